Context: an optimization exercise on an open-source flow, tuned for small area, a short achievable clock period and few clock cycles. The choices shown serve that exercise and are no tape-out recipe. Where RTL was checked, it was by simulation tests only, not by an equivalence proof against the original. Order is by start time. A run may have started before the one above it ended, and the first run may already hold edits. Not every run is shown, and edits may drop behaviour that the tests do not exercise. Function not checked in runs 3 to 5, 8, 9 and 11 to 16: the RTL went through the layout flow alone. No activity file was given, so power comes from the tool's default toggle rates.

## run.sh

```bash
#!/bin/bash
# synth_recipe.tcl (not shown) runs the flow's synth.tcl, then flattens the netlist and writes it again
# the make line also repeats each setting of config.mk as NAME=value (left out here)
make -C /OpenROAD-flow-scripts/flow DESIGN_CONFIG=/design/flow/config.mk WORK_HOME=/design/flow/orfs CLKGATE_MAP_FILE= SYNTH_SCRIPT=/design/flow/synth_recipe.tcl finish
```

## config.mk

```make
export PLATFORM = sky130hd
export DESIGN_NAME = vcore
export DESIGN_NICKNAME = vcore
export VERILOG_FILES = /design/flow/design.v
export SDC_FILE = /design/flow/constraint.sdc
export NUM_CORES = 4
export LEC_CHECK = 0
export CAP_MARGIN = 20
export CORE_MARGIN = 2
export CORE_UTILIZATION = 40
export SLEW_MARGIN = 20
```

## constraint.sdc

```tcl
create_clock -name core_clock -period 10.0 [get_ports {clk}]
set_input_delay 2.0000 -clock core_clock [delete_from_list [all_inputs] [get_ports {clk}]]
set_output_delay 2.0000 -clock core_clock [all_outputs]
set_load 0.01 [all_outputs]
```

## design.v

```verilog
module vcore (
    input  wire        clk,
    input  wire        rst,
    input  wire        mode_no_site_id,
    input  wire        mode_spad_mon,
    input  wire        mode_bs_relaxed,
    input  wire        cfg_valid,
    input  wire [11:0] cfg_def,
    output reg  [2:0]  cfg_err,
    output reg  [2:0]  nmod,
    output reg  [7:0]  frame_words,
    input  wire        in_valid,
    output wire        in_ready,
    input  wire [31:0] in_data,
    output reg         res_valid,
    output reg  [1:0]  res_mod,
    output reg         res_ok,
    output reg         res_es,
    output reg  [5:0]  res_ec,
    output reg  [6:0]  res_spad_chg,
    output reg         res_bs_ran,
    output reg         res_bs_disc,
    output reg  [1:0]  res_aux_chg,
    output reg  [31:0] res_seq
);
    localparam NMOD  = 4;
    localparam MAGIC = 32'hE5E5E5E5;
    reg [2:0] d_site   [0:NMOD-1];
    reg [2:0] d_n      [0:NMOD-1];    
    reg       d_s      [0:NMOD-1];
    reg       d_p      [0:NMOD-1];
    reg       d_sfirst [0:NMOD-1];
    reg [1:0] d_var    [0:NMOD-1];    
    reg       d_spm    [0:NMOD-1];
    reg [5:0] d_len    [0:NMOD-1];
    wire [2:0] cd_site = cfg_def[2:0];
    wire [2:0] cd_n    = {2'b00, cfg_def[3]} + {2'b00, cfg_def[4]} +
                         {2'b00, cfg_def[5]} + {2'b00, cfg_def[6]};
    wire       cd_s    = cfg_def[7];
    wire       cd_p    = cfg_def[8];
    wire       cd_sf   = cfg_def[9];
    wire       cd_l    = cfg_def[10];
    wire       cd_m    = cfg_def[11];
    wire [5:0] cd_len  = {cd_n, 3'b000} + (cd_s ? 6'd8 : 6'd0) + (cd_p ? 6'd1 : 6'd0);
    reg [2:0] cd_err;
    always @* begin
        if (nmod == NMOD)                cd_err = 3'd1;
        else if (cd_site == 3'd7)        cd_err = 3'd2;
        else if (cd_l && cd_m)           cd_err = 3'd3;
        else if (cd_len == 6'd0)         cd_err = 3'd4;
        else if ((cd_l || cd_m) && cd_n != 3'd4) cd_err = 3'd5;
        else                             cd_err = 3'd0;
    end
    integer k;
    always @(posedge clk) begin
        if (rst) begin
            nmod        <= 3'd0;
            frame_words <= 8'd0;
            cfg_err     <= 3'd0;
            for (k = 0; k < NMOD; k = k + 1) begin
                d_site[k] <= 3'd0; d_n[k] <= 3'd0; d_s[k] <= 1'b0; d_p[k] <= 1'b0;
                d_sfirst[k] <= 1'b0; d_var[k] <= 2'd0; d_spm[k] <= 1'b0; d_len[k] <= 6'd0;
            end
        end else if (cfg_valid) begin
            cfg_err <= cd_err;
            if (cd_err == 3'd0) begin
                d_site[nmod[1:0]]   <= cd_site;
                d_n[nmod[1:0]]      <= cd_n;
                d_s[nmod[1:0]]      <= cd_s;
                d_p[nmod[1:0]]      <= cd_p;
                d_sfirst[nmod[1:0]] <= cd_sf;
                d_var[nmod[1:0]]    <= cd_l ? 2'd1 : (cd_m ? 2'd2 : 2'd0);
                d_spm[nmod[1:0]]    <= mode_spad_mon;
                d_len[nmod[1:0]]    <= cd_len;
                nmod                <= nmod + 3'd1;
                frame_words         <= frame_words + {2'b00, cd_len};
            end
        end
    end
    reg [31:0] last_cnt [0:NMOD-1];
    reg [31:0] spad     [0:NMOD*7-1];
    reg        bs_prim  [0:NMOD-1];
    reg [31:0] bs_seq   [0:NMOD-1];
    reg [31:0] bs_aux0  [0:NMOD-1];
    reg [31:0] bs_aux1  [0:NMOD-1];
    reg [1:0]  cur_m;
    reg [5:0]  cur_i;
    reg        cand;           
    reg        es_skip;        
    reg [5:0]  ec_acc;
    reg [6:0]  chg_acc;
    reg [31:0] pl5, pl6, pl7;  
    reg        rp_active;
    reg [1:0]  rp_idx;
    reg [31:0] rp_hold;
    assign in_ready = (nmod != 3'd0) && !rp_active;
    wire       acc     = in_valid && in_ready;
    wire [5:0] cur_len = d_len[cur_m];
    wire       cur_last = (cur_i == cur_len - 6'd1);
    reg        p_en;       
    reg [5:0]  p_i;
    reg [31:0] p_v;
    reg        p_last;     
    reg        p_adv;      
    reg        es_emit;    
    reg        set_cand, set_es, start_rp;
    always @* begin
        p_en = 1'b0; p_i = cur_i; p_v = in_data; p_last = 1'b0; p_adv = 1'b0;
        es_emit = 1'b0; set_cand = 1'b0; set_es = 1'b0; start_rp = 1'b0;
        if (rp_active) begin
            p_en = 1'b1;
            if ({4'd0, rp_idx} != cur_i) begin
                p_i = {4'd0, rp_idx};
                p_v = MAGIC;
            end else begin
                p_i    = cur_i;
                p_v    = rp_hold;
                p_last = cur_last;
                p_adv  = 1'b1;
            end
        end else if (acc) begin
            p_adv = 1'b1;
            if (es_skip) begin
                es_emit = cur_last;
            end else if (cur_len >= 6'd4 && cur_i <= 6'd3 && (cur_i == 6'd0 || cand)) begin
                if (in_data == MAGIC) begin
                    if (cur_i == 6'd3) begin
                        set_es  = 1'b1;
                        es_emit = cur_last;
                    end else begin
                        set_cand = 1'b1;
                    end
                end else if (cur_i == 6'd0) begin
                    p_en   = 1'b1;
                    p_last = cur_last;
                end else begin
                    start_rp = 1'b1;
                    p_adv    = 1'b0;
                end
            end else begin
                p_en   = 1'b1;
                p_last = cur_last;
            end
        end
    end
    localparam T_NONE = 2'd0, T_ID = 2'd1, T_SC = 2'd2, T_SP = 2'd3;
    wire [2:0] m_site = d_site[cur_m];
    wire [2:0] m_n    = d_n[cur_m];
    wire       m_s    = d_s[cur_m];
    wire       m_p    = d_p[cur_m];
    wire       m_sf   = d_sfirst[cur_m];
    wire [1:0] m_var  = d_var[cur_m];
    wire       m_spm  = d_spm[cur_m];
    reg [1:0] t_kind;
    reg [7:0] t_id;
    reg [2:0] t_slot;
    reg [5:0] n4, n8, rel, jj;
    reg [2:0] kk, ww, gg;
    always @* begin
        t_kind = T_NONE; t_id = 8'd0; t_slot = 3'd0;
        n4 = {1'b0, m_n, 2'b00};
        n8 = {m_n, 3'b000};
        rel = 6'd0; jj = 6'd0; kk = 3'd0; ww = 3'd0; gg = 3'd0;
        if (p_i < n8) begin
            t_kind = T_ID;
            if (p_i < n4) begin
                kk = p_i[4:2];
                ww = {1'b0, p_i[1:0]};
            end else begin
                rel = p_i - n4;
                gg  = rel[4:2];
                kk  = m_n - 3'd1 - gg;
                ww  = {1'b1, p_i[1:0]};
            end
            t_id = {m_site, kk[1:0], ww};
        end else begin
            jj = p_i - n8;
            if (m_s && (!m_p || m_sf)) begin
                if (jj == 6'd0) t_kind = T_SC;
                else if (jj <= 6'd7) begin
                    t_kind = m_spm ? T_SP : T_NONE;
                    t_slot = jj[2:0] - 3'd1;
                end
            end else if (m_s) begin
                if (jj == 6'd1) t_kind = T_SC;
                else if (jj >= 6'd2) begin
                    t_kind = m_spm ? T_SP : T_NONE;
                    t_slot = jj[2:0] - 3'd2;
                end
            end
        end
    end
    wire [7:0]  mask    = mode_no_site_id ? 8'h1F : 8'hFF;
    wire [31:0] lc_cur  = last_cnt[cur_m];
    wire [4:0]  sp_idx  = {3'd0, cur_m} * 5'd7 + {2'd0, t_slot};
    wire [31:0] sp_cur  = spad[sp_idx];
    wire id_fail = (t_kind == T_ID) && ((p_v[7:0] & mask) != (t_id & mask));
    wire sc_pass = (p_v == lc_cur + 32'd1);
    wire sc_fail = (t_kind == T_SC) && !sc_pass;
    wire sp_chg  = (t_kind == T_SP) && (p_v != sp_cur);
    wire [5:0] ec_new  = ((p_i == 6'd0) ? 6'd0 : ec_acc) + {5'd0, id_fail | sc_fail};
    wire [6:0] chg_bit = sp_chg ? (7'd1 << t_slot) : 7'd0;
    wire [6:0] chg_new = ((p_i == 6'd0) ? 7'd0 : chg_acc) | chg_bit;
    reg [31:0] pl5_n, pl6_n, pl7_n;
    always @* begin
        pl5_n = pl5; pl6_n = pl6; pl7_n = pl7;
        if (p_i < 6'd32) begin
            pl5_n[p_i[4:0]] = p_v[5];
            pl6_n[p_i[4:0]] = p_v[6];
            pl7_n[p_i[4:0]] = p_v[7];
        end
    end
    function [31:0] rev32(input [31:0] x);
        integer b;
        begin
            for (b = 0; b < 32; b = b + 1) rev32[b] = x[31-b];
        end
    endfunction
    wire        bs_run  = p_en && p_last && (m_var != 2'd0) && (ec_new == 6'd0);
    wire [31:0] seq_d   = (m_var == 2'd1) ? pl5_n : rev32(pl5_n);
    wire [31:0] aux0_d  = (m_var == 2'd1) ? pl6_n : rev32(pl6_n);
    wire [31:0] aux1_d  = (m_var == 2'd1) ? pl7_n : rev32(pl7_n);
    wire        bs_disc = bs_prim[cur_m] && !mode_bs_relaxed && (seq_d != bs_seq[cur_m] + 32'd1);
    wire [1:0]  aux_chg = bs_prim[cur_m] ? {aux1_d != bs_aux1[cur_m], aux0_d != bs_aux0[cur_m]} : 2'b00;
    always @(posedge clk) begin
        if (rst) begin
            cur_m <= 2'd0; cur_i <= 6'd0; cand <= 1'b0; es_skip <= 1'b0;
            ec_acc <= 6'd0; chg_acc <= 7'd0; pl5 <= 32'd0; pl6 <= 32'd0; pl7 <= 32'd0;
            rp_active <= 1'b0; rp_idx <= 2'd0; rp_hold <= 32'd0;
            res_valid <= 1'b0; res_mod <= 2'd0; res_ok <= 1'b0; res_es <= 1'b0;
            res_ec <= 6'd0; res_spad_chg <= 7'd0; res_bs_ran <= 1'b0; res_bs_disc <= 1'b0;
            res_aux_chg <= 2'd0; res_seq <= 32'd0;
            for (k = 0; k < NMOD; k = k + 1) begin
                last_cnt[k] <= 32'd0; bs_prim[k] <= 1'b0;
                bs_seq[k] <= 32'd0; bs_aux0[k] <= 32'd0; bs_aux1[k] <= 32'd0;
            end
            for (k = 0; k < NMOD*7; k = k + 1) spad[k] <= 32'd0;
        end else begin
            res_valid <= 1'b0;
            if (set_cand) cand <= 1'b1;
            if (set_es)   es_skip <= 1'b1;
            if (start_rp) begin
                rp_active <= 1'b1;
                rp_idx    <= 2'd0;
                rp_hold   <= in_data;
                cand      <= 1'b0;
            end else if (rp_active) begin
                if ({4'd0, rp_idx} == cur_i) rp_active <= 1'b0;
                else                         rp_idx <= rp_idx + 2'd1;
            end
            if (p_en) begin
                ec_acc  <= ec_new;
                chg_acc <= chg_new;
                pl5 <= pl5_n; pl6 <= pl6_n; pl7 <= pl7_n;
                if (t_kind == T_SC && sc_pass) last_cnt[cur_m] <= p_v;
                if (t_kind == T_SP) spad[sp_idx] <= p_v;
                if (p_last) begin
                    res_valid    <= 1'b1;
                    res_mod      <= cur_m;
                    res_ok       <= (ec_new == 6'd0);
                    res_es       <= 1'b0;
                    res_ec       <= ec_new;
                    res_spad_chg <= chg_new;
                    res_bs_ran   <= bs_run;
                    res_bs_disc  <= bs_run && bs_disc;
                    res_aux_chg  <= bs_run ? aux_chg : 2'b00;
                    res_seq      <= bs_run ? seq_d : 32'd0;
                    if (bs_run) begin
                        bs_prim[cur_m] <= 1'b1;
                        bs_seq[cur_m]  <= seq_d;
                        bs_aux0[cur_m] <= aux0_d;
                        bs_aux1[cur_m] <= aux1_d;
                    end
                end
            end
            if (es_emit) begin
                res_valid    <= 1'b1;
                res_mod      <= cur_m;
                res_ok       <= 1'b1;
                res_es       <= 1'b1;
                res_ec       <= 6'd0;
                res_spad_chg <= 7'd0;
                res_bs_ran   <= 1'b0;
                res_bs_disc  <= 1'b0;
                res_aux_chg  <= 2'b00;
                res_seq      <= 32'd0;
            end
            if (p_adv) begin
                if (cur_last) begin
                    cur_i   <= 6'd0;
                    cur_m   <= (cur_m == nmod[1:0] - 2'd1) ? 2'd0 : cur_m + 2'd1;
                    cand    <= 1'b0;
                    es_skip <= 1'b0;
                end else begin
                    cur_i <= cur_i + 6'd1;
                end
            end
        end
    end
endmodule
```

==> results of run 1 <==
-- Yosys cell counts (all sizes together), types with 26 or more instances --
library cell / number
edfxtp: 1600
nor2: 1598
mux4: 418
clkbuf: 408
nand2: 400
dfxtp: 224
nand3: 160
a21oi: 154
nor3: 149
buf: 148
xnor2: 131
o21ai: 123
nor4: 93
xor2: 79
inv: 75
and2: 62
mux2i: 60
a211oi: 58
and3: 52
a22oi: 47
o22ai: 45
nand4: 42
ha: 32
mux2: 32
a32oi: 29
o211ai: 26
-- sequential cells by signal, indices dropped and copies added (netlist names), 7 cells and up, named ones only --
signal        flops
spad           1024
bs_aux0         128
bs_aux1         128
bs_seq          128
last_cnt        128
pl5              32
pl6              32
pl7              32
res_seq          32
rp_hold          32
d_len            16
d_n              12
d_site           12
d_var             8
frame_words       8
chg_acc           7
res_spad_chg      7
-- stage by stage --
stage,cell area [um^2],total power [W]
6_report,95300,0.0167
5_1_grt,95200,0.0171
4_1_cts,95200,0.0167
3_5_place_dp,89100,0.00977
3_3_place_gp,89100,0.00975
2_1_floorplan,84300,0.00929
-- worst max-delay path, stage by stage, from the launching register on --
cell and delay, ns:
dfxtp_2 0.52, inv_1 0.44, a21boi_1 0.75, inv_1 0.28
ha_1 0.27, a2111oi_0 0.80, nand2_1 0.16, nand2_1 0.12
o32ai_1 0.08, buf_4 0.18, and2_1 0.26, fa_1 0.41
ha_1 0.53, nor2_1 0.27, nor2_4 0.63, buf_4 0.51
mux4_2 0.57, xnor2_1 0.17, o21ai_0 0.33, nand3_1 0.12
nor4_1 0.51, and4_1 0.71, nor3_1 0.16, o221a_2 0.27
-- cell type report --
type | count | share of cell area [%]
Sequential cell | 1824 | 55.2
Timing Repair Buffer | 337 | 3.29
Clock buffer | 239 | 5.18
Antenna cell | 7 | 0.0184
Multi-Input combinational cell | 4135 | 31.1
Tap cell | 2805 | 3.68
Inverter | 85 | 0.335
Clock inverter | 106 | 1.21
-- where the power goes --
part | leakage, nW | switching (W) | internal (W) | total (W)
combinational | 10.9 | 0.000767 | 0.000316 | 0.00108
clock | 2.96 | 0.00308 | 0.00397 | 0.00705
sequential | 18.2 | 0.0000641 | 0.00847 | 0.00854
total | 32.0 | 0.00391 | 0.0128 | 0.0167
-- worst min path at each step --
stage | cells past startpoint | slack (ns) | from | endpoint
after global placement | 2 | 0.43 | chg_acc[4]$_SDFFE_PP0N_ | chg_acc[4]$_SDFFE_PP0N_
after floorplan | 2 | 0.42 | chg_acc[5]$_SDFFE_PP0N_ | chg_acc[5]$_SDFFE_PP0N_
after global routing | 2 | 0.47 | rp_hold[26]$_SDFFE_PP0P_ | rp_hold[26]$_SDFFE_PP0P_
after CTS | 2 | 0.45 | ec_acc[0]$_SDFFE_PP0N_ | ec_acc[0]$_SDFFE_PP0N_
after detailed placement | 2 | 0.44 | ec_acc[0]$_SDFFE_PP0N_ | ec_acc[0]$_SDFFE_PP0N_
final | 2 | 0.45 | rp_hold[7]$_SDFFE_PP0P_ | rp_hold[7]$_SDFFE_PP0P_
-- metal layers --
layer  track usage, %  up-vias
met3             4.70      603
li1                 -    24400
met1             32.1    29000
met5                0        -
met2             40.0     3018
met4             13.1        4
-- logic make-up after synthesis --
| family | Yosys count | synth area share [%] |
|---|---|---|
| mux | 510 | 12.3 |
| fa+ha+maj | 40 | 0.653 |
| buf+inv | 641 | 3.08 |
| simple gates | 2696 | 13.9 |
| compound gates | 679 | 5.51 |
| flops | 1824 | 62.3 |
| xor+xnor | 210 | 2.20 |
==> reports/qor.csv, run 1 <==
stage,metric,value,unit
die,Die Wd,463,um
yosys,"Top FF cell, synth",edfxtp_1,
yosys,synth warn,1,
die,Initial Util,40.2,%
sta,Final period util,92.0,%
placement,DP Wirelength,171000,um
worst_setup_path,CP Launch Point,rp_active$_SDFF_PP0_,
yosys,Post-Synthesis Cells,6600,
sta,Min Hold Slack,0.448,ns
clock_tree,clk sinks,1824,
final_layout,Final Non-Filler Cells,9538,
die,Core Rows,168,
clock_tree,cts bufs inserted,187,
global_route,total gr overflow,0,
clock_tree,Clock transition at path regs,0.06,ns
yosys,"EDFF count, synth",1600,
clock_tree,Setup Buffers After CTS,0,
routing,"antenna viol nets, final",0,
worst_setup_path,worst path required time,10.70,ns
yosys,Synth async-reset ratio,0,%
sta,Max-slew headroom,24.7,%
worst_setup_path,Worst Setup Path Type,reg2reg,
final_layout,NumNets Final,6660,
final_layout,synth-to-layout area growth,13.0,%
global_route,number of global-route vias before repair,55200,
yosys,Yosys reg bits,1824,
sta,Pins Over Slew Limit,0,
global_route,largest net degree at the start of global routing,98,
sta,setup ws final,0.799,ns
routing,wire per inst,28.5,um
routing,routed wl met2,129000,um
final_layout,final core occ,45.5,%
final_layout,sequential standard cell area,52500,um^2
final_layout,share of layout cells above drive strength 1,15.9,%
sta,Final Skew,0.0610,ns
yosys,"area leader, netlist",edfxtp_1,
global_route,global-route wire length before repair,393000,um
routing,Residual DRC,0,
final_layout,"commonest non-fill, non-tap cells in the layout","1600 x edfxtp_1, 1592 x nor2_1, 418 x mux4_2",
clock_tree,cts repair resizes,0,
routing,met3 wire length,23900,um
worst_setup_path,r2r endpoint,res_spad_chg[2]$_SDFFE_PP0P_,
worst_setup_path,Critical Path End Type,flop,
placement,Port Buffers,119,
sta,FMAX,0.109,GHz
routing,DR vias,57000,
sta,Final Hold Fails,0,
final_layout,multi-input logic area,29600,um^2
placement,gp weighted congestion,0.935,
yosys,post-synth design cell area,84300,um^2
routing,drt total wl,272000,um
global_route,GRT Total Usage,24.9,%
routing,wl on met1,103000,um
die,die area,214000,um^2
yosys,Synth area leaders,"edfxtp_1 57%, mux4_2 11%, nor2_1 7.1%",
worst_setup_path,critical path endpoint,res_spad_chg[2]$_SDFFE_PP0P_,
min_path,min-delay worst type,reg2reg,
yosys,unique cell type count in the Yosys netlist,97,
yosys,net count after synthesis,6690,
placement,dpl cells,9186,
die,DIE HEIGHT,463,um
power_and_ir_drop,VDD IR-drop max,0.000185,V
placement,pre-CTS WS,1.09,ns
routing,DR pass1 iterations,6,
yosys,sequential area share after synthesis,62.3,%
clock_tree,worst skew pair latency,0.86,ns
clock_tree,deepest clock path buffer count,3,
sta,Worst Tran Pin Value,1.12,ns
final_layout,"commonest non-fill, non-tap cell in the layout",edfxtp_1,
worst_setup_path,R2R Path Start,rp_active$_SDFF_PP0_,
sta,RSZ-0062 raised after global routing,false,
clock_tree,H-tree depth,4,
worst_setup_path,flop2flop setup slack,0.80,ns
clock_tree,hold_buf cts,0,
clock_tree,Clk Tree Root Cell,clkbuf_16,
routing,topmost layer with routed signal wires,met5,
routing,vias per inst,5.98,
power_and_ir_drop,P per Cell Area,175,nW/um^2
yosys,syn_area_per_cell,12.8,um^2
worst_setup_path,R2R cell count,23,
sta,Final setup viols,0,
status,status,finished clean,
worst_setup_path,worst-path fanout max,24,
flow_run,Max Cap Viol,0,
yosys,post-synth top area share,57.0,%
die,I/O pins,120,
worst_setup_path,CP arrival,9.90,ns
routing,Initial DRC Count,7153,
clock_tree,TritonCTS clock tree,built,
global_route,initial antenna violation count,10,
die,core outline area,210000,um^2
power_and_ir_drop,Leak,32.0,nW
sta,Setup TNS Final,0,ns
final_layout,fillcell total,18800,
sta,min Tclk post-route,9.20,ns
worst_setup_path,critical path launch point type,flop,
Testbench counts, summed over its fixed seeds: cycles 58,559.
==> run 2: changes to the inputs <==
==> design.v (replaced) <==
module vcore (
    input  wire        clk,
    input  wire        rst,
    input  wire        mode_no_site_id,
    input  wire        mode_spad_mon,
    input  wire        mode_bs_relaxed,
    input  wire        cfg_valid,
    input  wire [11:0] cfg_def,
    output reg  [2:0]  cfg_err,
    output reg  [2:0]  nmod,
    output reg  [7:0]  frame_words,
    input  wire        in_valid,
    output wire        in_ready,
    input  wire [31:0] in_data,
    output reg         res_valid,
    output reg  [1:0]  res_mod,
    output reg         res_ok,
    output reg         res_es,
    output reg  [5:0]  res_ec,
    output reg  [6:0]  res_spad_chg,
    output reg         res_bs_ran,
    output reg         res_bs_disc,
    output reg  [1:0]  res_aux_chg,
    output reg  [31:0] res_seq
);
    localparam NMOD   = 4;
    localparam MAGIC  = 32'hE5E5E5E5;
    localparam MAGIC1 = 32'hE5E5E5E6;    
    localparam NSP    = 28;              
    integer k;
    reg nsi_q, bsr_q;
    always @(posedge clk) begin
        nsi_q <= mode_no_site_id;
        bsr_q <= mode_bs_relaxed;
    end
    wire [2:0] cd_site = cfg_def[2:0];
    wire [2:0] cd_n    = {2'b00, cfg_def[3]} + {2'b00, cfg_def[4]} +
                         {2'b00, cfg_def[5]} + {2'b00, cfg_def[6]};
    wire       cd_s    = cfg_def[7];
    wire       cd_p    = cfg_def[8];
    wire       cd_sf   = cfg_def[9];
    wire       cd_l    = cfg_def[10];
    wire       cd_m    = cfg_def[11];
    wire       cd_n4   = &cfg_def[6:3];
    wire       cd_len0 = ~|cfg_def[8:3];
    wire [5:0] cd_lm1  = {cd_n, 3'b000} + (cd_s ? 6'd8 : 6'd0) + (cd_p ? 6'd0 : 6'd63);
    reg [2:0] cd_err;
    always @* begin
        if (nmod[2])                     cd_err = 3'd1;
        else if (cd_site == 3'd7)        cd_err = 3'd2;
        else if (cd_l && cd_m)           cd_err = 3'd3;
        else if (cd_len0)                cd_err = 3'd4;
        else if ((cd_l || cd_m) && !cd_n4) cd_err = 3'd5;
        else                             cd_err = 3'd0;
    end
    wire cd_ok = !nmod[2] && (cd_site != 3'd7) && !(cd_l && cd_m) && !cd_len0 &&
                 !((cd_l || cd_m) && !cd_n4);
    wire [2:0] cd_q  = {2'b00, cfg_def[3]} + {2'b00, cfg_def[4]} + {2'b00, cfg_def[5]} +
                       {2'b00, cfg_def[6]} + {2'b00, cfg_def[7]};
    wire [2:0] fw_lo = frame_words[2:0] + {2'b00, cd_p};
    wire       fw_c  = cd_p & (&frame_words[2:0]);
    wire [4:0] fw_hi = frame_words[7:3] + {2'b00, cd_q} + {4'd0, fw_c};
    reg [2:0] d_site [0:NMOD-1];
    reg [2:0] d_n    [0:NMOD-1];
    reg       d_s    [0:NMOD-1];
    reg       d_p    [0:NMOD-1];
    reg       d_sf   [0:NMOD-1];
    reg       d_bs   [0:NMOD-1];
    reg       d_msb  [0:NMOD-1];
    reg       d_spm  [0:NMOD-1];
    reg [5:0] d_lm1  [0:NMOD-1];
    reg [2:0] nsp;       
    always @(posedge clk) begin
        for (k = 0; k < NMOD; k = k + 1)
            if (cfg_valid && nmod == k) begin
                d_site[k] <= cd_site; d_n[k] <= cd_n; d_s[k] <= cd_s; d_p[k] <= cd_p;
                d_sf[k] <= cd_sf; d_bs[k] <= cd_l | cd_m; d_msb[k] <= cd_m;
                d_spm[k] <= mode_spad_mon; d_lm1[k] <= cd_lm1;
            end
        if (rst) begin
            nmod        <= 3'd0;
            frame_words <= 8'd0;
            cfg_err     <= 3'd0;
            nsp         <= 3'd0;
        end else if (cfg_valid) begin
            cfg_err <= cd_err;
            if (cd_ok) begin
                nmod        <= nmod + 3'd1;
                frame_words <= {fw_hi, fw_lo};
                nsp         <= nsp + {2'b00, cd_s & mode_spad_mon};
            end
        end
    end
    reg       rdy;
    reg [1:0] cur_m;
    reg [5:0] cur_i;
    assign in_ready = rdy;
    wire acc = in_valid && rdy;
    wire [2:0] m_site = d_site[cur_m];
    wire [2:0] m_n    = d_n[cur_m];
    wire       m_s    = d_s[cur_m];
    wire       m_p    = d_p[cur_m];
    wire       m_sf   = d_sf[cur_m];
    wire       m_spm  = d_spm[cur_m];
    wire [5:0] m_lm1  = d_lm1[cur_m];
    wire       t_last  = (cur_i == m_lm1);
    wire       t_first = (cur_i == 6'd0);
    wire       t_win   = (cur_i[5:2] == 4'd0);
    wire       t_i3    = (cur_i == 6'd3);
    wire [5:0] n8      = {m_n, 3'b000};
    wire [5:0] n4      = {1'b0, m_n, 2'b00};
    wire       t_id    = (cur_i < n8);
    wire       t_hi    = (cur_i >= n4);
    wire [3:0] kk      = t_hi ? ({m_n, 1'b0} - 4'd1 - cur_i[5:2]) : cur_i[5:2];
    wire [7:0] t_idb   = {m_site, kk[1:0], t_hi, cur_i[1:0]};
    wire [5:0] jj      = cur_i - n8;
    wire       sfirst  = m_s && (!m_p || m_sf);
    wire       pfirst  = m_s && m_p && !m_sf;
    wire       t_sc    = !t_id && ((sfirst && jj == 6'd0) || (pfirst && jj == 6'd1));
    wire       t_sp    = !t_id && m_spm &&
                         ((sfirst && jj >= 6'd1 && jj <= 6'd7) || (pfirst && jj >= 6'd2 && jj <= 6'd8));
    wire       t_n0    = (m_n == 3'd0) && m_s && m_spm;
    wire       t_pend1 = t_n0 && ((sfirst && (cur_i == 6'd2 || cur_i == 6'd3)) || (pfirst && cur_i == 6'd3));
    wire       t_pend2 = t_n0 && sfirst && cur_i == 6'd3;
    reg        s0_v;
    reg [31:0] s0_d;
    reg [1:0]  s0_m;
    reg        s0_last, s0_first, s0_win, s0_i3, s0_id, s0_sc, s0_sp, s0_pend1, s0_pend2;
    reg        s0_bs, s0_msb;
    reg [7:0]  s0_idb;
    always @(posedge clk) begin
        s0_d     <= in_data;
        s0_m     <= cur_m;
        s0_last  <= t_last;
        s0_first <= t_first;
        s0_win   <= t_win;
        s0_i3    <= t_i3;
        s0_id    <= t_id;
        s0_sc    <= t_sc;
        s0_sp    <= t_sp;
        s0_pend1 <= t_pend1;
        s0_pend2 <= t_pend2;
        s0_bs    <= d_bs[cur_m];
        s0_msb   <= d_msb[cur_m];
        s0_idb   <= t_idb;
        if (rst) begin
            rdy   <= 1'b0;
            s0_v  <= 1'b0;
            cur_m <= 2'd0;
            cur_i <= 6'd0;
        end else begin
            rdy  <= (nmod != 3'd0);
            s0_v <= acc;
            if (acc) begin
                if (t_last) begin
                    cur_i <= 6'd0;
                    cur_m <= (cur_m == nmod[1:0] - 2'd1) ? 2'd0 : cur_m + 2'd1;
                end else begin
                    cur_i <= cur_i + 6'd1;
                end
            end
        end
    end
    reg        cand_q;      
    reg        es_q;        
    reg        sc_pend;     
    reg [6:0]  chg_acc;
    reg [31:0] pl5, pl6, pl7;
    reg [31:0] lc   [0:NMOD-1];   
    reg [NMOD-1:0] lc_v;          
    reg [31:0] sp   [0:NSP-1];
    reg [NSP-1:0] spv;
    wire [31:0] V        = s0_d;
    wire        is_magic = (V == MAGIC);
    wire        cand_now = s0_first ? is_magic : (cand_q && is_magic);
    wire        wr_ok    = s0_win ? !cand_now : !es_q;
    wire        resolve  = s0_v && s0_win && !s0_first && cand_q && !is_magic;
    wire [31:0] lc_exp  = lc_v[s0_m] ? lc[s0_m] : 32'd1;
    wire        sc_pass = (V == lc_exp);
    wire        sc_fix  = resolve && sc_pend;
    wire        sc_w    = (s0_v && s0_sc && sc_pass && wr_ok) || sc_fix;
    wire [31:0] sc_wd   = sc_fix ? MAGIC1 : V + 32'd1;
    reg [31:0] sp_head;
    reg        sp_headv;
    always @* begin
        case (nsp[1:0])
            2'd0:    begin sp_head = sp[0];  sp_headv = spv[0];  end
            2'd3:    begin sp_head = sp[7];  sp_headv = spv[7];  end
            2'd2:    begin sp_head = sp[14]; sp_headv = spv[14]; end
            default: begin sp_head = sp[21]; sp_headv = spv[21]; end
        endcase
    end
    wire        sp_chg  = (V != (sp_headv ? sp_head : 32'd0));
    wire        sp_sh   = s0_v && s0_sp;
    wire [31:0] sp_in   = wr_ok ? V : sp_head;
    wire        sp_inv  = wr_ok | sp_headv;
    wire        fix26   = resolve && s0_pend1;
    wire        fix25   = resolve && s0_pend2;
    wire [7:0]  mask    = nsi_q ? 8'h1F : 8'hFF;
    wire        id_fail = |((V[7:0] ^ s0_idb) & mask);
    wire        fail    = s0_id ? id_fail : (s0_sc && !sc_pass);
    reg        s1_v, s1_last, s1_first, s1_fail, s1_es, s1_bs, s1_msb;
    reg [1:0]  s1_m;
    always @(posedge clk) begin
        if (s0_v) begin
            cand_q  <= cand_now;
            es_q    <= s0_first ? 1'b0 : (s0_i3 ? cand_now : es_q);
            sc_pend <= (s0_first ? 1'b0 : sc_pend) | (s0_sc && sc_pass && s0_win && cand_now);
            chg_acc <= s0_first ? 7'd0 : (s0_sp ? {sp_chg, chg_acc[6:1]} : chg_acc);
            if (s0_id) begin
                pl5 <= {V[5], pl5[31:1]};
                pl6 <= {V[6], pl6[31:1]};
                pl7 <= {V[7], pl7[31:1]};
            end
        end
        for (k = 0; k < NMOD; k = k + 1)
            if (sc_w && s0_m == k) lc[k] <= sc_wd;
        if (sp_sh) begin
            for (k = 0; k < NSP - 3; k = k + 1) sp[k] <= sp[k+1];
            sp[NSP-3] <= fix25 ? MAGIC : sp[NSP-2];
            sp[NSP-2] <= fix26 ? MAGIC : sp[NSP-1];
            sp[NSP-1] <= sp_in;
        end
        s1_last  <= s0_last;
        s1_first <= s0_first;
        s1_fail  <= fail;
        s1_es    <= s0_first ? 1'b0 : es_q;
        s1_bs    <= s0_bs;
        s1_msb   <= s0_msb;
        s1_m     <= s0_m;
        if (rst) begin
            lc_v <= {NMOD{1'b0}};
            spv  <= {NSP{1'b0}};
            s1_v <= 1'b0;
        end else begin
            s1_v <= s0_v;
            for (k = 0; k < NMOD; k = k + 1)
                if (sc_w && s0_m == k) lc_v[k] <= 1'b1;
            if (sp_sh) begin
                spv <= {sp_inv, fix26 | spv[NSP-1], fix25 | spv[NSP-2], spv[NSP-3:1]};
            end
        end
    end
    reg        ok_acc;
    reg [5:0]  ec_acc;
    reg [31:0] h_seq1 [0:NMOD-1];    
    reg [31:0] h_aux0 [0:NMOD-1];    
    reg [31:0] h_aux1 [0:NMOD-1];
    reg [NMOD-1:0] h_prim;
    function [31:0] rev32(input [31:0] x);
        integer b;
        begin
            for (b = 0; b < 32; b = b + 1) rev32[b] = x[31-b];
        end
    endfunction
    wire        ok_run  = (s1_first ? 1'b1 : ok_acc) & !s1_fail;
    wire [5:0]  ec_run  = (s1_first ? 6'd0 : ec_acc) + {5'd0, s1_fail};
    wire        bs_run  = s1_v && s1_last && s1_bs && !s1_es && ok_run;
    wire [31:0] seq_dec = s1_msb ? rev32(pl5) : pl5;
    wire        prim    = h_prim[s1_m];
    wire        disc    = prim && !bsr_q && (seq_dec != h_seq1[s1_m]);
    wire [1:0]  auxc    = prim ? {pl7 != h_aux1[s1_m], pl6 != h_aux0[s1_m]} : 2'b00;
    always @(posedge clk) begin
        if (s1_v) begin
            ok_acc <= ok_run;
            ec_acc <= ec_run;
        end
        for (k = 0; k < NMOD; k = k + 1)
            if (bs_run && s1_m == k) begin
                h_seq1[k] <= seq_dec + 32'd1;
                h_aux0[k] <= pl6;
                h_aux1[k] <= pl7;
            end
        res_mod      <= s1_m;
        res_es       <= s1_es;
        res_ok       <= s1_es | ok_run;
        res_ec       <= s1_es ? 6'd0 : ec_run;
        res_spad_chg <= s1_es ? 7'd0 : chg_acc;
        res_bs_ran   <= bs_run;
        res_bs_disc  <= bs_run && disc;
        res_aux_chg  <= bs_run ? auxc : 2'b00;
        res_seq      <= seq_dec;
        if (rst) begin
            h_prim    <= {NMOD{1'b0}};
            res_valid <= 1'b0;
        end else begin
            res_valid <= s1_v && s1_last;
            for (k = 0; k < NMOD; k = k + 1)
                if (bs_run && s1_m == k) h_prim[k] <= 1'b1;
        end
    end
endmodule
==> run 2 against run 1 <==
Critical path type unchanged; die area is 25% lower; core utilization is 0.96 points higher; via count is 50% lower; worst setup slack better by 4.5 ns.
==> reports/qor.csv, run 2 <==
stage,metric,value,unit
routing,Residual DRC,0,
final_layout,NumNets Final,3526,
yosys,unique cell type count in the Yosys netlist,71,
routing,wire per inst,20.7,um
clock_tree,hold_buf cts,0,
min_path,WHS Endpoint,s1_bs$_DFF_P_,
worst_setup_path,worst-path fanout max,40,
clock_tree,Clock transition at path regs,0.06,ns
worst_setup_path,R2R cell count,9,
sta,Pins Over Slew Limit,0,
final_layout,synth-to-layout area growth,15.1,%
worst_setup_path,CP max stage cell,mux4_2,
min_path,Min-Delay Path Depth,0,
yosys,synth warn,15,
sta,Final setup viols,0,
yosys,"EDFF count, synth",1585,
die,core outline area,156000,um^2
power_and_ir_drop,switching pwr,0.00295,W
power_and_ir_drop,Total Power,0.0147,W
worst_setup_path,critical path launch point type,flop,
final_layout,max reg flops,896,
sta,Final period util,47.5,%
clock_tree,cts bufs inserted,177,
yosys,Synth async-reset ratio,0,%
yosys,Post-synth top cells,"1585 x edfxtp_1, 180 x dfxtp_1, 163 x mux4_2",
global_route,number of global-route vias before repair,28600,
routing,"antenna viol nets, final",0,
placement,Port Buffers,119,
placement,pre-CTS WS,4.74,ns
sta,RSZ-0062 raised after global routing,false,
worst_setup_path,crit-path cells,buf_4 > mux4_2 > inv_1 > o32ai_1 > o22ai_1 > nor4_4 > nand4_2 > a211oi_4 > buf_4,
yosys,sequential area share after synthesis,81.2,%
final_layout,fillcell total,13000,
yosys,Yosys reg bits,1765,
power_and_ir_drop,Sw Ratio,20.1,%
min_path,hold_sp,s0_bs$_DFF_P_,
clock_tree,cts repair resizes,0,
worst_setup_path,kind of cell adding the most delay to the critical path,buffers and inverters,
global_route,total gr overflow,0,
sta,Final Skew,0.0477,ns
clock_tree,TritonCTS clock tree,built,
placement,DP Wirelength,68200,um
die,Die Wd,401,um
worst_setup_path,Worst Setup Path Type,reg2reg,
clock_tree,Clk Tree Root Cell,clkbuf_16,
global_route,GRT Total Usage,14.4,%
power_and_ir_drop,sequential power share,54.7,%
sta,Worst Tran Pin Value,1.02,ns
die,die area,161000,um^2
flow_run,Max Cap Viol,0,
sta,min Tclk post-route,4.75,ns
yosys,post-synth top area share,75.4,%
final_layout,Biggest register,sp,
final_layout,"commonest non-fill, non-tap cell in the layout",edfxtp_1,
clock_tree,clk sinks,1765,
worst_setup_path,flop2flop setup slack,5.25,ns
clock_tree,H-tree depth,4,
routing,vias per inst,5.06,
sta,Max-slew headroom,31.8,%
yosys,Synth area leaders,"edfxtp_1 75%, mux4_2 5.8%, dfxtp_1 5.7%",
routing,drt total wl,117000,um
status,status,finished clean,
worst_setup_path,CP arrival,5.17,ns
sta,Final Hold Fails,0,
min_path,min-delay worst type,reg2reg,
placement,gp weighted congestion,0.781,
die,Initial Util,40.3,%
yosys,most frequent cell after synthesis,edfxtp_1,
power_and_ir_drop,clock share of power,43.5,%
worst_setup_path,crit-path most repeated cell,buf_4,
worst_setup_path,Worst Path Buf+Inv,3,
clock_tree,Setup Buffers After CTS,0,
power_and_ir_drop,P per Cell Area,202,nW/um^2
worst_setup_path,worst path required time,10.43,ns
worst_setup_path,r2r endpoint,lc[0][30]$_DFFE_PP_,
sta,Setup TNS Final,0,ns
yosys,"Top FF cell, synth",edfxtp_1,
worst_setup_path,Critical Path End Type,flop,
sta,setup ws final,5.25,ns
global_route,largest net degree at the start of global routing,185,
power_and_ir_drop,Gate power share,1.7,%
worst_setup_path,R2R Path Start,s0_m[0]$_DFF_P_,
clock_tree,deepest clock path buffer count,3,
final_layout,share of layout cells above drive strength 1,14.7,%
die,Core Rows,145,
yosys,syn_area_per_cell,19.7,um^2
global_route,initial antenna violation count,3,
sta,FMAX,0.211,GHz
yosys,post-synth design cell area,63100,um^2
routing,Initial DRC Count,2503,
routing,DR vias,28600,
yosys,net count after synthesis,3294,
routing,DR pass1 iterations,8,
power_and_ir_drop,Leak,22.8,nW
clock_tree,worst skew pair latency,0.79,ns
power_and_ir_drop,Power Internal,0.0117,W
die,DIE HEIGHT,401,um
final_layout,final core occ,46.4,%
worst_setup_path,crit-path max cell delay,0.92,ns
yosys,"area leader, netlist",edfxtp_1,
power_and_ir_drop,VDD IR-drop max,0.000171,V
final_layout,"commonest non-fill, non-tap cells in the layout","1585 x edfxtp_1, 179 x clkbuf_16, 173 x dfxtp_1",
die,I/O pins,120,
global_route,global-route wire length before repair,177000,um
yosys,Post-Synthesis Cells,3202,
-- run 2: through the flow --
stage	hold WS, ns	std cells	instance area (um^2)
after CTS	0.331	5640	72600
final	0.336	5642	72600
after floorplan	0.310	3202	63100
after global placement	0.316	5313	66900
after global routing	0.350	5640	72600
after detailed placement	0.314	5313	66900
-- run 2: worst max-delay path by stage --
stage / slack (ns) / cells past startpoint / to / from
4_1_cts: 5.22 / 9 / lc[0][30]$_DFFE_PP_ / s0_m[0]$_DFF_P_
3_3_place_gp: 4.71 / 13 / frame_words[6]$_SDFFE_PP0P_ / cfg_def[3]
2_1_floorplan: 0.91 / 4 / h_aux0[0][0]$_DFFE_PP_ / s1_first$_DFF_P_
3_5_place_dp: 4.74 / 13 / frame_words[6]$_SDFFE_PP0P_ / cfg_def[3]
5_1_grt: 4.90 / 9 / lc[0][30]$_DFFE_PP_ / s0_m[0]$_DFF_P_
6_report: 5.25 / 9 / lc[0][30]$_DFFE_PP_ / s0_m[0]$_DFF_P_
-- run 2: area by class of cell --
type                    instances  area, um^2  area share, %
clock inverters                79         806           1.11
inverters                      76         293          0.403
well taps                    2058        2570           3.55
clock buffers                 248        4880           6.72
multi-input cells            1244       11200           15.5
repair buffers                170        1600           2.20
flip-flops and latches       1765       51200           70.6
diodes                          2        5.00        0.00690
-- run 2: power by group through the flow --
stage / sequential [W] / clock [W] / combinational [W]
after floorplan: 0.00816 / 0 / 0.000163
after global placement: 0.00819 / 0 / 0.000253
after detailed placement: 0.00819 / 0 / 0.000257
after CTS: 0.00803 / 0.00658 / 0.000259
after global routing: 0.00803 / 0.00685 / 0.000281
final: 0.00803 / 0.00638 / 0.000256
-- run 2: kinds of logic (layout without fill, tap and decap cells) --
kind of cell,count (synthesis),in the layout,synth area share [%]
adders and majority gates,44,44,0.920
AOI/OAI and AO/OA,214,214,2.26
buffers and inverters,193,573,1.22
DFF,1765,1765,81.2
and+or+nand+nor,545,545,4.55
xor gates and xnor gates,211,211,2.93
other,0,2,0
muxes,230,230,6.96
-- run 2: metal layers --
layer  part of all wire (%)  up-vias  GRT usage (%)
li1                       -    13000              -
met1                     47    14700           20.9
met2                     46      690           21.8
met3                    4.6      206           2.64
met4                    2.5        0           4.91
met5                      0        -              0
-- run 2: worst reg2reg max path: cells and delay by family, from the launching register on --
kind	cells	cell delay (ns)
flops	1	0.31
simple gates	2	0.66
compound gates	3	0.98
mux	1	0.92
buf+inv	3	1.49
Testbench counts for the RTL of run 2, summed over its fixed seeds: cycles 58,256.
==> run 3: changes to the inputs <==
--- a/design.v
+++ b/design.v
@@ -44,5 +44,4 @@
     wire       cd_n4   = &cfg_def[6:3];
     wire       cd_len0 = ~|cfg_def[8:3];
-    wire [5:0] cd_lm1  = {cd_n, 3'b000} + (cd_s ? 6'd8 : 6'd0) + (cd_p ? 6'd0 : 6'd63);
     reg [2:0] cd_err;
     always @* begin
@@ -60,5 +59,23 @@
     wire [2:0] fw_lo = frame_words[2:0] + {2'b00, cd_p};
     wire       fw_c  = cd_p & (&frame_words[2:0]);
-    wire [4:0] fw_hi = frame_words[7:3] + {2'b00, cd_q} + {4'd0, fw_c};
+    wire [4:0] fw_h0 = frame_words[7:3];
+    wire [4:0] fw_h1 = fw_h0 + 5'd1;
+    wire [4:0] fw_h2 = fw_h0 + 5'd2;
+    wire [4:0] fw_h3 = fw_h0 + 5'd3;
+    wire [4:0] fw_h4 = fw_h0 + 5'd4;
+    wire [4:0] fw_h5 = fw_h0 + 5'd5;
+    wire [4:0] fw_h6 = fw_h0 + 5'd6;
+    reg  [4:0] fw_hi;
+    always @* begin
+        case ({fw_c, cd_q})
+            4'b0000: fw_hi = fw_h0;
+            4'b0001, 4'b1000: fw_hi = fw_h1;
+            4'b0010, 4'b1001: fw_hi = fw_h2;
+            4'b0011, 4'b1010: fw_hi = fw_h3;
+            4'b0100, 4'b1011: fw_hi = fw_h4;
+            4'b0101, 4'b1100: fw_hi = fw_h5;
+            default: fw_hi = fw_h6;
+        endcase
+    end
     reg [2:0] d_site [0:NMOD-1];
     reg [2:0] d_n    [0:NMOD-1];
@@ -69,5 +86,5 @@
     reg       d_msb  [0:NMOD-1];
     reg       d_spm  [0:NMOD-1];
-    reg [5:0] d_lm1  [0:NMOD-1];
+    reg [2:0] d_q    [0:NMOD-1];    
     reg [2:0] nsp;       
     always @(posedge clk) begin
@@ -76,5 +93,5 @@
                 d_site[k] <= cd_site; d_n[k] <= cd_n; d_s[k] <= cd_s; d_p[k] <= cd_p;
                 d_sf[k] <= cd_sf; d_bs[k] <= cd_l | cd_m; d_msb[k] <= cd_m;
-                d_spm[k] <= mode_spad_mon; d_lm1[k] <= cd_lm1;
+                d_spm[k] <= mode_spad_mon; d_q[k] <= cd_q;
             end
         if (rst) begin
@@ -92,4 +109,6 @@
         end
     end
+    reg [31:0] lc   [0:NMOD-1];   
+    reg [NMOD-1:0] lc_v;          
     reg       rdy;
     reg [1:0] cur_m;
@@ -103,6 +122,7 @@
     wire       m_sf   = d_sf[cur_m];
     wire       m_spm  = d_spm[cur_m];
-    wire [5:0] m_lm1  = d_lm1[cur_m];
-    wire       t_last  = (cur_i == m_lm1);
+    wire [2:0] m_q    = d_q[cur_m];
+    wire       t_last  = m_p ? (cur_i[5:3] == m_q && cur_i[2:0] == 3'd0)
+                             : (cur_i[5:3] == m_q - 3'd1 && cur_i[2:0] == 3'd7);
     wire       t_first = (cur_i == 6'd0);
     wire       t_win   = (cur_i[5:2] == 4'd0);
@@ -129,4 +149,5 @@
     reg        s0_bs, s0_msb;
     reg [7:0]  s0_idb;
+    reg [31:0] s0_lce;     
     always @(posedge clk) begin
         s0_d     <= in_data;
@@ -144,4 +165,5 @@
         s0_msb   <= d_msb[cur_m];
         s0_idb   <= t_idb;
+        s0_lce   <= lc_v[cur_m] ? lc[cur_m] : 32'd1;
         if (rst) begin
             rdy   <= 1'b0;
@@ -167,6 +189,4 @@
     reg [6:0]  chg_acc;
     reg [31:0] pl5, pl6, pl7;
-    reg [31:0] lc   [0:NMOD-1];   
-    reg [NMOD-1:0] lc_v;          
     reg [31:0] sp   [0:NSP-1];
     reg [NSP-1:0] spv;
@@ -176,6 +196,5 @@
     wire        wr_ok    = s0_win ? !cand_now : !es_q;
     wire        resolve  = s0_v && s0_win && !s0_first && cand_q && !is_magic;
-    wire [31:0] lc_exp  = lc_v[s0_m] ? lc[s0_m] : 32'd1;
-    wire        sc_pass = (V == lc_exp);
+    wire        sc_pass = (V == s0_lce);
     wire        sc_fix  = resolve && sc_pend;
     wire        sc_w    = (s0_v && s0_sc && sc_pass && wr_ok) || sc_fix;
==> flow/run.sh (new file) <==
#!/bin/bash
set -euo pipefail
bash standard.sh SETUP_SLACK_MARGIN=6.5 'BUFFER_PORTS_ARGS=-buffer_cell sky130_fd_sc_hd__buf_2' finish > standard.log 2>&1
==> standard.sh (new file) <==
#!/bin/bash
# synth_recipe.tcl (not shown) runs the flow's synth.tcl, then flattens the netlist and writes it again
# the make line also repeats each setting of config.mk as NAME=value (left out here)
make -C /OpenROAD-flow-scripts/flow DESIGN_CONFIG=/design/flow/config.mk WORK_HOME=/design/flow/orfs CLKGATE_MAP_FILE= SYNTH_SCRIPT=/design/flow/synth_recipe.tcl "${@:-finish}"
removed: run.sh
==> run 3 against run 2 <==
Still clean on timing, DRC and antenna; non-clock buffer count grew 13; total power grew 2.3%; sequential power grew 1%; critical path type is now in2reg; critical endpoint is now frame_words[6]$_SDFFE_PP0P_.
==> reports/qor.csv, run 3 <==
stage,metric,value,unit
worst_setup_path,CP arrival,5.14,ns
die,Core Rows,146,
global_route,GRT Total Usage,14.5,%
routing,DR vias,29200,
worst_setup_path,Worst Setup Path Type,in2reg,
status,status,finished clean,
routing,Residual DRC,0,
final_layout,multi-input logic area,11200,um^2
sta,min Tclk post-route,4.51,ns
final_layout,"commonest non-fill, non-tap cells in the layout","1581 x edfxtp_1, 190 x dfxtp_1, 180 x clkbuf_16",
final_layout,share of layout cells above drive strength 1,19.1,%
final_layout,max reg flops,896,
sta,Setup TNS Final,0,ns
clock_tree,H-tree depth,4,
final_layout,fillcell total,13200,
clock_tree,cts bufs inserted,178,
final_layout,NumNets Final,3645,
yosys,net count after synthesis,3408,
clock_tree,Clock transition at path regs,0.06,ns
min_path,min-delay worst type,reg2reg,
sta,RSZ-0062 raised after global routing,true,
placement,DP Wirelength,68400,um
global_route,global-route wire length before repair,178000,um
die,I/O pins,120,
min_path,hold_sp,s0_bs$_DFF_P_,
die,Die Wd,402,um
clock_tree,TritonCTS clock tree,built,
routing,vias per inst,5.05,
yosys,"EDFF count, synth",1581,
final_layout,sequential standard cell area,51800,um^2
global_route,initial antenna violation count,4,
power_and_ir_drop,clock share of power,43.9,%
die,die area,162000,um^2
min_path,Min-Delay Path Depth,0,
flow_run,Max Cap Viol,0,
worst_setup_path,worst path required time,10.62,ns
routing,"antenna viol nets, final",0,
routing,drt total wl,119000,um
yosys,post-synth design cell area,63500,um^2
global_route,largest net degree at the start of global routing,218,
sta,Final setup viols,0,
sta,Final Hold Fails,0,
placement,Port Buffers,119,
routing,Initial DRC Count,2781,
yosys,"area leader, netlist",edfxtp_1,
worst_setup_path,R2R Path Start,s0_d[24]$_DFF_P_,
power_and_ir_drop,P per Cell Area,206,nW/um^2
clock_tree,deepest clock path buffer count,3,
power_and_ir_drop,Sw Ratio,20.2,%
sta,FMAX,0.222,GHz
sta,Final Skew,0.0345,ns
yosys,Post-Synthesis Cells,3313,
routing,wire per inst,20.6,um
worst_setup_path,worst-path fanout max,4,
worst_setup_path,R2R cell count,8,
global_route,number of global-route vias before repair,28500,
power_and_ir_drop,sequential power share,54.2,%
die,core outline area,158000,um^2
final_layout,"commonest non-fill, non-tap cell in the layout",edfxtp_1,
yosys,Synth async-reset ratio,0,%
power_and_ir_drop,Gate power share,2.0,%
yosys,synth warn,15,
routing,DR pass1 iterations,8,
clock_tree,Clk Tree Root Cell,clkbuf_16,
clock_tree,worst skew pair latency,0.81,ns
worst_setup_path,CP Launch Point,cfg_def[4],
worst_setup_path,critical path launch point type,input port,
worst_setup_path,flop2flop setup slack,6.62,ns
yosys,Post-synth top cells,"1581 x edfxtp_1, 212 x dfxtp_1, 155 x nor2_1",
power_and_ir_drop,Power Internal,0.0120,W
yosys,unique cell type count in the Yosys netlist,67,
placement,gp weighted congestion,0.803,
final_layout,synth-to-layout area growth,14.9,%
clock_tree,clk sinks,1793,
die,DIE HEIGHT,402,um
yosys,Yosys reg bits,1793,
yosys,Synth area leaders,"edfxtp_1 75%, dfxtp_1 6.7%, mux4_2 4.6%",
sta,Final period util,45.1,%
yosys,post-synth top area share,74.8,%
sta,Worst Tran Pin Value,0.969,ns
global_route,total gr overflow,0,
power_and_ir_drop,switching pwr,0.00303,W
power_and_ir_drop,Leak,23.3,nW
yosys,most frequent cell after synthesis,edfxtp_1,
yosys,"Top FF cell, synth",edfxtp_1,
final_layout,Biggest register,sp,
die,Initial Util,40.2,%
sta,Max-slew headroom,35.2,%
worst_setup_path,Critical Path End Type,flop,
yosys,sequential area share after synthesis,81.4,%
power_and_ir_drop,VDD IR-drop max,0.000199,V
sta,Pins Over Slew Limit,0,
yosys,syn_area_per_cell,19.2,um^2
sta,Min Hold Slack,0.335,ns
[run 3: cell types whose count changed after synthesis, moves of 11 or more]
cell      change
nor2_1       +61
dfxtp_1      +32
o21ai_0      +14
nand4_1      -13
nand2_1      +15
a21oi_1      +21
nor2b_1      -13
mux4_2       -33
a222oi_1     +30
xor2_1       +17
buf_2        +13
nor3_1       -11
or3_1        +11
[run 3: path summary, 6_finish.rpt]
path,endpoint
worst min-delay path,s1_bs$_DFF_P_
worst max register to register,lc[2][31]$_DFFE_PP_
worst max-delay path,frame_words[6]$_SDFFE_PP0P_
worst min register to register,s1_bs$_DFF_P_
[run 3: final cells by class]
cell class | count | area share (%)
timing repair buffer | 183 | 1.69
tap | 2072 | 3.55
clock inverter | 95 | 1.33
multi-input combinational | 1324 | 15.4
inverter | 69 | 0.401
antenna | 2 | 0.00686
clock buffer | 241 | 6.69
sequential | 1793 | 70.9
timing repair inverter | 1 | 0.00686
[run 3: stage by stage]
stage	area, um^2	total power (W)	worst slack [ns]	cells	util (%)
after CTS	72800	0.0152	5.43	5773	46.1
after global placement	66700	0.00855	4.44	5420	42.2
after detailed placement	66700	0.00856	4.50	5420	42.2
after floorplan	63700	0.00845	4.89	3313	-
final	73000	0.0150	5.49	5780	46.2
after global routing	73000	0.0155	5.36	5778	46.2
[run 3: worst max-delay path, cell delays in order]
cell	delay, ns
buf_8	0.10
fa_1	0.57
ha_4	0.22
ha_4	0.15
inv_2	0.04
fa_2	0.44
buf_6	0.13
buf_6	0.12
nor3_4	0.14
ha_1	0.26
a21o_1	0.20
a21oi_2	0.16
xnor2_1	0.10
a221oi_2	0.25
a21oi_1	0.10
nor2_1	0.10
a211oi_1	0.05
[run 3: power by group through the flow]
stage / registers (W) / clock network [W] / logic, W
5_1_grt: 0.00813 / 0.00705 / 0.000322
4_1_cts: 0.00813 / 0.00677 / 0.000287
3_3_place_gp: 0.00830 / 0 / 0.000256
2_1_floorplan: 0.00827 / 0 / 0.000184
3_5_place_dp: 0.00830 / 0 / 0.000261
6_report: 0.00813 / 0.00658 / 0.000294
[run 3: cell families (layout without fill, tap and decap cells)]
family | count (synthesis) | after routing | share of synthesized area, %
buffers and inverters | 196 | 589 | 1.28
adders and majority gates | 45 | 45 | 0.942
AOI/OAI and AO/OA | 263 | 263 | 2.80
and+or+nand+nor | 600 | 600 | 4.75
other | 0 | 2 | 0
muxes | 195 | 195 | 5.74
DFF | 1793 | 1793 | 81.4
xor gates and xnor gates | 221 | 221 | 3.05
[run 3: layer usage]
metal / up-vias / global-route usage, % / share of wire [%] / routed length, um
met5: - / 0 / 0 / 0
met1: 15000 / 20.9 / 46 / 55200
li1: 13300 / - / - / -
met2: 645 / 22.3 / 47 / 55600
met4: 0 / 4.56 / 2.3 / 2770
met3: 179 / 2.74 / 4.5 / 5300
[run 3: repair_timing]
action,in CTS,in global routing
setup endpoints to repair,1018,869
hold buffers,0,0
gates cloned,1,1
pin swaps,21,17
resized for setup,38,36
setup buffers,16,3
hold endpoints to repair,0,0
==> run 4: changes to the inputs <==
==> flow/run.sh (replaced) <==
#!/bin/bash
set -euo pipefail
bash standard.sh SETUP_SLACK_MARGIN=7.0 'BUFFER_PORTS_ARGS=-buffer_cell sky130_fd_sc_hd__buf_2' finish > standard.log 2>&1
==> run 4 against run 3 <==
Die area unchanged; design area up 1.6%; first-iteration DRC count up 1.3%; combinational power up 12%; synthesized cell count unchanged; largest cell class unchanged; highest routed layer is now met5.
==> reports/qor.csv, run 4 <==
stage,metric,value,unit
worst_setup_path,R2R Path Start,nsp[0]$_SDFFE_PP0P_,
yosys,Yosys reg bits,1793,
worst_setup_path,worst-path fanout max,3,
clock_tree,worst skew pair latency,0.80,ns
global_route,initial antenna violation count,4,
worst_setup_path,Critical Path End Type,flop,
sta,Final Hold Fails,0,
clock_tree,hold_buf cts,0,
clock_tree,H-tree depth,4,
sta,FMAX,0.216,GHz
worst_setup_path,crit-path cells,buf_6 > fa_1 > ha_4 > ha_4 > inv_4 > fa_2 > or3_1 > a21oi_2 > inv_1 > ha_1 > a21oi_1 > a2111oi_0 > o21ai_0 > a21oi_1 > xnor2_1 > nor2_1,
flow_run,Max Cap Viol,0,
routing,DR pass1 iterations,7,
yosys,synth warn,15,
routing,wire per inst,21.8,um
sta,Final setup viols,0,
worst_setup_path,critical path launch point type,input port,
sta,Max-slew headroom,31.4,%
power_and_ir_drop,Sw Ratio,20.3,%
routing,"antenna viol nets, final",0,
power_and_ir_drop,switching pwr,0.00301,W
yosys,"Top FF cell, synth",edfxtp_1,
final_layout,max reg flops,896,
power_and_ir_drop,Gate power share,2.2,%
die,Die Wd,402,um
global_route,total gr overflow,0,
worst_setup_path,worst path required time,10.64,ns
final_layout,share of layout cells above drive strength 1,21.7,%
yosys,"area leader, netlist",edfxtp_1,
yosys,Synth area leaders,"edfxtp_1 75%, dfxtp_1 6.7%, mux4_2 4.6%",
sta,Setup TNS Final,0,ns
global_route,number of global-route vias before repair,29800,
yosys,sequential area share after synthesis,81.4,%
yosys,Post-synth top cells,"1581 x edfxtp_1, 212 x dfxtp_1, 155 x nor2_1",
routing,vias per inst,5.12,
yosys,most frequent cell after synthesis,edfxtp_1,
sta,min Tclk post-route,4.62,ns
global_route,GRT Total Usage,15.5,%
die,DIE HEIGHT,402,um
final_layout,synth-to-layout area growth,16.8,%
sta,Min Hold Slack,0.332,ns
worst_setup_path,crit-path max cell delay,0.57,ns
worst_setup_path,CP arrival,5.26,ns
clock_tree,deepest clock path buffer count,3,
clock_tree,Clk Tree Root Cell,clkbuf_16,
power_and_ir_drop,clock share of power,42.9,%
min_path,Min-Delay Path Depth,0,
worst_setup_path,Worst Path Buf+Inv,3,
routing,DR vias,29900,
yosys,unique cell type count in the Yosys netlist,67,
worst_setup_path,CP Launch Point,cfg_def[3],
min_path,hold_sp,s0_bs$_DFF_P_,
yosys,Synth async-reset ratio,0,%
die,die area,162000,um^2
status,status,finished clean,
clock_tree,clk sinks,1793,
placement,DP Wirelength,68900,um
yosys,syn_area_per_cell,19.2,um^2
placement,gp weighted congestion,0.773,
final_layout,Post-Layout Inst Area,74200,um^2
die,Initial Util,40.2,%
die,Core Rows,146,
final_layout,"commonest non-fill, non-tap cells in the layout","1581 x edfxtp_1, 183 x clkbuf_16, 147 x nor2_1",
power_and_ir_drop,Power Internal,0.0118,W
power_and_ir_drop,Leak,23.9,nW
clock_tree,cts bufs inserted,180,
final_layout,Biggest register,sp,
sta,Pins Over Slew Limit,0,
yosys,post-synth top area share,74.8,%
sta,Final Skew,0.0450,ns
clock_tree,TritonCTS clock tree,built,
worst_setup_path,CP max stage cell,fa_1,
yosys,post-synth design cell area,63500,um^2
die,I/O pins,120,
sta,Worst Tran Pin Value,1.03,ns
routing,Residual DRC,0,
sta,RSZ-0062 raised after global routing,true,
worst_setup_path,cell depth of the worst setup path,16,
global_route,global-route wire length before repair,189000,um
yosys,Post-Synthesis Cells,3313,
sta,Final period util,46.2,%
placement,"Cell Area, Placed",66700,um^2
yosys,net count after synthesis,3408,
power_and_ir_drop,VDD IR-drop max,0.000170,V
yosys,"EDFF count, synth",1581,
final_layout,NumNets Final,3700,
global_route,largest net degree at the start of global routing,101,
worst_setup_path,R2R cell count,9,
clock_tree,Clock transition at path regs,0.06,ns
power_and_ir_drop,P per Cell Area,200,nW/um^2
final_layout,"commonest non-fill, non-tap cell in the layout",edfxtp_1,
worst_setup_path,kind of cell adding the most delay to the critical path,adder cells,
routing,drt total wl,127000,um
power_and_ir_drop,sequential power share,54.9,%
routing,Initial DRC Count,2818,
min_path,min-delay worst type,reg2reg,
die,core outline area,158000,um^2
placement,Port Buffers,119,
worst_setup_path,Worst Setup Path Type,in2reg,
## run 4: kinds of logic (layout without fill, tap and decap cells)
family / count (synthesis) / count (layout) / share of synthesized area [%]
muxes: 195 / 196 / 5.74
and+or+nand+nor: 600 / 603 / 4.75
AOI/OAI and AO/OA: 263 / 263 / 2.80
buffers and inverters: 196 / 637 / 1.28
DFF: 1793 / 1793 / 81.4
adders and majority gates: 45 / 45 / 0.942
other: 0 / 1 / 0
xor gates and xnor gates: 221 / 221 / 3.05
## run 4: worst reg2reg max path, stage by stage (launching register included)
cell     delay, ns
dfxtp_4       0.38
buf_16        0.16
mux4_2        0.60
xnor2_1       0.17
a32o_1        0.18
a22oi_1       0.08
or4_4         0.58
nor4_4        0.26
buf_4         0.20
a41oi_2       0.12
## run 4: metal layers
metal  wire length (um)  track usage (%)  vias up
li1                   -                -    13400
met1              57600             22.0    15500
met2              60100             24.4      765
met3               6450             2.84      195
met4               3240             5.05        2
met5                 13                0        -
## run 4: repair_timing
action / CTS / global route
setup buffers: 36 / 22
pin swaps: 25 / 28
gates resized for setup: 195 / 74
gates cloned: 13 / 2
endpoints found under the setup margin: 1441 / 594
## run 4: final timing paths
path / endpoint / slack (ns)
setup / recovery: frame_words[7]$_SDFFE_PP0P_ / 5.38
hold / removal: s1_bs$_DFF_P_ / 0.33
setup reg to reg: chg_acc[6]$_SDFFCE_PP0P_ / 6.97
hold reg to reg: s1_bs$_DFF_P_ / 0.33
## run 4: layout make-up
cell class              instances  area, um^2
clock inverters                78         598
repair inverters                3        22.5
repair buffers                230        2250
flip-flops and latches       1793       51900
fillers                     13100       83800
clock buffers                 257        5020
inverters                      69         292
diodes                          1        2.50
multi-input cells            1328       11500
well taps                    2072        2590
## run 4: stage by stage
| stage | power, W | worst slack [ns] | instances | utilization [%] |
|---|---|---|---|---|
| after floorplan | 0.00845 | 4.89 | 3313 | - |
| after global placement | 0.00855 | 4.44 | 5421 | 42.2 |
| after detailed placement | 0.00856 | 4.52 | 5421 | 42.2 |
| after CTS | 0.0150 | 5.48 | 5805 | 46.6 |
| after global routing | 0.0153 | 5.29 | 5831 | 46.9 |
| final | 0.0148 | 5.38 | 5831 | 46.9 |
## run 4: power groups by stage
stage,logic (W),clock network [W],registers (W)
finish,0.000329,0.00635,0.00813
detailed placement,0.000262,0,0.00829
global placement,0.000258,0,0.00829
global route,0.000357,0.00683,0.00813
CTS,0.000303,0.00653,0.00813
floorplan,0.000184,0,0.00827
==> run 5: changes to the inputs <==
--- a/design.v
+++ b/design.v
@@ -35,6 +35,27 @@
     end
     wire [2:0] cd_site = cfg_def[2:0];
-    wire [2:0] cd_n    = {2'b00, cfg_def[3]} + {2'b00, cfg_def[4]} +
-                         {2'b00, cfg_def[5]} + {2'b00, cfg_def[6]};
+    wire       ca0 = ~cfg_def[3] & ~cfg_def[4];
+    wire       ca1 =  cfg_def[3] ^  cfg_def[4];
+    wire       ca2 =  cfg_def[3] &  cfg_def[4];
+    wire       cb0 = ~cfg_def[5] & ~cfg_def[6];
+    wire       cb1 =  cfg_def[5] ^  cfg_def[6];
+    wire       cb2 =  cfg_def[5] &  cfg_def[6];
+    wire [2:0] cd_n;
+    assign cd_n[0] = ca1 ^ cb1;
+    assign cd_n[1] = (ca2 & cb0) | (ca1 & cb1) | (ca0 & cb2) | (ca2 & cb1) | (ca1 & cb2);
+    assign cd_n[2] = ca2 & cb2;
+    wire [2:0] cu  = cfg_def[7:5];
+    wire       ct0 = (cu == 3'b000);
+    wire       ct1 = (cu == 3'b001) | (cu == 3'b010) | (cu == 3'b100);
+    wire       ct2 = (cu == 3'b011) | (cu == 3'b101) | (cu == 3'b110);
+    wire       ct3 = (cu == 3'b111);
+    wire [5:0] cqh;                      
+    assign cqh[0] = ca0 & ct0;
+    assign cqh[1] = (ca1 & ct0) | (ca0 & ct1);
+    assign cqh[2] = (ca2 & ct0) | (ca1 & ct1) | (ca0 & ct2);
+    assign cqh[3] = (ca2 & ct1) | (ca1 & ct2) | (ca0 & ct3);
+    assign cqh[4] = (ca2 & ct2) | (ca1 & ct3);
+    assign cqh[5] = ca2 & ct3;
+    wire [2:0] cd_q = {cqh[4] | cqh[5], cqh[2] | cqh[3], cqh[1] | cqh[3] | cqh[5]};
     wire       cd_s    = cfg_def[7];
     wire       cd_p    = cfg_def[8];
@@ -55,8 +76,7 @@
     wire cd_ok = !nmod[2] && (cd_site != 3'd7) && !(cd_l && cd_m) && !cd_len0 &&
                  !((cd_l || cd_m) && !cd_n4);
-    wire [2:0] cd_q  = {2'b00, cfg_def[3]} + {2'b00, cfg_def[4]} + {2'b00, cfg_def[5]} +
-                       {2'b00, cfg_def[6]} + {2'b00, cfg_def[7]};
     wire [2:0] fw_lo = frame_words[2:0] + {2'b00, cd_p};
     wire       fw_c  = cd_p & (&frame_words[2:0]);
+    wire [6:0] fw_sel = fw_c ? {cqh, 1'b0} : {1'b0, cqh};
     wire [4:0] fw_h0 = frame_words[7:3];
     wire [4:0] fw_h1 = fw_h0 + 5'd1;
@@ -66,16 +86,8 @@
     wire [4:0] fw_h5 = fw_h0 + 5'd5;
     wire [4:0] fw_h6 = fw_h0 + 5'd6;
-    reg  [4:0] fw_hi;
-    always @* begin
-        case ({fw_c, cd_q})
-            4'b0000: fw_hi = fw_h0;
-            4'b0001, 4'b1000: fw_hi = fw_h1;
-            4'b0010, 4'b1001: fw_hi = fw_h2;
-            4'b0011, 4'b1010: fw_hi = fw_h3;
-            4'b0100, 4'b1011: fw_hi = fw_h4;
-            4'b0101, 4'b1100: fw_hi = fw_h5;
-            default: fw_hi = fw_h6;
-        endcase
-    end
+    wire [4:0] fw_hi = ({5{fw_sel[0]}} & fw_h0) | ({5{fw_sel[1]}} & fw_h1) |
+                       ({5{fw_sel[2]}} & fw_h2) | ({5{fw_sel[3]}} & fw_h3) |
+                       ({5{fw_sel[4]}} & fw_h4) | ({5{fw_sel[5]}} & fw_h5) |
+                       ({5{fw_sel[6]}} & fw_h6);
     reg [2:0] d_site [0:NMOD-1];
     reg [2:0] d_n    [0:NMOD-1];
--- a/config.mk
+++ b/config.mk
@@ -9,3 +9,5 @@
 export CORE_MARGIN = 2
 export CORE_UTILIZATION = 40
+export CTS_CLUSTER_DIAMETER = 80
+export CTS_CLUSTER_SIZE = 30
 export SLEW_MARGIN = 20
==> run 5 against run 4 <==
Largest cell class unchanged; die area is 0.72% higher; wire length decreased by 2.1%; design area is 2.9% lower; first-iteration DRC count is 19% higher; largest power group unchanged; cell count fell by 2.2%; still clean; core utilization is 1.5 points lower; synthesized cell count increased by 2.2%; maximum frequency grew 42%; non-clock buffer count down 19.
==> reports/qor.csv, run 5 <==
stage,metric,value,unit
final_layout,Biggest register,sp,
worst_setup_path,CP max stage cell,dfxtp_4,
yosys,"EDFF count, synth",1581,
sta,Min Hold Slack,0.351,ns
worst_setup_path,Critical Path End Type,output pin,
worst_setup_path,worst-path fanout max,1,
die,Die Wd,404,um
power_and_ir_drop,Leak,22.6,nW
global_route,GRT Total Usage,15.0,%
yosys,Post-synth top cells,"1581 x edfxtp_1, 212 x dfxtp_1, 166 x nor2_1",
worst_setup_path,CP arrival,1.26,ns
global_route,global-route wire length before repair,185000,um
placement,Port Buffers,119,
yosys,synth warn,15,
global_route,largest net degree at the start of global routing,191,
global_route,number of global-route vias before repair,28700,
yosys,Synth async-reset ratio,0,%
clock_tree,worst skew pair latency,0.75,ns
placement,gp weighted congestion,0.827,
global_route,total gr overflow,0,
routing,Residual DRC,0,
die,DIE HEIGHT,404,um
status,status,finished clean,
min_path,min-delay worst type,reg2reg,
clock_tree,H-tree depth,3,
worst_setup_path,Worst Setup Path Type,reg2out,
sta,Setup TNS Final,0,ns
clock_tree,clk sinks,1793,
flow_run,Max Cap Viol,0,
worst_setup_path,critical path endpoint,res_aux_chg[1],
yosys,Post-Synthesis Cells,3387,
power_and_ir_drop,VDD IR-drop max,0.000150,V
die,I/O pins,120,
die,Core Rows,146,
final_layout,Post-Layout Inst Area,72000,um^2
yosys,most frequent cell after synthesis,edfxtp_1,
yosys,post-synth top area share,74.2,%
routing,Initial DRC Count,3365,
final_layout,"commonest non-fill, non-tap cells in the layout","1581 x edfxtp_1, 159 x nor2_1, 143 x dfxtp_1",
yosys,Yosys reg bits,1793,
clock_tree,cts bufs inserted,87,
routing,DR pass1 iterations,6,
power_and_ir_drop,P per Cell Area,177,nW/um^2
yosys,Synth area leaders,"edfxtp_1 74%, dfxtp_1 6.6%, mux4_2 4.5%",
sta,FMAX,0.307,GHz
sta,Worst Tran Pin Value,0.951,ns
worst_setup_path,flop2flop setup slack,6.95,ns
yosys,syn_area_per_cell,18.9,um^2
worst_setup_path,critical path launch point type,flop,
clock_tree,TritonCTS clock tree,built,
yosys,post-synth design cell area,64000,um^2
worst_setup_path,worst path required time,8.00,ns
worst_setup_path,kind of cell adding the most delay to the critical path,flip-flops,
placement,"Cell Area, Placed",67000,um^2
sta,Final period util,32.6,%
die,die area,163000,um^2
routing,DR vias,29700,
worst_setup_path,R2R Path Start,cur_m[0]$_SDFFE_PP0P_,
clock_tree,deepest clock path buffer count,3,
clock_tree,hold_buf cts,0,
sta,Final setup viols,0,
routing,vias per inst,5.21,
routing,"antenna viol nets, final",0,
routing,drt total wl,125000,um
sta,Pins Over Slew Limit,0,
sta,min Tclk post-route,3.26,ns
yosys,unique cell type count in the Yosys netlist,81,
final_layout,max reg flops,896,
worst_setup_path,cell depth of the worst setup path,1,
worst_setup_path,Worst Path Buf+Inv,1,
die,Initial Util,40.3,%
die,core outline area,159000,um^2
sta,RSZ-0062 raised after global routing,true,
clock_tree,Clk Tree Root Cell,clkbuf_16,
sta,Final Hold Fails,0,
worst_setup_path,crit-path cells,buf_6,
yosys,"area leader, netlist",edfxtp_1,
placement,DP Wirelength,72700,um
power_and_ir_drop,Total Power,0.0127,W
final_layout,synth-to-layout area growth,12.5,%
yosys,"Top FF cell, synth",edfxtp_1,
yosys,net count after synthesis,3482,
sta,Max-slew headroom,36.6,%
final_layout,share of layout cells above drive strength 1,19.1,%
sta,Final Skew,0.0514,ns
worst_setup_path,CP Launch Point,res_aux_chg[1]$_SDFF_PN0_,
worst_setup_path,R2R cell count,12,
routing,wire per inst,21.9,um
global_route,initial antenna violation count,9,
final_layout,NumNets Final,3655,
clock_tree,Clock transition at path regs,0.11,ns
final_layout,"commonest non-fill, non-tap cell in the layout",edfxtp_1,
worst_setup_path,crit-path max cell delay,0.40,ns
worst_setup_path,r2r endpoint,s0_idb[4]$_DFF_P_,
yosys,sequential area share after synthesis,80.8,%
## run 5: changes by cell type in the layout (fill, tap and decap cells not counted), sizes merged, moves of 10 or more
cell | previous run | this run
buf | 222 | 205
nand2 | 144 | 127
mux2i | 25 | 44
nor2 | 155 | 170
o21ai | 48 | 60
nand4 | 35 | 45
clkbuf | 259 | 104
nand3 | 38 | 53
clkinv | 66 | 21
inv | 78 | 106
## run 5: timing repair
| action | in CTS | in global routing |
|---|---|---|
| pin swaps | 18 | 27 |
| setup endpoints to repair | 1100 | 527 |
| cloned | 10 | 4 |
| setup buffers | 33 | 13 |
| gates resized for setup | 212 | 116 |
| hold endpoints to repair | 0 | 0 |
## run 5: metrics by stage
stage	worst slack (ns)	instances	util, %
floorplan	6.09	3387	-
global placement	5.55	5483	42.3
detailed placement	5.47	5483	42.3
CTS	6.67	5684	45.0
global route	6.67	5701	45.4
finish	6.74	5702	45.4
## run 5: cell type report
| type | instances | area [um^2] |
|---|---|---|
| multi-input combinational | 1390 | 12000 |
| timing repair inverter | 1 | 8.76 |
| sequential | 1793 | 51900 |
| clock buffer | 101 | 2250 |
| fill | 13500 | 86600 |
| tap | 2072 | 2590 |
| clock inverter | 57 | 833 |
| inverter | 76 | 338 |
| antenna | 1 | 2.50 |
| timing repair buffer | 211 | 2070 |
## run 5: cells by family after synthesis
group | after synthesis | share of synthesized area, %
fa+ha+maj | 47 | 0.908
mux | 205 | 5.76
xor+xnor | 224 | 3.07
simple gates | 612 | 4.94
flops | 1793 | 80.8
compound gates | 295 | 3.11
buf+inv | 211 | 1.38
## run 5: where the power goes
group	internal (W)	switching, W	total [W]
Sequential	0.00807	0.0000346	0.00811
Clock	0.00184	0.00252	0.00435
Combinational	0.000114	0.000171	0.000285
## run 5: worst min-delay path by stage
stage	startpoint	endpoint	slack [ns]	cells after the start
global placement	s0_bs$_DFF_P_	s1_bs$_DFF_P_	0.32	0
global route	s0_bs$_DFF_P_	s1_bs$_DFF_P_	0.36	0
floorplan	s0_bs$_DFF_P_	s1_bs$_DFF_P_	0.31	0
CTS	s0_bs$_DFF_P_	s1_bs$_DFF_P_	0.35	0
detailed placement	s0_bs$_DFF_P_	s1_bs$_DFF_P_	0.33	0
finish	s0_bs$_DFF_P_	s1_bs$_DFF_P_	0.35	0
## run 5: routing by layer
layer,GRT usage (%),share of wire (%)
met5,0,0.010
met4,4.87,3.1
met3,2.04,4.7
met2,22.5,45
met1,22.6,47
==> run 6: changes to the inputs <==
--- a/design.v
+++ b/design.v
@@ -202,5 +202,6 @@
     reg [31:0] pl5, pl6, pl7;
     reg [31:0] sp   [0:NSP-1];
-    reg [NSP-1:0] spv;
+    reg [4:0]  sp_cnt;    
+    reg        sp_full;
     wire [31:0] V        = s0_d;
     wire        is_magic = (V == MAGIC);
@@ -213,19 +214,19 @@
     wire [31:0] sc_wd   = sc_fix ? MAGIC1 : V + 32'd1;
     reg [31:0] sp_head;
-    reg        sp_headv;
     always @* begin
         case (nsp[1:0])
-            2'd0:    begin sp_head = sp[0];  sp_headv = spv[0];  end
-            2'd3:    begin sp_head = sp[7];  sp_headv = spv[7];  end
-            2'd2:    begin sp_head = sp[14]; sp_headv = spv[14]; end
-            default: begin sp_head = sp[21]; sp_headv = spv[21]; end
+            2'd0:    sp_head = sp[0];
+            2'd3:    sp_head = sp[7];
+            2'd2:    sp_head = sp[14];
+            default: sp_head = sp[21];
         endcase
     end
-    wire        sp_chg  = (V != (sp_headv ? sp_head : 32'd0));
+    wire [31:0] sp_eff  = sp_full ? sp_head : 32'd0;
+    wire        sp_chg  = (V != sp_eff);
     wire        sp_sh   = s0_v && s0_sp;
-    wire [31:0] sp_in   = wr_ok ? V : sp_head;
-    wire        sp_inv  = wr_ok | sp_headv;
+    wire [31:0] sp_in   = wr_ok ? V : sp_eff;
     wire        fix26   = resolve && s0_pend1;
     wire        fix25   = resolve && s0_pend2;
+    wire [4:0]  sp_tot1 = {nsp[1:0], 3'b000} - {2'b00, nsp} - 5'd1;    
     wire [7:0]  mask    = nsi_q ? 8'h1F : 8'hFF;
     wire        id_fail = |((V[7:0] ^ s0_idb) & mask);
@@ -262,5 +263,6 @@
         if (rst) begin
             lc_v <= {NMOD{1'b0}};
-            spv  <= {NSP{1'b0}};
+            sp_cnt  <= 5'd0;
+            sp_full <= 1'b0;
             s1_v <= 1'b0;
         end else begin
@@ -268,6 +270,7 @@
             for (k = 0; k < NMOD; k = k + 1)
                 if (sc_w && s0_m == k) lc_v[k] <= 1'b1;
-            if (sp_sh) begin
-                spv <= {sp_inv, fix26 | spv[NSP-1], fix25 | spv[NSP-2], spv[NSP-3:1]};
+            if (sp_sh && !sp_full) begin
+                sp_cnt <= sp_cnt + 5'd1;
+                if (sp_cnt == sp_tot1) sp_full <= 1'b1;
             end
         end
==> run 6 against run 5 <==
Still clean on timing, DRC and antenna; total power down 0.76%; worst setup slack improved by 0.024 ns; design area hardly changed; first-iteration DRC count shrank 3.1%; via count rose by 3.2%; non-clock buffer count up 45.
==> reports/qor.csv, run 6 <==
stage,metric,value,unit
status,status,finished clean,
yosys,"EDFF count, synth",1581,
worst_setup_path,critical path launch point type,flop,
sta,Final Skew,0.0471,ns
yosys,net count after synthesis,3512,
sta,Final Hold Fails,0,
sta,Max-slew headroom,22.9,%
global_route,largest net degree at the start of global routing,202,
final_layout,"commonest non-fill, non-tap cells in the layout","1581 x edfxtp_1, 156 x nor2_1, 147 x xnor2_1",
final_layout,"commonest non-fill, non-tap cell in the layout",edfxtp_1,
die,Core Rows,146,
worst_setup_path,CP arrival,1.23,ns
worst_setup_path,crit-path cells,buf_6,
routing,drt total wl,134000,um
final_layout,synth-to-layout area growth,13.3,%
sta,RSZ-0062 raised after global routing,true,
sta,Min Hold Slack,0.334,ns
yosys,synth warn,15,
sta,setup ws final,6.77,ns
final_layout,Biggest register,sp,
worst_setup_path,worst-path fanout max,1,
worst_setup_path,Worst Setup Path Type,reg2out,
yosys,most frequent cell after synthesis,edfxtp_1,
placement,pre-CTS WS,5.61,ns
power_and_ir_drop,Power Internal,0.00995,W
die,die area,162000,um^2
routing,wire per inst,23.3,um
clock_tree,worst skew pair latency,0.74,ns
yosys,post-synth top area share,74.7,%
min_path,WHS Endpoint,s1_last$_DFF_P_,
sta,min Tclk post-route,3.23,ns
sta,Worst Tran Pin Value,1.15,ns
sta,Final setup viols,0,
routing,"antenna viol nets, final",0,
routing,vias per inst,5.31,
power_and_ir_drop,clock share of power,34.1,%
power_and_ir_drop,P per Cell Area,176,nW/um^2
worst_setup_path,Critical Path End Type,output pin,
global_route,global-route wire length before repair,195000,um
yosys,"area leader, netlist",edfxtp_1,
worst_setup_path,Worst Path Buf+Inv,1,
power_and_ir_drop,switching pwr,0.00270,W
final_layout,share of layout cells above drive strength 1,19.2,%
clock_tree,TritonCTS clock tree,built,
worst_setup_path,CP max stage cell,dfxtp_4,
routing,Initial DRC Count,3260,
die,I/O pins,120,
clock_tree,hold_buf cts,0,
final_layout,NumNets Final,3724,
yosys,"Top FF cell, synth",edfxtp_1,
final_layout,max reg flops,896,
yosys,Synth async-reset ratio,0,%
placement,gp weighted congestion,0.913,
clock_tree,Clk Tree Root Cell,clkbuf_16,
global_route,number of global-route vias before repair,29400,
die,Initial Util,40.2,%
worst_setup_path,worst path required time,8.00,ns
routing,DR vias,30600,
worst_setup_path,R2R Path Start,s0_d[2]$_DFF_P_,
yosys,syn_area_per_cell,18.6,um^2
final_layout,fillcell total,13400,
routing,DR pass1 iterations,6,
worst_setup_path,r2r endpoint,lc[3][31]$_DFFE_PP_,
power_and_ir_drop,Leak,22.7,nW
placement,DP Wirelength,81000,um
yosys,sequential area share after synthesis,80.7,%
global_route,initial antenna violation count,6,
sta,Pins Over Slew Limit,0,
global_route,total gr overflow,0,
min_path,hold_sp,s0_last$_DFF_P_,
routing,Residual DRC,0,
power_and_ir_drop,Total Power,0.0126,W
worst_setup_path,flop2flop setup slack,7.02,ns
final_layout,final core occ,45.6,%
worst_setup_path,kind of cell adding the most delay to the critical path,flip-flops,
global_route,GRT Total Usage,16.0,%
final_layout,Final Non-Filler Cells,5764,
yosys,Post-Synthesis Cells,3411,
sta,FMAX,0.309,GHz
die,Die Wd,403,um
placement,dpl cells,5518,
power_and_ir_drop,Sw Ratio,21.4,%
sta,Final period util,32.3,%
min_path,Min-Delay Path Depth,0,
yosys,Yosys reg bits,1772,
power_and_ir_drop,sequential power share,63.5,%
die,core outline area,158000,um^2
yosys,post-synth design cell area,63600,um^2
worst_setup_path,R2R cell count,6,
placement,Port Buffers,119,
power_and_ir_drop,Gate power share,2.4,%
flow_run,Max Cap Viol,0,
min_path,min-delay worst type,reg2reg,
clock_tree,clk sinks,1772,
worst_setup_path,crit-path max cell delay,0.37,ns
clock_tree,cts bufs inserted,86,
die,DIE HEIGHT,403,um
clock_tree,deepest clock path buffer count,3,
yosys,Post-synth top cells,"1581 x edfxtp_1, 191 x dfxtp_1, 165 x nor2_1",
clock_tree,Clock transition at path regs,0.11,ns
clock_tree,H-tree depth,3,
yosys,unique cell type count in the Yosys netlist,78,
yosys,Synth area leaders,"edfxtp_1 75%, dfxtp_1 6.0%, mux4_2 3.4%",
power_and_ir_drop,VDD IR-drop max,0.000122,V
run 6: changes by cell type after synthesis, sizes merged, moves of 11 or more:
cell     delta
o21ai      -23
mux4       -30
buf        -11
nand2      -29
a21oi      -12
nand2b     +17
xor2       -11
nor2b      +14
a222oi     +26
a2111oi    +11
clkbuf     +11
dfxtp      -21
run 6: kinds of logic (layout without fill, tap and decap cells):
| logic type | Yosys count | after routing | share of synthesized area, % |
|---|---|---|---|
| other cells | 0 | 1 | 0 |
| mux | 173 | 173 | 4.71 |
| flops | 1772 | 1772 | 80.7 |
| compound gates | 347 | 348 | 4.02 |
| simple gates | 626 | 628 | 5.11 |
| buf+inv | 220 | 497 | 1.38 |
| fa+ha+maj | 53 | 53 | 1.03 |
| xor+xnor | 220 | 220 | 3.05 |
run 6: worst max path at each step:
stage / to / slack, ns / cells past startpoint / from
floorplan: sp[0][0]$_DFFE_PP_ / -4.31 / 2 / s0_v$_SDFF_PP0_
global placement: frame_words[4]$_SDFFE_PP0P_ / 5.61 / 8 / cfg_def[3]
detailed placement: frame_words[4]$_SDFFE_PP0P_ / 5.61 / 8 / cfg_def[3]
CTS: res_seq[0] / 6.70 / 1 / res_seq[0]$_DFF_P_
global route: res_seq[0] / 6.72 / 1 / res_seq[0]$_DFF_P_
finish: res_seq[0] / 6.77 / 1 / res_seq[0]$_DFF_P_
run 6: stage by stage:
stage,setup TNS [ns],area (um^2)
6_report,0,72000
2_1_floorplan,-3859.99,63600
4_1_cts,0,71200
5_1_grt,0,72000
3_5_place_dp,0,66800
3_3_place_gp,0,66800
run 6: repair_timing:
| item | 4_1_cts | 5_1_grt |
|---|---|---|
| pin swaps | 39 | 43 |
| setup endpoints to repair | 806 | 665 |
| gates resized for setup | 239 | 140 |
| setup buffers | 56 | 24 |
| gates cloned | 5 | 4 |
run 6: metal layers:
metal	GRT usage, %	up-vias	part of all wire [%]
met5	0	-	0.019
met4	5.65	4	3.3
met3	2.17	235	5.8
met2	23.9	932	45
met1	24.1	15800	46
li1	-	13700	-
run 6: power groups by stage:
stage	sequential, W	combinational [W]	clock [W]
2_1_floorplan	0.00818	0.000156	0
3_3_place_gp	0.00820	0.000247	0
3_5_place_dp	0.00820	0.000248	0
4_1_cts	0.00803	0.000281	0.00446
5_1_grt	0.00803	0.000326	0.00469
6_report	0.00803	0.000304	0.00431
run 6: layout make-up:
type | instances | area (um^2) | share of cell area [%]
Antenna cell | 1 | 2.50 | 0.00347
Clock buffer | 103 | 2250 | 3.12
Clock inverter | 53 | 782 | 1.09
Inverter | 85 | 344 | 0.478
Multi-Input combinational cell | 1422 | 12100 | 16.7
Sequential cell | 1772 | 51500 | 71.5
Tap cell | 2072 | 2590 | 3.60
Timing Repair Buffer | 256 | 2520 | 3.51
Testbench counts for the RTL of run 6, summed over its fixed seeds: cycles 58,256.
==> run 7: changes to the inputs <==
==> flow/run.sh (replaced) <==
#!/bin/bash
set -euo pipefail
bash standard.sh SETUP_SLACK_MARGIN=6.8 'BUFFER_PORTS_ARGS=-buffer_cell sky130_fd_sc_hd__buf_2' finish > standard.log 2>&1
--- a/config.mk
+++ b/config.mk
@@ -8,5 +8,5 @@
 export CAP_MARGIN = 20
 export CORE_MARGIN = 2
-export CORE_UTILIZATION = 40
+export CORE_UTILIZATION = 60
 export CTS_CLUSTER_DIAMETER = 80
 export CTS_CLUSTER_SIZE = 30
==> run 7 against run 6 <==
Critical path type is now reg2reg; clock power is 18% lower; via count is 1.0% lower; global-route usage is 6.9 points higher.
==> reports/qor.csv, run 7 <==
stage,metric,value,unit
status,status,finished clean,
clock_tree,hold_buf cts,0,
global_route,total gr overflow,0,
final_layout,NumNets Final,3695,
final_layout,synth-to-layout area growth,9.33,%
clock_tree,H-tree depth,3,
worst_setup_path,kind of cell adding the most delay to the critical path,simple AND/OR/NAND/NOR gates,
final_layout,"commonest non-fill, non-tap cell in the layout",edfxtp_1,
placement,dpl cells,4842,
clock_tree,TritonCTS clock tree,built,
yosys,Synth async-reset ratio,0,%
yosys,Synth area leaders,"edfxtp_1 75%, dfxtp_1 6.0%, mux4_2 3.4%",
sta,min Tclk post-route,3.19,ns
sta,Final setup viols,0,
worst_setup_path,CP arrival,3.61,ns
power_and_ir_drop,VDD IR-drop max,0.000163,V
yosys,most frequent cell after synthesis,edfxtp_1,
placement,gp weighted congestion,0.851,
routing,Residual DRC,0,
sta,Final period util,31.9,%
routing,wire per inst,25.0,um
routing,Initial DRC Count,3561,
yosys,synth warn,15,
worst_setup_path,worst path required time,10.41,ns
yosys,syn_area_per_cell,18.6,um^2
sta,RSZ-0062 raised after global routing,true,
die,Die Wd,329,um
worst_setup_path,worst-path fanout max,35,
yosys,"area leader, netlist",edfxtp_1,
die,Initial Util,60.5,%
die,Core Rows,119,
yosys,Post-synth top cells,"1581 x edfxtp_1, 191 x dfxtp_1, 165 x nor2_1",
clock_tree,worst skew pair latency,0.69,ns
final_layout,Post-Layout Inst Area,69500,um^2
power_and_ir_drop,Leak,22.0,nW
routing,DR vias,30300,
routing,"antenna viol nets, final",0,
worst_setup_path,crit-path cells,nand4_1 > or4_1 > or4_4 > mux2i_4 > buf_12 > mux2_1,
yosys,Yosys reg bits,1772,
yosys,sequential area share after synthesis,80.7,%
routing,DR pass1 iterations,9,
global_route,initial antenna violation count,3,
clock_tree,deepest clock path buffer count,3,
global_route,GRT Total Usage,22.9,%
power_and_ir_drop,P per Cell Area,170,nW/um^2
min_path,hold_sp,s0_last$_DFF_P_,
die,die area,109000,um^2
sta,Final Hold Fails,0,
global_route,largest net degree at the start of global routing,210,
worst_setup_path,Worst Setup Path Type,reg2reg,
flow_run,Max Cap Viol,0,
yosys,net count after synthesis,3512,
sta,Final Skew,0.0298,ns
global_route,global-route wire length before repair,185000,um
yosys,"Top FF cell, synth",edfxtp_1,
final_layout,max reg flops,896,
min_path,min-delay worst type,reg2reg,
final_layout,Biggest register,sp,
sta,Worst Tran Pin Value,1.21,ns
sta,Min Hold Slack,0.336,ns
yosys,post-synth design cell area,63600,um^2
placement,Port Buffers,119,
routing,vias per inst,6.02,
worst_setup_path,Critical Path End Type,flop,
die,core outline area,105000,um^2
placement,DP Wirelength,74900,um
worst_setup_path,critical path launch point type,flop,
final_layout,Final Non-Filler Cells,5037,
clock_tree,cts bufs inserted,71,
die,DIE HEIGHT,329,um
worst_setup_path,crit-path max cell delay,0.59,ns
final_layout,share of layout cells above drive strength 1,15.7,%
sta,Max-slew headroom,19.1,%
worst_setup_path,CP max stage cell,or4_1,
routing,drt total wl,126000,um
final_layout,"commonest non-fill, non-tap cells in the layout","1581 x edfxtp_1, 160 x nor2_1, 147 x xnor2_1",
yosys,"EDFF count, synth",1581,
clock_tree,Clk Tree Root Cell,clkbuf_16,
worst_setup_path,R2R Path Start,s0_d[22]$_DFF_P_,
sta,Pins Over Slew Limit,0,
final_layout,fillcell total,7119,
yosys,unique cell type count in the Yosys netlist,78,
yosys,Post-Synthesis Cells,3411,
worst_setup_path,Worst Path Buf+Inv,1,
sta,FMAX,0.313,GHz
global_route,number of global-route vias before repair,29300,
die,I/O pins,120,
worst_setup_path,CP Launch Point,s0_d[22]$_DFF_P_,
clock_tree,clk sinks,1772,
sta,setup ws final,6.81,ns
clock_tree,Clock transition at path regs,0.10,ns
placement,pre-CTS WS,5.65,ns
yosys,post-synth top area share,74.7,%
placement,"Cell Area, Placed",66000,um^2
-- run 7: cell counts after synthesis --
Identical to the previous run, type by type.
-- run 7: through the flow --
| step | util [%] | power, W | TNS, ns |
|---|---|---|---|
| 4_1_cts | 65.5 | 0.0119 | 0 |
| 3_3_place_gp | 62.7 | 0.00843 | 0 |
| 5_1_grt | 66.1 | 0.0122 | 0 |
| 2_1_floorplan | - | 0.00834 | -3859.99 |
| 6_report | 66.1 | 0.0118 | 0 |
| 3_5_place_dp | 62.7 | 0.00844 | 0 |
-- run 7: repair_timing --
action                                  4_1_cts  5_1_grt
setup buffers                                32       30
gates cloned                                  1        5
pin swaps                                    20       22
endpoints found under the setup margin      803      603
gates resized for setup                     131       73
-- run 7: layer usage --
layer | GRT usage [%] | wire, um | vias to the layer above
met3 | 2.54 | 7170 | 170
met2 | 35.0 | 58400 | 925
met5 | 0 | 0 | -
met4 | 6.20 | 2810 | 0
li1 | - | - | 13600
met1 | 35.6 | 57300 | 15600
-- run 7: final timing paths --
path,to,slack [ns],cells past startpoint
worst max register to register,sp[27][11]$_DFFE_PP_,6.81,6
worst max-delay path,sp[27][11]$_DFFE_PP_,6.81,6
worst min-delay path,s1_last$_DFF_P_,0.34,0
worst min register to register,s1_last$_DFF_P_,0.34,0
-- run 7: layout make-up --
class,count,area [um^2],share of cell area (%)
clock buffers,106,1960,2.82
inverters,85,337,0.484
clock inverters,17,194,0.279
well taps,1391,1740,2.50
flip-flops and latches,1772,51400,74.0
diodes,2,5.00,0.00720
repair buffers,245,2080,2.99
multi-input cells,1419,11800,16.9
-- run 7: cells by family after synthesis --
family	Yosys count	synth area share, %
and+or+nand+nor	626	5.11
muxes	173	4.71
xor gates and xnor gates	220	3.05
DFF	1772	80.7
AOI/OAI and AO/OA	347	4.02
buffers and inverters	220	1.38
adders and majority gates	53	1.03
-- run 7: power breakdown --
part / total, W / switching [W] / internal [W] / leakage, nW
Combinational: 0.000269 / 0.000166 / 0.000103 / 5.17
Clock: 0.00355 / 0.00213 / 0.00142 / 1.04
Sequential: 0.00803 / 0.0000405 / 0.00799 / 15.8
Total: 0.0118 / 0.00234 / 0.00951 / 22.0
==> run 8: changes to the inputs <==
--- a/design.v
+++ b/design.v
@@ -26,7 +26,18 @@
     localparam NMOD   = 4;
     localparam MAGIC  = 32'hE5E5E5E5;
-    localparam MAGIC1 = 32'hE5E5E5E6;    
     localparam NSP    = 28;              
     integer k;
+    function succ32(input [31:0] a, input [31:0] b);
+        reg [31:0] x;
+        reg        r;
+        integer    i;
+        begin
+            x = a ^ b;
+            r = x[0];
+            for (i = 1; i < 32; i = i + 1) r = r & (!x[i] | x[i-1]);
+            for (i = 0; i < 31; i = i + 1) r = r & (!x[i] | (x[i+1] ? !a[i] : a[i]));
+            succ32 = r;
+        end
+    endfunction
     reg nsi_q, bsr_q;
     always @(posedge clk) begin
@@ -177,5 +188,5 @@
         s0_msb   <= d_msb[cur_m];
         s0_idb   <= t_idb;
-        s0_lce   <= lc_v[cur_m] ? lc[cur_m] : 32'd1;
+        s0_lce   <= lc_v[cur_m] ? lc[cur_m] : 32'd0;
         if (rst) begin
             rdy   <= 1'b0;
@@ -209,8 +220,8 @@
     wire        wr_ok    = s0_win ? !cand_now : !es_q;
     wire        resolve  = s0_v && s0_win && !s0_first && cand_q && !is_magic;
-    wire        sc_pass = (V == s0_lce);
+    wire        sc_pass = succ32(V, s0_lce);
     wire        sc_fix  = resolve && sc_pend;
     wire        sc_w    = (s0_v && s0_sc && sc_pass && wr_ok) || sc_fix;
-    wire [31:0] sc_wd   = sc_fix ? MAGIC1 : V + 32'd1;
+    wire [31:0] sc_wd   = sc_fix ? MAGIC : V;
     reg [31:0] sp_head;
     always @* begin
@@ -278,5 +289,5 @@
     reg        ok_acc;
     reg [5:0]  ec_acc;
-    reg [31:0] h_seq1 [0:NMOD-1];    
+    reg [31:0] h_seq  [0:NMOD-1];    
     reg [31:0] h_aux0 [0:NMOD-1];    
     reg [31:0] h_aux1 [0:NMOD-1];
@@ -293,5 +304,5 @@
     wire [31:0] seq_dec = s1_msb ? rev32(pl5) : pl5;
     wire        prim    = h_prim[s1_m];
-    wire        disc    = prim && !bsr_q && (seq_dec != h_seq1[s1_m]);
+    wire        disc    = prim && !bsr_q && !succ32(seq_dec, h_seq[s1_m]);
     wire [1:0]  auxc    = prim ? {pl7 != h_aux1[s1_m], pl6 != h_aux0[s1_m]} : 2'b00;
     always @(posedge clk) begin
@@ -302,5 +313,5 @@
         for (k = 0; k < NMOD; k = k + 1)
             if (bs_run && s1_m == k) begin
-                h_seq1[k] <= seq_dec + 32'd1;
+                h_seq[k]  <= seq_dec;
                 h_aux0[k] <= pl6;
                 h_aux1[k] <= pl7;
==> flow/run.sh (replaced) <==
#!/bin/bash
set -euo pipefail
bash standard.sh SETUP_SLACK_MARGIN=7.0 'BUFFER_PORTS_ARGS=-buffer_cell sky130_fd_sc_hd__buf_2' finish > standard.log 2>&1
--- a/config.mk
+++ b/config.mk
@@ -8,6 +8,7 @@
 export CAP_MARGIN = 20
 export CORE_MARGIN = 2
-export CORE_UTILIZATION = 60
+export CORE_UTILIZATION = 70
 export CTS_CLUSTER_DIAMETER = 80
 export CTS_CLUSTER_SIZE = 30
+export PLACE_DENSITY = 0.78
 export SLEW_MARGIN = 20
==> run 8 against run 7 <==
Maximum frequency is 1.6% lower; register-to-register slack better by 0.14 ns; worst setup slack worse by 0.051 ns; die area shrank 14%; clock skew up 0.0075 ns; cell count fell by 5.0%; sequential power about the same; critical path type is now in2reg.
==> reports/qor.csv, run 8 <==
stage,metric,value,unit
sta,Final Hold Fails,0,
sta,FMAX,0.308,GHz
sta,min Tclk post-route,3.25,ns
global_route,initial antenna violation count,3,
yosys,sequential area share after synthesis,80.9,%
worst_setup_path,CP arrival,3.73,ns
worst_setup_path,Worst Path Buf+Inv,4,
placement,"Cell Area, Placed",65300,um^2
yosys,Yosys reg bits,1772,
die,core outline area,89900,um^2
clock_tree,TritonCTS clock tree,built,
routing,Initial DRC Count,3749,
worst_setup_path,worst path required time,10.49,ns
worst_setup_path,Worst Setup Path Type,in2reg,
final_layout,NumNets Final,3664,
final_layout,synth-to-layout area growth,9.71,%
die,die area,93000,um^2
yosys,post-synth top area share,74.9,%
yosys,most frequent cell after synthesis,edfxtp_1,
final_layout,Post-Layout Inst Area,69500,um^2
power_and_ir_drop,P per Cell Area,170,nW/um^2
final_layout,"commonest non-fill, non-tap cells in the layout","1581 x edfxtp_1, 157 x nand2_1, 135 x nor2_1",
clock_tree,Clock transition at path regs,0.11,ns
yosys,Post-Synthesis Cells,3397,
die,Die Wd,305,um
sta,Max-slew headroom,30.2,%
die,I/O pins,120,
yosys,"EDFF count, synth",1581,
worst_setup_path,crit-path max cell delay,0.25,ns
final_layout,max reg flops,896,
min_path,min-delay worst type,reg2reg,
die,Core Rows,110,
sta,Worst Tran Pin Value,1.05,ns
sta,Pins Over Slew Limit,0,
global_route,number of global-route vias before repair,30400,
global_route,total gr overflow,0,
worst_setup_path,kind of cell adding the most delay to the critical path,compound AO/OA/AOI/OAI gates,
yosys,"area leader, netlist",edfxtp_1,
yosys,unique cell type count in the Yosys netlist,79,
worst_setup_path,critical path launch point type,input port,
final_layout,share of layout cells above drive strength 1,18.4,%
clock_tree,deepest clock path buffer count,3,
placement,Port Buffers,119,
final_layout,Biggest register,sp,
final_layout,fillcell total,4587,
routing,Residual DRC,0,
yosys,Post-synth top cells,"1581 x edfxtp_1, 191 x dfxtp_1, 169 x nand2_1",
routing,wire per inst,26.5,um
min_path,Min-Delay Path Depth,0,
yosys,Synth async-reset ratio,0,%
worst_setup_path,R2R cell count,9,
routing,drt total wl,127000,um
worst_setup_path,R2R Path Start,s0_d[10]$_DFF_P_,
power_and_ir_drop,VDD IR-drop max,0.000175,V
flow_run,Max Cap Viol,0,
worst_setup_path,r2r endpoint,lc[2][29]$_DFFE_PP_,
sta,Final setup viols,0,
die,DIE HEIGHT,305,um
final_layout,Final Non-Filler Cells,4785,
worst_setup_path,crit-path cells,buf_2 > inv_2 > ha_2 > o21ba_4 > a22oi_2 > buf_4 > a31oi_4 > inv_1 > o21ai_0 > a221oi_2 > o32ai_1,
yosys,synth warn,15,
sta,Final period util,32.5,%
yosys,post-synth design cell area,63400,um^2
global_route,global-route wire length before repair,186000,um
status,status,finished clean,
worst_setup_path,flop2flop setup slack,6.95,ns
power_and_ir_drop,Leak,22.2,nW
routing,DR pass1 iterations,6,
routing,"antenna viol nets, final",0,
global_route,largest net degree at the start of global routing,160,
yosys,Synth area leaders,"edfxtp_1 75%, dfxtp_1 6.0%, mux4_2 3.3%",
placement,DP Wirelength,69000,um
yosys,syn_area_per_cell,18.7,um^2
clock_tree,clk sinks,1772,
min_path,hold_sp,s0_last$_DFF_P_,
global_route,GRT Total Usage,26.9,%
final_layout,"commonest non-fill, non-tap cell in the layout",edfxtp_1,
worst_setup_path,worst-path fanout max,4,
worst_setup_path,CP max stage cell,a22oi_2,
placement,gp weighted congestion,0.908,
clock_tree,Clk Tree Root Cell,clkbuf_16,
worst_setup_path,Critical Path End Type,flop,
clock_tree,hold_buf cts,0,
placement,dpl cells,4601,
sta,RSZ-0062 raised after global routing,true,
routing,DR vias,30500,
yosys,"Top FF cell, synth",edfxtp_1,
clock_tree,cts bufs inserted,70,
sta,Final Skew,0.0374,ns
die,Initial Util,70.5,%
clock_tree,worst skew pair latency,0.67,ns
yosys,net count after synthesis,3496,
min_path,WHS Endpoint,s1_last$_DFF_P_,
clock_tree,H-tree depth,3,
routing,vias per inst,6.37,
## run 8: cell count changes in the layout (fill, tap and decap cells not counted), moves of 28 or more
cell	delta
nand3_1	-32
dfxtp_2	+28
buf_2	-41
o21ai_0	+31
dfxtp_1	-36
buf_6	+36
nand2_1	+60
## run 8: cell type report
type / count / area, um^2 / area share [%]
sequential: 1772 / 51500 / 74.0
multi-input combinational: 1431 / 12100 / 17.4
timing repair buffer: 218 / 2140 / 3.08
clock buffer: 104 / 1930 / 2.78
tap: 1176 / 1470 / 2.12
inverter: 69 / 275 / 0.396
clock inverter: 9 / 153 / 0.219
timing repair inverter: 3 / 17.5 / 0.0252
antenna: 3 / 7.51 / 0.0108
## run 8: repair_timing
| action | in CTS | in global routing |
|---|---|---|
| pin swaps | 44 | 47 |
| gates resized for setup | 302 | 105 |
| endpoints found under the setup margin | 1058 | 705 |
| setup buffers | 37 | 19 |
| cloned | 8 | 4 |
## run 8: stage by stage
step / hold slack (ns) / setup TNS (ns) / setup WS [ns] / total power (W) / utilization (%)
after global placement: 0.323 / 0 / 5.59 / 0.00843 / 72.6
after CTS: 0.353 / 0 / 6.77 / 0.0119 / 76.7
after detailed placement: 0.312 / 0 / 5.50 / 0.00844 / 72.6
after global routing: 0.364 / 0 / 6.71 / 0.0122 / 77.4
after floorplan: 0.310 / -3889.64 / -4.34 / 0.00834 / -
final: 0.357 / 0 / 6.75 / 0.0119 / 77.4
## run 8: worst max-delay path by stage
stage / depth (start not counted) / slack (ns) / start / to
CTS: 1 / 6.77 / res_mod[0]$_DFF_P_ / res_mod[0]
floorplan: 2 / -4.34 / s0_v$_SDFF_PP0_ / sp[0][0]$_DFFE_PP_
global placement: 8 / 5.59 / cfg_def[3] / frame_words[5]$_SDFFE_PP0P_
global route: 11 / 6.71 / cfg_def[6] / frame_words[6]$_SDFFE_PP0P_
detailed placement: 8 / 5.50 / cfg_def[8] / frame_words[6]$_SDFFE_PP0P_
finish: 11 / 6.75 / cfg_def[6] / frame_words[6]$_SDFFE_PP0P_
## run 8: kinds of logic after synthesis
logic type / share of synthesized area, %
AND/OR/NAND/NOR: 5.26
multiplexers: 4.66
flip-flops: 80.9
AO/OA/AOI/OAI: 3.98
XOR/XNOR: 2.90
adder cells (fa/ha/maj): 0.975
buffers and inverters: 1.31
## run 8: metal layers
metal	up-vias	share of wire [%]	wire length (um)	global-route usage [%]
met5	-	0.010	13	0
met4	2	2.2	2850	6.06
met3	173	7.3	9220	4.44
met2	1355	50	63700	44.7
met1	15600	40	51000	38.4
li1	13400	-	-	-
## run 8: power breakdown
part	switching, W	leakage [nW]	internal (W)
sequential	0.0000502	15.8	0.00799
combinational	0.000163	5.41	0.000124
clock	0.00213	0.999	0.00139
total	0.00235	22.2	0.00951
==> run 9: changes to the inputs <==
--- a/config.mk
+++ b/config.mk
@@ -8,7 +8,6 @@
 export CAP_MARGIN = 20
 export CORE_MARGIN = 2
-export CORE_UTILIZATION = 70
+export CORE_UTILIZATION = 60
 export CTS_CLUSTER_DIAMETER = 80
 export CTS_CLUSTER_SIZE = 30
-export PLACE_DENSITY = 0.78
 export SLEW_MARGIN = 20
==> run 9 against run 8 <==
Die area is 16% higher; non-clock buffer count increased by 38; sequential cell count did not move; sequential power is essentially flat; design area rose by 1.4%; largest cell class unchanged; highest routed layer unchanged.
==> reports/qor.csv, run 9 <==
stage,metric,value,unit
status,status,finished clean,
global_route,total gr overflow,0,
final_layout,synth-to-layout area growth,11.2,%
global_route,initial antenna violation count,2,
min_path,min-delay worst type,reg2reg,
yosys,synth warn,15,
worst_setup_path,kind of cell adding the most delay to the critical path,compound AO/OA/AOI/OAI gates,
worst_setup_path,crit-path max cell delay,0.31,ns
yosys,syn_area_per_cell,18.7,um^2
min_path,hold_sp,s0_last$_DFF_P_,
yosys,largest family of logic cells by synthesized area,simple AND/OR/NAND/NOR gates,
clock_tree,Clock transition at path regs,0.11,ns
worst_setup_path,worst-path fanout max,4,
yosys,net count after synthesis,3496,
yosys,Post-synth top cells,"1581 x edfxtp_1, 191 x dfxtp_1, 169 x nand2_1",
sta,Final Skew,0.0269,ns
yosys,mux cell area share after synthesis,4.66,%
final_layout,max reg flops,896,
power_and_ir_drop,VDD IR-drop max,0.000232,V
yosys,Synth area leaders,"edfxtp_1 75%, dfxtp_1 6.0%, mux4_2 3.3%",
die,Die Wd,329,um
clock_tree,deepest clock path buffer count,3,
sta,min Tclk post-route,3.22,ns
power_and_ir_drop,Leak,22.5,nW
routing,Residual DRC,0,
final_layout,"commonest non-fill, non-tap cell in the layout",edfxtp_1,
sta,Pins Over Slew Limit,0,
final_layout,Biggest register,sp,
final_layout,NumNets Final,3699,
sta,FMAX,0.311,GHz
worst_setup_path,CP arrival,3.72,ns
die,I/O pins,120,
global_route,number of global-route vias before repair,29200,
sta,Worst Tran Pin Value,1.13,ns
yosys,"EDFF count, synth",1581,
sta,Final setup viols,0,
global_route,GRT Total Usage,22.0,%
routing,DR pass1 iterations,8,
die,Core Rows,119,
yosys,Yosys reg bits,1772,
routing,"antenna viol nets, final",0,
sta,RSZ-0062 raised after global routing,true,
sta,Max-slew headroom,24.4,%
yosys,sequential area share after synthesis,80.9,%
die,Initial Util,60.4,%
clock_tree,cts bufs inserted,71,
worst_setup_path,Worst Setup Path Type,in2reg,
die,DIE HEIGHT,329,um
yosys,most frequent cell after synthesis,edfxtp_1,
routing,DR vias,29900,
yosys,XOR/XNOR Fraction of Synth Area,2.90,%
routing,vias per inst,5.94,
placement,DP Wirelength,70200,um
clock_tree,Clk Tree Root Cell,clkbuf_16,
final_layout,Final Non-Filler Cells,5032,
clock_tree,clk sinks,1772,
placement,Port Buffers,119,
yosys,"area leader, netlist",edfxtp_1,
yosys,fraction of the mapped netlist area in simple logic gates,5.26,%
worst_setup_path,flop2flop setup slack,7.09,ns
yosys,post-synth top area share,74.9,%
power_and_ir_drop,P per Cell Area,168,nW/um^2
flow_run,Max Cap Viol,0,
yosys,unique cell type count in the Yosys netlist,79,
global_route,largest net degree at the start of global routing,205,
worst_setup_path,Critical Path End Type,flop,
worst_setup_path,Worst Path Buf+Inv,2,
clock_tree,worst skew pair latency,0.67,ns
yosys,adder-cell share of the synthesized area,0.975,%
final_layout,share of layout cells above drive strength 1,19.5,%
die,core outline area,105000,um^2
placement,dpl cells,4815,
yosys,Synth async-reset ratio,0,%
routing,Initial DRC Count,3117,
final_layout,Diodes inserted,0,
worst_setup_path,critical path launch point type,input port,
routing,drt total wl,121000,um
worst_setup_path,R2R Path Start,cur_m[0]$_SDFFE_PP0P_,
worst_setup_path,CP Launch Point,cfg_def[4],
clock_tree,H-tree depth,3,
routing,wire per inst,24.0,um
sta,Min Hold Slack,0.343,ns
worst_setup_path,crit-path cells,buf_8 > inv_4 > ha_4 > mux2_4 > a22oi_2 > nand2_2 > o21bai_4 > o221ai_4 > a221oi_2 > o32ai_1,
yosys,Post-Synthesis Cells,3397,
global_route,global-route wire length before repair,180000,um
die,die area,108000,um^2
worst_setup_path,worst path required time,10.50,ns
clock_tree,TritonCTS clock tree,built,
yosys,"Top FF cell, synth",edfxtp_1,
final_layout,"commonest non-fill, non-tap cells in the layout","1581 x edfxtp_1, 161 x nand2_1, 136 x nor2_1",
yosys,post-synthesis compound-gate area fraction,3.98,%
yosys,post-synth design cell area,63400,um^2
placement,gp weighted congestion,0.843,
sta,Final Hold Fails,0,
worst_setup_path,CP max stage cell,mux2_4,
sta,Final period util,32.2,%
-- run 9: kinds of logic after synthesis --
family | count (synthesis)
AOI/OAI and AO/OA | 358
xor gates and xnor gates | 207
adders and majority gates | 49
buffers and inverters | 197
DFF | 1772
muxes | 171
and+or+nand+nor | 643
-- run 9: stage by stage --
step / total power (W) / setup TNS (ns) / utilization (%) / instance area [um^2] / setup slack (ns)
6_report: 0.0118 / 0 / 67.2 / 70500 / 6.78
5_1_grt: 0.0122 / 0 / 67.2 / 70500 / 6.73
4_1_cts: 0.0119 / 0 / 66.3 / 69600 / 6.78
3_5_place_dp: 0.00844 / 0 / 62.5 / 65600 / 5.45
3_3_place_gp: 0.00844 / 0 / 62.5 / 65600 / 5.54
2_1_floorplan: 0.00834 / -3889.64 / - / 63400 / -4.34
-- run 9: area by class of cell --
cell class / instances / area (um^2)
flip-flops and latches: 1772 / 51500
fillers: 6889 / 34500
multi-input cells: 1429 / 12200
repair buffers: 256 / 2700
clock buffers: 99 / 1900
well taps: 1391 / 1740
inverters: 69 / 282
clock inverters: 15 / 193
repair inverters: 1 / 5.00
-- run 9: path summary, 6_finish.rpt --
path,to,depth (start not counted)
max,frame_words[6]$_SDFFE_PP0P_,10
min,s1_last$_DFF_P_,0
max reg2reg,cur_i[5]$_SDFFE_PP0P_,11
min reg2reg,s1_last$_DFF_P_,0
-- run 9: layer usage --
| layer | track usage [%] | share of wire [%] | vias up |
|---|---|---|---|
| met5 | 0 | 0.022 | - |
| met4 | 5.26 | 1.9 | 4 |
| met3 | 2.54 | 4.8 | 130 |
| met2 | 33.7 | 47 | 802 |
| met1 | 34.3 | 46 | 15500 |
| li1 | - | - | 13400 |
-- run 9: timing repair --
action	CTS	global route
gates resized for setup	305	107
gates cloned	6	12
endpoints found under the hold margin	0	0
setup buffers	57	28
endpoints found under the setup margin	982	682
pin swaps	52	43
hold buffers	0	0
-- run 9: report_power, final --
group / switching (W) / internal (W)
Sequential: 0.0000407 / 0.00799
Clock: 0.00210 / 0.00139
Combinational: 0.000177 / 0.000131
Total: 0.00232 / 0.00951
==> run 10: changes to the inputs <==
--- a/design.v
+++ b/design.v
@@ -26,18 +26,7 @@
     localparam NMOD   = 4;
     localparam MAGIC  = 32'hE5E5E5E5;
+    localparam MAGIC1 = 32'hE5E5E5E6;    
     localparam NSP    = 28;              
     integer k;
-    function succ32(input [31:0] a, input [31:0] b);
-        reg [31:0] x;
-        reg        r;
-        integer    i;
-        begin
-            x = a ^ b;
-            r = x[0];
-            for (i = 1; i < 32; i = i + 1) r = r & (!x[i] | x[i-1]);
-            for (i = 0; i < 31; i = i + 1) r = r & (!x[i] | (x[i+1] ? !a[i] : a[i]));
-            succ32 = r;
-        end
-    endfunction
     reg nsi_q, bsr_q;
     always @(posedge clk) begin
@@ -188,5 +177,5 @@
         s0_msb   <= d_msb[cur_m];
         s0_idb   <= t_idb;
-        s0_lce   <= lc_v[cur_m] ? lc[cur_m] : 32'd0;
+        s0_lce   <= lc_v[cur_m] ? lc[cur_m] : 32'd1;
         if (rst) begin
             rdy   <= 1'b0;
@@ -220,8 +209,8 @@
     wire        wr_ok    = s0_win ? !cand_now : !es_q;
     wire        resolve  = s0_v && s0_win && !s0_first && cand_q && !is_magic;
-    wire        sc_pass = succ32(V, s0_lce);
+    wire        sc_pass = (V == s0_lce);
     wire        sc_fix  = resolve && sc_pend;
     wire        sc_w    = (s0_v && s0_sc && sc_pass && wr_ok) || sc_fix;
-    wire [31:0] sc_wd   = sc_fix ? MAGIC : V;
+    wire [31:0] sc_wd   = sc_fix ? MAGIC1 : V + 32'd1;
     reg [31:0] sp_head;
     always @* begin
@@ -289,5 +278,5 @@
     reg        ok_acc;
     reg [5:0]  ec_acc;
-    reg [31:0] h_seq  [0:NMOD-1];    
+    reg [31:0] h_seq1 [0:NMOD-1];    
     reg [31:0] h_aux0 [0:NMOD-1];    
     reg [31:0] h_aux1 [0:NMOD-1];
@@ -304,5 +293,5 @@
     wire [31:0] seq_dec = s1_msb ? rev32(pl5) : pl5;
     wire        prim    = h_prim[s1_m];
-    wire        disc    = prim && !bsr_q && !succ32(seq_dec, h_seq[s1_m]);
+    wire        disc    = prim && !bsr_q && (seq_dec != h_seq1[s1_m]);
     wire [1:0]  auxc    = prim ? {pl7 != h_aux1[s1_m], pl6 != h_aux0[s1_m]} : 2'b00;
     always @(posedge clk) begin
@@ -313,5 +302,5 @@
         for (k = 0; k < NMOD; k = k + 1)
             if (bs_run && s1_m == k) begin
-                h_seq[k]  <= seq_dec;
+                h_seq1[k] <= seq_dec + 32'd1;
                 h_aux0[k] <= pl6;
                 h_aux1[k] <= pl7;
==> run 10 against run 9 <==
Still clean on timing, DRC and antenna; count of clock-buffer cells in the layout is 8 higher; sequential cell count unchanged; maximum frequency up 1.3%; first-iteration DRC count is 6.4% higher; non-clock buffer count grew 2; clock skew hardly changed; worst setup slack better by 0.042 ns; die area rose by 0.27%; wire length grew 4.8%; register-to-register slack got worse by 0.13 ns; synthesized cell count rose by 0.41%.
==> reports/qor.csv, run 10 <==
stage,metric,value,unit
sta,Final Skew,0.0268,ns
min_path,min-delay worst type,reg2reg,
final_layout,synth-to-layout area growth,10.4,%
final_layout,sequential standard cell area,51400,um^2
yosys,fraction of the mapped netlist area in simple logic gates,5.11,%
yosys,"Top FF cell, synth",edfxtp_1,
global_route,initial antenna violation count,1,
die,core outline area,105000,um^2
yosys,net count after synthesis,3512,
worst_setup_path,CP max stage cell,dfxtp_4,
worst_setup_path,Critical Path End Type,output pin,
worst_setup_path,crit-path cells,buf_6,
yosys,mux cell area share after synthesis,4.71,%
clock_tree,cts bufs inserted,72,
final_layout,Biggest register,sp,
sta,RSZ-0062 raised after global routing,true,
yosys,post-synthesis compound-gate area fraction,4.02,%
sta,Pins Over Slew Limit,0,
sta,Max-slew headroom,20.7,%
yosys,"EDFF count, synth",1581,
sta,min Tclk post-route,3.17,ns
placement,Port Buffers,119,
routing,Residual DRC,0,
routing,vias per inst,6.06,
final_layout,multi-input logic area,12000,um^2
clock_tree,Clk Tree Root Cell,clkbuf_16,
worst_setup_path,flop2flop setup slack,6.96,ns
yosys,sequential area share after synthesis,80.7,%
placement,gp weighted congestion,0.865,
yosys,Synth area leaders,"edfxtp_1 75%, dfxtp_1 6.0%, mux4_2 3.4%",
routing,Initial DRC Count,3317,
die,DIE HEIGHT,329,um
sta,Final setup viols,0,
yosys,post-synth design cell area,63600,um^2
final_layout,"commonest non-fill, non-tap cell in the layout",edfxtp_1,
routing,"antenna viol nets, final",0,
die,I/O pins,120,
worst_setup_path,Worst Setup Path Type,reg2out,
worst_setup_path,Worst Path Buf+Inv,1,
sta,Final period util,31.7,%
final_layout,max reg flops,896,
die,die area,109000,um^2
routing,wire per inst,25.1,um
clock_tree,TritonCTS clock tree,built,
worst_setup_path,crit-path max cell delay,0.38,ns
clock_tree,deepest clock path buffer count,3,
yosys,Post-synth top cells,"1581 x edfxtp_1, 191 x dfxtp_1, 165 x nor2_1",
final_layout,Final Non-Filler Cells,5050,
worst_setup_path,r2r endpoint,s0_idb[4]$_DFF_P_,
clock_tree,Clock transition at path regs,0.11,ns
power_and_ir_drop,VDD IR-drop max,0.000164,V
yosys,syn_area_per_cell,18.6,um^2
sta,Final Hold Fails,0,
yosys,post-synth top area share,74.7,%
placement,dpl cells,4842,
worst_setup_path,worst path required time,8.00,ns
min_path,hold_sp,s0_last$_DFF_P_,
yosys,synth warn,15,
yosys,"area leader, netlist",edfxtp_1,
status,status,finished clean,
clock_tree,worst skew pair latency,0.68,ns
clock_tree,clk sinks,1772,
routing,drt total wl,127000,um
sta,FMAX,0.315,GHz
global_route,GRT Total Usage,22.9,%
yosys,Synth async-reset ratio,0,%
power_and_ir_drop,P per Cell Area,170,nW/um^2
power_and_ir_drop,Leak,22.2,nW
yosys,Yosys reg bits,1772,
routing,DR vias,30600,
flow_run,Max Cap Viol,0,
global_route,largest net degree at the start of global routing,200,
placement,DP Wirelength,75800,um
final_layout,fillcell total,7031,
worst_setup_path,critical path launch point type,flop,
sta,Worst Tran Pin Value,1.19,ns
yosys,XOR/XNOR Fraction of Synth Area,3.05,%
final_layout,share of layout cells above drive strength 1,17.4,%
routing,DR pass1 iterations,8,
worst_setup_path,kind of cell adding the most delay to the critical path,flip-flops,
die,Core Rows,119,
worst_setup_path,R2R cell count,10,
yosys,Post-Synthesis Cells,3411,
worst_setup_path,CP arrival,1.17,ns
global_route,global-route wire length before repair,186000,um
min_path,WHS Endpoint,s1_last$_DFF_P_,
die,Initial Util,60.5,%
yosys,adder-cell share of the synthesized area,1.03,%
global_route,total gr overflow,0,
die,Die Wd,329,um
global_route,number of global-route vias before repair,29800,
worst_setup_path,worst-path fanout max,1,
final_layout,NumNets Final,3710,
worst_setup_path,R2R Path Start,cur_m[1]$_SDFFE_PP0P_,
sta,Setup TNS Final,0,ns
min_path,Min-Delay Path Depth,0,
yosys,largest family of logic cells by synthesized area,simple AND/OR/NAND/NOR gates,
yosys,most frequent cell after synthesis,edfxtp_1,
yosys,unique cell type count in the Yosys netlist,78,
clock_tree,H-tree depth,3,
final_layout,"commonest non-fill, non-tap cells in the layout","1581 x edfxtp_1, 158 x nor2_1, 147 x xnor2_1",
==> run 10: changes by cell type in the layout (fill, tap and decap cells not counted), sizes merged, moves of 22 or more <==
| cell | change |
|---|---|
| o21ai | -60 |
| nand3 | +30 |
| nor2 | +27 |
| nand2 | -71 |
| or2 | -24 |
| inv | +22 |
==> run 10: worst max path at each step <==
| stage | depth (start not counted) | slack, ns | endpoint | start |
|---|---|---|---|---|
| 2_1_floorplan | 2 | -4.31 | sp[0][0]$_DFFE_PP_ | s0_v$_SDFF_PP0_ |
| 3_3_place_gp | 8 | 5.69 | frame_words[4]$_SDFFE_PP0P_ | cfg_def[3] |
| 3_5_place_dp | 9 | 5.68 | frame_words[7]$_SDFFE_PP0P_ | cfg_def[3] |
| 4_1_cts | 1 | 6.77 | res_mod[0] | res_mod[0]$_DFF_P_ |
| 5_1_grt | 1 | 6.78 | res_mod[0] | res_mod[0]$_DFF_P_ |
| 6_report | 1 | 6.83 | res_mod[0] | res_mod[0]$_DFF_P_ |
==> run 10: stage by stage <==
step	cell area, um^2	hold WS [ns]	utilization [%]	total power (W)	worst slack, ns
2_1_floorplan	63600	0.310	-	0.00834	-4.31
3_3_place_gp	65900	0.316	62.7	0.00843	5.69
3_5_place_dp	66000	0.313	62.8	0.00844	5.68
4_1_cts	69400	0.331	66.0	0.0120	6.77
5_1_grt	70200	0.334	66.8	0.0123	6.78
6_report	70200	0.336	66.8	0.0119	6.83
==> run 10: area by class of cell <==
type / instances / area share (%)
Multi-Input combinational cell: 1420 / 17.1
Sequential cell: 1772 / 73.3
Clock buffer: 107 / 2.84
Inverter: 85 / 0.481
Timing Repair Buffer: 258 / 3.52
Tap cell: 1391 / 2.48
Clock inverter: 16 / 0.242
Antenna cell: 1 / 0.00356
==> run 10: repair_timing <==
item                                    4_1_cts  5_1_grt
endpoints found under the setup margin      906      521
gates resized for setup                     217      112
setup buffers                                43       35
gates cloned                                  1        4
pin swaps                                    35       48
hold buffers                                  0        0
==> run 10: per-layer routing <==
layer,global-route usage [%],part of all wire (%)
met4,5.87,2.3
met1,35.4,45
met3,3.31,6.5
met2,35.0,46
met5,0,0
==> run 10: logic make-up (layout without fill, tap and decap cells) <==
logic type | count (synthesis) | in the layout
buffers and inverters | 220 | 466
other | 0 | 1
and+or+nand+nor | 626 | 626
DFF | 1772 | 1772
muxes | 173 | 173
adders and majority gates | 53 | 53
xor gates and xnor gates | 220 | 220
AOI/OAI and AO/OA | 347 | 348
==> run 10: worst register-to-register path, delay by kind of cell (launching register included) <==
kind	cells	cell delay (ns)
compound gates	3	0.79
fa+ha+maj	3	0.85
buf+inv	1	0.39
flops	1	0.41
mux	1	0.38
simple gates	2	0.13
==> run 10: report_power, final <==
group | switching (W) | internal (W) | total, W
clock network | 0.00214 | 0.00144 | 0.00358
registers | 0.0000396 | 0.00799 | 0.00803
logic | 0.000174 | 0.000118 | 0.000292
Testbench counts for the RTL of run 10, summed over its fixed seeds: cycles 58,256.
==> run 11: changes to the inputs <==
--- a/design.v
+++ b/design.v
@@ -26,7 +26,18 @@
     localparam NMOD   = 4;
     localparam MAGIC  = 32'hE5E5E5E5;
-    localparam MAGIC1 = 32'hE5E5E5E6;    
     localparam NSP    = 28;              
     integer k;
+    function succ32(input [31:0] a, input [31:0] b);
+        reg [31:0] x;
+        reg        r;
+        integer    i;
+        begin
+            x = a ^ b;
+            r = x[0];
+            for (i = 1; i < 32; i = i + 1) r = r & (!x[i] | x[i-1]);
+            for (i = 0; i < 31; i = i + 1) r = r & (!x[i] | (x[i+1] ? !a[i] : a[i]));
+            succ32 = r;
+        end
+    endfunction
     reg nsi_q, bsr_q;
     always @(posedge clk) begin
@@ -35,30 +46,6 @@
     end
     wire [2:0] cd_site = cfg_def[2:0];
-    wire       ca0 = ~cfg_def[3] & ~cfg_def[4];
-    wire       ca1 =  cfg_def[3] ^  cfg_def[4];
-    wire       ca2 =  cfg_def[3] &  cfg_def[4];
-    wire       cb0 = ~cfg_def[5] & ~cfg_def[6];
-    wire       cb1 =  cfg_def[5] ^  cfg_def[6];
-    wire       cb2 =  cfg_def[5] &  cfg_def[6];
-    wire [2:0] cd_n;
-    assign cd_n[0] = ca1 ^ cb1;
-    assign cd_n[1] = (ca2 & cb0) | (ca1 & cb1) | (ca0 & cb2) | (ca2 & cb1) | (ca1 & cb2);
-    assign cd_n[2] = ca2 & cb2;
-    wire [2:0] cu  = cfg_def[7:5];
-    wire       ct0 = (cu == 3'b000);
-    wire       ct1 = (cu == 3'b001) | (cu == 3'b010) | (cu == 3'b100);
-    wire       ct2 = (cu == 3'b011) | (cu == 3'b101) | (cu == 3'b110);
-    wire       ct3 = (cu == 3'b111);
-    wire [5:0] cqh;                      
-    assign cqh[0] = ca0 & ct0;
-    assign cqh[1] = (ca1 & ct0) | (ca0 & ct1);
-    assign cqh[2] = (ca2 & ct0) | (ca1 & ct1) | (ca0 & ct2);
-    assign cqh[3] = (ca2 & ct1) | (ca1 & ct2) | (ca0 & ct3);
-    assign cqh[4] = (ca2 & ct2) | (ca1 & ct3);
-    assign cqh[5] = ca2 & ct3;
-    wire [2:0] cd_q = {cqh[4] | cqh[5], cqh[2] | cqh[3], cqh[1] | cqh[3] | cqh[5]};
     wire       cd_s    = cfg_def[7];
     wire       cd_p    = cfg_def[8];
-    wire       cd_sf   = cfg_def[9];
     wire       cd_l    = cfg_def[10];
     wire       cd_m    = cfg_def[11];
@@ -76,34 +63,56 @@
     wire cd_ok = !nmod[2] && (cd_site != 3'd7) && !(cd_l && cd_m) && !cd_len0 &&
                  !((cd_l || cd_m) && !cd_n4);
-    wire [2:0] fw_lo = frame_words[2:0] + {2'b00, cd_p};
-    wire       fw_c  = cd_p & (&frame_words[2:0]);
-    wire [6:0] fw_sel = fw_c ? {cqh, 1'b0} : {1'b0, cqh};
-    wire [4:0] fw_h0 = frame_words[7:3];
-    wire [4:0] fw_h1 = fw_h0 + 5'd1;
-    wire [4:0] fw_h2 = fw_h0 + 5'd2;
-    wire [4:0] fw_h3 = fw_h0 + 5'd3;
-    wire [4:0] fw_h4 = fw_h0 + 5'd4;
-    wire [4:0] fw_h5 = fw_h0 + 5'd5;
-    wire [4:0] fw_h6 = fw_h0 + 5'd6;
-    wire [4:0] fw_hi = ({5{fw_sel[0]}} & fw_h0) | ({5{fw_sel[1]}} & fw_h1) |
-                       ({5{fw_sel[2]}} & fw_h2) | ({5{fw_sel[3]}} & fw_h3) |
-                       ({5{fw_sel[4]}} & fw_h4) | ({5{fw_sel[5]}} & fw_h5) |
-                       ({5{fw_sel[6]}} & fw_h6);
+    wire       ca0 = ~cfg_def[3] & ~cfg_def[4];
+    wire       ca1 =  cfg_def[3] ^  cfg_def[4];
+    wire       ca2 =  cfg_def[3] &  cfg_def[4];
+    wire [2:0] cu  = cfg_def[7:5];
+    wire       ct0 = (cu == 3'b000);
+    wire       ct1 = (cu == 3'b001) | (cu == 3'b010) | (cu == 3'b100);
+    wire       ct2 = (cu == 3'b011) | (cu == 3'b101) | (cu == 3'b110);
+    wire       ct3 = (cu == 3'b111);
+    wire [5:0] cqh;
+    assign cqh[0] = ca0 & ct0;
+    assign cqh[1] = (ca1 & ct0) | (ca0 & ct1);
+    assign cqh[2] = (ca2 & ct0) | (ca1 & ct1) | (ca0 & ct2);
+    assign cqh[3] = (ca2 & ct1) | (ca1 & ct2) | (ca0 & ct3);
+    assign cqh[4] = (ca2 & ct2) | (ca1 & ct3);
+    assign cqh[5] = ca2 & ct3;
+    wire [2:0] fw_l0 = frame_words[2:0];
+    wire [2:0] fw_l1 = fw_l0 + 3'd1;
+    wire       fw_e  = &fw_l0;                
+    wire [4:0] fw_h [0:6];
+    assign fw_h[0] = frame_words[7:3];
+    assign fw_h[1] = frame_words[7:3] + 5'd1;
+    assign fw_h[2] = frame_words[7:3] + 5'd2;
+    assign fw_h[3] = frame_words[7:3] + 5'd3;
+    assign fw_h[4] = frame_words[7:3] + 5'd4;
+    assign fw_h[5] = frame_words[7:3] + 5'd5;
+    assign fw_h[6] = frame_words[7:3] + 5'd6;
+    reg [4:0] fw_hp0, fw_hp1;                 
+    integer j;
+    always @* begin
+        fw_hp0 = 5'd0; fw_hp1 = 5'd0;
+        for (j = 0; j < 6; j = j + 1) begin
+            fw_hp0 = fw_hp0 | ({5{cqh[j]}} & fw_h[j]);
+            fw_hp1 = fw_hp1 | ({5{cqh[j]}} & (fw_e ? fw_h[j+1] : fw_h[j]));
+        end
+    end
+    wire [7:0] fw_new = cd_p ? {fw_hp1, fw_l1} : {fw_hp0, fw_l0};
     reg [2:0] d_site [0:NMOD-1];
-    reg [2:0] d_n    [0:NMOD-1];
+    reg [3:0] d_abcd [0:NMOD-1];
     reg       d_s    [0:NMOD-1];
     reg       d_p    [0:NMOD-1];
     reg       d_sf   [0:NMOD-1];
-    reg       d_bs   [0:NMOD-1];
-    reg       d_msb  [0:NMOD-1];
+    reg       d_l    [0:NMOD-1];
+    reg       d_m    [0:NMOD-1];
     reg       d_spm  [0:NMOD-1];
-    reg [2:0] d_q    [0:NMOD-1];    
     reg [2:0] nsp;       
     always @(posedge clk) begin
         for (k = 0; k < NMOD; k = k + 1)
             if (cfg_valid && nmod == k) begin
-                d_site[k] <= cd_site; d_n[k] <= cd_n; d_s[k] <= cd_s; d_p[k] <= cd_p;
-                d_sf[k] <= cd_sf; d_bs[k] <= cd_l | cd_m; d_msb[k] <= cd_m;
-                d_spm[k] <= mode_spad_mon; d_q[k] <= cd_q;
+                d_site[k] <= cfg_def[2:0]; d_abcd[k] <= cfg_def[6:3];
+                d_s[k] <= cfg_def[7]; d_p[k] <= cfg_def[8]; d_sf[k] <= cfg_def[9];
+                d_l[k] <= cfg_def[10]; d_m[k] <= cfg_def[11];
+                d_spm[k] <= mode_spad_mon;
             end
         if (rst) begin
@@ -116,5 +125,5 @@
             if (cd_ok) begin
                 nmod        <= nmod + 3'd1;
-                frame_words <= {fw_hi, fw_lo};
+                frame_words <= fw_new;
                 nsp         <= nsp + {2'b00, cd_s & mode_spad_mon};
             end
@@ -129,12 +138,15 @@
     wire acc = in_valid && rdy;
     wire [2:0] m_site = d_site[cur_m];
-    wire [2:0] m_n    = d_n[cur_m];
+    wire [3:0] m_abcd = d_abcd[cur_m];
     wire       m_s    = d_s[cur_m];
     wire       m_p    = d_p[cur_m];
     wire       m_sf   = d_sf[cur_m];
     wire       m_spm  = d_spm[cur_m];
-    wire [2:0] m_q    = d_q[cur_m];
+    wire [2:0] m_n    = {2'b00, m_abcd[0]} + {2'b00, m_abcd[1]} +
+                        {2'b00, m_abcd[2]} + {2'b00, m_abcd[3]};
+    wire [2:0] m_q    = m_n + {2'b00, m_s};
+    wire [2:0] m_qm   = m_q - 3'd1;
     wire       t_last  = m_p ? (cur_i[5:3] == m_q && cur_i[2:0] == 3'd0)
-                             : (cur_i[5:3] == m_q - 3'd1 && cur_i[2:0] == 3'd7);
+                             : (cur_i[5:3] == m_qm && cur_i[2:0] == 3'd7);
     wire       t_first = (cur_i == 6'd0);
     wire       t_win   = (cur_i[5:2] == 4'd0);
@@ -174,8 +186,8 @@
         s0_pend1 <= t_pend1;
         s0_pend2 <= t_pend2;
-        s0_bs    <= d_bs[cur_m];
-        s0_msb   <= d_msb[cur_m];
+        s0_bs    <= d_l[cur_m] | d_m[cur_m];
+        s0_msb   <= d_m[cur_m];
         s0_idb   <= t_idb;
-        s0_lce   <= lc_v[cur_m] ? lc[cur_m] : 32'd1;
+        s0_lce   <= lc_v[cur_m] ? lc[cur_m] : 32'd0;
         if (rst) begin
             rdy   <= 1'b0;
@@ -209,8 +221,8 @@
     wire        wr_ok    = s0_win ? !cand_now : !es_q;
     wire        resolve  = s0_v && s0_win && !s0_first && cand_q && !is_magic;
-    wire        sc_pass = (V == s0_lce);
+    wire        sc_pass = succ32(V, s0_lce);
     wire        sc_fix  = resolve && sc_pend;
     wire        sc_w    = (s0_v && s0_sc && sc_pass && wr_ok) || sc_fix;
-    wire [31:0] sc_wd   = sc_fix ? MAGIC1 : V + 32'd1;
+    wire [31:0] sc_wd   = sc_fix ? MAGIC : V;
     reg [31:0] sp_head;
     always @* begin
@@ -278,5 +290,5 @@
     reg        ok_acc;
     reg [5:0]  ec_acc;
-    reg [31:0] h_seq1 [0:NMOD-1];    
+    reg [31:0] h_seq  [0:NMOD-1];    
     reg [31:0] h_aux0 [0:NMOD-1];    
     reg [31:0] h_aux1 [0:NMOD-1];
@@ -293,5 +305,5 @@
     wire [31:0] seq_dec = s1_msb ? rev32(pl5) : pl5;
     wire        prim    = h_prim[s1_m];
-    wire        disc    = prim && !bsr_q && (seq_dec != h_seq1[s1_m]);
+    wire        disc    = prim && !bsr_q && !succ32(seq_dec, h_seq[s1_m]);
     wire [1:0]  auxc    = prim ? {pl7 != h_aux1[s1_m], pl6 != h_aux0[s1_m]} : 2'b00;
     always @(posedge clk) begin
@@ -302,5 +314,5 @@
         for (k = 0; k < NMOD; k = k + 1)
             if (bs_run && s1_m == k) begin
-                h_seq1[k] <= seq_dec + 32'd1;
+                h_seq[k]  <= seq_dec;
                 h_aux0[k] <= pl6;
                 h_aux1[k] <= pl7;
==> run 11 against run 10 <==
Clock power down 4%; first-iteration DRC count is 4.6% higher; critical path depth rose by 20; still clean; core utilization is 0.74 points higher.
==> reports/qor.csv, run 11 <==
stage,metric,value,unit
yosys,unique cell type count in the Yosys netlist,94,
placement,Port Buffers,119,
power_and_ir_drop,Leak,22.7,nW
status,status,finished clean,
worst_setup_path,crit-path cells,clkinvlp_4 > buf_6 > ha_4 > buf_12 > clkinvlp_4 > nand2_1 > o21ai_4 > fa_1 > inv_2 > ha_4 > ha_4 > inv_4 > fa_1 > ha_1 > xor2_1 > nand3_1 > nor3_2 > a41oi_2 > nor2_2 > or2_4 > nor2_1,
placement,dpl cells,4901,
global_route,GRT Total Usage,22.4,%
die,Core Rows,119,
worst_setup_path,Critical Path End Type,flop,
sta,Final Hold Fails,0,
final_layout,Final Non-Filler Cells,5119,
sta,min Tclk post-route,4.18,ns
die,Initial Util,60.6,%
clock_tree,H-tree depth,3,
yosys,most frequent cell after synthesis,edfxtp_1,
flow_run,Max Cap Viol,0,
yosys,Post-synth top cells,"1573 x edfxtp_1, 191 x dfxtp_1, 173 x nand2_1",
worst_setup_path,R2R cell count,21,
clock_tree,TritonCTS clock tree,built,
clock_tree,hold_buf cts,0,
yosys,Yosys reg bits,1764,
sta,Final setup viols,0,
sta,Final Skew,0.0234,ns
min_path,min-delay worst type,reg2reg,
clock_tree,deepest clock path buffer count,3,
routing,wire per inst,24.0,um
placement,gp weighted congestion,0.854,
yosys,net count after synthesis,3588,
final_layout,NumNets Final,3785,
sta,Max-slew headroom,30.7,%
routing,drt total wl,123000,um
die,DIE HEIGHT,330,um
yosys,largest family of logic cells by synthesized area,simple AND/OR/NAND/NOR gates,
die,die area,109000,um^2
worst_setup_path,CP max stage cell,fa_1,
yosys,XOR/XNOR Fraction of Synth Area,3.08,%
worst_setup_path,worst-path fanout max,8,
yosys,mux cell area share after synthesis,4.88,%
die,core outline area,105000,um^2
min_path,WHS Endpoint,s1_msb$_DFF_P_,
yosys,"Top FF cell, synth",edfxtp_1,
yosys,Synth async-reset ratio,0,%
power_and_ir_drop,Total Power,0.0119,W
yosys,post-synthesis compound-gate area fraction,4.04,%
yosys,post-synth design cell area,63900,um^2
min_path,Min-Delay Path Depth,0,
final_layout,Biggest register,sp,
final_layout,max reg flops,896,
worst_setup_path,critical path launch point type,flop,
sta,Final period util,41.8,%
power_and_ir_drop,P per Cell Area,167,nW/um^2
clock_tree,worst skew pair latency,0.69,ns
yosys,"EDFF count, synth",1573,
sta,FMAX,0.239,GHz
final_layout,"commonest non-fill, non-tap cell in the layout",edfxtp_1,
final_layout,"commonest non-fill, non-tap cells in the layout","1573 x edfxtp_1, 167 x nand2_1, 148 x nor2_1",
global_route,largest net degree at the start of global routing,227,
die,Die Wd,330,um
final_layout,synth-to-layout area growth,11.4,%
worst_setup_path,crit-path most repeated cell,ha_4,
routing,"antenna viol nets, final",0,
worst_setup_path,worst path required time,10.61,ns
sta,Pins Over Slew Limit,0,
clock_tree,Clk Tree Root Cell,clkbuf_16,
global_route,total gr overflow,0,
clock_tree,clk sinks,1764,
final_layout,final core occ,67.5,%
min_path,hold_sp,s0_msb$_DFF_P_,
power_and_ir_drop,VDD IR-drop max,0.000132,V
worst_setup_path,R2R Path Start,cur_m[0]$_SDFFE_PP0P_,
routing,DR pass1 iterations,20,
routing,Residual DRC,0,
yosys,fraction of the mapped netlist area in simple logic gates,5.67,%
clock_tree,cts bufs inserted,70,
yosys,syn_area_per_cell,18.3,um^2
worst_setup_path,flop2flop setup slack,5.82,ns
routing,vias per inst,5.95,
yosys,adder-cell share of the synthesized area,0.991,%
die,I/O pins,120,
yosys,synth warn,14,
sta,Worst Tran Pin Value,1.04,ns
global_route,global-route wire length before repair,183000,um
sta,RSZ-0062 raised after global routing,true,
yosys,Synth area leaders,"edfxtp_1 74%, dfxtp_1 6.0%, mux4_2 3.0%",
placement,DP Wirelength,70500,um
yosys,post-synth top area share,73.9,%
routing,DR vias,30400,
worst_setup_path,r2r endpoint,cur_i[5]$_SDFFE_PP0P_,
worst_setup_path,Worst Setup Path Type,reg2reg,
worst_setup_path,crit-path max cell delay,0.52,ns
yosys,Post-Synthesis Cells,3489,
yosys,sequential area share after synthesis,79.9,%
worst_setup_path,CP arrival,4.79,ns
final_layout,share of layout cells above drive strength 1,19.5,%
clock_tree,Clock transition at path regs,0.11,ns
yosys,"area leader, netlist",edfxtp_1,
global_route,initial antenna violation count,7,
worst_setup_path,CP Launch Point,cur_m[0]$_SDFFE_PP0P_,
global_route,number of global-route vias before repair,30000,
routing,Initial DRC Count,3469,
## run 11: changes by cell type in the layout (fill, tap and decap cells not counted), sizes merged, moves of 11 or more
cell / change
nand2: +75
o21ai: +67
nand2b: +50
inv: -25
mux2i: +23
nand3: -17
xnor2: -17
mux2: -16
clkbuf: -11
## run 11: how the worst max path moves through the flow
stage | endpoint | slack, ns | cells past startpoint
6_report | cur_i[5]$_SDFFE_PP0P_ | 5.82 | 21
5_1_grt | cur_i[5]$_SDFFE_PP0P_ | 5.63 | 21
4_1_cts | cur_m[0]$_SDFFE_PP0P_ | 5.93 | 20
3_5_place_dp | cur_i[4]$_SDFFE_PP0P_ | 4.41 | 20
3_3_place_gp | cur_i[3]$_SDFFE_PP0P_ | 4.53 | 20
2_1_floorplan | sp[0][0]$_DFFE_PP_ | -4.33 | 2
## run 11: per-layer routing
| metal | vias to the layer above | GRT usage (%) | routed length (um) |
|---|---|---|---|
| li1 | 13800 | - | - |
| met3 | 157 | 3.26 | 6400 |
| met4 | 4 | 5.95 | 2970 |
| met5 | - | 0 | 33 |
| met1 | 15700 | 34.0 | 56000 |
| met2 | 825 | 34.8 | 57200 |
## run 11: layout make-up
cell class              instances  area (um^2)
clock buffers                  97         1850
inverters                      67          278
diodes                          2         5.00
repair inverters                2         10.0
clock inverters                15          180
well taps                    1391         1740
flip-flops and latches       1764        51300
multi-input cells            1523        13100
fillers                      6852        34200
repair buffers                258         2730
## run 11: logic make-up (layout without fill, tap and decap cells)
group,Yosys count,in the layout
buffers and inverters,204,439
XOR/XNOR,214,214
multiplexers,180,180
flip-flops,1764,1764
other,0,2
AO/OA/AOI/OAI,373,373
adder cells (fa/ha/maj),49,49
AND/OR/NAND/NOR,705,707
## run 11: critical path, delay by kind of cell (launching register included)
family	cells	cell delay, ns
AOI/OAI and AO/OA	2	0.32
adders and majority gates	6	1.91
DFF	1	0.37
and+or+nand+nor	6	0.81
xor gates and xnor gates	1	0.14
buffers and inverters	6	0.56
## run 11: where the power goes
| group | internal, W | switching, W | total [W] |
|---|---|---|---|
| combinational | 0.000199 | 0.000240 | 0.000439 |
| clock | 0.00135 | 0.00210 | 0.00345 |
| sequential | 0.00796 | 0.0000541 | 0.00801 |
## run 11: what timing repair did
item / CTS / global route
endpoints found under the setup margin: 948 / 691
gates cloned: 16 / 3
resized for setup: 378 / 130
pin swaps: 83 / 40
setup buffers: 69 / 15
## run 11: metrics by stage
stage	setup slack, ns	cell area (um^2)	setup TNS, ns	hold slack, ns
6_report	5.82	71200	0	0.334
5_1_grt	5.63	71200	0	0.345
2_1_floorplan	-4.33	64000	-3878.64	0.310
3_5_place_dp	4.41	66000	0	0.317
4_1_cts	5.93	70400	0	0.336
3_3_place_gp	4.53	66000	0	0.317
==> run 12: changes to the inputs <==
--- a/config.mk
+++ b/config.mk
@@ -9,5 +9,5 @@
 export CORE_MARGIN = 2
 export CORE_UTILIZATION = 60
-export CTS_CLUSTER_DIAMETER = 80
-export CTS_CLUSTER_SIZE = 30
+export CTS_CLUSTER_DIAMETER = 60
+export CTS_CLUSTER_SIZE = 24
 export SLEW_MARGIN = 20
==> run 12 against run 11 <==
Combinational power up 3%; sequential share of layout area decreased by 2.4 points; design area is 3.4% higher; clock power rose by 49%; largest power group unchanged; via count rose by 1.7%; worst setup slack improved by 0.0011 ns; largest cell class unchanged; still clean; register-to-register slack is essentially flat; global-route usage grew 0.44 points; die area unchanged; sequential power barely moved.
==> reports/qor.csv, run 12 <==
stage,metric,value,unit
worst_setup_path,worst path required time,10.65,ns
final_layout,Final Non-Filler Cells,5234,
sta,Pins Over Slew Limit,0,
final_layout,share of layout cells above drive strength 1,22.5,%
worst_setup_path,crit-path most repeated cell,ha_4,
sta,FMAX,0.239,GHz
die,die area,109000,um^2
die,Core Rows,119,
sta,Min Hold Slack,0.331,ns
power_and_ir_drop,VDD IR-drop max,0.000193,V
final_layout,fillcell total,6603,
routing,"antenna viol nets, final",0,
yosys,unique cell type count in the Yosys netlist,94,
routing,vias per inst,5.91,
clock_tree,cts bufs inserted,115,
sta,Worst Tran Pin Value,1.05,ns
clock_tree,worst skew pair latency,0.75,ns
routing,DR vias,31000,
yosys,sequential area share after synthesis,79.9,%
worst_setup_path,worst-path fanout max,8,
global_route,met3 usage,3.19,%
die,DIE HEIGHT,330,um
min_path,min-delay worst type,reg2reg,
final_layout,NumNets Final,3842,
clock_tree,deepest clock path buffer count,3,
die,core outline area,105000,um^2
routing,Initial DRC Count,2902,
yosys,"Top FF cell, synth",edfxtp_1,
clock_tree,H-tree depth,3,
yosys,Synth area leaders,"edfxtp_1 74%, dfxtp_1 6.0%, mux4_2 3.0%",
global_route,GRT Total Usage,22.9,%
routing,DR pass1 iterations,19,
final_layout,"commonest non-fill, non-tap cell in the layout",edfxtp_1,
yosys,post-synth design cell area,63900,um^2
yosys,synth warn,14,
yosys,most frequent cell after synthesis,edfxtp_1,
worst_setup_path,CP arrival,4.83,ns
worst_setup_path,Worst Path Buf+Inv,7,
worst_setup_path,kind of cell adding the most delay to the critical path,adder cells,
global_route,number of global-route vias before repair,30800,
worst_setup_path,Worst Setup Path Type,reg2reg,
global_route,global route hottest layer,met2,
global_route,global-route wire length before repair,188000,um
sta,RSZ-0062 raised after global routing,true,
power_and_ir_drop,Leak,23.8,nW
sta,Final period util,41.8,%
global_route,total gr overflow,0,
yosys,post-synth top area share,73.9,%
final_layout,final core occ,69.8,%
worst_setup_path,critical path launch point type,flop,
worst_setup_path,CP max stage cell,fa_1,
placement,"Cell Area, Placed",66000,um^2
die,Initial Util,60.6,%
yosys,Post-synth top cells,"1573 x edfxtp_1, 191 x dfxtp_1, 173 x nand2_1",
clock_tree,hold_buf cts,0,
worst_setup_path,flop2flop setup slack,5.82,ns
placement,DP Wirelength,70500,um
yosys,Post-Synthesis Cells,3489,
placement,dpl cells,4901,
sta,Final setup viols,0,
yosys,syn_area_per_cell,18.3,um^2
placement,Port Buffers,119,
clock_tree,Clock transition at path regs,0.08,ns
global_route,initial antenna violation count,3,
min_path,Min-Delay Path Depth,0,
placement,gp weighted congestion,0.854,
flow_run,Max Cap Viol,0,
worst_setup_path,crit-path cells,clkinvlp_4 > buf_6 > ha_4 > buf_12 > clkinvlp_4 > buf_6 > o21ai_4 > fa_1 > inv_2 > ha_4 > ha_4 > inv_4 > fa_1 > ha_1 > xor2_1 > nand3_1 > nor3_2 > a41oi_2 > nor2_2 > or2_4 > nor2_4,
routing,wire per inst,24.1,um
yosys,Yosys reg bits,1764,
status,status,finished clean,
final_layout,synth-to-layout area growth,15.2,%
final_layout,"commonest non-fill, non-tap cells in the layout","1573 x edfxtp_1, 168 x nand2_1, 148 x nor2_1",
final_layout,max reg flops,896,
worst_setup_path,crit-path max cell delay,0.55,ns
global_route,met1 usage,34.5,%
worst_setup_path,cell depth of the worst setup path,21,
routing,drt total wl,126000,um
final_layout,Post-Layout Inst Area,73600,um^2
die,Die Wd,330,um
worst_setup_path,R2R cell count,21,
clock_tree,Clk Tree Root Cell,clkbuf_16,
sta,min Tclk post-route,4.18,ns
power_and_ir_drop,P per Cell Area,185,nW/um^2
clock_tree,clk sinks,1764,
global_route,largest net degree at the start of global routing,227,
sta,Final Hold Fails,0,
yosys,"area leader, netlist",edfxtp_1,
yosys,"EDFF count, synth",1573,
final_layout,Biggest register,sp,
clock_tree,TritonCTS clock tree,built,
worst_setup_path,Critical Path End Type,flop,
die,I/O pins,120,
sta,Final Skew,0.0690,ns
yosys,Synth async-reset ratio,0,%
global_route,met2 Use GR,36.0,%
sta,Setup TNS Final,0,ns
routing,Residual DRC,0,
yosys,net count after synthesis,3588,
sta,Max-slew headroom,30.3,%
run 12: cell counts after synthesis:
No cell type changed its count.
run 12: where the power goes:
group / leakage [nW] / internal, W / switching, W
sequential: 15.8 / 0.00795 / 0.0000571
clock: 1.99 / 0.00248 / 0.00265
combinational: 6.07 / 0.000211 / 0.000243
run 12: kinds of logic after synthesis:
family                     share of synthesized area [%]
adders and majority gates                          0.991
muxes                                               4.88
AOI/OAI and AO/OA                                   4.04
DFF                                                 79.9
buffers and inverters                               1.43
xor gates and xnor gates                            3.08
and+or+nand+nor                                     5.67
run 12: layout make-up:
class                           instances  area [um^2]  share of cell area, %
Sequential cell                      1764        51300                   69.7
Multi-Input combinational cell       1523        13200                   17.9
Clock buffer                          127         2960                   4.03
Timing Repair Buffer                  270         2870                   3.90
Tap cell                             1391         1740                   2.36
Clock inverter                         89         1210                   1.65
Inverter                               67          273                  0.371
Timing Repair inverter                  2         10.0                 0.0136
Antenna cell                            1         2.50                0.00340
run 12: metrics by stage:
step | worst slack (ns) | total power (W)
6_report | 5.82 | 0.0136
5_1_grt | 5.63 | 0.0140
4_1_cts | 5.91 | 0.0137
3_5_place_dp | 4.41 | 0.00851
3_3_place_gp | 4.53 | 0.00851
2_1_floorplan | -4.33 | 0.00839
run 12: what timing repair did:
| item | CTS | global route |
|---|---|---|
| endpoints found under the setup margin | 948 | 692 |
| cloned | 16 | 6 |
| resized for setup | 381 | 149 |
| pin swaps | 88 | 46 |
| setup buffers | 66 | 27 |
run 12: path summary, 6_finish.rpt:
check,startpoint,to
worst max-delay path,cur_m[0]$_SDFFE_PP0P_,cur_i[4]$_SDFFE_PP0P_
worst min register to register,s0_msb$_DFF_P_,s1_msb$_DFF_P_
worst max register to register,cur_m[0]$_SDFFE_PP0P_,cur_i[4]$_SDFFE_PP0P_
worst min-delay path,s0_msb$_DFF_P_,s1_msb$_DFF_P_
run 12: layer usage:
metal | wire length (um) | up-vias
met4 | 2750 | 2
met5 | 13 | -
li1 | - | 14000
met1 | 57100 | 15800
met2 | 59700 | 921
met3 | 6680 | 186
==> run 13: changes to the inputs <==
--- a/design.v
+++ b/design.v
@@ -46,6 +46,17 @@
     end
     wire [2:0] cd_site = cfg_def[2:0];
+    wire       ca0 = ~cfg_def[3] & ~cfg_def[4];
+    wire       ca1 =  cfg_def[3] ^  cfg_def[4];
+    wire       ca2 =  cfg_def[3] &  cfg_def[4];
+    wire       cb0 = ~cfg_def[5] & ~cfg_def[6];
+    wire       cb1 =  cfg_def[5] ^  cfg_def[6];
+    wire       cb2 =  cfg_def[5] &  cfg_def[6];
+    wire [2:0] cd_n;
+    assign cd_n[0] = ca1 ^ cb1;
+    assign cd_n[1] = (ca2 & cb0) | (ca1 & cb1) | (ca0 & cb2) | (ca2 & cb1) | (ca1 & cb2);
+    assign cd_n[2] = ca2 & cb2;
     wire       cd_s    = cfg_def[7];
     wire       cd_p    = cfg_def[8];
+    wire       cd_sf   = cfg_def[9];
     wire       cd_l    = cfg_def[10];
     wire       cd_m    = cfg_def[11];
@@ -63,7 +74,4 @@
     wire cd_ok = !nmod[2] && (cd_site != 3'd7) && !(cd_l && cd_m) && !cd_len0 &&
                  !((cd_l || cd_m) && !cd_n4);
-    wire       ca0 = ~cfg_def[3] & ~cfg_def[4];
-    wire       ca1 =  cfg_def[3] ^  cfg_def[4];
-    wire       ca2 =  cfg_def[3] &  cfg_def[4];
     wire [2:0] cu  = cfg_def[7:5];
     wire       ct0 = (cu == 3'b000);
@@ -100,10 +108,10 @@
     wire [7:0] fw_new = cd_p ? {fw_hp1, fw_l1} : {fw_hp0, fw_l0};
     reg [2:0] d_site [0:NMOD-1];
-    reg [3:0] d_abcd [0:NMOD-1];
+    reg [2:0] d_n    [0:NMOD-1];
     reg       d_s    [0:NMOD-1];
     reg       d_p    [0:NMOD-1];
     reg       d_sf   [0:NMOD-1];
-    reg       d_l    [0:NMOD-1];
-    reg       d_m    [0:NMOD-1];
+    reg       d_bs   [0:NMOD-1];
+    reg       d_msb  [0:NMOD-1];
     reg       d_spm  [0:NMOD-1];
     reg [2:0] nsp;       
@@ -111,7 +119,6 @@
         for (k = 0; k < NMOD; k = k + 1)
             if (cfg_valid && nmod == k) begin
-                d_site[k] <= cfg_def[2:0]; d_abcd[k] <= cfg_def[6:3];
-                d_s[k] <= cfg_def[7]; d_p[k] <= cfg_def[8]; d_sf[k] <= cfg_def[9];
-                d_l[k] <= cfg_def[10]; d_m[k] <= cfg_def[11];
+                d_site[k] <= cd_site; d_n[k] <= cd_n; d_s[k] <= cd_s; d_p[k] <= cd_p;
+                d_sf[k] <= cd_sf; d_bs[k] <= cd_l | cd_m; d_msb[k] <= cd_m;
                 d_spm[k] <= mode_spad_mon;
             end
@@ -138,15 +145,15 @@
     wire acc = in_valid && rdy;
     wire [2:0] m_site = d_site[cur_m];
-    wire [3:0] m_abcd = d_abcd[cur_m];
+    wire [2:0] m_n    = d_n[cur_m];
     wire       m_s    = d_s[cur_m];
     wire       m_p    = d_p[cur_m];
     wire       m_sf   = d_sf[cur_m];
     wire       m_spm  = d_spm[cur_m];
-    wire [2:0] m_n    = {2'b00, m_abcd[0]} + {2'b00, m_abcd[1]} +
-                        {2'b00, m_abcd[2]} + {2'b00, m_abcd[3]};
-    wire [2:0] m_q    = m_n + {2'b00, m_s};
-    wire [2:0] m_qm   = m_q - 3'd1;
-    wire       t_last  = m_p ? (cur_i[5:3] == m_q && cur_i[2:0] == 3'd0)
-                             : (cur_i[5:3] == m_qm && cur_i[2:0] == 3'd7);
+    wire [2:0] ib      = cur_i[5:3];
+    wire       ib_n    = (ib == m_n);
+    wire       ib_n1   = (ib == m_n + 3'd1);
+    wire       ib_nm1  = (ib + 3'd1 == m_n);
+    wire       t_last  = m_p ? ((m_s ? ib_n1 : ib_n) && cur_i[2:0] == 3'd0)
+                             : ((m_s ? ib_n : ib_nm1) && cur_i[2:0] == 3'd7);
     wire       t_first = (cur_i == 6'd0);
     wire       t_win   = (cur_i[5:2] == 4'd0);
@@ -186,6 +193,6 @@
         s0_pend1 <= t_pend1;
         s0_pend2 <= t_pend2;
-        s0_bs    <= d_l[cur_m] | d_m[cur_m];
-        s0_msb   <= d_m[cur_m];
+        s0_bs    <= d_bs[cur_m];
+        s0_msb   <= d_msb[cur_m];
         s0_idb   <= t_idb;
         s0_lce   <= lc_v[cur_m] ? lc[cur_m] : 32'd0;
--- a/config.mk
+++ b/config.mk
@@ -9,5 +9,5 @@
 export CORE_MARGIN = 2
 export CORE_UTILIZATION = 60
-export CTS_CLUSTER_DIAMETER = 60
-export CTS_CLUSTER_SIZE = 24
+export CTS_CLUSTER_DIAMETER = 80
+export CTS_CLUSTER_SIZE = 30
 export SLEW_MARGIN = 20
==> run 13 against run 12 <==
First-iteration DRC count is 9.1% higher; synthesized cell count fell by 0.95%; count of clock-buffer cells in the layout shrank 30; core utilization fell by 2.3 points; highest routed layer is now met4; wire length down 1.8%; total power down 12%; still clean; clock skew decreased by 0.043 ns; via count shrank 2.6%; critical path depth is 20 lower; area after synthesis is 0.98% lower; sequential power about the same.
==> reports/qor.csv, run 13 <==
stage,metric,value,unit
global_route,total gr overflow,0,
flow_run,Max Cap Viol,0,
clock_tree,Clk Tree Root Cell,clkbuf_16,
worst_setup_path,Worst Path Buf+Inv,1,
worst_setup_path,r2r endpoint,res_bs_disc$_DFF_P_,
worst_setup_path,CP arrival,1.19,ns
yosys,Synth async-reset ratio,0,%
die,Die Wd,329,um
status,status,finished clean,
clock_tree,H-tree depth,3,
worst_setup_path,Worst Setup Path Type,reg2out,
yosys,syn_area_per_cell,18.3,um^2
sta,Final Skew,0.0257,ns
clock_tree,cts bufs inserted,72,
final_layout,synth-to-layout area growth,11.9,%
die,die area,108000,um^2
worst_setup_path,critical path launch point type,flop,
sta,Pins Over Slew Limit,0,
power_and_ir_drop,P per Cell Area,168,nW/um^2
yosys,"area leader, netlist",edfxtp_1,
die,core outline area,105000,um^2
yosys,sequential area share after synthesis,80.5,%
yosys,Yosys reg bits,1760,
sta,Setup TNS Final,0,ns
worst_setup_path,R2R cell count,9,
routing,DR vias,30100,
yosys,post-synth design cell area,63300,um^2
min_path,min-delay worst type,reg2reg,
final_layout,"commonest non-fill, non-tap cell in the layout",edfxtp_1,
routing,"antenna viol nets, final",0,
sta,Final period util,31.9,%
routing,wire per inst,24.3,um
yosys,net count after synthesis,3558,
worst_setup_path,R2R Path Start,s1_m[0]$_DFF_P_,
global_route,GRT Total Usage,22.6,%
die,I/O pins,120,
worst_setup_path,kind of cell adding the most delay to the critical path,flip-flops,
sta,FMAX,0.313,GHz
min_path,Min-Delay Path Depth,0,
power_and_ir_drop,Leak,22.7,nW
routing,drt total wl,124000,um
clock_tree,worst skew pair latency,0.66,ns
yosys,most frequent cell after synthesis,edfxtp_1,
global_route,global-route wire length before repair,184000,um
die,DIE HEIGHT,329,um
sta,Worst Tran Pin Value,0.835,ns
worst_setup_path,CP Launch Point,frame_words[3]$_SDFFE_PP0P_,
final_layout,max reg flops,896,
clock_tree,clk sinks,1760,
placement,DP Wirelength,70200,um
worst_setup_path,crit-path max cell delay,0.42,ns
power_and_ir_drop,VDD IR-drop max,0.000218,V
sta,Max-slew headroom,44.3,%
yosys,Post-synth top cells,"1569 x edfxtp_1, 192 x nand2_1, 191 x dfxtp_1",
final_layout,Diodes inserted,0,
sta,Min Hold Slack,0.341,ns
die,Initial Util,60.3,%
clock_tree,deepest clock path buffer count,3,
yosys,unique cell type count in the Yosys netlist,74,
placement,Port Buffers,119,
worst_setup_path,CP max stage cell,dfxtp_4,
sta,Final Hold Fails,0,
final_layout,NumNets Final,3771,
routing,Residual DRC,0,
routing,vias per inst,5.91,
yosys,post-synth top area share,74.5,%
die,Core Rows,119,
global_route,number of global-route vias before repair,29700,
global_route,largest net degree at the start of global routing,211,
placement,"Cell Area, Placed",65500,um^2
routing,DR pass1 iterations,8,
sta,min Tclk post-route,3.19,ns
yosys,Synth area leaders,"edfxtp_1 74%, dfxtp_1 6.0%, mux4_2 3.5%",
worst_setup_path,worst path required time,8.00,ns
clock_tree,TritonCTS clock tree,built,
final_layout,Biggest register,sp,
yosys,"EDFF count, synth",1569,
yosys,synth warn,14,
clock_tree,hold_buf cts,0,
routing,Initial DRC Count,3166,
placement,gp weighted congestion,0.845,
worst_setup_path,critical path endpoint,frame_words[3],
final_layout,share of layout cells above drive strength 1,19.0,%
worst_setup_path,Critical Path End Type,output pin,
clock_tree,Clock transition at path regs,0.11,ns
sta,RSZ-0062 raised after global routing,true,
global_route,initial antenna violation count,6,
final_layout,"commonest non-fill, non-tap cells in the layout","1569 x edfxtp_1, 188 x nand2_1, 129 x nor2_1",
final_layout,Post-Layout Inst Area,70800,um^2
yosys,"Top FF cell, synth",edfxtp_1,
yosys,Post-Synthesis Cells,3456,
worst_setup_path,flop2flop setup slack,6.87,ns
sta,Final setup viols,0,
worst_setup_path,cell depth of the worst setup path,1,
worst_setup_path,worst-path fanout max,8,
worst_setup_path,crit-path cells,buf_6,
## run 13: cells by family (layout without fill, tap and decap cells)
group / count (synthesis) / in the layout / synth area share (%)
adders and majority gates: 52 / 52 / 1.04
AOI/OAI and AO/OA: 374 / 374 / 4.09
muxes: 170 / 170 / 4.62
buffers and inverters: 202 / 456 / 1.28
xor gates and xnor gates: 212 / 212 / 2.95
DFF: 1760 / 1760 / 80.5
and+or+nand+nor: 686 / 688 / 5.54
## run 13: cell type report
type	instances	area (um^2)
flip-flops and latches	1760	51200
clock buffers	97	1950
fillers	6860	34100
multi-input cells	1496	12600
clock inverters	20	254
repair buffers	262	2820
well taps	1391	1740
inverters	77	324
## run 13: stage by stage
stage	instances	power, W	setup WS [ns]	util (%)
floorplan	3456	0.00833	-4.32	-
global placement	4880	0.00844	5.38	62.4
detailed placement	4880	0.00845	5.38	62.4
CTS	5073	0.0120	6.75	66.6
global route	5103	0.0123	6.75	67.5
finish	5103	0.0119	6.81	67.5
## run 13: worst min-delay path by stage
stage                         start               to  slack, ns
finish              s0_last$_DFF_P_  s1_last$_DFF_P_       0.34
global route        s0_last$_DFF_P_  s1_last$_DFF_P_       0.35
CTS                 s0_last$_DFF_P_  s1_last$_DFF_P_       0.34
detailed placement  s0_last$_DFF_P_  s1_last$_DFF_P_       0.32
global placement      s0_bs$_DFF_P_    s1_bs$_DFF_P_       0.31
floorplan             s0_bs$_DFF_P_    s1_bs$_DFF_P_       0.31
## run 13: what timing repair did
action                                  in CTS  in global routing
endpoints found under the setup margin     875                618
cloned                                      12                  6
resized for setup                          329                136
setup buffers                               64                 22
pin swaps                                   51                 34
## run 13: metal layers
| layer | track usage (%) | share of wire [%] |
|---|---|---|
| met5 | 0 | 0 |
| met4 | 5.16 | 1.8 |
| met3 | 2.61 | 4.8 |
| met2 | 35.6 | 48 |
| met1 | 34.7 | 46 |
## run 13: where the power goes
group / total, W / internal (W) / leakage (nW) / switching [W]
sequential: 0.00800 / 0.00794 / 15.7 / 0.0000571
combinational: 0.000367 / 0.000161 / 5.94 / 0.000206
clock: 0.00356 / 0.00143 / 1.05 / 0.00213
==> run 14: changes to the inputs <==
--- a/config.mk
+++ b/config.mk
@@ -12,2 +12,3 @@
 export CTS_CLUSTER_SIZE = 30
 export SLEW_MARGIN = 20
+export TNS_END_PERCENT = 10
==> run 14 against run 13 <==
Maximum frequency is 0.26% lower; worst setup slack worse by 0.0083 ns; critical path type is now in2reg; still clean on timing, DRC and antenna; worst hold slack worse by 0.0097 ns; wire length is 3.2% lower; count of clock-buffer cells in the layout is 3 higher; critical path depth is 10 higher.
==> reports/qor.csv, run 14 <==
stage,metric,value,unit
status,status,finished clean,
worst_setup_path,crit-path max cell delay,0.33,ns
clock_tree,Clock transition at path regs,0.11,ns
worst_setup_path,worst path required time,10.54,ns
placement,pre-CTS WS,5.39,ns
global_route,initial antenna violation count,4,
placement,dpl cells,4878,
clock_tree,clk sinks,1760,
sta,FMAX,0.312,GHz
clock_tree,cts bufs inserted,71,
routing,Initial DRC Count,3177,
clock_tree,Clk Tree Root Cell,clkbuf_16,
worst_setup_path,Worst Setup Path Type,in2reg,
sta,Worst Tran Pin Value,1.08,ns
final_layout,synth-to-layout area growth,9.41,%
yosys,most frequent cell after synthesis,edfxtp_1,
sta,Final period util,32.0,%
sta,RSZ-0062 raised after global routing,true,
global_route,met1 usage,34.5,%
global_route,global-route wire length before repair,179000,um
die,Core Rows,119,
die,Die Wd,329,um
final_layout,"commonest non-fill, non-tap cells in the layout","1569 x edfxtp_1, 189 x nand2_1, 140 x dfxtp_1",
yosys,sequential area share after synthesis,80.5,%
power_and_ir_drop,Leak,22.1,nW
clock_tree,worst skew pair latency,0.68,ns
sta,Pins Over Slew Limit,0,
yosys,net count after synthesis,3558,
yosys,"area leader, netlist",edfxtp_1,
yosys,synth warn,14,
worst_setup_path,R2R cell count,10,
routing,wire per inst,23.8,um
sta,Final Skew,0.0309,ns
final_layout,Final Non-Filler Cells,5053,
worst_setup_path,CP max stage cell,ha_4,
yosys,Post-Synthesis Cells,3456,
yosys,Synth async-reset ratio,0,%
final_layout,NumNets Final,3720,
flow_run,Max Cap Viol,0,
sta,min Tclk post-route,3.20,ns
power_and_ir_drop,P per Cell Area,171,nW/um^2
yosys,"EDFF count, synth",1569,
yosys,Post-synth top cells,"1569 x edfxtp_1, 192 x nand2_1, 191 x dfxtp_1",
worst_setup_path,Critical Path End Type,flop,
worst_setup_path,worst-path fanout max,7,
global_route,GRT Total Usage,22.0,%
worst_setup_path,crit-path cells,buf_6 > inv_2 > ha_4 > nand2_2 > a31oi_4 > o21a_1 > o221ai_2 > o211ai_1 > buf_4 > nor3_1 > a2111oi_1,
die,core outline area,105000,um^2
global_route,met3 usage,2.51,%
final_layout,"commonest non-fill, non-tap cell in the layout",edfxtp_1,
routing,"antenna viol nets, final",0,
min_path,min-delay worst type,reg2reg,
power_and_ir_drop,VDD IR-drop max,0.000161,V
global_route,total gr overflow,0,
yosys,Synth area leaders,"edfxtp_1 74%, dfxtp_1 6.0%, mux4_2 3.5%",
yosys,unique cell type count in the Yosys netlist,74,
yosys,post-synth design cell area,63300,um^2
clock_tree,TritonCTS clock tree,built,
global_route,largest net degree at the start of global routing,180,
placement,Port Buffers,119,
placement,gp weighted congestion,0.843,
global_route,met2 Use GR,33.7,%
clock_tree,H-tree depth,3,
clock_tree,deepest clock path buffer count,3,
worst_setup_path,critical path launch point type,input port,
sta,setup ws final,6.80,ns
final_layout,final core occ,66.0,%
yosys,"Top FF cell, synth",edfxtp_1,
final_layout,max reg flops,896,
die,I/O pins,120,
routing,vias per inst,5.89,
final_layout,Biggest register,sp,
global_route,number of global-route vias before repair,29100,
routing,DR pass1 iterations,7,
yosys,syn_area_per_cell,18.3,um^2
sta,Final Hold Fails,0,
yosys,Yosys reg bits,1760,
min_path,Min-Delay Path Depth,0,
sta,Final setup viols,0,
routing,drt total wl,120000,um
routing,Residual DRC,0,
routing,DR vias,29800,
placement,DP Wirelength,69800,um
yosys,post-synth top area share,74.5,%
worst_setup_path,CP arrival,3.74,ns
die,DIE HEIGHT,329,um
global_route,global route hottest layer,met1,
die,die area,108000,um^2
final_layout,share of layout cells above drive strength 1,15.5,%
sta,Max-slew headroom,27.4,%
die,Initial Util,60.3,%
-- run 14: cell counts after synthesis --
No cell type changed its count.
-- run 14: final timing paths --
check | end | from | slack (ns)
max | frame_words[7]$_SDFFE_PP0P_ | cfg_def[3] | 6.80
min | s1_msb$_DFF_P_ | s0_msb$_DFF_P_ | 0.33
max reg2reg | chg_acc[6]$_SDFFCE_PP0P_ | nsp[0]$_SDFFE_PP0P_ | 6.89
min reg2reg | s1_msb$_DFF_P_ | s0_msb$_DFF_P_ | 0.33
-- run 14: report_power, final --
part	internal (W)	switching, W	leakage, nW	total, W
sequential	0.00794	0.0000555	15.7	0.00800
clock	0.00142	0.00211	1.04	0.00353
combinational	0.000133	0.000195	5.41	0.000328
-- run 14: metrics by stage --
stage	power [W]	area, um^2	TNS, ns	hold WS, ns
2_1_floorplan	0.00833	63300	-3873.12	0.310
3_3_place_gp	0.00844	65500	0	0.316
3_5_place_dp	0.00845	65500	0	0.312
4_1_cts	0.0120	68700	0	0.332
5_1_grt	0.0122	69200	0	0.341
6_report	0.0119	69200	0	0.332
-- run 14: timing repair --
action | CTS | global route
gates resized for setup | 179 | 85
endpoints found under the setup margin | 970 | 898
setup buffers | 34 | 15
cloned | 6 | 3
endpoints found under the hold margin | 0 | 0
pin swaps | 21 | 32
hold buffers | 0 | 0
-- run 14: final cells by class --
class	instances	area, um^2
timing repair buffer	212	1760
clock inverter	15	209
antenna	2	5.00
inverter	77	309
sequential	1760	51100
clock buffer	100	1950
multi-input combinational	1496	12200
fill	7008	35700
tap	1391	1740
-- run 14: per-layer routing --
metal	part of all wire (%)	up-vias
met2	46	780
met1	47	15300
met3	5.0	122
li1	-	13500
met4	1.7	0
met5	0	-
-- run 14: kinds of logic (layout without fill, tap and decap cells) --
logic type,count (synthesis),in the layout,synth area share (%)
flops,1760,1760,80.5
simple gates,686,688,5.54
compound gates,374,374,4.09
xor+xnor,212,212,2.95
buf+inv,202,404,1.28
mux,170,170,4.62
fa+ha+maj,52,52,1.04
other cells,0,2,0
-- run 14: critical path, delay by kind of cell --
kind                       cells  cell delay [ns]
adders and majority gates      1             0.33
AOI/OAI and AO/OA              5             1.01
and+or+nand+nor                2             0.13
buffers and inverters          3             0.26
==> run 15: changes to the inputs <==
--- a/config.mk
+++ b/config.mk
@@ -9,6 +9,6 @@
 export CORE_MARGIN = 2
 export CORE_UTILIZATION = 60
-export CTS_CLUSTER_DIAMETER = 80
-export CTS_CLUSTER_SIZE = 30
+export CTS_BUF_LIST = sky130_fd_sc_hd__clkbuf_8
+export CTS_CLUSTER_DIAMETER = 50
+export CTS_CLUSTER_SIZE = 18
 export SLEW_MARGIN = 20
-export TNS_END_PERCENT = 10
==> run 15 against run 14 <==
Register-to-register slack got worse by 0.14 ns; combinational power increased by 14%; count of clock-buffer cells in the layout increased by 55; via count increased by 3.4%; clock skew increased by 0.0031 ns; non-clock buffer count increased by 61; first-iteration DRC count decreased by 0.54%; highest routed layer unchanged.
==> reports/qor.csv, run 15 <==
stage,metric,value,unit
routing,Initial DRC Count,3160,
sta,Max-slew headroom,41.2,%
sta,Worst Tran Pin Value,0.881,ns
yosys,sequential area share after synthesis,80.5,%
routing,DR pass1 iterations,8,
sta,setup ws final,6.66,ns
die,Initial Util,60.3,%
min_path,Min-Delay Path Depth,0,
placement,Port Buffers,119,
worst_setup_path,worst-path fanout max,8,
worst_setup_path,crit-path max cell delay,0.41,ns
power_and_ir_drop,P per Cell Area,176,nW/um^2
final_layout,synth-to-layout area growth,13.6,%
final_layout,final core occ,68.5,%
final_layout,max reg flops,896,
final_layout,sequential standard cell area,51200,um^2
die,die area,108000,um^2
sta,FMAX,0.299,GHz
global_route,GRT Total Usage,23.5,%
final_layout,Biggest register,sp,
yosys,Post-synth top cells,"1569 x edfxtp_1, 192 x nand2_1, 191 x dfxtp_1",
global_route,total gr overflow,0,
worst_setup_path,cell depth of the worst setup path,1,
clock_tree,worst skew pair latency,0.84,ns
sta,Min Hold Slack,0.333,ns
sta,min Tclk post-route,3.34,ns
placement,DP Wirelength,70200,um
yosys,post-synth top area share,74.5,%
yosys,Yosys reg bits,1760,
global_route,global-route wire length before repair,189000,um
routing,"antenna viol nets, final",0,
yosys,"EDFF count, synth",1569,
yosys,unique cell type count in the Yosys netlist,74,
yosys,"Top FF cell, synth",edfxtp_1,
power_and_ir_drop,clock share of power,33.9,%
sta,RSZ-0062 raised after global routing,true,
power_and_ir_drop,sequential power share,63.1,%
power_and_ir_drop,switching pwr,0.00266,W
die,core outline area,105000,um^2
yosys,Synth area leaders,"edfxtp_1 74%, dfxtp_1 6.0%, mux4_2 3.5%",
die,Die Wd,329,um
power_and_ir_drop,Gate power share,3.0,%
die,DIE HEIGHT,329,um
status,status,finished clean,
final_layout,"commonest non-fill, non-tap cell in the layout",edfxtp_1,
yosys,net count after synthesis,3558,
sta,Final Skew,0.0340,ns
placement,pre-CTS WS,5.38,ns
sta,Pins Over Slew Limit,0,
worst_setup_path,R2R cell count,9,
worst_setup_path,kind of cell adding the most delay to the critical path,flip-flops,
worst_setup_path,crit-path cells,buf_6,
routing,vias per inst,5.86,
final_layout,NumNets Final,3855,
yosys,most frequent cell after synthesis,edfxtp_1,
yosys,post-synth design cell area,63300,um^2
worst_setup_path,Worst Setup Path Type,reg2out,
clock_tree,hold_buf cts,0,
die,Core Rows,119,
final_layout,multi-input logic area,12500,um^2
worst_setup_path,Critical Path End Type,output pin,
clock_tree,Clock transition at path regs,0.09,ns
placement,gp weighted congestion,0.845,
final_layout,fillcell total,6755,
yosys,syn_area_per_cell,18.3,um^2
clock_tree,TritonCTS clock tree,built,
power_and_ir_drop,Sw Ratio,21.0,%
power_and_ir_drop,VDD IR-drop max,0.000225,V
global_route,initial antenna violation count,8,
yosys,"area leader, netlist",edfxtp_1,
final_layout,share of layout cells above drive strength 1,21.8,%
yosys,Synth async-reset ratio,0,%
sta,Final Hold Fails,0,
clock_tree,clk sinks,1760,
global_route,largest net degree at the start of global routing,211,
yosys,Post-Synthesis Cells,3456,
clock_tree,deepest clock path buffer count,3,
die,I/O pins,120,
worst_setup_path,critical path launch point type,flop,
yosys,synth warn,14,
worst_setup_path,CP arrival,1.34,ns
routing,drt total wl,128000,um
sta,Final setup viols,0,
routing,DR vias,30800,
global_route,number of global-route vias before repair,30800,
min_path,min-delay worst type,reg2reg,
clock_tree,Clk Tree Root Cell,clkbuf_8,
worst_setup_path,worst path required time,8.00,ns
clock_tree,H-tree depth,4,
flow_run,Max Cap Viol,0,
final_layout,"commonest non-fill, non-tap cells in the layout","1569 x edfxtp_1, 189 x nand2_1, 156 x clkbuf_8",
clock_tree,cts bufs inserted,142,
worst_setup_path,CP max stage cell,dfxtp_4,
routing,Residual DRC,0,
power_and_ir_drop,Leak,23.4,nW
sta,Final period util,33.4,%
routing,wire per inst,24.4,um
worst_setup_path,Worst Path Buf+Inv,1,
power_and_ir_drop,Power Internal,0.0100,W
[run 15: path summary, 6_finish.rpt]
check | from | endpoint | slack, ns
worst min-delay path | s0_msb$_DFF_P_ | s1_msb$_DFF_P_ | 0.33
worst max register to register | s1_m[0]$_DFF_P_ | res_bs_disc$_DFF_P_ | 6.75
worst max-delay path | frame_words[3]$_SDFFE_PP0P_ | frame_words[3] | 6.66
worst min register to register | s0_msb$_DFF_P_ | s1_msb$_DFF_P_ | 0.33
[run 15: through the flow]
stage	area (um^2)	cells	total power, W	setup TNS [ns]
final	71900	5252	0.0127	0
after global routing	71900	5251	0.0131	0
after CTS	71000	5219	0.0127	0
after detailed placement	65500	4880	0.00845	0
after global placement	65500	4880	0.00844	0
after floorplan	63400	3456	0.00833	-3873.12
[run 15: layout make-up]
type	count	area share [%]
clock inverters	94	1.47
inverters	77	0.458
flip-flops and latches	1760	71.2
clock buffers	155	2.97
diodes	3	0.0104
repair buffers	273	4.03
well taps	1391	2.42
multi-input cells	1499	17.4
[run 15: logic make-up (layout without fill, tap and decap cells)]
logic type | count (synthesis) | count (layout) | synth area share (%)
simple gates | 686 | 691 | 5.54
flops | 1760 | 1760 | 80.5
mux | 170 | 170 | 4.62
xor+xnor | 212 | 212 | 2.95
buf+inv | 202 | 599 | 1.28
compound gates | 374 | 374 | 4.09
fa+ha+maj | 52 | 52 | 1.04
other cells | 0 | 3 | 0
[run 15: power groups by stage]
| stage | sequential, W | combinational (W) | clock, W |
|---|---|---|---|
| 6_report | 0.00799 | 0.000375 | 0.00429 |
| 5_1_grt | 0.00800 | 0.000405 | 0.00467 |
| 4_1_cts | 0.00799 | 0.000341 | 0.00441 |
| 3_5_place_dp | 0.00817 | 0.000282 | 0 |
| 3_3_place_gp | 0.00816 | 0.000274 | 0 |
| 2_1_floorplan | 0.00814 | 0.000192 | 0 |
[run 15: repair_timing]
action,in CTS,in global routing
endpoints found under the setup margin,850,704
gates resized for setup,334,131
endpoints found under the hold margin,0,0
setup buffers,76,23
cloned,14,5
pin swaps,52,46
[run 15: layer usage]
metal,track usage [%],vias to the layer above,share of wire (%)
met5,0,-,0
met4,7.05,0,2.5
li1,-,13900,-
met2,36.6,877,47
met3,3.46,224,5.2
met1,35.1,15800,45
==> run 16: changes to the inputs <==
--- a/config.mk
+++ b/config.mk
@@ -8,7 +8,7 @@
 export CAP_MARGIN = 20
 export CORE_MARGIN = 2
-export CORE_UTILIZATION = 60
-export CTS_BUF_LIST = sky130_fd_sc_hd__clkbuf_8
-export CTS_CLUSTER_DIAMETER = 50
-export CTS_CLUSTER_SIZE = 18
+export CORE_UTILIZATION = 55
+export CTS_CLUSTER_DIAMETER = 80
+export CTS_CLUSTER_SIZE = 30
 export SLEW_MARGIN = 20
+export TNS_END_PERCENT = 10
==> run 16 against run 15 <==
Still clean; largest power group unchanged; critical path type is now in2reg; sequential power is essentially flat; die area grew 9.0%; critical path depth up 9.
==> reports/qor.csv, run 16 <==
stage,metric,value,unit
final_layout,NumNets Final,3724,
die,die area,118000,um^2
flow_run,Max Cap Viol,0,
yosys,post-synth design cell area,63300,um^2
worst_setup_path,flop2flop setup slack,6.87,ns
worst_setup_path,critical path endpoint,frame_words[5]$_SDFFE_PP0P_,
sta,Final setup viols,0,
routing,topmost layer with routed signal wires,met4,
power_and_ir_drop,Leak,22.1,nW
clock_tree,deepest clock path buffer count,3,
yosys,synth warn,14,
power_and_ir_drop,VDD IR-drop max,0.000138,V
worst_setup_path,Critical Path End Type,flop,
yosys,sequential area share after synthesis,80.5,%
final_layout,synth-to-layout area growth,9.57,%
power_and_ir_drop,Total Power,0.0120,W
global_route,total gr overflow,0,
global_route,initial antenna violation count,2,
global_route,number of global-route vias before repair,29400,
sta,Min Hold Slack,0.334,ns
sta,Final Hold Fails,0,
worst_setup_path,Worst Setup Path Type,in2reg,
routing,routed wl met2,55700,um
clock_tree,worst skew pair latency,0.69,ns
die,Core Rows,124,
sta,Setup TNS Final,0,ns
routing,vias per inst,5.73,
final_layout,Post-Layout Inst Area,69300,um^2
global_route,global-route wire length before repair,181000,um
yosys,Yosys reg bits,1760,
yosys,unique cell type count in the Yosys netlist,74,
final_layout,Final Non-Filler Cells,5178,
die,Initial Util,55.4,%
routing,drt total wl,121000,um
sta,Final period util,32.5,%
worst_setup_path,R2R cell count,11,
die,core outline area,114000,um^2
clock_tree,TritonCTS clock tree,built,
routing,wire per inst,23.3,um
final_layout,Biggest register,sp,
routing,DR pass1 iterations,6,
sta,Pins Over Slew Limit,0,
routing,"antenna viol nets, final",0,
clock_tree,Clock transition at path regs,0.11,ns
global_route,GRT Total Usage,20.3,%
worst_setup_path,R2R Path Start,s0_d[25]$_DFF_P_,
yosys,"Top FF cell, synth",edfxtp_1,
worst_setup_path,critical path launch point type,input port,
final_layout,"commonest non-fill, non-tap cells in the layout","1569 x edfxtp_1, 189 x nand2_1, 149 x dfxtp_1",
placement,gp weighted congestion,0.819,
sta,Max-slew headroom,38.3,%
worst_setup_path,worst path required time,10.51,ns
worst_setup_path,worst-path fanout max,8,
placement,DP Wirelength,70400,um
yosys,Post-Synthesis Cells,3456,
clock_tree,clk sinks,1760,
final_layout,sequential standard cell area,51000,um^2
routing,wl on met1,57000,um
yosys,Synth area leaders,"edfxtp_1 74%, dfxtp_1 6.0%, mux4_2 3.5%",
sta,RSZ-0062 raised after global routing,true,
yosys,"area leader, netlist",edfxtp_1,
routing,DR vias,29700,
sta,Worst Tran Pin Value,0.925,ns
routing,Initial DRC Count,3451,
sta,min Tclk post-route,3.25,ns
die,DIE HEIGHT,343,um
clock_tree,cts bufs inserted,73,
worst_setup_path,CP arrival,3.76,ns
final_layout,"commonest non-fill, non-tap cell in the layout",edfxtp_1,
sta,FMAX,0.308,GHz
yosys,post-synth top area share,74.5,%
yosys,net count after synthesis,3558,
yosys,"EDFF count, synth",1569,
final_layout,Diodes inserted,0,
clock_tree,H-tree depth,3,
yosys,syn_area_per_cell,18.3,um^2
final_layout,multi-input logic area,12100,um^2
routing,met3 wire length,5690,um
final_layout,share of layout cells above drive strength 1,15.1,%
final_layout,max reg flops,896,
worst_setup_path,r2r endpoint,lc[1][18]$_DFFE_PP_,
yosys,most frequent cell after synthesis,edfxtp_1,
placement,"Cell Area, Placed",65700,um^2
status,status,finished clean,
sta,Final Skew,0.0417,ns
worst_setup_path,CP Launch Point,cfg_def[3],
final_layout,fillcell total,8366,
routing,Residual DRC,0,
power_and_ir_drop,P per Cell Area,173,nW/um^2
placement,dpl cells,4999,
die,I/O pins,120,
min_path,min-delay worst type,reg2reg,
clock_tree,hold_buf cts,0,
die,Die Wd,343,um
yosys,Post-synth top cells,"1569 x edfxtp_1, 192 x nand2_1, 191 x dfxtp_1",
yosys,Synth async-reset ratio,0,%
placement,Port Buffers,119,
clock_tree,Clk Tree Root Cell,clkbuf_16,
global_route,largest net degree at the start of global routing,194,
==> run 16: cell types whose count changed in the layout (fill, tap and decap cells not counted), moves of 11 or more <==
cell       change
buf_12        -13
buf_2         +47
buf_4         -30
buf_6         -51
bufinv_16     -14
clkbuf_1      +18
clkbuf_16     +76
clkbuf_8     -156
dfxtp_1       +57
dfxtp_2       -28
dfxtp_4       -29
inv_1         -14
xnor2_1       +11
==> run 16: worst max-delay path: stages <==
cell	delay, ns
buf_8	0.08
inv_4	0.03
ha_4	0.28
mux2i_4	0.23
o22ai_4	0.17
a2111oi_4	0.36
a21oi_1	0.06
or3_1	0.34
o211ai_1	0.10
a21oi_1	0.09
==> run 16: routing by layer <==
metal  vias up  GRT usage [%]
li1      13600              -
met1     15200           31.5
met2       723           30.8
met3       129           2.44
met4         0           5.12
met5         -              0
==> run 16: stage by stage <==
step | setup slack (ns) | utilization, %
6_report | 6.75 | 60.7
5_1_grt | 6.72 | 60.7
4_1_cts | 6.76 | 60.2
3_5_place_dp | 5.54 | 57.5
3_3_place_gp | 5.44 | 57.5
2_1_floorplan | -4.32 | -
==> run 16: kinds of logic (layout without fill, tap and decap cells) <==
family,after synthesis,after routing,synth area share [%]
multiplexers,170,170,4.62
AND/OR/NAND/NOR,686,688,5.54
adder cells (fa/ha/maj),52,52,1.04
buffers and inverters,202,410,1.28
XOR/XNOR,212,212,2.95
AO/OA/AOI/OAI,374,374,4.09
flip-flops,1760,1760,80.5
==> run 16: what timing repair did <==
item	4_1_cts	5_1_grt
cloned	5	4
setup buffers	27	24
gates resized for setup	133	85
pin swaps	18	38
endpoints found under the setup margin	1293	1078
==> run 16: worst min path at each step <==
| stage | from | endpoint | slack [ns] | cells after the start |
|---|---|---|---|---|
| after floorplan | s0_bs$_DFF_P_ | s1_bs$_DFF_P_ | 0.31 | 0 |
| after global placement | s0_msb$_DFF_P_ | s1_msb$_DFF_P_ | 0.32 | 0 |
| after detailed placement | s0_msb$_DFF_P_ | s1_msb$_DFF_P_ | 0.31 | 0 |
| after CTS | s0_msb$_DFF_P_ | s1_msb$_DFF_P_ | 0.33 | 0 |
| after global routing | s0_msb$_DFF_P_ | s1_msb$_DFF_P_ | 0.34 | 0 |
| final | s0_msb$_DFF_P_ | s1_msb$_DFF_P_ | 0.33 | 0 |
==> run 16: layout make-up <==
type / count / share of cell area [%]
clock buffer: 94 / 2.84
clock inverter: 25 / 0.448
inverter: 77 / 0.462
multi-input combinational: 1496 / 17.4
sequential: 1760 / 73.6
tap: 1512 / 2.73
timing repair buffer: 213 / 2.48
timing repair inverter: 1 / 0.0108
==> run 16: power by group <==
group	internal [W]	total (W)	switching, W
Combinational	0.000130	0.000323	0.000193
Clock	0.00148	0.00366	0.00217
Sequential	0.00794	0.00799	0.0000504
==> run 17: changes to the inputs <==
==> design.v: back to that of run 6 <==
--- a/config.mk
+++ b/config.mk
@@ -8,5 +8,5 @@
 export CAP_MARGIN = 20
 export CORE_MARGIN = 2
-export CORE_UTILIZATION = 55
+export CORE_UTILIZATION = 60
 export CTS_CLUSTER_DIAMETER = 80
 export CTS_CLUSTER_SIZE = 30
==> run 17 against run 16 <==
Combinational power fell by 22%; total power fell by 0.42%; maximum frequency rose by 0.31%; area after synthesis rose by 0.46%; register-to-register slack improved by 0.02 ns; count of clock-buffer cells in the layout rose by 13; non-clock buffer count fell by 5; clock skew fell by 0.0067 ns; core utilization rose by 5.0 points; critical path depth fell by 1; synthesized cell count fell by 1.3%; critical path type unchanged; largest cell class unchanged; highest routed layer is now met5.
==> reports/qor.csv, run 17 <==
stage,metric,value,unit
status,status,finished clean,
yosys,sequential area share after synthesis,80.7,%
yosys,unique cell type count in the Yosys netlist,78,
final_layout,Biggest register,sp,
yosys,synth warn,15,
min_path,min-delay worst type,reg2reg,
routing,drt total wl,125000,um
clock_tree,worst skew pair latency,0.70,ns
routing,wire per inst,25.0,um
sta,min Tclk post-route,3.24,ns
routing,Initial DRC Count,3524,
final_layout,max reg flops,896,
yosys,Synth area leaders,"edfxtp_1 75%, dfxtp_1 6.0%, mux4_2 3.4%",
sta,setup ws final,6.76,ns
final_layout,Diodes inserted,0,
final_layout,"commonest non-fill, non-tap cells in the layout","1581 x edfxtp_1, 162 x nor2_1, 147 x xnor2_1",
power_and_ir_drop,P per Cell Area,172,nW/um^2
sta,Final Hold Fails,0,
global_route,total gr overflow,0,
global_route,number of global-route vias before repair,29500,
sta,Min Hold Slack,0.338,ns
die,Die Wd,329,um
placement,Port Buffers,119,
yosys,most frequent cell after synthesis,edfxtp_1,
sta,Final Skew,0.0351,ns
placement,DP Wirelength,75800,um
global_route,global-route wire length before repair,186000,um
worst_setup_path,worst-path fanout max,6,
yosys,Yosys reg bits,1772,
final_layout,fillcell total,7118,
die,Initial Util,60.5,%
die,I/O pins,120,
min_path,hold_sp,s0_last$_DFF_P_,
routing,DR pass1 iterations,8,
clock_tree,Clock transition at path regs,0.11,ns
worst_setup_path,Worst Setup Path Type,in2reg,
yosys,"EDFF count, synth",1581,
worst_setup_path,Critical Path End Type,flop,
routing,DR vias,30500,
die,die area,109000,um^2
placement,pre-CTS WS,5.55,ns
global_route,GRT Total Usage,22.9,%
worst_setup_path,CP Launch Point,cfg_def[5],
sta,Setup TNS Final,0,ns
final_layout,NumNets Final,3659,
die,core outline area,105000,um^2
yosys,syn_area_per_cell,18.6,um^2
sta,Max-slew headroom,18.6,%
yosys,"Top FF cell, synth",edfxtp_1,
worst_setup_path,crit-path cells,buf_6 > inv_2 > ha_4 > o21ai_1 > a311oi_4 > nor2_1 > a21boi_0 > o31ai_1 > a21oi_1,
clock_tree,cts bufs inserted,72,
die,DIE HEIGHT,329,um
yosys,Synth async-reset ratio,0,%
yosys,post-synth design cell area,63600,um^2
power_and_ir_drop,VDD IR-drop max,0.000174,V
final_layout,synth-to-layout area growth,8.70,%
die,Core Rows,119,
power_and_ir_drop,Leak,21.8,nW
routing,"antenna viol nets, final",0,
worst_setup_path,CP arrival,3.76,ns
sta,Final setup viols,0,
flow_run,Max Cap Viol,0,
placement,gp weighted congestion,0.846,
clock_tree,deepest clock path buffer count,3,
global_route,largest net degree at the start of global routing,201,
worst_setup_path,R2R Path Start,s0_d[28]$_DFF_P_,
worst_setup_path,critical path launch point type,input port,
global_route,initial antenna violation count,5,
clock_tree,TritonCTS clock tree,built,
clock_tree,Clk Tree Root Cell,clkbuf_16,
sta,RSZ-0062 raised after global routing,true,
sta,Worst Tran Pin Value,1.22,ns
yosys,post-synth top area share,74.7,%
worst_setup_path,worst path required time,10.52,ns
clock_tree,clk sinks,1772,
final_layout,final core occ,65.7,%
yosys,"area leader, netlist",edfxtp_1,
yosys,Post-Synthesis Cells,3411,
yosys,net count after synthesis,3512,
routing,Residual DRC,0,
sta,FMAX,0.309,GHz
final_layout,"commonest non-fill, non-tap cell in the layout",edfxtp_1,
final_layout,share of layout cells above drive strength 1,14.7,%
clock_tree,H-tree depth,3,
yosys,Post-synth top cells,"1581 x edfxtp_1, 191 x dfxtp_1, 165 x nor2_1",
worst_setup_path,CP max stage cell,o21ai_1,
sta,Final period util,32.4,%
routing,vias per inst,6.09,
worst_setup_path,crit-path max cell delay,0.33,ns
sta,Pins Over Slew Limit,0,
run 17: changes by cell type in the layout (fill, tap and decap cells not counted), sizes merged, moves of 12 or more:
cell    previous run  this run
edfxtp          1569      1581
mux2               6        29
mux2i             67        47
nand2            192        98
nand2b           101        64
nand3             20        44
nor2             136       165
o21ai            101        37
xnor2            130       147
run 17: worst paths after layout:
kind / endpoint / slack (ns) / cells after the start
setup / recovery: frame_words[4]$_SDFFE_PP0P_ / 6.76 / 9
hold / removal: s1_last$_DFF_P_ / 0.34 / 0
setup reg to reg: sp[27][11]$_DFFE_PP_ / 6.89 / 6
hold reg to reg: s1_last$_DFF_P_ / 0.34 / 0
run 17: area by class of cell:
cell class              count  area [um^2]  share of cell area, %
flip-flops and latches   1772        51400                   74.4
multi-input cells        1419        11800                   17.0
clock buffers             107         2030                   2.93
well taps                1391         1740                   2.52
repair buffers            208         1610                   2.33
inverters                  85          330                  0.478
clock inverters            18          220                  0.319
run 17: cell families after synthesis:
logic type	count (synthesis)	synth area share, %
flip-flops	1772	80.7
AND/OR/NAND/NOR	626	5.11
AO/OA/AOI/OAI	347	4.02
XOR/XNOR	220	3.05
buffers and inverters	220	1.38
multiplexers	173	4.71
adder cells (fa/ha/maj)	53	1.03
run 17: critical path: cells and delay by family:
| kind | cells | cell delay [ns] |
|---|---|---|
| buffers and inverters | 2 | 0.14 |
| AO/OA/AOI/OAI | 5 | 1.15 |
| AND/OR/NAND/NOR | 1 | 0.29 |
| adder cells (fa/ha/maj) | 1 | 0.17 |
run 17: routing by layer:
metal	global-route usage [%]	routed length (um)	vias to the layer above
met5	0	13	-
li1	-	-	13500
met3	3.34	8260	201
met4	6.60	3150	2
met2	33.9	56700	1063
met1	36.0	56600	15700
run 17: report_power, final:
group	switching, W	internal [W]	total (W)
sequential	0.0000448	0.00799	0.00803
combinational	0.000155	0.0000966	0.000252
clock	0.00216	0.00147	0.00363
run 17: repair_timing:
| item | 4_1_cts | 5_1_grt |
|---|---|---|
| setup buffers | 14 | 17 |
| pin swaps | 17 | 12 |
| gates cloned | 2 | 1 |
| hold buffers | 0 | 0 |
| setup endpoints to repair | 1069 | 938 |
| gates resized for setup | 141 | 46 |
run 17: stage by stage:
stage	instance area (um^2)	power, W	cells
2_1_floorplan	63600	0.00833	3411
3_3_place_gp	65900	0.00843	4840
3_5_place_dp	65900	0.00844	4840
4_1_cts	68800	0.0120	4981
5_1_grt	69100	0.0123	5000
6_report	69100	0.0119	5000
Testbench counts for the RTL of run 17, summed over its fixed seeds: cycles 58,256.

[port drivers added, routing unchanged]
In the flow no input, the clock included, has a driving cell. The finished layouts below were timed again as built, in two steps.
Step 1 assumes that a clkbuf_16 drives the clock port and a buf_2 every other input.
Step 2, shift: input delay + t, output delay - t, t = (earliest + latest rising clock arrival at the registers) / 2. This alone moves slack from input paths to output paths.
Three values: ideal, step 1, step 2; two values: the first two.
| run | t, ns | setup WS [ns] | hold slack, ns | slew at the worst register clock pin (ns) | worst slew at a driven data input, ns |
|---|---|---|---|---|---|
| run 1 | 0.927 | 0.799 / 0.799 / 0.799 | 0.448 / 0.448 / 0.448 | 0.07 / 0.07 | 0.31 |
| run 2 | 0.850 | 5.254 / 5.254 / 4.713 | 0.336 / 0.336 / 0.336 | 0.06 / 0.06 | 0.13 |
| run 3 | 0.863 | 5.489 / 5.525 / 4.662 | 0.335 / 0.335 / 0.335 | 0.06 / 0.06 | 0.15 |
| run 4 | 0.861 | 5.380 / 5.433 / 4.572 | 0.332 / 0.332 / 0.332 | 0.06 / 0.06 | 0.12 |
| run 5 | 0.790 | 6.744 / 6.664 / 6.051 | 0.351 / 0.351 / 0.351 | 0.11 / 0.11 | 0.09 |
| run 6 | 0.786 | 6.768 / 6.696 / 6.189 | 0.334 / 0.334 / 0.334 | 0.12 / 0.12 | 0.08 |
| run 7 | 0.743 | 6.806 / 6.753 / 6.125 | 0.336 / 0.336 / 0.336 | 0.11 / 0.11 | 0.09 |
| run 8 | 0.733 | 6.755 / 6.752 / 6.040 | 0.357 / 0.357 / 0.357 | 0.12 / 0.12 | 0.07 |
| run 9 | 0.736 | 6.784 / 6.755 / 6.065 | 0.343 / 0.343 / 0.343 | 0.11 / 0.11 | 0.07 |
| run 10 | 0.738 | 6.826 / 6.755 / 6.181 | 0.336 / 0.336 / 0.336 | 0.12 / 0.12 | 0.06 |
| run 11 | 0.746 | 5.819 / 5.819 / 5.819 | 0.334 / 0.334 / 0.334 | 0.11 / 0.11 | 0.09 |
| run 12 | 0.787 | 5.820 / 5.820 / 5.820 | 0.331 / 0.331 / 0.331 | 0.09 / 0.09 | 0.10 |
| run 13 | 0.728 | 6.808 / 6.737 / 6.126 | 0.341 / 0.341 / 0.341 | 0.11 / 0.11 | 0.09 |
| run 14 | 0.740 | 6.800 / 6.729 / 6.074 | 0.332 / 0.332 / 0.332 | 0.11 / 0.11 | 0.12 |
| run 15 | 0.891 | 6.660 / 6.594 / 6.022 | 0.333 / 0.333 / 0.333 | 0.11 / 0.11 | 0.09 |
| run 16 | 0.738 | 6.749 / 6.742 / 6.019 | 0.334 / 0.334 / 0.334 | 0.12 / 0.12 | 0.06 |
| run 17 | 0.757 | 6.759 / 6.742 / 6.038 | 0.338 / 0.338 / 0.338 | 0.12 / 0.12 | 0.07 |
After both steps setup and hold are still met in every run listed. The setup slack of run 3, which loses most, moves by +0.036 ns with the drivers and by -0.827 ns with both steps.
